Background: an optimization exercise with open tools, aiming at small area. Do not read the settings as production practice. Where RTL was checked, it was by simulation tests only, not by an equivalence proof against the original. Runs are listed by start time; runs that overlapped did not see each other's results, and the first one shown may already differ from the original design. The series may have gaps, and a smaller design here may also do less where the tests do not look. The RTL of runs 3, 4, 9 and 10 was laid out without a check of its function.

==> design/flow/design.v <==
module miltest_endpoint #(
    parameter integer HB_TIMEOUT_TICKS = 1000
) (
    input  wire         clk,
    input  wire         rst,
    input  wire         tick,
    input  wire         rx_valid,
    output wire         rx_ready,
    input  wire [7:0]   rx_data,
    input  wire         rx_last,
    input  wire         rx_empty,
    output wire         tx_valid,
    input  wire         tx_ready,
    output reg  [7:0]   tx_data,
    output wire         tx_last,
    output reg          st_valid,
    output reg  [2:0]   st_code,
    output wire         safe,
    output wire         kill_latch,
    output wire [255:0] thrust_q
);
    localparam [7:0] START0 = 8'h47;
    localparam [7:0] START1 = 8'h44;
    localparam [7:0] ID_ACK       = 8'h00;
    localparam [7:0] ID_NACK      = 8'h01;
    localparam [7:0] ID_GETKILL   = 8'h02;
    localparam [7:0] ID_KILLSTAT  = 8'h03;
    localparam [7:0] ID_HEARTBEAT = 8'h04;
    localparam [7:0] ID_KILL      = 8'h05;
    localparam [7:0] ID_UNKILL    = 8'h06;
    localparam [7:0] ID_SETTHRUST = 8'h07;
    localparam [2:0] ST_OK        = 3'd0;
    localparam [2:0] ST_TOO_SHORT = 3'd1;
    localparam [2:0] ST_BAD_START = 3'd2;
    localparam [2:0] ST_UNKNOWN   = 3'd3;
    localparam [2:0] ST_LENGTH    = 3'd4;
    localparam [2:0] ST_CHECKSUM  = 3'd5;
    localparam [1:0] R_ACK  = 2'd0;
    localparam [1:0] R_NACK = 2'd1;
    localparam [1:0] R_KS0  = 2'd2;
    localparam [1:0] R_KS1  = 2'd3;
    localparam [1:0] S_RX   = 2'd0;
    localparam [1:0] S_PROC = 2'd1;
    localparam [1:0] S_TX   = 2'd2;
    reg         kill_q;
    reg  [63:0] now_q;
    reg  [63:0] last_hb_q;
    reg  [31:0] thrust [0:7];
    reg  [1:0]  state;
    reg  [3:0]  rx_count;       
    reg  [7:0]  hdr0, hdr1, hdr2;
    reg  [7:0]  pay [0:4];      
    reg  [7:0]  last_byte;      
    reg  [7:0]  acc;            
    reg  [7:0]  acc_prev;       
    reg  [1:0]  resp_kind;
    reg  [2:0]  tx_idx;
    localparam [63:0] HB_TIMEOUT = {32'd0, HB_TIMEOUT_TICKS[31:0]};
    wire [63:0] elapsed = now_q - last_hb_q;
    wire        wd_running = (elapsed < HB_TIMEOUT);
    wire        is_safe = !kill_q && wd_running;
    assign safe       = is_safe;
    assign kill_latch = kill_q;
    genvar gi;
    generate
        for (gi = 0; gi < 8; gi = gi + 1) begin : g_thrust_out
            assign thrust_q[32*gi +: 32] = thrust[gi];
        end
    endgenerate
    assign rx_ready = (state == S_RX);
    wire       rx_take  = rx_ready && rx_valid;
    wire       rx_zero  = rx_ready && !rx_valid && rx_empty && (rx_count == 4'd0);
    wire [7:0] acc_next = {acc[0], acc[7:1]} + rx_data;
    reg  [3:0]  exp_len;
    always @(*) begin
        case (hdr2)
            ID_KILLSTAT:  exp_len = 4'd5;
            ID_SETTHRUST: exp_len = 4'd9;
            default:      exp_len = 4'd4;
        endcase
    end
    reg  [2:0]  dec_code;
    always @(*) begin
        if (rx_count < 4'd4)
            dec_code = ST_TOO_SHORT;
        else if (hdr0 != START0 || hdr1 != START1)
            dec_code = ST_BAD_START;
        else if (hdr2 > ID_SETTHRUST)
            dec_code = ST_UNKNOWN;
        else if (rx_count != exp_len)
            dec_code = ST_LENGTH;
        else if (acc_prev != last_byte)
            dec_code = ST_CHECKSUM;
        else
            dec_code = ST_OK;
    end
    wire [7:0]  st_ch    = pay[0];
    wire [31:0] st_bits  = {pay[1], pay[2], pay[3], pay[4]};
    wire        in_range = (st_bits <= 32'h3F80_0000) || (st_bits == 32'h8000_0000);
    reg  [1:0]  h_resp;
    reg         h_hb;
    reg         h_kill;
    reg         h_thrust;
    always @(*) begin
        h_resp   = R_NACK;
        h_hb     = 1'b0;
        h_kill   = 1'b0;
        h_thrust = 1'b0;
        if (hdr2 == ID_HEARTBEAT) begin
            h_hb   = 1'b1;
            h_resp = R_ACK;
        end else if (is_safe) begin
            case (hdr2)
                ID_GETKILL:
                    h_resp = kill_q ? R_KS1 : R_KS0;
                ID_KILL:
                    if (!kill_q) begin
                        h_kill = 1'b1;
                        h_resp = R_ACK;
                    end
                ID_UNKILL:
                    h_resp = R_NACK;        
                ID_SETTHRUST:
                    if (st_ch <= 8'd7 && in_range) begin
                        h_thrust = 1'b1;
                        h_resp   = R_ACK;
                    end
                default:
                    h_resp = R_NACK;
            endcase
        end
    end
    wire dispatch = (state == S_PROC) && (dec_code == ST_OK);
    wire [2:0] tx_len = (resp_kind == R_KS0 || resp_kind == R_KS1) ? 3'd5 : 3'd4;
    assign tx_valid = (state == S_TX);
    assign tx_last  = (tx_idx == tx_len - 3'd1);
    always @(*) begin
        case (tx_idx)
            3'd0: tx_data = START0;
            3'd1: tx_data = START1;
            3'd2: tx_data = (resp_kind == R_ACK)  ? ID_ACK :
                            (resp_kind == R_NACK) ? ID_NACK : ID_KILLSTAT;
            3'd3: tx_data = (resp_kind == R_ACK)  ? 8'hF3 :
                            (resp_kind == R_NACK) ? 8'hF4 :
                            (resp_kind == R_KS1)  ? 8'h01 : 8'h00;
            3'd4: tx_data = (resp_kind == R_KS1)  ? 8'h7C : 8'h7B;
            default: tx_data = 8'h00;
        endcase
    end
    integer i;
    always @(posedge clk) begin
        if (rst)
            now_q <= 64'd0;
        else if (tick)
            now_q <= now_q + 64'd1;
    end
    always @(posedge clk) begin
        if (rst) begin
            kill_q    <= 1'b0;
            last_hb_q <= 64'd0;
            for (i = 0; i < 8; i = i + 1)
                thrust[i] <= 32'd0;
        end else if (dispatch) begin
            if (h_hb)
                last_hb_q <= now_q;
            if (h_kill)
                kill_q <= 1'b1;
            if (h_thrust)
                thrust[st_ch[2:0]] <= st_bits;
        end
    end
    always @(posedge clk) begin
        if (rx_take) begin
            case (rx_count)
                4'd0: hdr0   <= rx_data;
                4'd1: hdr1   <= rx_data;
                4'd2: hdr2   <= rx_data;
                4'd3: pay[0] <= rx_data;
                4'd4: pay[1] <= rx_data;
                4'd5: pay[2] <= rx_data;
                4'd6: pay[3] <= rx_data;
                4'd7: pay[4] <= rx_data;
                default: ;
            endcase
            last_byte <= rx_data;
        end
    end
    always @(posedge clk) begin
        if (rst) begin
            state     <= S_RX;
            rx_count  <= 4'd0;
            acc       <= 8'd0;
            acc_prev  <= 8'd0;
            resp_kind <= R_NACK;
            tx_idx    <= 3'd0;
            st_valid  <= 1'b0;
            st_code   <= ST_OK;
        end else begin
            st_valid <= 1'b0;
            case (state)
                S_RX: begin
                    if (rx_take) begin
                        acc_prev <= acc;
                        acc      <= acc_next;
                        if (rx_count != 4'd10)
                            rx_count <= rx_count + 4'd1;
                        if (rx_last)
                            state <= S_PROC;
                    end else if (rx_zero) begin
                        state <= S_PROC;
                    end
                end
                S_PROC: begin
                    st_valid  <= 1'b1;
                    st_code   <= dec_code;
                    resp_kind <= h_resp;
                    tx_idx    <= 3'd0;
                    rx_count  <= 4'd0;
                    acc       <= 8'd0;
                    acc_prev  <= 8'd0;
                    state     <= (dec_code == ST_OK) ? S_TX : S_RX;
                end
                S_TX: begin
                    if (tx_ready) begin
                        if (tx_last)
                            state <= S_RX;
                        else
                            tx_idx <= tx_idx + 3'd1;
                    end
                end
                default: state <= S_RX;
            endcase
        end
    end
endmodule
==> design/flow/run.sh <==
#!/bin/bash
# synth_recipe.tcl (not shown) runs the flow's synth.tcl, then flattens the netlist and writes it again
# the make line also repeats each setting of config.mk as NAME=value (left out here)
make -C /OpenROAD-flow-scripts/flow DESIGN_CONFIG=/design/flow/config.mk WORK_HOME=/design/flow/orfs CLKGATE_MAP_FILE= SYNTH_SCRIPT=/design/flow/synth_recipe.tcl finish
==> design/flow/config.mk <==
export PLATFORM = sky130hd
export DESIGN_NAME = miltest_endpoint
export DESIGN_NICKNAME = miltest_endpoint
export VERILOG_FILES = /design/flow/design.v
export SDC_FILE = /design/flow/constraint.sdc
export NUM_CORES = 4
export LEC_CHECK = 0
export CAP_MARGIN = 20
export CORE_MARGIN = 2
export CORE_UTILIZATION = 40
export SLEW_MARGIN = 20
==> design/flow/constraint.sdc <==
create_clock -name core_clock -period 10.0 [get_ports {clk}]
set_input_delay 2.0000 -clock core_clock [delete_from_list [all_inputs] [get_ports {clk}]]
set_output_delay 2.0000 -clock core_clock [all_outputs]
set_load 0.01 [all_outputs]
==> run summary, run 1 <==
Detailed routing:
- The total routed wirelength is 85,200 um.
- Using the TritonRoute via totals, the vias-per-cell ratio works out to around 5.9.
- After detailed routing, the average wire length per cell comes to about 24 um.
- In this run the remaining antenna-violating nets after routing total 0.
- The first routing iteration left between 1,500 and 2,000 violations.
- The number of remaining DRC errors is 0.
- Before antenna repair, the detailed router went through 7 iterations.
- The routed layout has roughly 21,000 vias.

Global route:
- The maximum number of pins on one net before global-route repair is between 200 and 250.
- Summed over all layers, the global routing overflow is 0.
- The via count of the first global-routing pass is 19,900.
- The total routing resource utilization after global routing is 0.257.
- The first global-routing pass estimated roughly 130,000 um of wire.
- The number of antenna violations at the first check in global routing is 0.

Yosys:
- Sorting the synthesized cells by area gives the leading types as sky130_fd_sc_hd__edfxtp_1 (39%), sky130_fd_sc_hd__dfxtp_1 (13%), sky130_fd_sc_hd__nor4_1 (6.9%), sky130_fd_sc_hd__nand2_1 (5.2%), sky130_fd_sc_hd__ha_1 (4.2%).
- The number of register bits inferred by synthesis is a little under 500.
- Of the post-synthesis cell area, the dominant cell type holds 0.393.
- For this run, the number of Yosys warnings is 2.
- Counting flops with a built-in enable in the synthesized netlist gives 328.
- The mean instance size in the synthesized netlist is 9.82 sq um.
- The synthesized instance count is roughly 2,600.
- Summed over all instances, the cell type with the most area after synthesis is sky130_fd_sc_hd__edfxtp_1.
- The share of the Yosys chip area taken by registers is 0.521.
- Of all flip-flops after synthesis, the portion carrying an async set or reset was 0.
- Among all flip-flop cells after synthesis, the most frequent one is sky130_fd_sc_hd__edfxtp_1.
- Summing every instance area after synthesis gives between 0.02 and 0.03 sq mm.
- After synthesis, the netlist uses a little over 90 different library cells.

Place:
- OpenSTA, run right after detailed placement, puts the worst setup slack at 2.89 ns.
- The global placement routability congestion is roughly 1.
- Once placement completed, the tool counted placed cells totaling roughly 3,500.
- The number of buffers added on ports is about 290.
- The estimated wirelength of the detail-placed design is between 60,000 and 70,000 um.

Floorplan:
- In this run the horizontal extent of the chip is 254 um.
- The die span in y is 254 um.
- The number of ports placed on the die boundary is 288.
- The count of standard-cell rows is 91.
- The die covers 0.0646 sq mm.
- The starting utilization of the core area is 0.405.
- In this run the standard cell core region covers 0.0618 sq mm.

CTS:
- The clock transition at the registers of the reported paths is ~0.060 ns.
- The post-CTS resize count is 0.
- The maximum number of buffers from clock root to sink is 3.
- TritonCTS built the clock tree.
- In this run, CTS created clock tree buffers numbering 52.
- The tree is rooted in a sky130_fd_sc_hd__clkbuf_16.
- The setup fix buffers added after clock tree synthesis is 0.
- The total clock sinks is 488.
- The number of hold buffers added after cts is 0.
- The level count of the clock H-tree is 2.
- The clock reaches the later pin of the worst-skew pair after a little over 0.6 ns.

STA:
- For the final database, setup skew stands at approximately 0.043 ns.
- Based on the critical path, the design can be clocked at up to ~130 MHz.
- The number of hold violations in the final report is 0.
- The post-layout minimum cycle time is 7.85 ns.
- Setup repair after global routing left no endpoint under its margin.
- The post-route fraction of the period consumed by the critical path is 0.785.
- The max-slew violation count is 0.
- Measured against its own limit, the worst slew margin works out to 0.322.
- The final setup slack of the worst path is roughly 2.1 ns.
- The measured slew at the worst slew-check pin is between 1 and 1.5 ns.
- Summed over all failing endpoints, the final setup total negative slack is 0 ns.
- The number of setup violations in the final report is 0.

Setup path:
- By startpoint and endpoint, the worst setup path is classified as reg -> out.
- For this design, the slowest cell found on the critical path is sky130_fd_sc_hd__nor4_1.
- The worst endpoint data arrival time is between 5 and 6 ns.
- The family with the most delay on the worst path is simple AND/OR/NAND/NOR gates.
- Traced cell by cell, the critical path runs through ha_1 -> a21oi_1 -> o21ai_0 -> a2111o_1 -> nor4_1 -> nand4bb_1 -> nor4_1 -> nand4_1 -> nor4_1 -> and3_1 -> nand4_4 -> inv_1 -> clkdlybuf4s50_1.
- The critical path startpoint category is a flip-flop.
- The required arrival time at the worst endpoint is about 8.0 ns.
- The number of buffers and inverters on the critical path is 2.
- The most frequent cell on the critical path is sky130_fd_sc_hd__nor4_1.
- In this design, the stage delay of the slowest critical-path cell is a little under 0.6 ns.
- The peak fanout along the critical path is 30.
- STA classifies the critical path endpoint as an output port.
- The worst setup slack for register-to-register paths is approximately 3.7 ns.

Cells and area:
- The top cell types in the final layout, fill and taps aside, are sky130_fd_sc_hd__nand2_1 (348), sky130_fd_sc_hd__edfxtp_1 (328), sky130_fd_sc_hd__clkdlybuf4s50_1 (286).
- Compared with the post-synthesis result, the final layout area differs by 20.2%.
- The library cell used most frequently in the layout, excluding fill and tap cells, is sky130_fd_sc_hd__nand2_1.
- Once layout is complete, the cells apart from fillers number 3,623.
- The number of antenna diodes in the final layout is 0.
- In the final design database the tool counted roughly 2,800 nets.
- The share of layout cells above drive strength 1 is 0.0560.

Outcome:
- The flow ran to the end and the layout has no timing, DRC or antenna violations.

Run:
- The number of max-capacitance violations reported is 0.

Worst hold path:
- The class of the worst hold path is reg -> reg.
[cell usage after synthesis (8+ instances only)]
cell and count:
sky130_fd_sc_hd__nand2_1 349, sky130_fd_sc_hd__edfxtp_1 328, sky130_fd_sc_hd__nor4_1 275, sky130_fd_sc_hd__nor2_1 179
sky130_fd_sc_hd__a21oi_1 177, sky130_fd_sc_hd__dfxtp_1 160, sky130_fd_sc_hd__clkbuf_1 105, sky130_fd_sc_hd__inv_1 102
sky130_fd_sc_hd__ha_1 84, sky130_fd_sc_hd__o21ai_0 75, sky130_fd_sc_hd__nand4_1 56, sky130_fd_sc_hd__nor3_1 55
sky130_fd_sc_hd__nand3_1 52, sky130_fd_sc_hd__xor2_1 48, sky130_fd_sc_hd__xnor2_1 45, sky130_fd_sc_hd__buf_2 42
sky130_fd_sc_hd__o21a_1 37, sky130_fd_sc_hd__and3_1 32, sky130_fd_sc_hd__buf_6 27, sky130_fd_sc_hd__or3_1 23
sky130_fd_sc_hd__a21o_1 21, sky130_fd_sc_hd__a22oi_1 18, sky130_fd_sc_hd__o21ai_1 17, sky130_fd_sc_hd__nand2b_1 15
sky130_fd_sc_hd__and2_1 14, sky130_fd_sc_hd__o211ai_1 14, sky130_fd_sc_hd__a211oi_1 11, sky130_fd_sc_hd__a31oi_1 10
sky130_fd_sc_hd__o41ai_1 10, sky130_fd_sc_hd__a21oi_2 8, sky130_fd_sc_hd__o21bai_1 8
[worst paths after layout]
check / from / endpoint / depth (start not counted)
worst max register to register: now_q[42]$_SDFFE_PP0P_ / thrust[5][5]$_SDFFCE_PN0P_ / 13
worst min register to register: last_hb_q[19]$_SDFFE_PP0P_ / last_hb_q[19]$_SDFFE_PP0P_ / 2
worst max-delay path: now_q[42]$_SDFFE_PP0P_ / safe / 13
worst min-delay path: last_hb_q[19]$_SDFFE_PP0P_ / last_hb_q[19]$_SDFFE_PP0P_ / 2
[worst register-to-register path, delay by kind of cell, from the launching register on]
kind	cells	cell delay (ns)
AO/OA/AOI/OAI	4	2.15
AND/OR/NAND/NOR	7	2.36
flip-flops	1	0.54
buffers and inverters	1	0.51
adder cells (fa/ha/maj)	1	0.42
[area by class of cell]
| type | count | area [sq um] |
|---|---|---|
| tap | 837 | 1050 |
| sequential | 488 | 13100 |
| fill | 5668 | 31700 |
| inverter | 103 | 387 |
| timing repair buffer | 312 | 3090 |
| clock buffer | 62 | 1390 |
| multi-input combinational | 1787 | 10800 |
| clock inverter | 34 | 342 |
[per-layer routing]
layer,track usage,wire (um),vias up
li1,-,-,9896
met1,0.337,35500,10400
met2,0.445,41400,841
met3,0.0331,5660,129
met4,0.0787,2570,0
met5,0,0,-
[logic make-up (layout without fill, tap and decap cells)]
kind of cell               Yosys count  in the layout  synth area share
and+or+nand+nor                   1105           1105             0.222
AOI/OAI and AO/OA                  489            489             0.125
DFF                                488            488             0.521
buffers and inverters              282            511            0.0528
xor gates and xnor gates            93             93            0.0325
adders and majority gates           85             85            0.0428
muxes                                7              7           0.00290
other                                1              8          0.000150
[stage by stage]
step / instance area, sq um / hold WS (ns) / utilization
floorplan: 25100 / 0.432 / -
CTS: 30100 / 0.452 / 0.486
detailed placement: 28300 / 0.444 / 0.458
global placement: 28300 / 0.439 / 0.458
global route: 30100 / 0.468 / 0.487
finish: 30100 / 0.450 / 0.487
[registers in the layout, indices dropped and copies added, names as in the netlist]
signal,count
resp_kind,2
acc_prev,8
st_code,3
acc,8
thrust,256
rx_count,4
now_q,64
hdr0,8
st_valid,1
hdr1,8
last_byte,8
pay,40
kill_q,1
hdr2,8
state,2
last_hb_q,64
tx_idx,3
Power of run 1 is not shown: the default activity estimate is doubtful for this run.
==> run 2: changes to the inputs <==
==> design/flow/design.v (replaced) <==
module miltest_endpoint #(
    parameter integer HB_TIMEOUT_TICKS = 1000
) (
    input  wire         clk,
    input  wire         rst,
    input  wire         tick,
    input  wire         rx_valid,
    output wire         rx_ready,
    input  wire [7:0]   rx_data,
    input  wire         rx_last,
    input  wire         rx_empty,
    output wire         tx_valid,
    input  wire         tx_ready,
    output reg  [7:0]   tx_data,
    output reg          tx_last,
    output reg          st_valid,
    output reg  [2:0]   st_code,
    output wire         safe,
    output wire         kill_latch,
    output wire [255:0] thrust_q
);
    function [9:0] lfsr_step(input [9:0] l);
        lfsr_step = {l[8:0], ~(l[9] ^ l[6])};
    endfunction
    function [9:0] lfsr_adv(input integer n);
        integer k;
        reg [9:0] l;
        begin
            l = 10'd0;
            for (k = 0; k < n; k = k + 1)
                l = lfsr_step(l);
            lfsr_adv = l;
        end
    endfunction
    localparam [9:0] WD_EXPIRED = lfsr_adv(HB_TIMEOUT_TICKS);
    reg  [9:0] wd;
    reg        kill_q;
    wire       expired = (wd == WD_EXPIRED);
    wire       is_safe = !kill_q && !expired;
    assign safe       = is_safe;
    assign kill_latch = kill_q;
    localparam [3:0] S_RX = 4'd0,  S_P  = 4'd1,
                     S_A0 = 4'd2,  S_A1 = 4'd3,  S_A2 = 4'd4,  S_A3 = 4'd5,
                     S_N0 = 4'd6,  S_N1 = 4'd7,  S_N2 = 4'd8,  S_N3 = 4'd9,
                     S_K0 = 4'd10, S_K1 = 4'd11, S_K2 = 4'd12, S_K3 = 4'd13,
                     S_K4 = 4'd14;
    reg  [3:0] state;
    assign rx_ready = (state == S_RX);
    assign tx_valid = (state != S_RX) && (state != S_P);
    always @(*) begin
        tx_last = 1'b0;
        case (state)
            S_A0, S_N0, S_K0: tx_data = 8'h47;
            S_A1, S_N1, S_K1: tx_data = 8'h44;
            S_A2:             tx_data = 8'h00;
            S_N2:             tx_data = 8'h01;
            S_K2:             tx_data = 8'h03;
            S_A3:    begin    tx_data = 8'hF3; tx_last = 1'b1; end
            S_N3:    begin    tx_data = 8'hF4; tx_last = 1'b1; end
            S_K3:             tx_data = 8'h00;
            S_K4:    begin    tx_data = 8'h7B; tx_last = 1'b1; end
            default:          tx_data = 8'h00;
        endcase
    end
    reg  [3:0]  cnt;         
    reg  [7:0]  acc;         
    reg         match;       
    reg         bad_start;
    reg  [2:0]  id;
    reg         id_unknown;
    reg  [2:0]  ch;
    reg         ch_bad;
    reg  [31:0] val;         
    wire take  = rx_ready && rx_valid;
    wire first = (cnt == 4'd0);
    wire empty = rx_ready && !rx_valid && rx_empty && first;
    wire [7:0] acc_base = first ? 8'd0 : {acc[0], acc[7:1]};
    always @(posedge clk) begin
        if (take) begin
            acc   <= acc_base + rx_data;
            match <= (rx_data == acc);
            if (first)
                bad_start <= (rx_data != 8'h47);
            else if (cnt == 4'd1 && rx_data != 8'h44)
                bad_start <= 1'b1;
            if (cnt == 4'd2) begin
                id         <= rx_data[2:0];
                id_unknown <= (rx_data[7:3] != 5'd0);
            end
            if (!rx_last) begin
                val    <= {val[23:0], rx_data};
                ch     <= val[26:24];
                ch_bad <= (val[31:27] != 5'd0);
            end
        end
    end
    wire len_ok = (id == 3'd3) ? (cnt == 4'd5) :
                  (id == 3'd7) ? (cnt == 4'd9) : (cnt == 4'd4);
    reg [2:0] code;
    always @(*) begin
        if (cnt[3:2] == 2'b00)   code = 3'd1;
        else if (bad_start)      code = 3'd2;
        else if (id_unknown)     code = 3'd3;
        else if (!len_ok)        code = 3'd4;
        else if (!match)         code = 3'd5;
        else                     code = 3'd0;
    end
    wire frame_ok = (code == 3'd0);
    wire in_range = (!val[31] && !val[30] &&
                     !(val[29:23] == 7'h7F && val[22:0] != 23'd0)) ||
                    (val == 32'h8000_0000);
    wire proc      = (state == S_P);
    wire do_hb     = proc && frame_ok && (id == 3'd4);
    wire gated_ok  = proc && frame_ok && is_safe;
    wire do_kill   = gated_ok && (id == 3'd5);
    wire do_thrust = gated_ok && (id == 3'd7) && !ch_bad && in_range;
    always @(posedge clk) begin
        st_code <= code;
        if (rst) begin
            state    <= S_RX;
            cnt      <= 4'd0;
            st_valid <= 1'b0;
        end else begin
            st_valid <= proc;
            case (state)
                S_RX: begin
                    if (take) begin
                        if (cnt != 4'd15)
                            cnt <= cnt + 4'd1;
                        if (rx_last)
                            state <= S_P;
                    end else if (empty) begin
                        state <= S_P;
                    end
                end
                S_P: begin
                    cnt <= 4'd0;
                    if (!frame_ok)
                        state <= S_RX;
                    else if (id == 3'd4 || do_kill || do_thrust)
                        state <= S_A0;
                    else if (id == 3'd2 && is_safe)
                        state <= S_K0;
                    else
                        state <= S_N0;
                end
                S_A3, S_N3, S_K4: if (tx_ready) state <= S_RX;
                default:          if (tx_ready) state <= state + 4'd1;
            endcase
        end
    end
    always @(posedge clk) begin
        if (rst)
            wd <= 10'd0;
        else if (do_hb)
            wd <= {9'd0, tick};
        else if (tick && !expired)
            wd <= lfsr_step(wd);
    end
    always @(posedge clk) begin
        if (rst)
            kill_q <= 1'b0;
        else if (do_kill)
            kill_q <= 1'b1;
    end
    wire [30:0] wdata = rst ? 31'd0 : {val[31], val[29:0]};
    genvar gi;
    generate
        for (gi = 0; gi < 8; gi = gi + 1) begin : g_thrust
            reg [30:0] t;
            always @(posedge clk)
                if (rst || (do_thrust && ch == gi))
                    t <= wdata;
            assign thrust_q[32*gi +: 32] = {t[30], 1'b0, t[29:0]};
        end
    endgenerate
endmodule
==> run summary, run 2 <==
STA:
- Timing would allow up to ~220 MHz.
- Setup repair after global routing left no endpoint under its margin.
- The number of hold violations in the final report is 0.
- The max-slew violation count is 0.
- For the pin with the worst max-slew slack, the measured transition is roughly 1.1 ns.
- The worst clock skew is 0.0145 ns.
- The max-slew headroom at the worst pin is 0.291.
- The clock period could shrink to 4.58 ns.
- Adding up every negative setup slack in the final design gives 0 ns.
- The post-route fraction of the period consumed by the critical path is 0.458.
- Setup violations remaining at the end of the flow were counted as 0.

Detailed routing:
- In the routed design, unresolved DRC markers number 0.
- Dividing the detail-routed wire length by the instance count gives 20.1 um.
- In this run, the number of DRC markers left after iteration 0 of detailed routing was between 400 and 500.
- The via count is between 6,000 and 7,000.
- The number of nets still failing antenna checks after routing is 0.
- The total routed wirelength is about 28,000 um.
- After detailed routing, the number of vias per cell comes to 4.80.
- The number of detailed-routing iterations run before antenna repair is 5.

Yosys:
- Counting distinct cell types in the post-synthesis netlist gives between 60 and 70.
- The commonest cells after synthesis are sky130_fd_sc_hd__edfxtp_1 (298), sky130_fd_sc_hd__nor2b_1 (32), sky130_fd_sc_hd__dfxtp_1 (30), sky130_fd_sc_hd__nand2_1 (30), sky130_fd_sc_hd__nor2_1 (30).
- The library cell with the highest instance count after synthesis is sky130_fd_sc_hd__edfxtp_1.
- In the post-synthesis netlist, the biggest area contributors are sky130_fd_sc_hd__edfxtp_1 (77%), sky130_fd_sc_hd__dfxtp_1 (5.2%), sky130_fd_sc_hd__ha_1 (2.0%), sky130_fd_sc_hd__nor2b_1 (1.7%), sky130_fd_sc_hd__xnor2_1 (1.1%).
- The synthesized instance count is approximately 650.
- In this run the cell area of the synthesized design comes to 0.0117 sq mm.
- Summed over all instances, the cell type with the most area after synthesis is sky130_fd_sc_hd__edfxtp_1.
- The mean instance size in the synthesized netlist is ~18 sq um.
- The number of synthesized flops with an enable pin is approximately 300.
- The sequential element share of the synthesized area is 0.819.
- The area share of the largest cell type after synthesis is 0.768.
- For this run, the number of Yosys warnings is 1.
- Counting flops with an async set or reset pin after synthesis yields a share of 0.
- The leading register cell type out of synthesis is sky130_fd_sc_hd__edfxtp_1.
- The number of register bits inferred by synthesis is 328.

Global route:
- Entering global routing, the biggest net connects 47 pins.
- For this run, the total global-route usage over all layers was measured as 0.178.
- The wire length of the first global-routing pass is 40,900 um.
- Summed over all layers, the global routing overflow is 0.
- The via count of the first global-routing pass is 6,553.
- The number of antenna violations at the first check in global routing is 0.

Worst hold path:
- The worst hold path stage count is 0.
- The sink of the worst hold path is val[20]$_DFFE_PP_.
- The start point of the worst hold path is val[12]$_DFFE_PP_.
- The class of the worst hold path is reg -> reg.

Cells and area:
- The largest registers in the layout are g_thrust.t x248, val x32, wd x10.
- The area growth from synthesis to layout is 39.0%.
- The number of flip-flops in the largest register is around 250.
- g_thrust.t holds more flip-flops than any other register.
- The number of antenna repair diodes is 0.
- The most frequent standard cell in the layout excluding fill and tap cells is sky130_fd_sc_hd__edfxtp_1.
- The library cells used most frequently in the layout, excluding fill and tap cells, are sky130_fd_sc_hd__edfxtp_1 (298), sky130_fd_sc_hd__clkdlybuf4s50_1 (278), sky130_fd_sc_hd__clkbuf_16 (35).
- The number of nets at the end of the flow is 998.
- The share of layout cells above drive strength 1 is 0.0823.

Setup path:
- The capture instance of the worst register-to-register path is tx_data[6]$_DFF_P_.
- The worst reg2reg path depth is 11.
- The worst endpoint data arrival time is between 2 and 3 ns.
- Of all nets on the critical path, the largest fanout is 6.
- The required arrival time at the worst endpoint is ~8.0 ns.
- The critical path startpoint category is a flip-flop.
- STA classifies the critical path endpoint as an output port.
- The launch instance of the worst register-to-register path is cnt[0]$_SDFFE_PP0P_.
- In this run the register-to-register setup slack is around 6.6 ns.
- The path type of the worst setup path is reg -> out.

CTS:
- The tree built by TritonCTS fans out to 328 sinks.
- The number of gates resized after CTS was 0.
- The clock tree from TritonCTS is built.
- Clock-pin slew was measured on the worst setup and hold paths at 0.06 ns.
- The number of setup buffers added after CTS is 0.
- The clock passes through at most 3 buffers.
- The H-tree was split into 2 levels.
- TritonCTS created 34 clock buffers.
- The cell sitting at the root of the clock tree is a sky130_fd_sc_hd__clkbuf_16.
- The clock latency at the later pin of the worst-skew pair is around 0.5 ns.
- The number of hold buffers added after cts is 0.

Run:
- The tool flagged a number of max-cap violations equal to 0.

Floorplan:
- The floorplan step defined a die boundary enclosing between 0.03 and 0.04 sq mm.
- The die span in y is 175 um.
- Pin placement for this block handled approximately 290 I/O pins.
- After floorplanning, the core was divided into 62 placement rows.
- The initial utilization of the core area, before any placement, comes to 0.406.
- The placeable core area is ~0.029 sq mm.
- The floorplan step set the die width to 175 um.

Place:
- The number of buffers added on ports is 279.
- The global placement routability congestion is between 0.8 and 0.9.
- The estimated wirelength of the detail-placed design is 19,900 um.

Outcome:
- The flow ran to the end and the layout has no timing, DRC or antenna violations.
==> run 2: cell count changes after synthesis, moves of 39 or more <==
cell,before,now
sky130_fd_sc_hd__clkbuf_1,105,7
sky130_fd_sc_hd__o21ai_0,75,19
sky130_fd_sc_hd__nor3_1,55,7
sky130_fd_sc_hd__nand4_1,56,8
sky130_fd_sc_hd__inv_1,102,23
sky130_fd_sc_hd__nor4_1,275,9
sky130_fd_sc_hd__xor2_1,48,3
sky130_fd_sc_hd__nand2_1,349,30
sky130_fd_sc_hd__a21oi_1,177,20
sky130_fd_sc_hd__buf_2,42,3
sky130_fd_sc_hd__dfxtp_1,160,30
sky130_fd_sc_hd__nand3_1,52,10
sky130_fd_sc_hd__nor2_1,179,30
sky130_fd_sc_hd__ha_1,84,19
==> run 2: logic make-up (layout without fill, tap and decap cells) <==
logic type,count (synthesis),in the layout,synth area share
DFF,328,328,0.819
and+or+nand+nor,165,165,0.0774
AOI/OAI and AO/OA,66,66,0.0407
buffers and inverters,46,370,0.0191
adders and majority gates,20,20,0.0221
xor gates and xnor gates,17,17,0.0128
muxes,10,10,0.00859
other,1,8,0.000322
==> run 2: worst max-delay path: stages (launching register included) <==
cell and delay, ns:
sky130_fd_sc_hd__dfxtp_1 0.44, sky130_fd_sc_hd__inv_1 0.12, sky130_fd_sc_hd__ha_1 0.23, sky130_fd_sc_hd__or2_2 0.30, sky130_fd_sc_hd__and2_0 0.25, sky130_fd_sc_hd__inv_1 0.17, sky130_fd_sc_hd__clkdlybuf4s50_1 0.56
==> run 2: final cells by class <==
cell class                 count  area (sq um)
tap                          384           480
multi-input combinational    286          2010
sequential                   328          9550
clock inverter                17           156
fill                        2270         12500
clock buffer                  40           895
timing repair buffer         290          3030
inverter                      23          86.3
==> run 2: per-stage QoR <==
stage / setup slack, ns / hold slack [ns] / util / instances / area [sq um]
CTS: 5.42 / 0.475 / 0.565 / 1368 / 16200
global route: 5.32 / 0.494 / 0.565 / 1368 / 16200
finish: 5.42 / 0.474 / 0.565 / 1368 / 16200
floorplan: 5.59 / 0.442 / - / 660 / 11700
global placement: 5.19 / 0.463 / 0.520 / 1301 / 14900
detailed placement: 5.07 / 0.460 / 0.528 / 1311 / 15200
==> run 2: worst max path at each step <==
stage                                from  cells after the start                          to  slack [ns]
global placement                      rst                      8          tx_data[6]$_DFF_P_        5.19
floorplan                 id[0]$_DFFE_PP_                      5  g_thrust[1].t[0]$_DFFE_PP_        5.59
detailed placement                    rst                      8          tx_data[6]$_DFF_P_        5.07
global route        state[0]$_SDFFE_PP0P_                      6                    tx_valid        5.32
finish              state[0]$_SDFFE_PP0P_                      6                    tx_valid        5.42
CTS                 state[0]$_SDFFE_PP0P_                      6                    tx_valid        5.42
==> run 2: metal layers <==
| metal | part of all wire | up-vias | wire length, um | track usage |
|---|---|---|---|---|
| met1 | 0.41 | 3231 | 11300 | 0.229 |
| met2 | 0.50 | 218 | 13700 | 0.295 |
| li1 | - | 3065 | - | - |
| met5 | 0 | - | 0 | 0 |
| met4 | 0.032 | 0 | 882 | 0.0649 |
| met3 | 0.059 | 51 | 1630 | 0.0435 |
Power of run 2 is not shown: the default activity estimate is doubtful for this run.
==> run 3: changes to the inputs <==
--- a/design/flow/design.v
+++ b/design/flow/design.v
@@ -145,6 +145,15 @@
                         state <= S_N0;
                 end
-                S_A3, S_N3, S_K4: if (tx_ready) state <= S_RX;
-                default:          if (tx_ready) state <= state + 4'd1;
+                S_A0: if (tx_ready) state <= S_A1;
+                S_A1: if (tx_ready) state <= S_A2;
+                S_A2: if (tx_ready) state <= S_A3;
+                S_N0: if (tx_ready) state <= S_N1;
+                S_N1: if (tx_ready) state <= S_N2;
+                S_N2: if (tx_ready) state <= S_N3;
+                S_K0: if (tx_ready) state <= S_K1;
+                S_K1: if (tx_ready) state <= S_K2;
+                S_K2: if (tx_ready) state <= S_K3;
+                S_K3: if (tx_ready) state <= S_K4;
+                default: if (tx_ready) state <= S_RX;
             endcase
         end
==> design/flow/flow/run.sh (new file) <==
#!/bin/bash
set -euo pipefail
cd "$(dirname "$0")/.."
export BUFFER_PORTS_ARGS="-buffer_cell sky130_fd_sc_hd__buf_1"
bash standard.sh > flow_make.log 2>&1
==> design/flow/standard.sh (new file) <==
#!/bin/bash
# synth_recipe.tcl (not shown) runs the flow's synth.tcl, then flattens the netlist and writes it again
# the make line also repeats each setting of config.mk as NAME=value (left out here)
make -C /OpenROAD-flow-scripts/flow DESIGN_CONFIG=/design/flow/config.mk WORK_HOME=/design/flow/orfs CLKGATE_MAP_FILE= SYNTH_SCRIPT=/design/flow/synth_recipe.tcl "${@:-finish}"
removed: design/flow/run.sh
==> run summary, run 3 <==
Cells and area:
- In the final layout, the share of cells above drive strength 1 is 0.0935.
- The most frequent standard cell in the layout excluding fill and tap cells is sky130_fd_sc_hd__edfxtp_1.
- The largest registers in the layout are g_thrust.t x248, val x32, wd x10.
- The cell area after layout is approximately 0.014 sq mm.
- The largest register by flop count is g_thrust.t.
- Summing all multi-input logic gate instances after layout gives slightly below 0.002 sq mm.
- The top cell types in the final layout, fill and taps aside, are sky130_fd_sc_hd__edfxtp_1 (298), sky130_fd_sc_hd__buf_1 (278), sky130_fd_sc_hd__clkbuf_16 (35).
- The final standard cell utilization of the core is 0.504.
- The sequential standard cell area is around 0.0095 sq mm.
- The register with the most flip-flops in the layout has 248 of them.
- The area growth from synthesis to layout is 24.4%.
- 0 antenna diodes ended up in the layout.
- The final layout contains around 1,000 nets.
- The fill cell instance count of the final layout is 2,431.

Detailed routing:
- Once detail routing completed, the nets flagged for antenna violations numbered 0.
- Dividing the detail-routed via count by the number of cells gives between 4 and 5.
- The first TritonRoute pass finished after 5 iterations.
- The detailed router used layers up to and including met4.
- The initial DRC count is 518.
- The wire length the detailed router placed on met1 is approximately 11,000 um.
- The via count is 6,490.
- The number of remaining DRC errors is 0.
- The routed wire length on met2 is ~12,000 um.
- The average wire per cell in the routed design is just under 20 um.
- Summed over all layers, the routed wires come to ~26,000 um.
- The sum of met3 wire segment lengths after detailed routing is 1990 um.

Yosys:
- The synthesized instance count is 641.
- The count of synthesis-stage warnings from yosys is 1.
- In the synthesized netlist the dominant register cell turns out to be sky130_fd_sc_hd__edfxtp_1.
- The synthesized netlist occupies a cell area of between 0.01 and 0.015 sq mm.
- The number of synthesized flops with an enable pin is 298.
- Averaged over all synthesized cells, the footprint is 18.2 sq um.
- The number of register bits inferred by synthesis is ~330.
- The netlist uses 66 different library cells.
- The leading area contributor after synthesis is sky130_fd_sc_hd__edfxtp_1.
- Sorting the synthesized cells by how often they occur yields sky130_fd_sc_hd__edfxtp_1 (298), sky130_fd_sc_hd__nor2b_1 (33), sky130_fd_sc_hd__dfxtp_1 (30), sky130_fd_sc_hd__nor2_1 (28), sky130_fd_sc_hd__inv_1 (24).
- The sequential element share of the synthesized area is 0.820.
- After synthesis, the cell types taking the most area are sky130_fd_sc_hd__edfxtp_1 (77%), sky130_fd_sc_hd__dfxtp_1 (5.2%), sky130_fd_sc_hd__nor2b_1 (1.8%), sky130_fd_sc_hd__ha_1 (1.6%), sky130_fd_sc_hd__xnor2_1 (1.1%).
- After synthesis, the share of flip-flops with an asynchronous set or reset is 0.
- The library cell with the highest instance count after synthesis is sky130_fd_sc_hd__edfxtp_1.
- The share of synthesized area in the top cell type comes to 0.769.

Worst hold path:
- The class of the worst hold path is reg -> reg.
- The worst hold path stage count is 2.

Global route:
- The first global-routing pass estimated 38,600 um of wire.
- Entering global routing, the biggest net connects 46 pins.
- The aggregate global routing overflow is 0.
- The total routing resource utilization after global routing is 0.167.
- The via count of the first global-routing pass came to about 6,300.
- The number of antenna violations at the first check in global routing was 0.

CTS:
- The cell at the root of the clock tree is sky130_fd_sc_hd__clkbuf_16.
- The clock tree from TritonCTS is built.
- After clock tree synthesis, the clock-pin slew on the worst setup and hold paths is approximately 0.06 ns.
- At the later pin of the worst-skew pair, clock insertion delay measures about 0.50 ns.
- Clock tree synthesis inserted a total of 34 buffers.
- The total clock sinks is approximately 330.
- In this run the deepest clock path goes through 3 buffers.
- For this design, the CTS-stage hold fixing added 0 buffers.
- In this run, post-CTS repair resized a total of 0 instances.
- In this run the number of H-tree levels came out at 2.
- Once the clock tree was built, the setup fixing pass inserted 0 buffers.

Setup path:
- The worst reg2reg path depth is 6.
- At the worst endpoint, the required time is 10.41 ns.
- The setup path with the least slack is of type in -> reg.
- For the worst setup path, the data arrival time is 4.62 ns.
- The peak fanout along the critical path is 45.
- STA classifies the critical path endpoint as a flip-flop.
- STA classifies the critical path startpoint as an input port.

STA:
- The number of hold violations in the final report is 0.
- The highest clock rate is around 240 MHz.
- For the finished layout, the period the worst path requires is roughly 4.2 ns.
- Setup violations remaining at the end of the flow were counted as 0.
- The max-slew violation count came to 0.
- The final sum of negative setup slack is 0 ns.
- The worst clock skew is roughly 0.016 ns.
- In this run the tightest slew margin relative to its limit is 0.316.
- Setup repair after global routing left no endpoint under its margin.
- The measured slew at the worst slew-check pin is between 1 and 1.5 ns.
- Of the available clock period, the critical path in the final layout requires 0.422.

Floorplan:
- The die span in y is 175 um.
- The die width is roughly 170 um.
- The starting utilization of the core area is 0.406.
- The placeable core area is 0.0287 sq mm.
- After floorplanning, the core was divided into just over 60 placement rows.
- The number of ports placed on the die boundary is around 290.
- The full die area is roughly 0.03 sq mm.

Place:
- The global placement routability congestion is roughly 0.80.
- The number of buffers added on ports is 279.
- In this run the cell area measured after placement is approximately 0.013 sq mm.
- The estimated wirelength of the detail-placed design is 18,300 um.

Outcome:
- The flow ran to the end and the layout has no timing, DRC or antenna violations.

Run:
- Max-cap violations in this run came to 0.
[run 3: path summary, 6_finish.rpt]
path / slack (ns) / end / start
setup reg to reg: 6.38 / g_thrust[3].t[8]$_DFFE_PP_ / state[0]$_SDFFE_PP0P_
setup / recovery: 5.78 / tx_data[6]$_DFF_P_ / rst
hold / removal: 0.47 / wd[2]$_SDFFE_PP0P_ / wd[2]$_SDFFE_PP0P_
hold reg to reg: 0.47 / wd[2]$_SDFFE_PP0P_ / wd[2]$_SDFFE_PP0P_
[run 3: layout make-up]
| class | count | share of cell area |
|---|---|---|
| clock buffer | 44 | 0.0642 |
| sequential | 328 | 0.659 |
| tap | 384 | 0.0332 |
| timing repair buffer | 290 | 0.0861 |
| multi-input combinational | 271 | 0.135 |
| clock inverter | 16 | 0.0154 |
| inverter | 24 | 0.00622 |
[run 3: logic make-up after synthesis]
| group | after synthesis | share of synthesized area |
|---|---|---|
| AOI/OAI and AO/OA | 72 | 0.0442 |
| xor gates and xnor gates | 16 | 0.0120 |
| adders and majority gates | 16 | 0.0178 |
| buffers and inverters | 49 | 0.0218 |
| DFF | 328 | 0.820 |
| muxes | 10 | 0.00924 |
| other | 1 | 0.000322 |
| and+or+nand+nor | 149 | 0.0743 |
[run 3: metal layers]
layer / vias up / track usage
met4: 0 / 0.0545
met2: 254 / 0.272
li1: 3038 / -
met3: 46 / 0.0483
met5: - / 0
met1: 3152 / 0.218
[run 3: worst max-delay path: stages]
cell                        delay (ns)
sky130_fd_sc_hd__clkbuf_2         0.08
sky130_fd_sc_hd__buf_4            0.26
sky130_fd_sc_hd__inv_1            0.70
sky130_fd_sc_hd__o311a_1          0.32
sky130_fd_sc_hd__o21a_1           0.18
sky130_fd_sc_hd__inv_1            0.10
sky130_fd_sc_hd__ha_1             0.24
sky130_fd_sc_hd__a2111oi_0        0.39
sky130_fd_sc_hd__a221oi_1         0.09
sky130_fd_sc_hd__a211oi_1         0.25
[run 3: per-stage QoR]
stage / worst slack, ns / instances / hold WS [ns]
detailed placement: 5.38 / 1296 / 0.460
finish: 5.78 / 1357 / 0.474
floorplan: 5.96 / 648 / 0.442
global route: 5.67 / 1357 / 0.492
CTS: 5.87 / 1356 / 0.474
global placement: 5.50 / 1290 / 0.454
Power of run 3 is not shown: the default activity estimate is doubtful for this run.
==> run 4: changes to the inputs <==
--- a/design/flow/config.mk
+++ b/design/flow/config.mk
@@ -8,4 +8,5 @@
 export CAP_MARGIN = 20
 export CORE_MARGIN = 2
-export CORE_UTILIZATION = 40
+export CORE_UTILIZATION = 60
+export CTS_BUF_LIST = sky130_fd_sc_hd__clkbuf_4
 export SLEW_MARGIN = 20
==> run summary, run 4 <==
Run:
- The number of max-capacitance violations reported is 0.

CTS:
- The number of hold buffers added after cts is 0.
- The clock latency at the later pin of the worst-skew pair is 0.66 ns.
- The clock tree from TritonCTS is built.
- The level count of the clock H-tree is 3.
- Counting the buffers created by CTS gives just under 80.
- Post-CTS timing repair inserted 0 buffers for setup.
- The maximum number of buffers from clock root to sink is 3.
- The clock transition at the registers of the reported paths is 0.06 ns.
- The post-CTS resize count is 0.
- The cell at the root of the clock tree is sky130_fd_sc_hd__clkbuf_4.
- The tree built by TritonCTS fans out to 328 sinks.

STA:
- Across all hold checks on the routed design, the worst slack comes to approximately 0.47 ns.
- The max-slew violation count was 0.
- The measured slew at the worst slew-check pin is 0.983 ns.
- Dividing the final minimum period by the clock period gives 0.410.
- The smallest clock period supported by the final layout is computed as 4.10 ns.
- Setup violations remaining at the end of the flow were counted as 0.
- The final sum of negative setup slack is 0 ns.
- The worst pin sits at a relative slew slack of 0.343.
- Across the routed clock network, the largest skew measured is 0.0407 ns.
- Setup repair after global routing left no endpoint under its margin.
- The number of hold violations in the final report came to 0.
- The highest clock rate is approximately 240 MHz.

Cells and area:
- The area growth from synthesis to layout is 21.4%.
- The most frequent standard cell in the layout excluding fill and tap cells is sky130_fd_sc_hd__edfxtp_1.
- The largest register by flop count is g_thrust.t.
- The register with the most flip-flops in the layout has 248 of them.
- The share of layout cells above drive strength 1 is 0.152.
- The final layout contains between 1,000 and 1,500 nets.
- The layout has 1,222 filler cells.
- In the final layout, the registers with the most flip-flops are g_thrust.t x248, val x32, wd x10.
- In the layout the commonest cells are sky130_fd_sc_hd__edfxtp_1 (298), sky130_fd_sc_hd__buf_1 (278), sky130_fd_sc_hd__clkbuf_4 (113).

Worst hold path:
- The path with the worst hold slack has its endpoint at wd[2]$_SDFFE_PP0P_.
- The worst hold path stage count is 2.
- The start point of the worst hold path is wd[2]$_SDFFE_PP0P_.
- In this run the worst hold path is classified as reg -> reg.

Yosys:
- Synthesis instantiated 66 different standard cells from the library.
- Yosys attributes the largest share of cell area to sky130_fd_sc_hd__edfxtp_1 (77%), sky130_fd_sc_hd__dfxtp_1 (5.2%), sky130_fd_sc_hd__nor2b_1 (1.8%), sky130_fd_sc_hd__ha_1 (1.6%), sky130_fd_sc_hd__xnor2_1 (1.1%).
- In this run the mean area of a mapped cell was between 15 and 20 sq um.
- Yosys instantiated no cell more often than sky130_fd_sc_hd__edfxtp_1.
- In the synthesized netlist, the cells that appear most often are sky130_fd_sc_hd__edfxtp_1 (298), sky130_fd_sc_hd__nor2b_1 (33), sky130_fd_sc_hd__dfxtp_1 (30), sky130_fd_sc_hd__nor2_1 (28), sky130_fd_sc_hd__inv_1 (24).
- The sequential element share of the synthesized area is 0.820.
- The number of register bits inferred by synthesis is 328.
- In the synthesized netlist the dominant register cell turns out to be sky130_fd_sc_hd__edfxtp_1.
- The area share of the largest cell type after synthesis is 0.769.
- Counting flops with an async set or reset pin after synthesis yields a share of 0.
- Counting every instance in the synthesized netlist gives roughly 640.
- The total standard cell area after synthesis is roughly 0.012 sq mm.
- Summed over all instances, the cell type with the most area after synthesis is sky130_fd_sc_hd__edfxtp_1.
- The number of synthesized flops with an enable pin is 298.
- For this run, the number of Yosys warnings is 1.

Outcome:
- The run finished with no timing, DRC or antenna violations.

Detailed routing:
- The routed wire length on met2 is around 14,000 um.
- The sum of met3 wire segment lengths after detailed routing is between 1500 and 2000 um.
- In the routed design, unresolved DRC markers number 0.
- For this block, wires on met1 add up to about 10000 um.
- The top layer reached by signal wires is met4.
- The number of nets still failing antenna checks after routing is 0.
- The initial DRC count is ~340.
- The number of detailed-routing iterations run before antenna repair is 5.
- The routed design has about 26,000 um of wire.
- For this block, the via count after detailed routing is approximately 7,000.
- The routed via count divided by cell count is about 5.3.
- The average wire per cell in the routed design is between 15 and 20 um.

Setup path:
- The worst setup path is launched from a flip-flop.
- For flop-to-flop paths, the worst setup slack is 6.54 ns.
- The peak fanout along the critical path is 4.
- The type of element capturing the critical path is an output port.
- The capture instance of the worst register-to-register path is g_thrust[2].t[27]$_DFFE_PP_.
- For the worst setup path, the data arrival time is 2.10 ns.
- The worst reg2reg path depth is 6.
- The required arrival time at the worst endpoint is 8.00 ns.
- The launch instance of the worst register-to-register path is state[0]$_SDFFE_PP0P_.
- The path type of the worst setup path is reg -> out.

Global route:
- The aggregate global routing overflow is 0.
- Entering global routing, the biggest net connects 46 pins.
- The via count of the first global-routing pass is between 6,000 and 7,000.
- The number of antenna violations at the first check in global routing is 1.
- The first global-routing pass estimated between 30,000 and 40,000 um of wire.
- The total routing resource utilization after global routing is 0.255.

Floorplan:
- The full die area is between 0.02 and 0.025 sq mm.
- The die span in y is around 140 um.
- The floorplan step set the die width to ~140 um.
- The number of ports placed on the die boundary is 288.
- The initial utilization of the core area, before any placement, comes to 0.616.
- In this run the standard cell core region covers about 0.019 sq mm.
- Row generation in the floorplan step produced 50 rows.

Place:
- The wire-length estimate of the detail-placed layout is roughly 18,000 um.
- The global placement routability congestion is 0.856.
- The number of buffers added on ports is roughly 280.
run 4: metrics by stage:
stage,util,instances,area [sq um],setup WS [ns]
final,0.748,1317,14100,5.90
after global routing,0.748,1317,14100,5.71
after CTS,0.743,1313,14000,5.86
after detailed placement,0.690,1168,13000,5.41
after global placement,0.689,1167,13000,5.57
after floorplan,-,648,11700,5.96
run 4: layout make-up:
cell class	count	area, sq um	share of cell area
inverter	24	90.1	0.00638
clock inverter	32	156	0.0111
antenna	1	2.50	0.000177
multi-input combinational	271	1960	0.139
clock buffer	113	848	0.0600
tap	260	325	0.0230
sequential	328	9550	0.676
timing repair buffer	288	1200	0.0847
run 4: kinds of logic (layout without fill, tap and decap cells):
logic type / after synthesis / count (layout) / share of synthesized area
AOI/OAI and AO/OA: 72 / 72 / 0.0442
xor gates and xnor gates: 16 / 16 / 0.0120
adders and majority gates: 16 / 16 / 0.0178
buffers and inverters: 49 / 457 / 0.0218
DFF: 328 / 328 / 0.820
muxes: 10 / 10 / 0.00924
other: 1 / 9 / 0.000322
and+or+nand+nor: 149 / 149 / 0.0743
run 4: how the worst max path moves through the flow:
stage                                  start                 end  slack, ns  cells past startpoint
final                     wd[9]$_SDFFE_PP0P_                safe       5.90                      3
after floorplan                     rx_valid     ch[0]$_DFFE_PP_       5.96                      2
after global placement                   rst  tx_data[6]$_DFF_P_       5.57                     10
after global routing      wd[9]$_SDFFE_PP0P_                safe       5.71                      3
after CTS                 wd[9]$_SDFFE_PP0P_                safe       5.86                      3
after detailed placement                 rst  tx_data[6]$_DFF_P_       5.41                     10
run 4: metal layers:
metal	global-route usage	vias to the layer above
met5	0	-
met3	0.0586	40
met4	0.0970	0
met1	0.318	3426
li1	-	3183
met2	0.440	344
run 4: worst max-delay path, stage by stage, from the launching register on:
cell and delay [ns]:
sky130_fd_sc_hd__dfxtp_1 0.33, sky130_fd_sc_hd__nor4b_1 0.54, sky130_fd_sc_hd__a31oi_1 0.36, sky130_fd_sc_hd__buf_1 0.22
Power of run 4 is not shown: the default activity estimate is doubtful for this run.
==> run 5: changes to the inputs <==
--- a/design/flow/design.v
+++ b/design/flow/design.v
@@ -40,26 +40,28 @@
     assign safe       = is_safe;
     assign kill_latch = kill_q;
-    localparam [3:0] S_RX = 4'd0,  S_P  = 4'd1,
+    localparam [3:0] S_RX = 4'd12, S_P  = 4'd15,
                      S_A0 = 4'd2,  S_A1 = 4'd3,  S_A2 = 4'd4,  S_A3 = 4'd5,
-                     S_N0 = 4'd6,  S_N1 = 4'd7,  S_N2 = 4'd8,  S_N3 = 4'd9,
-                     S_K0 = 4'd10, S_K1 = 4'd11, S_K2 = 4'd12, S_K3 = 4'd13,
-                     S_K4 = 4'd14;
+                     S_N0 = 4'd6,  S_N1 = 4'd7,  S_N2 = 4'd0,  S_N3 = 4'd1,
+                     S_K0 = 4'd10, S_K1 = 4'd11, S_K2 = 4'd8,  S_K3 = 4'd9,
+                     S_K4 = 4'd13;
     reg  [3:0] state;
+    wire in_a0 = (state == S_A0), in_a1 = (state == S_A1), in_a2 = (state == S_A2), in_a3 = (state == S_A3);
+    wire in_n0 = (state == S_N0), in_n1 = (state == S_N1), in_n2 = (state == S_N2), in_n3 = (state == S_N3);
+    wire in_k0 = (state == S_K0), in_k1 = (state == S_K1), in_k2 = (state == S_K2), in_k3 = (state == S_K3);
+    wire in_k4 = (state == S_K4);
+    wire pos0 = in_a0 | in_n0 | in_k0;      
+    wire pos1 = in_a1 | in_n1 | in_k1;      
     assign rx_ready = (state == S_RX);
     assign tx_valid = (state != S_RX) && (state != S_P);
     always @(*) begin
-        tx_last = 1'b0;
-        case (state)
-            S_A0, S_N0, S_K0: tx_data = 8'h47;
-            S_A1, S_N1, S_K1: tx_data = 8'h44;
-            S_A2:             tx_data = 8'h00;
-            S_N2:             tx_data = 8'h01;
-            S_K2:             tx_data = 8'h03;
-            S_A3:    begin    tx_data = 8'hF3; tx_last = 1'b1; end
-            S_N3:    begin    tx_data = 8'hF4; tx_last = 1'b1; end
-            S_K3:             tx_data = 8'h00;
-            S_K4:    begin    tx_data = 8'h7B; tx_last = 1'b1; end
-            default:          tx_data = 8'h00;
-        endcase
+        tx_last    = in_a3 | in_n3 | in_k4;
+        tx_data[7] = in_a3 | in_n3;
+        tx_data[6] = pos0 | pos1 | tx_last;
+        tx_data[5] = tx_last;
+        tx_data[4] = tx_last;
+        tx_data[3] = in_k4;
+        tx_data[2] = pos0 | pos1 | in_n3;
+        tx_data[1] = pos0 | in_k2 | in_a3 | in_k4;
+        tx_data[0] = pos0 | in_n2 | in_k2 | in_a3 | in_k4;
     end
     reg  [3:0]  cnt;         
@@ -71,5 +73,6 @@
     reg  [2:0]  ch;
     reg         ch_bad;
-    reg  [31:0] val;         
+    reg  [31:0] val_n;       
+    wire [31:0] val = ~val_n;
     wire take  = rx_ready && rx_valid;
     wire first = (cnt == 4'd0);
@@ -89,5 +92,5 @@
             end
             if (!rx_last) begin
-                val    <= {val[23:0], rx_data};
+                val_n  <= {val_n[23:0], ~rx_data};
                 ch     <= val[26:24];
                 ch_bad <= (val[31:27] != 5'd0);
@@ -173,5 +176,5 @@
             kill_q <= 1'b1;
     end
-    wire [30:0] wdata = rst ? 31'd0 : {val[31], val[29:0]};
+    wire [30:0] wdata = ~({val_n[31], val_n[29:0]} | {31{rst}});
     genvar gi;
     generate
==> design/flow/flow/run.sh (replaced) <==
#!/bin/bash
set -euo pipefail
cd "$(dirname "$0")/.."
export BUFFER_PORTS_ARGS="-buffer_cell sky130_fd_sc_hd__buf_1"
export CTS_ARGS="-sink_clustering_enable -repair_clock_nets -dont_use_dummy_load -buf_list sky130_fd_sc_hd__clkbuf_4 -sink_clustering_size 10 -sink_clustering_max_diameter 40"
bash standard.sh > flow_make.log 2>&1
--- a/design/flow/config.mk
+++ b/design/flow/config.mk
@@ -9,4 +9,3 @@
 export CORE_MARGIN = 2
 export CORE_UTILIZATION = 60
-export CTS_BUF_LIST = sky130_fd_sc_hd__clkbuf_4
 export SLEW_MARGIN = 20
==> run summary, run 5 <==
Outcome:
- The flow ran to the end and the layout has no timing, DRC or antenna violations.

Setup path:
- Walking the worst path, the cells encountered are nand2_1 -> nor3_1 -> nor2_1 -> buf_1.
- The worst setup path is launched from a flip-flop.
- The worst endpoint data arrival time is 1.96 ns.
- The critical path's largest stage delay is roughly 0.53 ns.
- The type of element capturing the critical path is an output port.
- The family with the most delay on the worst path is simple AND/OR/NAND/NOR gates.
- The peak fanout along the critical path is 10.
- The largest individual stage delay along the critical path comes from the cell sky130_fd_sc_hd__dfxtp_1.
- Data on the critical path is required at its endpoint by around 8.0 ns.
- The setup path with the least slack is of type reg -> out.
- The number of buffers and inverters on the critical path is 1.

STA:
- The highest clock rate is 253 MHz.
- The number of hold violations in the final report is 0.
- The max-slew violation count is 0.
- The clock arrives with 0.0521 ns of skew.
- Measured against its own limit, the worst slew margin works out to 0.266.
- The final sum of negative setup slack is 0 ns.
- The smallest clock period supported by the final layout is computed as 3.96 ns.
- Setup repair after global routing left no endpoint under its margin.
- The number of setup violations in the final report is 0.
- At the pin with the least slew margin, the transition time is about 1.1 ns.
- In the finished design, the share of the clock period the worst path needs comes to 0.396.

Yosys:
- The number of synthesized flops with an enable pin is ~300.
- The leading register cell type out of synthesis is sky130_fd_sc_hd__edfxtp_1.
- Among all cell types in the netlist, the one instantiated most often is sky130_fd_sc_hd__edfxtp_1.
- The commonest cells after synthesis are sky130_fd_sc_hd__edfxtp_1 (298), sky130_fd_sc_hd__nor2_1 (68), sky130_fd_sc_hd__inv_1 (25), sky130_fd_sc_hd__dfxtp_1 (23), sky130_fd_sc_hd__nand2_1 (22).
- Synthesis produced a netlist whose cell count is ~610.
- After synthesis, the share of cell area in mux cells is 0.00718.
- The dominant combinational cell family by area after synthesis is simple AND/OR/NAND/NOR gates.
- For this run, asynchronously set or reset flops after synthesis account for 0.
- By area the synthesized netlist is led by sky130_fd_sc_hd__edfxtp_1 (80%), sky130_fd_sc_hd__dfxtp_1 (4.1%), sky130_fd_sc_hd__nor2_1 (2.3%), sky130_fd_sc_hd__xnor2_1 (1.3%), sky130_fd_sc_hd__ha_1 (1.2%).
- Of all cell types, the one taking the most synthesized area is sky130_fd_sc_hd__edfxtp_1.
- The synthesized design contains about 320 register bits.
- Of the total synthesized cell area, the portion taken by full adders, half adders and majority gates is 0.0141.
- The share of the Yosys chip area taken by registers is 0.844.
- The post-synthesis compound-gate area fraction is 0.0323.
- The number of different library cells used by synthesis comes to 51.
- The average instance in the mapped netlist occupies 18.2 sq um.
- The post-synthesis share of cell area spent on xor and xnor gates is 0.0157.
- The total standard cell area after synthesis is ~0.011 sq mm.
- Of the total synthesized cell area, the portion taken by AND, OR, NAND and NOR gates is 0.0666.
- The area share of the largest cell type after synthesis is 0.802.
- The count of synthesis-stage warnings from yosys is 1.

Cells and area:
- From synthesis to final layout, the design area changed by 15.6%.
- Leaving out fill and tap cells, the most frequent cells in the layout are sky130_fd_sc_hd__edfxtp_1 (298), sky130_fd_sc_hd__buf_1 (278), sky130_fd_sc_hd__nor2_1 (67).
- The share of layout cells above drive strength 1 is 0.0727.
- The largest registers in the layout are g_thrust.t x248, val_n x32, wd x10.
- For this run, the post-layout net count is between 900 and 1,000.
- The final standard cell utilization of the core is 0.713.
- The library cell used most frequently in the layout, excluding fill and tap cells, is sky130_fd_sc_hd__edfxtp_1.
- The largest register by flop count is g_thrust.t.
- Counting the fill cells in the layout gives between 1,000 and 1,500.
- The number of flip-flops in the largest register is approximately 250.

Global route:
- The number of antenna violations at the first check in global routing came to 1.
- The total routing resource utilization after global routing is 0.243.
- The via count of the first global-routing pass came to 6,261.
- The first global-routing pass estimated ~36,000 um of wire.
- The total overflow left after global routing is 0.
- Entering global routing, the biggest net connects 50 pins.

CTS:
- Clock tree synthesis found a total of roughly 320 sinks.
- The clock transition at the registers of the reported paths is roughly 0.07 ns.
- Counting the buffers created by CTS gives 42.
- In this run the deepest clock path goes through 3 buffers.
- The cell at the root of the clock tree is sky130_fd_sc_hd__clkbuf_4.
- The post-CTS resize count is 0.
- The setup fix buffers added after clock tree synthesis is 0.
- The H-tree generated during clock tree synthesis spans 2 levels.
- The later pin in the worst-skew pair is clocked with a latency of 0.64 ns.
- The number of hold buffers added after cts is 0.
- The clock tree from TritonCTS is built.

Detailed routing:
- The routed via count divided by cell count is between 5 and 6.
- The initial DRC count is ~440.
- The average wire per cell in the routed design is 21.0 um.
- The number of detailed-routing iterations run before antenna repair is 5.
- Once detail routing completed, the nets flagged for antenna violations numbered 0.
- The total routed wirelength is roughly 24,000 um.
- After detailed routing, the number of remaining DRC violations is 0.
- Detailed routing inserted a total of around 6,300 vias.

Floorplan:
- From bottom edge to top edge, the die measures between 100 and 150 um.
- The die width is ~140 um.
- The starting utilization of the core area is 0.617.
- The number of ports placed on the die boundary is approximately 290.
- The placeable core area is ~0.018 sq mm.
- The die covers around 0.020 sq mm.
- In this run the core area contains between 40 and 50 standard-cell rows.

Place:
- The global placement routability congestion is ~0.86.
- Buffers placed on the I/O ports in this run total between 200 and 300.
- The estimated wirelength of the detail-placed design is between 15,000 and 20,000 um.

Run:
- Max-cap violations in this run came to 0.

Worst hold path:
- In this run the worst hold path is classified as reg -> reg.
## run 5: changes by cell type after synthesis, moves of 5 or more
cell                      previous run  this run
sky130_fd_sc_hd__dfxtp_1            30        23
sky130_fd_sc_hd__nor2b_1            33         3
sky130_fd_sc_hd__a31oi_1             8         3
sky130_fd_sc_hd__o21ai_1            10         0
sky130_fd_sc_hd__a21oi_1            19        14
sky130_fd_sc_hd__nor2_1             28        68
## run 5: area by class of cell
type                            count  area [sq um]  share of cell area
Timing Repair Buffer              284          1160              0.0897
Sequential cell                   321          9410               0.730
Tap cell                          229           287              0.0222
Inverter                           25          93.8             0.00728
Antenna cell                        1          2.50            0.000194
Clock buffer                       42           315              0.0245
Multi-Input combinational cell    250          1630               0.126
## run 5: stage by stage
stage                     hold slack (ns)  area, sq um  setup WS (ns)  instances
final                               0.474        12900           6.04       1152
after global routing                0.474        12900           5.84       1152
after CTS                           0.476        12800           6.00       1147
after detailed placement            0.465        12500           6.17       1105
after global placement              0.454        12500           6.21       1104
after floorplan                     0.439        11200           5.94        619
## run 5: final timing paths
check,start,endpoint,slack [ns],depth (start not counted)
worst max-delay path,state[2]$_SDFFE_PP1P_,tx_valid,6.04,4
worst min-delay path,wd[5]$_SDFFE_PP0P_,wd[5]$_SDFFE_PP0P_,0.47,2
worst max register to register,id[0]$_DFFE_PP_,g_thrust[7].t[15]$_DFFE_PP_,6.60,7
worst min register to register,wd[5]$_SDFFE_PP0P_,wd[5]$_SDFFE_PP0P_,0.47,2
## run 5: routing by layer
metal	vias to the layer above	global-route usage	share of wire
met2	329	0.415	0.51
met3	41	0.0472	0.079
met4	0	0.0872	0.024
li1	2888	-	-
met1	3085	0.317	0.39
met5	-	0	0
## run 5: worst min-delay path, cell delays in order, from the launching register on
cell,delay (ns)
sky130_fd_sc_hd__dfxtp_1,0.32
sky130_fd_sc_hd__nand2_1,0.06
sky130_fd_sc_hd__a21oi_1,0.05
## run 5: kinds of logic (layout without fill, tap and decap cells)
family	Yosys count	in the layout
AOI/OAI and AO/OA	50	50
buffers and inverters	48	351
adders and majority gates	12	12
muxes	8	8
and+or+nand+nor	152	152
other	1	9
xor gates and xnor gates	20	20
DFF	321	321
Power of run 5 is not shown: the default activity estimate is doubtful for this run.
==> run 6: changes to the inputs <==
--- a/design/flow/config.mk
+++ b/design/flow/config.mk
@@ -6,6 +6,6 @@
 export NUM_CORES = 4
 export LEC_CHECK = 0
-export CAP_MARGIN = 20
+export CAP_MARGIN = 0
 export CORE_MARGIN = 2
-export CORE_UTILIZATION = 60
-export SLEW_MARGIN = 20
+export CORE_UTILIZATION = 70
+export SLEW_MARGIN = 0
==> run summary, run 6 <==
Outcome:
- The flow ran to the end and the layout has no timing, DRC or antenna violations.

Cells and area:
- In the layout the commonest cells are sky130_fd_sc_hd__edfxtp_1 (298), sky130_fd_sc_hd__buf_1 (278), sky130_fd_sc_hd__nor2_1 (67).
- The largest register by flop count is g_thrust.t.
- The register with the most flip-flops in the layout has roughly 250 of them.
- The most frequent standard cell in the layout excluding fill and tap cells is sky130_fd_sc_hd__edfxtp_1.
- At the end of the flow, the number of nets in the layout was 943.
- The share of layout cells above drive strength 1 is 0.0646.
- The cell area after layout is about 0.013 sq mm.
- The largest registers in the layout are g_thrust.t x248, val_n x32, wd x10.
- From synthesis to final layout, the design area changed by 14.3%.

STA:
- The max-slew violation count is 0.
- The worst clock skew is ~0.053 ns.
- After layout, the worst setup slack is a little over 6 ns.
- The number of setup violations in the final report is 0.
- Across all hold checks on the routed design, the worst slack comes to around 0.47 ns.
- Setup total negative slack on the finished layout was measured at 0 ns.
- The max-slew headroom at the worst pin is 0.202.
- The number of hold violations in the final report came to 0.
- The measured slew at the worst slew-check pin is around 1.2 ns.
- Setup repair after global routing left no endpoint under its margin.
- The highest clock rate is ~250 MHz.
- After layout, the minimum clock period comes to slightly below 4 ns.
- Of the available clock period, the critical path in the final layout requires 0.395.

CTS:
- The post-CTS resize count is 0.
- The level count of the clock H-tree is 2.
- The maximum number of buffers from clock root to sink is 3.
- The setup fix buffers added after clock tree synthesis is 0.
- The number of clock buffers inserted by TritonCTS is 39.
- The clock latency at the later pin of the worst-skew pair is around 0.64 ns.
- Hold repair after CTS inserted 0 buffers.
- The clock transition at the registers of the reported paths is 0.09 ns.
- The total clock sinks is around 320.
- The clock tree from TritonCTS is built.
- The cell at the root of the clock tree is sky130_fd_sc_hd__clkbuf_4.

Place:
- The estimated wirelength of the detail-placed design is ~16,000 um.
- The total placed instance area is around 0.012 sq mm.
- At the end of routability-driven placement, the weighted congestion stood at 0.870.
- The count of buffers added on input and output ports is 279.
- The worst setup slack before clock tree synthesis is just over 6 ns.

Setup path:
- STA classifies the critical path startpoint as a flip-flop.
- The worst endpoint data arrival time is between 1.5 and 2 ns.
- STA classifies the critical path endpoint as an output port.
- In this run the worst path has a maximum fanout of 11.
- STA puts the critical path data required time at around 8 ns.
- The critical path in this run is classified as reg -> out.

Run:
- The tool flagged a number of max-cap violations equal to 0.

Yosys:
- The mean instance size in the synthesized netlist is 18.2 sq um.
- The count of synthesis-stage warnings from yosys is 1.
- Counting every instance in the synthesized netlist gives ~610.
- The count of distinct cell types in the synthesized netlist is around 50.
- Sorting the synthesized cells by area gives the leading types as sky130_fd_sc_hd__edfxtp_1 (80%), sky130_fd_sc_hd__dfxtp_1 (4.1%), sky130_fd_sc_hd__nor2_1 (2.3%), sky130_fd_sc_hd__xnor2_1 (1.3%), sky130_fd_sc_hd__ha_1 (1.2%).
- The total standard cell area after synthesis is around 0.011 sq mm.
- The leading area contributor after synthesis is sky130_fd_sc_hd__edfxtp_1.
- The area share of the largest cell type after synthesis is 0.802.
- In the synthesized netlist the dominant register cell turns out to be sky130_fd_sc_hd__edfxtp_1.
- The sequential element share of the synthesized area is 0.844.
- The number of synthesized flops with an enable pin is between 200 and 300.
- Of all flip-flops after synthesis, the portion carrying an async set or reset was 0.
- The commonest cells after synthesis are sky130_fd_sc_hd__edfxtp_1 (298), sky130_fd_sc_hd__nor2_1 (68), sky130_fd_sc_hd__inv_1 (25), sky130_fd_sc_hd__dfxtp_1 (23), sky130_fd_sc_hd__nand2_1 (22).
- The synthesized design contains roughly 320 register bits.
- By instance count, the leading cell after synthesis is sky130_fd_sc_hd__edfxtp_1.

Detailed routing:
- For this run, the detailed router's first-pass iteration total came to 5.
- The first routing iteration left between 500 and 600 violations.
- After detailed routing, the average wire length per cell comes to between 20 and 25 um.
- The number of remaining DRC errors is 0.
- Across all layers, the routed design uses 6,455 vias.
- The total routed wirelength is about 24,000 um.
- Using the TritonRoute via totals, the vias-per-cell ratio works out to 5.71.
- The count of nets left with antenna violations once routing finished came out at 0.

Floorplan:
- The count of standard-cell rows is 46.
- In this run the vertical extent of the chip is about 130 um.
- The die width is between 100 and 150 um.
- The starting utilization of the core area is 0.710.
- The region available for standard cell placement spans roughly 0.016 sq mm.
- The die covers between 0.015 and 0.02 sq mm.
- The number of ports placed on the die boundary is roughly 290.

Global route:
- The first global-routing pass estimated approximately 34,000 um of wire.
- Entering global routing, the biggest net connects 50 pins.
- The number of antenna violations at the first check in global routing is 1.
- The via count of the first global-routing pass is ~6,000.
- The aggregate global routing overflow is 0.
- The total routing resource utilization after global routing is 0.278.

Worst hold path:
- In this run the worst hold path is classified as reg -> reg.
run 6: logic make-up after synthesis:
kind of cell | share of synthesized area
fa+ha+maj | 0.0141
other cells | 0.000336
buf+inv | 0.0201
mux | 0.00718
xor+xnor | 0.0157
flops | 0.844
simple gates | 0.0666
compound gates | 0.0323
run 6: worst paths after layout:
check                        start                           to  slack, ns  cells after the start
max          state[3]$_SDFFE_PP1P_                     tx_valid       6.05                      4
min             wd[8]$_SDFFE_PP0P_           wd[8]$_SDFFE_PP0P_       0.47                      2
max reg2reg        id[0]$_DFFE_PP_  g_thrust[3].t[10]$_DFFE_PP_       6.54                      7
min reg2reg     wd[8]$_SDFFE_PP0P_           wd[8]$_SDFFE_PP0P_       0.47                      2
run 6: critical path, stage by stage (launching register included):
cell,delay [ns]
sky130_fd_sc_hd__dfxtp_1,0.55
sky130_fd_sc_hd__nand2_1,0.16
sky130_fd_sc_hd__nor3_1,0.40
sky130_fd_sc_hd__nor2_1,0.09
sky130_fd_sc_hd__buf_1,0.14
run 6: metrics by stage:
stage,util,instances
finish,0.811,1131
global route,0.811,1131
floorplan,-,619
global placement,0.792,1091
CTS,0.811,1130
detailed placement,0.792,1091
run 6: cell type report:
cell class	count	area, sq um
clock buffer	39	293
inverter	25	93.8
multi-input combinational	250	1630
sequential	321	9410
antenna	1	2.50
fill	867	2970
tap	216	270
timing repair buffer	279	1050
run 6: layer usage:
layer	part of all wire	wire length, um	global-route usage	vias up
met3	0.083	1980	0.0607	54
met1	0.37	8980	0.368	3131
met4	0.029	704	0.106	0
li1	-	-	-	2864
met5	0	0	0	-
met2	0.51	12300	0.464	406
Power of run 6 is not shown: the default activity estimate is doubtful for this run.
==> run 7: changes to the inputs <==
--- a/design/flow/design.v
+++ b/design/flow/design.v
@@ -40,30 +40,26 @@
     assign safe       = is_safe;
     assign kill_latch = kill_q;
-    localparam [3:0] S_RX = 4'd12, S_P  = 4'd15,
-                     S_A0 = 4'd2,  S_A1 = 4'd3,  S_A2 = 4'd4,  S_A3 = 4'd5,
-                     S_N0 = 4'd6,  S_N1 = 4'd7,  S_N2 = 4'd0,  S_N3 = 4'd1,
-                     S_K0 = 4'd10, S_K1 = 4'd11, S_K2 = 4'd8,  S_K3 = 4'd9,
-                     S_K4 = 4'd13;
-    reg  [3:0] state;
-    wire in_a0 = (state == S_A0), in_a1 = (state == S_A1), in_a2 = (state == S_A2), in_a3 = (state == S_A3);
-    wire in_n0 = (state == S_N0), in_n1 = (state == S_N1), in_n2 = (state == S_N2), in_n3 = (state == S_N3);
-    wire in_k0 = (state == S_K0), in_k1 = (state == S_K1), in_k2 = (state == S_K2), in_k3 = (state == S_K3);
-    wire in_k4 = (state == S_K4);
-    wire pos0 = in_a0 | in_n0 | in_k0;      
-    wire pos1 = in_a1 | in_n1 | in_k1;      
+    localparam [2:0] S_RX = 3'd0, S_P = 3'd1,
+                     S_TA = 3'd4,    
+                     S_TN = 3'd5,    
+                     S_TK = 3'd6;    
+    reg  [2:0] state;
+    reg  [3:0] cnt;         
+    wire in_ta = (state == S_TA), in_tn = (state == S_TN), in_tk = (state == S_TK);
+    wire p0 = (cnt == 4'd0), p1 = (cnt == 4'd1), p2 = (cnt == 4'd2);
+    wire p3 = (cnt == 4'd3), p4 = (cnt == 4'd4);
     assign rx_ready = (state == S_RX);
-    assign tx_valid = (state != S_RX) && (state != S_P);
+    assign tx_valid = state[2];
     always @(*) begin
-        tx_last    = in_a3 | in_n3 | in_k4;
-        tx_data[7] = in_a3 | in_n3;
-        tx_data[6] = pos0 | pos1 | tx_last;
+        tx_last    = ((in_ta | in_tn) & p3) | p4;
+        tx_data[7] = (in_ta | in_tn) & p3;
+        tx_data[6] = p0 | p1 | tx_last;
         tx_data[5] = tx_last;
         tx_data[4] = tx_last;
-        tx_data[3] = in_k4;
-        tx_data[2] = pos0 | pos1 | in_n3;
-        tx_data[1] = pos0 | in_k2 | in_a3 | in_k4;
-        tx_data[0] = pos0 | in_n2 | in_k2 | in_a3 | in_k4;
+        tx_data[3] = p4;
+        tx_data[2] = p0 | p1 | (in_tn & p3);
+        tx_data[1] = p0 | (in_tk & p2) | (in_ta & p3) | p4;
+        tx_data[0] = p0 | ((in_tn | in_tk) & p2) | (in_ta & p3) | p4;
     end
-    reg  [3:0]  cnt;         
     reg  [7:0]  acc;         
     reg         match;       
@@ -78,8 +74,19 @@
     wire first = (cnt == 4'd0);
     wire empty = rx_ready && !rx_valid && rx_empty && first;
-    wire [7:0] acc_base = first ? 8'd0 : {acc[0], acc[7:1]};
+    wire [7:0] acc_base = {acc[0], acc[7:1]} & {8{!first}};
+    wire [7:0] acc_p    = acc_base ^ rx_data;
+    wire [7:0] acc_g    = acc_base & rx_data;
+    wire [8:0] acc_c;
+    assign acc_c[0] = 1'b0;
+    genvar ai;
+    generate
+        for (ai = 0; ai < 8; ai = ai + 1) begin : g_acc_add
+            assign acc_c[ai+1] = acc_g[ai] | (acc_p[ai] & acc_c[ai]);
+        end
+    endgenerate
+    wire [7:0] acc_next = acc_p ^ acc_c[7:0];
     always @(posedge clk) begin
         if (take) begin
-            acc   <= acc_base + rx_data;
+            acc   <= acc_next;
             match <= (rx_data == acc);
             if (first)
@@ -142,21 +149,20 @@
                         state <= S_RX;
                     else if (id == 3'd4 || do_kill || do_thrust)
-                        state <= S_A0;
+                        state <= S_TA;
                     else if (id == 3'd2 && is_safe)
-                        state <= S_K0;
+                        state <= S_TK;
                     else
-                        state <= S_N0;
+                        state <= S_TN;
                 end
-                S_A0: if (tx_ready) state <= S_A1;
-                S_A1: if (tx_ready) state <= S_A2;
-                S_A2: if (tx_ready) state <= S_A3;
-                S_N0: if (tx_ready) state <= S_N1;
-                S_N1: if (tx_ready) state <= S_N2;
-                S_N2: if (tx_ready) state <= S_N3;
-                S_K0: if (tx_ready) state <= S_K1;
-                S_K1: if (tx_ready) state <= S_K2;
-                S_K2: if (tx_ready) state <= S_K3;
-                S_K3: if (tx_ready) state <= S_K4;
-                default: if (tx_ready) state <= S_RX;
+                default: begin
+                    if (tx_ready) begin
+                        if (tx_last) begin
+                            state <= S_RX;
+                            cnt   <= 4'd0;
+                        end else begin
+                            cnt   <= cnt + 4'd1;
+                        end
+                    end
+                end
             endcase
         end
==> run summary, run 7 <==
Outcome:
- The flow ran to the end and the layout has no timing, DRC or antenna violations.

Yosys:
- The leading register cell type out of synthesis is sky130_fd_sc_hd__edfxtp_1.
- The post-synthesis share of cell area spent on xor and xnor gates is 0.0111.
- Yosys mapped a number of flops with a built-in enable equal to approximately 300.
- The synthesized-area fraction occupied by adder cells is 0.0166.
- The area share of the largest cell type after synthesis is 0.812.
- The mean instance size in the synthesized netlist is about 19 sq um.
- The count of synthesis-stage warnings from yosys is 1.
- After synthesis, the share of cell area in mux cells is 0.00636.
- The share of the Yosys chip area taken by registers is 0.852.
- Yosys attributes the largest share of cell area to sky130_fd_sc_hd__edfxtp_1 (81%), sky130_fd_sc_hd__dfxtp_1 (4.0%), sky130_fd_sc_hd__nor2_1 (1.9%), sky130_fd_sc_hd__fa_1 (1.1%), sky130_fd_sc_hd__xnor2_1 (0.95%).
- The leading area contributor after synthesis is sky130_fd_sc_hd__edfxtp_1.
- Among all cell types in the netlist, the one instantiated most often is sky130_fd_sc_hd__edfxtp_1.
- Of the total synthesized cell area, the portion taken by AND, OR, NAND and NOR gates is 0.0612.
- Sorting the synthesized cells by how often they occur yields sky130_fd_sc_hd__edfxtp_1 (298), sky130_fd_sc_hd__nor2_1 (57), sky130_fd_sc_hd__dfxtp_1 (22), sky130_fd_sc_hd__inv_1 (21), sky130_fd_sc_hd__nand2_1 (16).
- Counting flops with an async set or reset pin after synthesis yields a share of 0.
- The total standard cell area after synthesis is approximately 0.011 sq mm.
- Synthesis handed over a netlist of about 570 instances.
- Yosys mapped the design onto 52 distinct sky130hd cell types.
- In this run, synthesis produced a sequential element count of 320.
- The post-synthesis compound-gate area fraction is 0.0316.
- After synthesis, the largest family of logic cells by area is simple AND/OR/NAND/NOR gates.

CTS:
- The number of hold buffers added after cts is 0.
- After clock tree synthesis, the clock-pin slew on the worst setup and hold paths is 0.09 ns.
- TritonCTS created 39 clock buffers.
- The clock tree from TritonCTS is built.
- The H-tree generated during clock tree synthesis spans 2 levels.
- The post-CTS resize count is 0.
- At the later pin of the worst-skew pair, clock insertion delay measures around 0.65 ns.
- Clock tree synthesis found a total of 320 sinks.
- The maximum number of buffers from clock root to sink is 3.
- The tree is rooted in a sky130_fd_sc_hd__clkbuf_4.
- The setup fix buffers added after clock tree synthesis is 0.

Place:
- The number of buffers added on ports is 279.
- The global placement routability congestion is a little under 0.9.
- The estimated wirelength of the detail-placed design is between 15,000 and 20,000 um.

Setup path:
- The peak fanout along the critical path is 5.
- The worst endpoint data arrival time is about 5.1 ns.
- By startpoint and endpoint, the worst setup path is classified as in -> reg.
- STA classifies the critical path endpoint as a flip-flop.
- The required arrival time at the worst endpoint is 10.34 ns.
- STA classifies the critical path startpoint as an input port.

Cells and area:
- In the layout the commonest cells are sky130_fd_sc_hd__edfxtp_1 (298), sky130_fd_sc_hd__buf_1 (278), sky130_fd_sc_hd__nor2_1 (57).
- The largest registers in the layout are g_thrust.t x248, val_n x32, wd x10.
- The area growth from synthesis to layout is 14.1%.
- Counting flops per register, the top entry is g_thrust.t.
- The library cell used most frequently in the layout, excluding fill and tap cells, is sky130_fd_sc_hd__edfxtp_1.
- Of the cells placed in the final design, the portion with a size suffix greater than 1 is 0.0622.
- The register with the most flip-flops in the layout has approximately 250 of them.
- The final layout contains 912 nets.

STA:
- In this run the tightest slew margin relative to its limit is 0.362.
- For the pin with the worst max-slew slack, the measured transition is 0.955 ns.
- The number of hold violations in the final report is 0.
- Setup violations remaining at the end of the flow were counted as 0.
- The final sum of negative setup slack is 0 ns.
- Static timing analysis puts the maximum clock frequency at roughly 210 MHz.
- The smallest hold slack is about 0.44 ns.
- The post-layout minimum cycle time is 4.76 ns.
- Setup repair after global routing left no endpoint under its margin.
- The worst clock skew is 0.0884 ns.
- The max-slew violation count is 0.
- The post-route fraction of the period consumed by the critical path is 0.476.

Floorplan:
- The die span in y is ~130 um.
- For this configuration, the core starts out at a cell density of 0.720.
- The core region is ~0.015 sq mm.
- The die width is 129 um.
- The full die area is between 0.015 and 0.02 sq mm.
- During I/O placement, the number of pins put on the boundary was between 200 and 300.
- In this run the core area contains 45 standard-cell rows.

Detailed routing:
- The total routed wirelength is 24,100 um.
- The average wire per cell in the routed design is around 22 um.
- The routed via count divided by cell count is 5.78.
- The initial DRC count is roughly 500.
- The number of nets still failing antenna checks after routing is 0.
- For this run, design rule violations remaining after detail routing come to 0.
- Before antenna repair, the detailed router went through 5 iterations.
- The via count is between 6,000 and 7,000.

Run:
- Max-cap violations in this run came to 0.

Global route:
- The maximum number of pins on one net before global-route repair is 48.
- For this run, the total global-route usage over all layers was measured as 0.286.
- The via count of the first global-routing pass was between 6,000 and 7,000.
- The aggregate global routing overflow is 0.
- The number of antenna violations at the first check in global routing came to 1.
- The first global-routing pass estimated 34,800 um of wire.

Worst hold path:
- The path class of the tightest hold or removal check is reg -> reg.
run 7: per-stage QoR:
step	worst slack, ns	cells	cell area (sq um)	utilization
after floorplan	5.02	580	11000	-
after global placement	4.78	1056	12300	0.802
after detailed placement	4.63	1056	12300	0.802
after CTS	5.29	1095	12600	0.821
after global routing	5.20	1096	12600	0.821
final	5.24	1096	12600	0.821
run 7: path summary, 6_finish.rpt:
check                           start  slack [ns]             endpoint  depth (start not counted)
setup / recovery           rx_data[0]        5.24     acc[7]$_DFFE_PP_                         10
hold / removal     val_n[6]$_DFFE_PP_        0.44  val_n[14]$_DFFE_PP_                          0
setup reg to reg  cnt[0]$_SDFFE_PP0P_        5.68     acc[7]$_DFFE_PP_                         13
hold reg to reg    val_n[6]$_DFFE_PP_        0.44  val_n[14]$_DFFE_PP_                          0
run 7: cell families after synthesis:
| family | count (synthesis) |
|---|---|
| flip-flops | 320 |
| AND/OR/NAND/NOR | 132 |
| AO/OA/AOI/OAI | 44 |
| buffers and inverters | 44 |
| XOR/XNOR | 14 |
| adder cells (fa/ha/maj) | 11 |
| multiplexers | 7 |
| other | 1 |
run 7: layout make-up:
| type | instances | area [sq um] |
|---|---|---|
| multi-input cells | 216 | 1440 |
| inverters | 21 | 78.8 |
| flip-flops and latches | 320 | 9390 |
| repair buffers | 288 | 1120 |
| fillers | 821 | 2740 |
| clock buffers | 39 | 293 |
| diodes | 1 | 2.50 |
| well taps | 211 | 264 |
run 7: per-layer routing:
metal  part of all wire  wire length (um)  GRT usage  vias up
met1               0.36              8650      0.367     3091
met3              0.087              2080     0.0582       55
li1                   -                 -          -     2781
met4              0.027               642      0.113        0
met5                  0                 0          0        -
met2               0.53             12700      0.489      404
run 7: worst max-delay path: stages:
cell and delay (ns):
sky130_fd_sc_hd__buf_1 0.15, sky130_fd_sc_hd__ha_1 0.24, sky130_fd_sc_hd__fa_1 0.39, sky130_fd_sc_hd__fa_1 0.43, sky130_fd_sc_hd__fa_1 0.40, sky130_fd_sc_hd__fa_1 0.39, sky130_fd_sc_hd__fa_1 0.40, sky130_fd_sc_hd__fa_1 0.39
sky130_fd_sc_hd__xor2_1 0.17, sky130_fd_sc_hd__xnor2_1 0.15
Power of run 7 is not shown: the default activity estimate is doubtful for this run.
==> run 8: changes to the inputs <==
--- a/design/flow/config.mk
+++ b/design/flow/config.mk
@@ -8,4 +8,4 @@
 export CAP_MARGIN = 0
 export CORE_MARGIN = 2
-export CORE_UTILIZATION = 70
+export CORE_UTILIZATION = 80
 export SLEW_MARGIN = 0
==> run summary, run 8 <==
Yosys:
- The cell count after synthesis came out at 573.
- The post-synthesis compound-gate area fraction came to 0.0316.
- The leading area contributor after synthesis is sky130_fd_sc_hd__edfxtp_1.
- Counting flops with a built-in enable in the synthesized netlist gives 298.
- The synthesized-area fraction occupied by adder cells is 0.0166.
- Counting distinct cell types in the post-synthesis netlist gives between 50 and 60.
- The area share of the largest cell type after synthesis is 0.812.
- For this run, the number of Yosys warnings is 1.
- The sequential element share of the synthesized area is 0.852.
- Yosys attributes the largest share of cell area to sky130_fd_sc_hd__edfxtp_1 (81%), sky130_fd_sc_hd__dfxtp_1 (4.0%), sky130_fd_sc_hd__nor2_1 (1.9%), sky130_fd_sc_hd__fa_1 (1.1%), sky130_fd_sc_hd__xnor2_1 (0.95%).
- Of the total synthesized cell area, the portion taken by AND, OR, NAND and NOR gates is 0.0612.
- By count the netlist is led by sky130_fd_sc_hd__edfxtp_1 (298), sky130_fd_sc_hd__nor2_1 (57), sky130_fd_sc_hd__dfxtp_1 (22), sky130_fd_sc_hd__inv_1 (21), sky130_fd_sc_hd__nand2_1 (16).
- The mux contribution to synthesized area is 0.00636.
- The share of synthesized registers carrying an async set or reset is 0.
- Of the total synthesized cell area, the portion taken by XOR and XNOR cells is 0.0111.
- The leading register cell type out of synthesis is sky130_fd_sc_hd__edfxtp_1.
- A synthesized cell averages 19.2 sq um.
- By area, the combinational part of the netlist is dominated by simple AND/OR/NAND/NOR gates.
- The synthesized design contains 320 register bits.
- sky130_fd_sc_hd__edfxtp_1 is the most common cell in the netlist.
- Summing every instance area after synthesis gives around 0.011 sq mm.

CTS:
- The number of hold buffers added after cts is 0.
- The total clock sinks is 320.
- The post-CTS resize count is 0.
- The level count of the clock H-tree is 2.
- The setup fix buffers added after clock tree synthesis is 0.
- The cell at the root of the clock tree is sky130_fd_sc_hd__clkbuf_4.
- Buffers inserted during clock tree synthesis total 38.
- The maximum number of buffers from clock root to sink is 3.

Outcome:
- The run stopped with a tool error.
- The stage where the flow stopped is 4_1_cts.
- The first error in the log reads "[ERROR DPL-0033] detailed placement checks failed during check placement".

Floorplan:
- For this design the top-level I/O count stands at between 200 and 300.
- The die span in y is between 100 and 150 um.
- For this configuration, the core starts out at a cell density of 0.826.
- After floorplanning, the core was divided into 42 placement rows.
- The die width is roughly 120 um.

Place:
- The global placement routability congestion is 0.828.
- The number of buffers added on ports is 279.
- The estimated wirelength of the detail-placed design is about 21,000 um.
-- run 8: per-stage QoR --
stage	setup slack, ns	cells	hold slack (ns)	area, sq um
detailed placement	4.58	1020	0.469	12200
global placement	4.78	1020	0.453	12200
floorplan	5.02	580	0.440	11000
-- run 8: cells by family after synthesis --
logic type      after synthesis
flops                       320
simple gates                132
compound gates               44
buf+inv                      44
xor+xnor                     14
fa+ha+maj                    11
mux                           7
other cells                   1
-- run 8: worst min path at each step --
stage | to | slack [ns] | depth (start not counted)
3_3_place_gp | wd[2]$_SDFFE_PP0P_ | 0.45 | 2
2_1_floorplan | wd[8]$_SDFFE_PP0P_ | 0.44 | 2
3_5_place_dp | wd[8]$_SDFFE_PP0P_ | 0.47 | 2
==> run 9: changes to the inputs <==
--- a/design/flow/design.v
+++ b/design/flow/design.v
@@ -47,6 +47,6 @@
     reg  [3:0] cnt;         
     wire in_ta = (state == S_TA), in_tn = (state == S_TN), in_tk = (state == S_TK);
-    wire p0 = (cnt == 4'd0), p1 = (cnt == 4'd1), p2 = (cnt == 4'd2);
-    wire p3 = (cnt == 4'd3), p4 = (cnt == 4'd4);
+    wire p0 = (cnt[2:0] == 3'd0), p1 = (cnt[2:0] == 3'd1), p2 = (cnt[2:0] == 3'd2);
+    wire p3 = (cnt[2:0] == 3'd3), p4 = cnt[2];
     assign rx_ready = (state == S_RX);
     assign tx_valid = state[2];
@@ -105,6 +105,7 @@
         end
     end
-    wire len_ok = (id == 3'd3) ? (cnt == 4'd5) :
-                  (id == 3'd7) ? (cnt == 4'd9) : (cnt == 4'd4);
+    wire len_ok = (id == 3'd3) ? (cnt[2:1] == 2'b10 && cnt[0]) :
+                  (id == 3'd7) ? (cnt[3] && cnt[0]) :
+                                 (cnt[2:1] == 2'b10 && !cnt[0]);
     reg [2:0] code;
     always @(*) begin
@@ -136,5 +137,5 @@
                 S_RX: begin
                     if (take) begin
-                        if (cnt != 4'd15)
+                        if (!(cnt[3] && cnt[1]))
                             cnt <= cnt + 4'd1;
                         if (rx_last)
--- a/design/flow/config.mk
+++ b/design/flow/config.mk
@@ -8,4 +8,4 @@
 export CAP_MARGIN = 0
 export CORE_MARGIN = 2
-export CORE_UTILIZATION = 80
+export CORE_UTILIZATION = 70
 export SLEW_MARGIN = 0
==> run summary, run 9 <==
Global route:
- The via count of the first global-routing pass is 5,879.
- After global routing the overflow that remains totals 0.
- Across every metal layer, demand over resource in global routing totals 0.272.
- The first global-routing pass estimated between 30,000 and 40,000 um of wire.
- The number of antenna violations at the first check in global routing is 0.
- Entering global routing, the biggest net connects 51 pins.

STA:
- The worst pin sits at a relative slew slack of 0.347.
- The worst clock skew is approximately 0.052 ns.
- The post-route fraction of the period consumed by the critical path is 0.475.
- Setup repair after global routing left no endpoint under its margin.
- The highest clock rate is roughly 210 MHz.
- The max-slew violation count is 0.
- The number of hold violations in the final report came to 0.
- The final sum of negative setup slack is 0 ns.
- At the pin with the least slew margin, the transition time is around 0.98 ns.
- Setup violations remaining at the end of the flow were counted as 0.
- The post-layout minimum cycle time is ~4.7 ns.

Cells and area:
- The fill cell instance count of the final layout is 793.
- The sequential standard cell area is 0.00939 sq mm.
- Of the cells placed in the final design, the portion with a size suffix greater than 1 is 0.0655.
- For this run, the number of standard cells in the final layout without fillers is 1,096.
- The largest register by flop count is g_thrust.t.
- With fillers left out, the area of the finished cells amounts to between 0.01 and 0.015 sq mm.
- In the layout the commonest cells are sky130_fd_sc_hd__edfxtp_1 (298), sky130_fd_sc_hd__buf_1 (278), sky130_fd_sc_hd__nor2_1 (59).
- The most frequent standard cell in the layout excluding fill and tap cells is sky130_fd_sc_hd__edfxtp_1.
- Relative to the synthesized area, the layout overhead comes to 14.3%.
- The largest registers in the layout are g_thrust.t x248, val_n x32, wd x10.
- The number of flip-flops in the largest register is between 200 and 250.
- The number of antenna diodes in the final layout is 0.
- Once layout is complete, the utilization of the core stands at 0.822.
- In the final layout, the multi-input gates occupy 0.00142 sq mm.
- After the last flow step, the layout net total stands at 914.

Yosys:
- By area, the combinational part of the netlist is dominated by simple AND/OR/NAND/NOR gates.
- Of the total synthesized cell area, the portion taken by XOR and XNOR cells is 0.00877.
- Of the total synthesized cell area, the portion taken by full adders, half adders and majority gates is 0.0178.
- The leading area contributor after synthesis is sky130_fd_sc_hd__edfxtp_1.
- After synthesis, the cell types taking the most area are sky130_fd_sc_hd__edfxtp_1 (81%), sky130_fd_sc_hd__dfxtp_1 (4.0%), sky130_fd_sc_hd__nor2_1 (2.0%), sky130_fd_sc_hd__fa_1 (1.1%), sky130_fd_sc_hd__mux2i_1 (0.91%).
- The cell count after synthesis came out at roughly 570.
- The count of distinct cell types in the synthesized netlist is 55.
- The area share of the largest cell type after synthesis is 0.815.
- The number of synthesized flops with an enable pin is roughly 300.
- The library cell with the highest instance count after synthesis is sky130_fd_sc_hd__edfxtp_1.
- In this run the mean area of a mapped cell was 19.1 sq um.
- In the synthesized netlist the dominant register cell turns out to be sky130_fd_sc_hd__edfxtp_1.
- The commonest cells after synthesis are sky130_fd_sc_hd__edfxtp_1 (298), sky130_fd_sc_hd__nor2_1 (59), sky130_fd_sc_hd__dfxtp_1 (22), sky130_fd_sc_hd__inv_1 (20), sky130_fd_sc_hd__nand2_1 (20).
- For this run, the number of Yosys warnings is 1.
- The share of synthesized registers carrying an async set or reset is 0.
- The share of the Yosys chip area taken by registers is 0.855.
- The total standard cell area after synthesis is 0.0110 sq mm.
- In this run, synthesis produced a sequential element count of 320.
- The post-synthesis compound-gate area fraction is 0.0301.
- Of the total synthesized cell area, the portion taken by AND, OR, NAND and NOR gates is 0.0588.
- After synthesis, the share of cell area in mux cells is 0.0101.

Setup path:
- The critical path in this run is classified as in -> reg.
- The critical path startpoint category is an input port.
- The worst setup path is captured at a flip-flop.
- Along the worst path, the maximum fanout reaches 5.
- The worst endpoint data arrival time is between 5 and 6 ns.
- STA puts the critical path data required time at 10.32 ns.

Place:
- The estimated wirelength of the detail-placed design is approximately 16,000 um.
- Port buffering added around 280 buffers.
- The congestion estimate from routability-driven global placement came to 0.876.
- Including well taps, the total number of placed cells is between 1,000 and 1,500.
- The total placed instance area is around 0.012 sq mm.

Floorplan:
- The core region is between 0.015 and 0.02 sq mm.
- During I/O placement, the number of pins put on the boundary was approximately 290.
- The starting utilization of the core area is 0.720.
- The full die area is about 0.017 sq mm.
- The floorplan step set the die width to about 130 um.
- The count of standard-cell rows is 45.
- The die is roughly 130 um tall.

CTS:
- After clock tree synthesis, the clock-pin slew on the worst setup and hold paths is 0.10 ns.
- After clock tree synthesis, the setup repair step added 0 buffers.
- Counting the buffers created by CTS gives 40.
- The H-tree was split into 2 levels.
- The clock passes through at most 3 buffers.
- The number of hold buffers added after cts is 0.
- The clock net in this run drives a total of between 300 and 400 sinks.
- After clock tree synthesis, the repair step resized 0 gates.
- TritonCTS built the clock tree.
- The clock latency at the later pin of the worst-skew pair is slightly above 0.6 ns.
- The cell at the root of the clock tree is sky130_fd_sc_hd__clkbuf_4.

Run:
- Max-cap violations in this run came to 0.

Detailed routing:
- The total routed wirelength is between 20,000 and 25,000 um.
- In the routed layout, each cell is associated on average with a via count of between 5 and 6.
- The number of remaining DRC errors is 0.
- The initial DRC count is ~540.
- For this block, the via count after detailed routing is 6,216.
- The pre-antenna-repair detailed-routing pass consisted of 4 iterations.
- Once detail routing completed, the nets flagged for antenna violations numbered 0.
- The average wire per cell in the routed design is 20.9 um.

Outcome:
- The flow ran to the end and the layout has no timing, DRC or antenna violations.

Worst hold path:
- The class of the worst hold path is reg -> reg.
[run 9: cell count changes after synthesis, moves of 3 or more]
| cell | delta |
|---|---|
| sky130_fd_sc_hd__nand2_1 | +4 |
| sky130_fd_sc_hd__or4_1 | -3 |
| sky130_fd_sc_hd__o22ai_1 | +3 |
| sky130_fd_sc_hd__a31o_2 | +3 |
| sky130_fd_sc_hd__o32ai_1 | -3 |
| sky130_fd_sc_hd__mux2i_1 | +3 |
| sky130_fd_sc_hd__nor4_1 | +3 |
| sky130_fd_sc_hd__a41o_1 | -3 |
| sky130_fd_sc_hd__nand3_1 | -3 |
[run 9: cells by family (layout without fill, tap and decap cells)]
logic type | count (synthesis) | count (layout)
fa+ha+maj | 12 | 12
simple gates | 132 | 132
buf+inv | 43 | 347
xor+xnor | 11 | 11
mux | 11 | 11
compound gates | 44 | 44
other cells | 1 | 8
flops | 320 | 320
[run 9: layout make-up]
class | instances | area share
Sequential cell | 320 | 0.748
Multi-Input combinational cell | 218 | 0.113
Timing Repair Buffer | 286 | 0.0877
Clock buffer | 40 | 0.0239
Tap cell | 211 | 0.0210
Inverter | 21 | 0.00628
[run 9: final timing paths]
check                                         start                   to  slack (ns)  depth (start not counted)
worst min register to register   val_n[5]$_DFFE_PP_  val_n[13]$_DFFE_PP_        0.48                          0
worst min-delay path             val_n[5]$_DFFE_PP_  val_n[13]$_DFFE_PP_        0.48                          0
worst max-delay path                     rx_data[0]     acc[7]$_DFFE_PP_        5.25                         10
worst max register to register  cnt[1]$_SDFFE_PP0P_     acc[7]$_DFFE_PP_        5.35                         13
[run 9: per-stage QoR]
| step | worst slack [ns] | hold slack [ns] |
|---|---|---|
| global placement | 4.77 | 0.455 |
| global route | 5.16 | 0.493 |
| detailed placement | 4.69 | 0.463 |
| CTS | 5.30 | 0.476 |
| finish | 5.25 | 0.476 |
| floorplan | 5.02 | 0.444 |
[run 9: critical path, cell delays in order]
cell	delay, ns
sky130_fd_sc_hd__buf_1	0.14
sky130_fd_sc_hd__ha_1	0.24
sky130_fd_sc_hd__fa_1	0.40
sky130_fd_sc_hd__fa_1	0.41
sky130_fd_sc_hd__fa_1	0.40
sky130_fd_sc_hd__fa_1	0.39
sky130_fd_sc_hd__fa_1	0.39
sky130_fd_sc_hd__fa_1	0.38
sky130_fd_sc_hd__xor2_1	0.16
sky130_fd_sc_hd__xnor2_1	0.14
[run 9: per-layer routing]
metal | share of wire | global-route usage
met1 | 0.38 | 0.366
met2 | 0.52 | 0.465
met3 | 0.074 | 0.0524
met4 | 0.023 | 0.0818
met5 | 0 | 0
Power of run 9 is not shown: the default activity estimate is doubtful for this run.
==> run 10: changes to the inputs <==
--- a/design/flow/config.mk
+++ b/design/flow/config.mk
@@ -8,4 +8,5 @@
 export CAP_MARGIN = 0
 export CORE_MARGIN = 2
-export CORE_UTILIZATION = 70
+export CORE_UTILIZATION = 75
+export GPL_TIMING_DRIVEN = 0
 export SLEW_MARGIN = 0
==> run summary, run 10 <==
Floorplan:
- In this run the horizontal extent of the chip is roughly 130 um.
- The die span in y is 125 um.
- The placeable core area is 0.0144 sq mm.
- The starting utilization of the core area is 0.761.
- The count of standard-cell rows is 44.
- around 290 I/O pins were placed.
- The floorplan step defined a die boundary enclosing between 0.015 and 0.02 sq mm.

Yosys:
- The count of synthesis-stage warnings from yosys is 1.
- The share of synthesized area in the top cell type comes to 0.815.
- Ranked by total cell area, the synthesized netlist is headed by sky130_fd_sc_hd__edfxtp_1 (81%), sky130_fd_sc_hd__dfxtp_1 (4.0%), sky130_fd_sc_hd__nor2_1 (2.0%), sky130_fd_sc_hd__fa_1 (1.1%), sky130_fd_sc_hd__mux2i_1 (0.91%).
- In the synthesized netlist the async set-or-reset flop fraction comes to 0.
- The library cell with the highest instance count after synthesis is sky130_fd_sc_hd__edfxtp_1.
- The synthesized instance count is 574.
- The synthesized design contains ~300 enable-type register cells.
- Of the total synthesized cell area, the portion taken by AND, OR, NAND and NOR gates is 0.0588.
- After synthesis the cells add up to around 0.011 sq mm.
- The dominant combinational cell family by area after synthesis is simple AND/OR/NAND/NOR gates.
- The synthesized-area fraction occupied by adder cells is 0.0178.
- The commonest cells after synthesis are sky130_fd_sc_hd__edfxtp_1 (298), sky130_fd_sc_hd__nor2_1 (59), sky130_fd_sc_hd__dfxtp_1 (22), sky130_fd_sc_hd__inv_1 (20), sky130_fd_sc_hd__nand2_1 (20).
- The number of register bits inferred by synthesis is 320.
- Summed over all instances, the cell type with the most area after synthesis is sky130_fd_sc_hd__edfxtp_1.
- Among all flip-flop cells after synthesis, the most frequent one is sky130_fd_sc_hd__edfxtp_1.
- The mux contribution to synthesized area is 0.0101.
- The post-synthesis compound-gate area fraction was 0.0301.
- A synthesized cell averages between 15 and 20 sq um.
- The count of distinct cell types in the synthesized netlist is 55.
- The post-synthesis share of cell area spent on xor and xnor gates is 0.00877.
- For this run, the register share of the synthesized area comes to 0.855.

Setup path:
- STA classifies the critical path endpoint as a flip-flop.
- The required arrival time at the worst endpoint is between 10 and 15 ns.
- The critical path startpoint category is a flip-flop.
- The worst endpoint data arrival time is between 5 and 6 ns.
- By startpoint and endpoint, the worst setup path is classified as reg -> reg.
- The peak fanout along the critical path is 10.

Detailed routing:
- The total routed wirelength is 24,800 um.
- The final route contains between 6,000 and 7,000 vias.
- The detail route stage leaves a number of antenna-violating nets equal to 0.
- The first TritonRoute pass finished after 6 iterations.
- The average wire per cell in the routed design is between 20 and 25 um.
- For this block, the initial DRC count from the detailed router was approximately 770.
- The number of remaining DRC errors is 0.
- In the routed layout, each cell is associated on average with a via count of approximately 6.

Cells and area:
- Relative to the synthesized area, the layout overhead comes to 14.6%.
- The largest registers in the layout are g_thrust.t x248, val_n x32, wd x10.
- Of the cells placed in the final design, the portion with a size suffix greater than 1 is 0.0747.
- Fill cells in the final layout number roughly 600.
- Leaving out fill and tap cells, the most frequent cell in the layout is sky130_fd_sc_hd__edfxtp_1.
- The register with the most flip-flops in the layout has approximately 250 of them.
- Counting flops per register, the top entry is g_thrust.t.
- The number of nets at the end of the flow is a little over 900.
- The top cell types in the final layout, fill and taps aside, are sky130_fd_sc_hd__edfxtp_1 (298), sky130_fd_sc_hd__buf_1 (279), sky130_fd_sc_hd__nor2_1 (59).
- The number of antenna repair diodes is 0.

Global route:
- The number of antenna violations at the first check in global routing is 0.
- The aggregate global routing overflow is 0.
- The via count of the first global-routing pass is around 6,300.
- The first global-routing pass estimated between 30,000 and 40,000 um of wire.
- The maximum number of pins on one net before global-route repair is 37.
- In the global route stage, overall resource usage came out at 0.316.

CTS:
- TritonCTS built the clock tree.
- After clock tree synthesis, the repair step resized 0 gates.
- The level count of the clock H-tree is 2.
- Clock-pin slew was measured on the worst setup and hold paths at 0.10 ns.
- The clock reaches the later pin of the worst-skew pair after between 0.6 and 0.7 ns.
- CTS saw 320 sinks.
- The clock passes through at most 3 buffers.
- Post-CTS timing repair inserted 0 buffers for setup.
- Clock tree synthesis inserted a total of 38 buffers.
- The number of hold buffers added after cts is 0.
- In this run the clock root is driven by a sky130_fd_sc_hd__clkbuf_4.

STA:
- The clock period could shrink to 4.76 ns.
- The number of hold violations in the final report is 0.
- Setup repair after global routing left no endpoint under its margin.
- The clock arrives with slightly below 0.05 ns of skew.
- In the finished design, the share of the clock period the worst path needs comes to 0.476.
- The measured slew at the worst slew-check pin is 1.14 ns.
- The final sum of negative setup slack is 0 ns.
- The max-slew violation count was 0.
- The highest clock rate is 210 MHz.
- The number of setup violations in the final report is 0.
- The max-slew headroom at the worst pin is 0.242.

Place:
- The estimated wirelength of the detail-placed design is ~17,000 um.
- Buffers placed on the I/O ports in this run total ~280.
- At the end of routability-driven placement, the weighted congestion stood at 0.849.

Worst hold path:
- The class of the worst hold path is reg -> reg.

Run:
- The number of max-capacitance violations reported is 0.

Outcome:
- The flow ran to the end and the layout has no timing, DRC or antenna violations.
[run 10: changes by cell type in the layout (fill, tap and decap cells not counted), sizes merged]
cell    delta
clkbuf     +5
buf        +7
[run 10: cells by family (layout without fill, tap and decap cells)]
group / count (synthesis) / count (layout)
AO/OA/AOI/OAI: 44 / 44
other: 1 / 8
flip-flops: 320 / 320
buffers and inverters: 43 / 359
multiplexers: 11 / 11
adder cells (fa/ha/maj): 12 / 12
XOR/XNOR: 11 / 11
AND/OR/NAND/NOR: 132 / 132
[run 10: worst max-delay path, cell delays in order (launching register included)]
cell                       delay, ns
sky130_fd_sc_hd__dfxtp_1        0.41
sky130_fd_sc_hd__inv_1          0.15
sky130_fd_sc_hd__ha_1           0.21
sky130_fd_sc_hd__or3b_2         0.45
sky130_fd_sc_hd__clkbuf_1       0.21
sky130_fd_sc_hd__and2_1         0.22
sky130_fd_sc_hd__ha_1           0.19
sky130_fd_sc_hd__fa_1           0.39
sky130_fd_sc_hd__fa_1           0.40
sky130_fd_sc_hd__fa_1           0.40
sky130_fd_sc_hd__fa_1           0.40
sky130_fd_sc_hd__fa_1           0.40
sky130_fd_sc_hd__fa_1           0.38
sky130_fd_sc_hd__xor2_1         0.16
sky130_fd_sc_hd__xnor2_1        0.14
[run 10: through the flow]
step	hold slack [ns]	cell area, sq um	setup slack [ns]	utilization	std cells
after detailed placement	0.462	12300	4.65	0.853	1043
final	0.491	12600	5.24	0.872	1081
after global placement	0.455	12300	4.71	0.852	1043
after global routing	0.507	12600	5.01	0.872	1081
after CTS	0.493	12600	5.26	0.872	1081
after floorplan	0.444	11000	5.02	-	581
[run 10: final timing paths]
kind | startpoint | endpoint | slack [ns] | cells after the start
max reg2reg | cnt[1]$_SDFFE_PP0P_ | acc[7]$_DFFE_PP_ | 5.24 | 14
min reg2reg | val_n[19]$_DFFE_PP_ | val_n[27]$_DFFE_PP_ | 0.49 | 0
min | val_n[19]$_DFFE_PP_ | val_n[27]$_DFFE_PP_ | 0.49 | 0
max | cnt[1]$_SDFFE_PP0P_ | acc[7]$_DFFE_PP_ | 5.24 | 14
[run 10: layout make-up]
class	instances	area [sq um]	share of cell area
buffer	22	133	0.0105
clock buffer	38	285	0.0227
inverter	21	78.8	0.00626
multi-input combinational	218	1420	0.113
sequential	320	9390	0.746
tap	184	230	0.0183
timing repair buffer	278	1040	0.0829
[run 10: per-layer routing]
layer | part of all wire | vias to the layer above | track usage
met5 | 0 | - | 0
met3 | 0.088 | 67 | 0.0659
met4 | 0.037 | 0 | 0.129
met2 | 0.52 | 470 | 0.534
li1 | - | 2789 | -
met1 | 0.36 | 3180 | 0.410
Power of run 10 is not shown: the default activity estimate is doubtful for this run.
==> run 11: changes to the inputs <==
--- a/design/flow/design.v
+++ b/design/flow/design.v
@@ -46,19 +46,24 @@
     reg  [2:0] state;
     reg  [3:0] cnt;         
-    wire in_ta = (state == S_TA), in_tn = (state == S_TN), in_tk = (state == S_TK);
-    wire p0 = (cnt[2:0] == 3'd0), p1 = (cnt[2:0] == 3'd1), p2 = (cnt[2:0] == 3'd2);
-    wire p3 = (cnt[2:0] == 3'd3), p4 = cnt[2];
     assign rx_ready = (state == S_RX);
     assign tx_valid = state[2];
+    wire k_ks   = state[1];
+    wire k_ack  = !state[1] && !state[0];
+    wire k_nack = !state[1] && state[0];
+    wire p01 = !cnt[2] && !cnt[1];                  
+    wire p0  = p01 && !cnt[0];
+    wire p2  = cnt[1] && !cnt[0];
+    wire p3  = cnt[1] && cnt[0];
+    wire p4  = cnt[2];
     always @(*) begin
-        tx_last    = ((in_ta | in_tn) & p3) | p4;
-        tx_data[7] = (in_ta | in_tn) & p3;
-        tx_data[6] = p0 | p1 | tx_last;
+        tx_last    = (!k_ks && p3) || p4;
+        tx_data[7] = !k_ks && p3;
+        tx_data[6] = p01 || tx_last;
         tx_data[5] = tx_last;
         tx_data[4] = tx_last;
         tx_data[3] = p4;
-        tx_data[2] = p0 | p1 | (in_tn & p3);
-        tx_data[1] = p0 | (in_tk & p2) | (in_ta & p3) | p4;
-        tx_data[0] = p0 | ((in_tn | in_tk) & p2) | (in_ta & p3) | p4;
+        tx_data[2] = p01 || (k_nack && p3);
+        tx_data[1] = p0 || (k_ks && p2) || (k_ack && p3) || p4;
+        tx_data[0] = p0 || (!k_ack && p2) || (k_ack && p3) || p4;
     end
     reg  [7:0]  acc;         
@@ -126,4 +131,5 @@
     wire do_kill   = gated_ok && (id == 3'd5);
     wire do_thrust = gated_ok && (id == 3'd7) && !ch_bad && in_range;
+    wire [3:0] cnt_inc = cnt + 4'd1;
     always @(posedge clk) begin
         st_code <= code;
@@ -138,5 +144,5 @@
                     if (take) begin
                         if (!(cnt[3] && cnt[1]))
-                            cnt <= cnt + 4'd1;
+                            cnt <= cnt_inc;
                         if (rx_last)
                             state <= S_P;
@@ -162,5 +168,5 @@
                             cnt   <= 4'd0;
                         end else begin
-                            cnt   <= cnt + 4'd1;
+                            cnt   <= cnt_inc;
                         end
                     end
==> design/flow/flow/run.sh (replaced) <==
#!/bin/bash
set -euo pipefail
cd "$(dirname "$0")/.."
export BUFFER_PORTS_ARGS="-buffer_cell sky130_fd_sc_hd__buf_1"
export RECOVER_POWER=100
export CTS_ARGS="-sink_clustering_enable -repair_clock_nets -dont_use_dummy_load -buf_list sky130_fd_sc_hd__clkbuf_4 -sink_clustering_size 10 -sink_clustering_max_diameter 40"
bash standard.sh > flow_make.log 2>&1
--- a/design/flow/config.mk
+++ b/design/flow/config.mk
@@ -8,5 +8,4 @@
 export CAP_MARGIN = 0
 export CORE_MARGIN = 2
-export CORE_UTILIZATION = 75
-export GPL_TIMING_DRIVEN = 0
+export CORE_UTILIZATION = 70
 export SLEW_MARGIN = 0
==> run summary, run 11 <==
Outcome:
- The flow ran to the end, but the layout failed its checks.
- The violated checks flagged are max-capacitance violations, max-slew violations.

Setup path:
- The critical path startpoint category is an input port.
- The worst register-to-register path begins at cnt[2]$_SDFFE_PP0P_.
- In this design, the stage delay of the slowest critical-path cell is between 1.5 and 2 ns.
- Along the worst path, the maximum fanout reaches between 50 and 60.
- The worst reg2reg path depth is 6.
- The slowest cell on the critical path is sky130_fd_sc_hd__clkbuf_1.
- Tracing the worst setup path back leads to its startpoint at rst.
- At the worst endpoint, the required time is about 10 ns.
- Across all register-to-register paths, the minimum setup slack is 5.25 ns.
- The endpoint identified for the worst register-to-register timing path is g_thrust[4].t[14]$_DFFE_PP_.
- The worst setup path is captured at a flip-flop.
- The worst endpoint data arrival time is around 5.3 ns.
- The most frequent cell on the critical path is sky130_fd_sc_hd__clkbuf_1.
- By startpoint and endpoint, the worst setup path is classified as in -> reg.
- The signal on the critical path passes through clkbuf_1 -> a41o_1 -> clkbuf_1.

Global route:
- Entering global routing, the biggest net connects 52 pins.
- The wire length of the first global-routing pass is around 33,000 um.
- For this run the aggregate overflow at the end of global routing stands at 0.
- The via count of the first global-routing pass is a little under 6,000.
- The total routing resource utilization after global routing is 0.269.
- The number of antenna violations at the first check in global routing came to 0.

Floorplan:
- The full die area is approximately 0.017 sq mm.
- The die is 129 um wide.
- The die span in y is about 130 um.
- For this configuration, the core starts out at a cell density of 0.717.
- The placeable core area is between 0.015 and 0.02 sq mm.
- After floorplanning, the core was divided into between 40 and 50 placement rows.
- around 290 I/O pins were placed.

CTS:
- The post-CTS resize count is 0.
- The setup fix buffers added after clock tree synthesis is 0.
- The total clock sinks is 320.
- The cell at the root of the clock tree is sky130_fd_sc_hd__clkbuf_4.
- The clock tree from TritonCTS is built.
- The number of clock buffers inserted by TritonCTS is 38.
- After clock tree synthesis, the clock-pin slew on the worst setup and hold paths is about 0.08 ns.
- The maximum number of buffers from clock root to sink is 3.
- At the later pin of the worst-skew pair, clock insertion delay measures ~0.62 ns.
- The clock tree synthesis step divided the H-tree into 2 levels.
- For this design, the CTS-stage hold fixing added 0 buffers.

Detailed routing:
- The total routed wirelength is ~23,000 um.
- The number of remaining DRC errors is 0.
- The average wire per cell in the routed design is approximately 21 um.
- The number of detailed-routing iterations run before antenna repair is 7.
- Across all layers, the routed design uses between 6,000 and 7,000 vias.
- For this block, the initial DRC count from the detailed router was 517.
- After detailed routing, the number of vias per cell comes to 5.68.
- In this run the remaining antenna-violating nets after routing total 0.

Worst hold path:
- The class of the worst hold path is reg -> reg.
- The startpoint identified for the worst hold timing path is wd[7]$_SDFFE_PP0P_.
- The sink of the worst hold path is wd[8]$_SDFFE_PP0P_.
- The worst hold path stage count is 2.

Yosys:
- In this run the mean area of a mapped cell was just under 20 sq um.
- Sorting the synthesized cells by how often they occur yields sky130_fd_sc_hd__edfxtp_1 (298), sky130_fd_sc_hd__nor2_1 (55), sky130_fd_sc_hd__inv_1 (24), sky130_fd_sc_hd__nand2_1 (23), sky130_fd_sc_hd__dfxtp_1 (22).
- The area share of the largest cell type after synthesis is 0.818.
- In this run the cell area of the synthesized design comes to roughly 0.011 sq mm.
- The leading area contributor after synthesis is sky130_fd_sc_hd__edfxtp_1.
- The leading register cell type out of synthesis is sky130_fd_sc_hd__edfxtp_1.
- Yosys mapped a number of flops with a built-in enable equal to 298.
- The count of synthesis-stage warnings from yosys is 1.
- Counting every instance in the synthesized netlist gives about 570.
- The share of synthesized registers carrying an async set or reset is 0.
- Of the synthesized area, sequential elements account for 0.858.
- The count of distinct cell types in the synthesized netlist is 50.
- Among all cell types in the netlist, the one instantiated most often is sky130_fd_sc_hd__edfxtp_1.
- The number of register bits inferred by synthesis is 320.
- Yosys attributes the largest share of cell area to sky130_fd_sc_hd__edfxtp_1 (82%), sky130_fd_sc_hd__dfxtp_1 (4.0%), sky130_fd_sc_hd__nor2_1 (1.9%), sky130_fd_sc_hd__fa_1 (1.1%), sky130_fd_sc_hd__buf_4 (0.96%).

STA:
- The max-slew violation count was approximately 220.
- The final sum of negative setup slack is 0 ns.
- The clock arrives with 0.0490 ns of skew.
- The number of setup violations in the final report is 0.
- Derived from the worst setup path, the maximum achievable clock frequency is roughly 190 MHz.
- Setup repair after global routing left no endpoint under its margin.
- In the finished design, the share of the clock period the worst path needs comes to 0.518.
- At the pin with the least slew margin, the transition time is roughly 2.9 ns.
- The number of hold violations in the final report was 0.
- The routed design could run at a clock period as short as 5.18 ns.
- The max-slew headroom at the worst pin is -0.929.

Cells and area:
- The top cell types in the final layout, fill and taps aside, are sky130_fd_sc_hd__edfxtp_1 (298), sky130_fd_sc_hd__buf_1 (274), sky130_fd_sc_hd__nor2_1 (55).
- With fillers left out, the area of the finished cells amounts to 0.0125 sq mm.
- The number of antenna repair diodes is 0.
- The filler cells instantiated in the layout total ~800.
- Ranked by flip-flop count, first place goes to g_thrust.t.
- The number of flip-flops in the largest register is 248.
- The area growth from synthesis to layout is 13.9%.
- Of the cells placed in the final design, the portion with a size suffix greater than 1 is 0.0500.
- For this run, the post-layout net count is slightly above 900.
- In the final layout, the registers with the most flip-flops are g_thrust.t x248, val_n x32, wd x10.
- The most frequent standard cell in the layout excluding fill and tap cells is sky130_fd_sc_hd__edfxtp_1.

Place:
- The number of buffers added on ports is around 280.
- The congestion estimate from routability-driven global placement came to just under 0.9.
- The estimated wirelength of the detail-placed design is approximately 16,000 um.
- The total placed instance area is 0.0122 sq mm.

Run:
- The number of max-capacitance violations reported is 6.
-- run 11: cell count changes in the layout (fill, tap and decap cells not counted), moves of 4 or more --
cell	delta
sky130_fd_sc_hd__a41o_1	+8
sky130_fd_sc_hd__a41o_2	-6
sky130_fd_sc_hd__buf_1	-5
sky130_fd_sc_hd__buf_4	-11
sky130_fd_sc_hd__clkbuf_1	+5
sky130_fd_sc_hd__inv_1	+4
sky130_fd_sc_hd__nand3_1	+5
sky130_fd_sc_hd__nor2_1	-4
-- run 11: routing by layer --
| layer | routed length, um | share of wire | track usage |
|---|---|---|---|
| met5 | 0 | 0 | 0 |
| met4 | 739 | 0.032 | 0.118 |
| met1 | 8640 | 0.38 | 0.359 |
| met2 | 11800 | 0.52 | 0.450 |
| met3 | 1690 | 0.074 | 0.0458 |
-- run 11: logic make-up after synthesis --
group,synth area share
adder cells (fa/ha/maj),0.0167
other,0.000343
AO/OA/AOI/OAI,0.0306
XOR/XNOR,0.00881
flip-flops,0.858
buffers and inverters,0.0204
AND/OR/NAND/NOR,0.0587
multiplexers,0.00640
-- run 11: how the worst max path moves through the flow --
stage,to,slack [ns],cells past startpoint
6_report,g_thrust[4].t[14]$_DFFE_PP_,4.82,3
5_1_grt,g_thrust[1].t[14]$_DFFE_PP_,4.56,3
3_3_place_gp,acc[7]$_DFFE_PP_,4.79,10
3_5_place_dp,acc[7]$_DFFE_PP_,4.75,10
4_1_cts,acc[7]$_DFFE_PP_,5.37,10
2_1_floorplan,acc[7]$_DFFE_PP_,5.02,9
-- run 11: layout make-up --
class,instances,area (sq um),area share
sequential,320,9390,0.753
multi-input combinational,211,1360,0.109
timing repair buffer,287,1080,0.0865
clock buffer,38,285,0.0229
tap,211,264,0.0212
inverter,24,90.1,0.00723
-- run 11: per-stage QoR --
stage               instances  utilization  setup slack (ns)  hold WS (ns)
global placement         1053        0.801              4.79         0.454
detailed placement       1053        0.801              4.75         0.474
CTS                      1091        0.819              5.37         0.482
floorplan                 576            -              5.02         0.426
finish                   1091        0.817              4.82         0.487
global route             1091        0.817              4.56         0.502
-- run 11: worst max-delay path, delay by kind of cell --
family	cells	cell delay [ns]
AO/OA/AOI/OAI	1	0.18
buffers and inverters	2	3.12
Power of run 11 is not shown: the default activity estimate is doubtful for this run.
==> run 12: changes to the inputs <==
==> design/flow/flow/run.sh (replaced) <==
#!/bin/bash
set -euo pipefail
cd "$(dirname "$0")/.."
export BUFFER_PORTS_ARGS="-buffer_cell sky130_fd_sc_hd__buf_1"
export CTS_ARGS="-sink_clustering_enable -repair_clock_nets -dont_use_dummy_load -buf_list sky130_fd_sc_hd__clkbuf_4 -sink_clustering_size 10 -sink_clustering_max_diameter 40"
bash standard.sh > flow_make.log 2>&1
==> run summary, run 12 <==
Floorplan:
- The die width is about 130 um.
- The placeable core area is 0.0153 sq mm.
- The full die area is ~0.017 sq mm.
- In this run the count of I/O pins placed on the die edge is 288.
- The initialized floorplan defines 45 standard-cell rows.
- The die span in y is 129 um.
- For this configuration, the core starts out at a cell density of 0.717.

Cells and area:
- The share of layout cells above drive strength 1 is 0.0625.
- From synthesis to final layout, the design area changed by 14.2%.
- The top cell types in the final layout, fill and taps aside, are sky130_fd_sc_hd__edfxtp_1 (298), sky130_fd_sc_hd__buf_1 (278), sky130_fd_sc_hd__nor2_1 (55).
- The most frequent standard cell in the layout excluding fill and tap cells is sky130_fd_sc_hd__edfxtp_1.
- The number of nets at the end of the flow is between 900 and 1,000.
- Counting flops per register, the top entry is g_thrust.t.
- The number of flip-flops in the largest register is 248.
- The fill cell instance count of the final layout is slightly below 800.
- The largest registers in the layout are g_thrust.t x248, val_n x32, wd x10.
- The repair_antennas step left the layout with diodes totalling 0.

CTS:
- CTS built an H-tree with a depth of 2.
- TritonCTS built the clock tree.
- The total clock sinks is 320.
- The number of clock buffers inserted by TritonCTS is 38.
- In this run the clock root is driven by a sky130_fd_sc_hd__clkbuf_4.
- The setup fix buffers added after clock tree synthesis is 0.
- The clock transition at the registers of the reported paths is ~0.080 ns.
- The number of hold buffers added after cts is 0.
- The maximum number of buffers from clock root to sink is 3.
- After clock tree synthesis, the repair step resized 0 gates.
- At the later pin of the worst-skew pair, clock insertion delay measures just over 0.6 ns.

Setup path:
- The number of buffers and inverters on the critical path is 1.
- The most frequent cell on the critical path is sky130_fd_sc_hd__fa_1.
- On the worst path, the slowest cell contributes a delay of 0.39 ns.
- The signal on the critical path passes through buf_1 -> ha_1 -> fa_1 -> fa_1 -> fa_1 -> fa_1 -> fa_1 -> fa_1 -> xor2_1 -> xnor2_1.
- Data on the critical path arrives at its endpoint at 5.00 ns.
- Of all nets on the critical path, the largest fanout is 5.
- The type of element capturing the critical path is a flip-flop.
- The path type of the worst setup path is in -> reg.
- STA classifies the critical path startpoint as an input port.
- The slowest cell on the critical path is sky130_fd_sc_hd__fa_1.
- Grouping stages by cell kind, the critical path spends the most delay in adder cells.
- The number of gates on the worst path with buffers counted is 10.
- The required arrival time at the worst endpoint is around 10 ns.
- The worst reg2reg path depth is 13.

STA:
- The post-layout minimum cycle time is around 4.7 ns.
- The number of setup violations in the final report is 0.
- The measured slew at the worst slew-check pin is between 0.9 and 1 ns.
- The max-slew headroom at the worst pin is 0.352.
- The final sum of negative setup slack is 0 ns.
- In the finished design, the share of the clock period the worst path needs comes to 0.465.
- Based on the critical path, the design can be clocked at up to ~210 MHz.
- The worst clock skew is about 0.046 ns.
- Setup repair after global routing left no endpoint under its margin.
- The number of hold violations in the final report is 0.
- The max-slew violation count is 0.

Global route:
- The via count of the first global-routing pass is approximately 5,900.
- The total routing resource utilization after global routing is 0.269.
- Entering global routing, the biggest net connects 52 pins.
- Summed over all layers, the global routing overflow is 0.
- The number of antenna violations at the first check in global routing came to 0.
- The first global-routing pass estimated ~33,000 um of wire.

Yosys:
- The share of synthesized registers carrying an async set or reset is 0.
- The synthesized design contains 320 register bits.
- In the synthesized netlist, the number of instances is 569.
- The number of synthesized flops with an enable pin is 298.
- In the post-synthesis netlist, the cell with the most instances is sky130_fd_sc_hd__edfxtp_1.
- Of the total synthesized cell area, the portion taken by full adders, half adders and majority gates is 0.0167.
- The leading register cell type out of synthesis is sky130_fd_sc_hd__edfxtp_1.
- Of the post-synthesis cell area, the part taken by muxes is 0.00640.
- Of the total synthesized cell area, the portion taken by AND, OR, NAND and NOR gates is 0.0587.
- For this run, the register share of the synthesized area comes to 0.858.
- The leading area contributor after synthesis is sky130_fd_sc_hd__edfxtp_1.
- The share of synthesized area in the top cell type comes to 0.818.
- The dominant combinational cell family by area after synthesis is simple AND/OR/NAND/NOR gates.
- The commonest cells after synthesis are sky130_fd_sc_hd__edfxtp_1 (298), sky130_fd_sc_hd__nor2_1 (55), sky130_fd_sc_hd__inv_1 (24), sky130_fd_sc_hd__nand2_1 (23), sky130_fd_sc_hd__dfxtp_1 (22).
- The count of synthesis-stage warnings from yosys is 1.
- The count of distinct cell types in the synthesized netlist is 50.
- The total standard cell area after synthesis is ~0.011 sq mm.
- Of the total synthesized cell area, the portion taken by XOR and XNOR cells is 0.00881.
- The average instance in the mapped netlist occupies 19.2 sq um.
- The post-synthesis compound-gate area fraction is 0.0306.
- Sorting the synthesized cells by area gives the leading types as sky130_fd_sc_hd__edfxtp_1 (82%), sky130_fd_sc_hd__dfxtp_1 (4.0%), sky130_fd_sc_hd__nor2_1 (1.9%), sky130_fd_sc_hd__fa_1 (1.1%), sky130_fd_sc_hd__buf_4 (0.96%).

Detailed routing:
- The via count is slightly above 6,000.
- The number of detailed-routing iterations run before antenna repair is 6.
- The number of remaining DRC errors is 0.
- The initial DRC count is around 560.
- The number of nets still failing antenna checks after routing is 0.
- The average wire per cell in the routed design is 21.0 um.
- The total routed wirelength is 22,900 um.
- The routed via count divided by cell count is about 5.7.

Worst hold path:
- Along the worst hold path, the cell count comes to 2.
- The class of the worst hold path is reg -> reg.

Run:
- The number of max-capacitance violations reported is 0.

Place:
- The congestion estimate from routability-driven global placement came to roughly 0.89.
- The estimated wirelength of the detail-placed design is around 16,000 um.
- Input and output buffers added on the ports amount to 279.

Outcome:
- The flow ran to the end and the layout has no timing, DRC or antenna violations.
-- run 12: cell types whose count changed in the layout (fill, tap and decap cells not counted), moves of 2 or more --
cell | before | now
sky130_fd_sc_hd__clkbuf_1 | 13 | 0
sky130_fd_sc_hd__buf_4 | 0 | 8
sky130_fd_sc_hd__buf_1 | 274 | 278
sky130_fd_sc_hd__and2_0 | 2 | 0
sky130_fd_sc_hd__and2_1 | 6 | 8
-- run 12: worst register-to-register path: cells and delay by family (launching register included) --
| family | cells | cell delay, ns |
|---|---|---|
| adder cells (fa/ha/maj) | 8 | 2.71 |
| AND/OR/NAND/NOR | 2 | 0.80 |
| flip-flops | 1 | 0.41 |
| XOR/XNOR | 2 | 0.30 |
| buffers and inverters | 1 | 0.14 |
-- run 12: kinds of logic (layout without fill, tap and decap cells) --
logic type               Yosys count  in the layout
AND/OR/NAND/NOR                  130            130
buffers and inverters             45            349
XOR/XNOR                          11             11
other                              1              8
flip-flops                       320            320
multiplexers                       7              7
AO/OA/AOI/OAI                     44             44
adder cells (fa/ha/maj)           11             11
-- run 12: path summary, 6_finish.rpt --
path / end / slack (ns) / start
setup / recovery: acc[7]$_DFFE_PP_ / 5.35 / rx_data[0]
hold / removal: wd[8]$_SDFFE_PP0P_ / 0.49 / wd[7]$_SDFFE_PP0P_
setup reg to reg: acc[7]$_DFFE_PP_ / 5.39 / cnt[1]$_SDFFE_PP0P_
hold reg to reg: wd[8]$_SDFFE_PP0P_ / 0.49 / wd[7]$_SDFFE_PP0P_
-- run 12: routing by layer --
metal  GRT usage  wire, um  vias up
li1            -         -     2742
met4       0.118       735        0
met3      0.0458      1810       50
met5           0         0        -
met1       0.359      8600     3028
met2       0.450     11800      366
-- run 12: cell type report --
class,instances,area [sq um],area share
inverters,24,90.1,0.00721
flip-flops and latches,320,9390,0.751
clock buffers,38,285,0.0228
well taps,211,264,0.0211
multi-input cells,211,1360,0.109
repair buffers,287,1110,0.0887
-- run 12: through the flow --
| step | util | hold WS (ns) | setup WS (ns) | cell area, sq um | instances |
|---|---|---|---|---|---|
| 2_1_floorplan | - | 0.426 | 5.02 | 11000 | 576 |
| 3_3_place_gp | 0.801 | 0.454 | 4.79 | 12200 | 1053 |
| 3_5_place_dp | 0.801 | 0.474 | 4.75 | 12200 | 1053 |
| 4_1_cts | 0.819 | 0.482 | 5.37 | 12500 | 1091 |
| 5_1_grt | 0.819 | 0.502 | 5.21 | 12500 | 1091 |
| 6_report | 0.819 | 0.489 | 5.35 | 12500 | 1091 |
Power of run 12 is not shown: the default activity estimate is doubtful for this run.
==> run 13: changes to the inputs <==
--- a/design/flow/design.v
+++ b/design/flow/design.v
@@ -70,10 +70,16 @@
     reg         match;       
     reg         bad_start;
+    localparam [2:0] I_NK = 3'd0,      
+                     I_UK = 3'd1,      
+                     I_GK = 3'd2,      
+                     I_KS = 3'd3,      
+                     I_HB = 3'd4,      
+                     I_KL = 3'd5,      
+                     I_SB = 3'd6,      
+                     I_ST = 3'd7;      
     reg  [2:0]  id;
-    reg         id_unknown;
     reg  [2:0]  ch;
-    reg         ch_bad;
-    reg  [31:0] val_n;       
-    wire [31:0] val = ~val_n;
+    reg  [30:0] val_n;       
+    wire [31:0] val = {~val_n[30], 1'b0, ~val_n[29:0]};
     wire take  = rx_ready && rx_valid;
     wire first = (cnt == 4'd0);
@@ -100,16 +106,22 @@
                 bad_start <= 1'b1;
             if (cnt == 4'd2) begin
-                id         <= rx_data[2:0];
-                id_unknown <= (rx_data[7:3] != 5'd0);
+                if (rx_data[7:3] != 5'd0)
+                    id <= I_UK;
+                else if (rx_data[2:0] == 3'd1 || rx_data[2:0] == 3'd6)
+                    id <= I_NK;
+                else
+                    id <= rx_data[2:0];
+            end else if ((cnt == 4'd3 || cnt == 4'd4) && id[2:1] == 2'b11) begin
+                if (cnt[2] ? rx_data[6] : (rx_data[7:3] != 5'd0))
+                    id[0] <= 1'b0;
             end
             if (!rx_last) begin
-                val_n  <= {val_n[23:0], ~rx_data};
+                val_n  <= {val_n[23], val_n[21:0], ~rx_data};
                 ch     <= val[26:24];
-                ch_bad <= (val[31:27] != 5'd0);
             end
         end
     end
-    wire len_ok = (id == 3'd3) ? (cnt[2:1] == 2'b10 && cnt[0]) :
-                  (id == 3'd7) ? (cnt[3] && cnt[0]) :
+    wire len_ok = (id == I_KS)     ? (cnt[2:1] == 2'b10 && cnt[0]) :
+                  (id[2:1] == 2'b11) ? (cnt[3] && cnt[0]) :
                                  (cnt[2:1] == 2'b10 && !cnt[0]);
     reg [2:0] code;
@@ -117,5 +129,5 @@
         if (cnt[3:2] == 2'b00)   code = 3'd1;
         else if (bad_start)      code = 3'd2;
-        else if (id_unknown)     code = 3'd3;
+        else if (id == I_UK)     code = 3'd3;
         else if (!len_ok)        code = 3'd4;
         else if (!match)         code = 3'd5;
@@ -123,12 +135,11 @@
     end
     wire frame_ok = (code == 3'd0);
-    wire in_range = (!val[31] && !val[30] &&
-                     !(val[29:23] == 7'h7F && val[22:0] != 23'd0)) ||
-                    (val == 32'h8000_0000);
+    wire in_range = val[31] ? (val[29:0] == 30'd0) :
+                              !(val[29:23] == 7'h7F && val[22:0] != 23'd0);
     wire proc      = (state == S_P);
-    wire do_hb     = proc && frame_ok && (id == 3'd4);
+    wire do_hb     = proc && frame_ok && (id == I_HB);
     wire gated_ok  = proc && frame_ok && is_safe;
-    wire do_kill   = gated_ok && (id == 3'd5);
-    wire do_thrust = gated_ok && (id == 3'd7) && !ch_bad && in_range;
+    wire do_kill   = gated_ok && (id == I_KL);
+    wire do_thrust = gated_ok && (id == I_ST) && in_range;
     wire [3:0] cnt_inc = cnt + 4'd1;
     always @(posedge clk) begin
@@ -155,7 +166,7 @@
                     if (!frame_ok)
                         state <= S_RX;
-                    else if (id == 3'd4 || do_kill || do_thrust)
+                    else if (id == I_HB || do_kill || do_thrust)
                         state <= S_TA;
-                    else if (id == 3'd2 && is_safe)
+                    else if (id == I_GK && is_safe)
                         state <= S_TK;
                     else
@@ -189,5 +200,5 @@
             kill_q <= 1'b1;
     end
-    wire [30:0] wdata = ~({val_n[31], val_n[29:0]} | {31{rst}});
+    wire [30:0] wdata = ~(val_n | {31{rst}});
     genvar gi;
     generate
==> run summary, run 13 <==
Outcome:
- The flow ran to the end and the layout has no timing, DRC or antenna violations.

Cells and area:
- Leaving out fill and tap cells, the most frequent cells in the layout are sky130_fd_sc_hd__edfxtp_1 (295), sky130_fd_sc_hd__buf_1 (278), sky130_fd_sc_hd__nor2_1 (58).
- In the final layout, the registers with the most flip-flops are g_thrust.t x248, val_n x31, wd x10.
- Of the cells placed in the final design, the portion with a size suffix greater than 1 is 0.0662.
- The number of flip-flops in the largest register is 248.
- The most frequent standard cell in the layout excluding fill and tap cells is sky130_fd_sc_hd__edfxtp_1.
- The largest register by flop count is g_thrust.t.
- Relative to the synthesized area, the layout overhead comes to 13.8%.
- The number of nets at the end of the flow is roughly 900.

Yosys:
- Of the total synthesized cell area, the portion taken by AND, OR, NAND and NOR gates is 0.0599.
- For this run, the leading register cell type out of synthesis is sky130_fd_sc_hd__edfxtp_1.
- After synthesis, the cell types taking the most area are sky130_fd_sc_hd__edfxtp_1 (81%), sky130_fd_sc_hd__dfxtp_1 (4.0%), sky130_fd_sc_hd__nor2_1 (2.0%), sky130_fd_sc_hd__fa_1 (1.1%), sky130_fd_sc_hd__xnor2_1 (0.88%).
- The most common cell in the synthesized netlist is sky130_fd_sc_hd__edfxtp_1.
- The count of synthesis-stage warnings from yosys is 1.
- Synthesis handed over a netlist of 569 instances.
- The sequential element share of the synthesized area is 0.853.
- The number of register bits inferred by synthesis is about 320.
- The portion of synthesized area spent on multiplexers is 0.00551.
- In the synthesized netlist the async set-or-reset flop fraction comes to 0.
- The mapped netlist covers between 0.01 and 0.015 sq mm.
- In this run, distinct cell masters in the synthesized netlist total 55.
- By count the netlist is led by sky130_fd_sc_hd__edfxtp_1 (295), sky130_fd_sc_hd__nor2_1 (59), sky130_fd_sc_hd__dfxtp_1 (22), sky130_fd_sc_hd__nand2_1 (21), sky130_fd_sc_hd__inv_1 (19).
- In this run the mean area of a mapped cell was roughly 19 sq um.
- The area share of the largest cell type after synthesis is 0.813.
- Counting flops with a built-in enable in the synthesized netlist gives ~300.
- The post-synthesis compound-gate area fraction was 0.0349.
- The post-synthesis share of cell area spent on xor and xnor gates is 0.0104.
- The biggest area contributor in the post-synthesis netlist is sky130_fd_sc_hd__edfxtp_1.
- After synthesis, the largest family of logic cells by area is simple AND/OR/NAND/NOR gates.
- The synthesized-area fraction occupied by adder cells is 0.0168.

STA:
- The worst clock skew is between 0.06 and 0.07 ns.
- The max-slew headroom at the worst pin is 0.255.
- In the final timing run, aggregate negative setup slack is 0 ns.
- Setup violations remaining at the end of the flow were counted as 0.
- The worst path needs 4.72 ns of the cycle, external delays included.
- The measured slew at the worst slew-check pin is ~1.1 ns.
- Setup repair after global routing left no endpoint under its margin.
- The post-route fraction of the period consumed by the critical path is 0.472.
- Timing would allow up to about 210 MHz.
- The max-slew violation count is 0.
- The number of hold violations in the final report was 0.

Floorplan:
- The starting utilization of the core area is 0.717.
- The die covers between 0.015 and 0.02 sq mm.
- The count of standard-cell rows is 45.
- Pin placement for this block handled approximately 290 I/O pins.
- In this run the standard cell core region covers around 0.015 sq mm.
- Measured along the y axis, the die boundary spans 129 um.
- The die is approximately 130 um wide.

Setup path:
- STA classifies the critical path startpoint as an input port.
- In this run the critical register-to-register path is captured at acc[7]$_DFFE_PP_.
- In this run the worst path has a maximum fanout of 7.
- The critical path's largest stage delay is 0.40 ns.
- Among the stages of the critical path, the cell type that occurs most often is sky130_fd_sc_hd__fa_1.
- The worst reg2reg path depth is 13.
- Data on the critical path is required at its endpoint by between 10 and 15 ns.
- The launch instance of the worst register-to-register path is cnt[0]$_SDFFE_PP0P_.
- The number of buffer and inverter instances along the worst setup path is 1.
- The path type of the worst setup path is in -> reg.
- Among all stages on the critical path, the largest delay is contributed by sky130_fd_sc_hd__fa_1.
- The worst endpoint data arrival time is 5.06 ns.
- The worst setup slack for register-to-register paths is 5.43 ns.
- Traced cell by cell, the critical path runs through buf_1 -> ha_1 -> fa_1 -> fa_1 -> fa_1 -> fa_1 -> fa_1 -> fa_1 -> xor2_1 -> xnor2_1.
- The family with the most delay on the worst path is adder cells.
- The type of element capturing the critical path is a flip-flop.

CTS:
- The clock transition at the registers of the reported paths is 0.09 ns.
- The number of setup buffers added after CTS is 0.
- The clock reaches the later pin of the worst-skew pair after roughly 0.63 ns.
- The clock tree from TritonCTS is built.
- In this run, post-CTS repair resized a total of 0 instances.
- The cell at the root of the clock tree is sky130_fd_sc_hd__clkbuf_4.
- The clock net in this run drives a total of between 300 and 400 sinks.
- In this run the deepest clock path goes through 3 buffers.
- The number of clock buffers inserted by TritonCTS is 38.
- The number of hold buffers added after cts is 0.
- CTS built an H-tree with a depth of 2.

Worst hold path:
- The worst hold path stage count is 0.
- The worst hold path begins at val_n[15]$_DFFE_PP_.
- The sink of the worst hold path is val_n[23]$_DFFE_PP_.
- The min-delay analysis places its worst path in the category reg -> reg.

Place:
- The estimated wirelength of the detail-placed design is around 16,000 um.
- The number of buffers added on ports is around 280.
- Routability-driven placement finished with a final weighted congestion of 0.896.

Detailed routing:
- The initial DRC count is approximately 660.
- After detailed routing, the number of remaining DRC violations is 0.
- Using the TritonRoute via totals, the vias-per-cell ratio works out to 5.80.
- Summing over every cut layer, the via total after detailed routing is 6,179.
- The average wire per cell in the routed design is between 20 and 25 um.
- The total routed wirelength is approximately 23,000 um.
- The number of detailed-routing iterations run before antenna repair is 5.
- The detail route stage leaves a number of antenna-violating nets equal to 0.

Global route:
- The via count of the first global-routing pass is approximately 5,800.
- The number of antenna violations at the first check in global routing was 1.
- The total routing resource utilization after global routing is 0.278.
- The total overflow left after global routing is 0.
- The first global-routing pass estimated roughly 34,000 um of wire.
- The maximum number of pins on one net before global-route repair is between 40 and 50.

Run:
- Max-cap violations in this run came to 0.
-- run 13: changes by cell type after synthesis, moves of 4 or more --
cell                      delta
sky130_fd_sc_hd__nand3_1     -4
sky130_fd_sc_hd__o21ai_0     +4
sky130_fd_sc_hd__nor2_1      +4
sky130_fd_sc_hd__inv_1       -5
-- run 13: cell type report --
cell class / instances / area (sq um)
fill: 817 / 2800
inverter: 19 / 71.3
sequential: 317 / 9300
tap: 188 / 235
multi-input combinational: 218 / 1430
antenna: 1 / 2.50
timing repair buffer: 284 / 1090
clock buffer: 38 / 285
-- run 13: worst max path at each step --
stage | from | end | slack [ns] | cells past startpoint
after global placement | rx_data[0] | acc[7]$_DFFE_PP_ | 4.76 | 10
after CTS | rx_data[0] | acc[7]$_DFFE_PP_ | 5.34 | 10
after global routing | rx_data[0] | acc[7]$_DFFE_PP_ | 5.21 | 10
final | rx_data[0] | acc[7]$_DFFE_PP_ | 5.28 | 10
after detailed placement | rx_data[0] | acc[7]$_DFFE_PP_ | 4.71 | 10
after floorplan | rx_data[0] | acc[7]$_DFFE_PP_ | 5.02 | 9
-- run 13: cell families (layout without fill, tap and decap cells) --
logic type | Yosys count | count (layout)
DFF | 317 | 317
and+or+nand+nor | 132 | 132
AOI/OAI and AO/OA | 48 | 48
buffers and inverters | 41 | 341
xor gates and xnor gates | 13 | 13
adders and majority gates | 11 | 11
muxes | 6 | 6
other | 1 | 9
-- run 13: per-stage QoR --
step	hold WS (ns)	instance area, sq um	std cells	utilization	setup slack (ns)
after floorplan	0.439	10900	576	-	5.02
after global placement	0.452	12100	1026	0.797	4.76
after CTS	0.473	12400	1064	0.816	5.34
after global routing	0.488	12400	1065	0.816	5.21
after detailed placement	0.467	12100	1026	0.797	4.71
final	0.469	12400	1065	0.816	5.28
-- run 13: routing by layer --
layer  up-vias  GRT usage  wire (um)
met3        28     0.0595       1840
met1      3058      0.379       8810
met4         0     0.0780        385
met5         -          0          0
met2       350      0.466      12100
li1       2743          -          -
Power of run 13 is not shown: the default activity estimate is doubtful for this run.
==> run 14: changes to the inputs <==
--- a/design/flow/config.mk
+++ b/design/flow/config.mk
@@ -9,3 +9,4 @@
 export CORE_MARGIN = 2
 export CORE_UTILIZATION = 70
+export GPL_TIMING_DRIVEN = 0
 export SLEW_MARGIN = 0
==> run summary, run 14 <==
Setup path:
- The peak fanout along the critical path is 10.
- The worst setup path is of the reg -> reg kind.
- The slowest cell on the critical path is sky130_fd_sc_hd__or3b_2.
- On the worst path, the slowest cell contributes a delay of approximately 0.44 ns.
- The capture instance of the worst register-to-register path is acc[7]$_DFFE_PP_.
- The worst register-to-register path has a depth of 14.
- The critical path startpoint category is a flip-flop.
- Together, buffers and inverters on the worst path number 2.
- The signal on the critical path passes through inv_1 -> ha_1 -> or3b_2 -> clkbuf_1 -> and2_1 -> ha_1 -> fa_1 -> fa_1 -> fa_1 -> fa_1 -> fa_1 -> fa_1 -> xor2_1 -> xnor2_1.
- STA puts the critical path data required time at between 10 and 15 ns.
- Among the stages of the critical path, the cell type that occurs most often is sky130_fd_sc_hd__fa_1.
- The worst register-to-register path begins at cnt[0]$_SDFFE_PP0P_.
- The setup check on the worst reg-to-reg path leaves a slack of 5.24 ns.
- Data arrives at the worst endpoint at 5.11 ns.
- The type of element capturing the critical path is a flip-flop.
- The family with the most delay on the worst path is adder cells.

Yosys:
- The mean instance size in the synthesized netlist is ~19 sq um.
- The share of synthesized area in the top cell type comes to 0.813.
- The leading register cell type out of synthesis is sky130_fd_sc_hd__edfxtp_1.
- Ranked by instance count, the synthesized netlist is headed by sky130_fd_sc_hd__edfxtp_1 (295), sky130_fd_sc_hd__nor2_1 (59), sky130_fd_sc_hd__dfxtp_1 (22), sky130_fd_sc_hd__nand2_1 (21), sky130_fd_sc_hd__inv_1 (19).
- Counting flops with an async set or reset pin after synthesis yields a share of 0.
- The share of the Yosys chip area taken by registers is 0.853.
- The count of synthesis-stage warnings from yosys is 1.
- The synthesized instance count is 569.
- The cell area that synthesis handed to floorplanning was 0.0109 sq mm.
- The library cell with the highest instance count after synthesis is sky130_fd_sc_hd__edfxtp_1.
- The leading area contributor after synthesis is sky130_fd_sc_hd__edfxtp_1.
- The synthesized design contains 295 enable-type register cells.
- By area the synthesized netlist is led by sky130_fd_sc_hd__edfxtp_1 (81%), sky130_fd_sc_hd__dfxtp_1 (4.0%), sky130_fd_sc_hd__nor2_1 (2.0%), sky130_fd_sc_hd__fa_1 (1.1%), sky130_fd_sc_hd__xnor2_1 (0.88%).
- In this run, distinct cell masters in the synthesized netlist total 55.
- Synthesis inferred 317 register bits.

Place:
- At the end of routability-driven placement, the weighted congestion stood at about 0.86.
- Before CTS, the worst setup slack after placement is roughly 4.7 ns.
- Detailed placement ended at an HPWL of between 15,000 and 20,000 um.
- The number of buffers added on ports is 278.

Cells and area:
- The filler cells instantiated in the layout total 827.
- The most frequent standard cell in the layout excluding fill and tap cells is sky130_fd_sc_hd__edfxtp_1.
- The area growth from synthesis to layout is 14.9%.
- In the final layout, the registers with the most flip-flops are g_thrust.t x248, val_n x31, wd x10.
- The register with the most flip-flops in the layout has between 200 and 250 of them.
- Of the cells placed in the final design, the portion with a size suffix greater than 1 is 0.0805.
- The number of nets at the end of the flow is around 900.
- Counting flops per register, the top entry is g_thrust.t.
- The number of antenna repair diodes is 0.
- In the layout the commonest cells are sky130_fd_sc_hd__edfxtp_1 (295), sky130_fd_sc_hd__buf_1 (281), sky130_fd_sc_hd__nor2_1 (58).

STA:
- The number of setup violations in the final report is 0.
- At the pin with the least slew margin, the transition time is 1.14 ns.
- On the final layout, the worst clock skew is 0.0655 ns.
- Final hold analysis gives a worst-case slack of between 0.4 and 0.5 ns.
- The post-layout minimum cycle time is roughly 4.8 ns.
- The worst path meets setup with 5.24 ns of slack.
- The max-slew violation count is 0.
- Setup repair after global routing left no endpoint under its margin.
- Summed over all failing endpoints, the final setup total negative slack is 0 ns.
- The max-slew headroom at the worst pin is 0.239.
- Of the available clock period, the critical path in the final layout requires 0.476.
- The highest clock rate is 210 MHz.
- The number of hold violations in the final report is 0.

CTS:
- The H-tree generated during clock tree synthesis spans 2 levels.
- The number of gates resized after CTS was 0.
- Clock-pin slew was measured on the worst setup and hold paths at 0.09 ns.
- The setup fix buffers added after clock tree synthesis is 0.
- The clock passes through at most 3 buffers.
- After clock tree synthesis, the flow added hold-fix buffers numbering 0.
- The clock latency at the later pin of the worst-skew pair is about 0.65 ns.
- The cell at the root of the clock tree is sky130_fd_sc_hd__clkbuf_4.
- The total clock sinks is between 300 and 400.
- The number of clock buffers inserted by TritonCTS is 40.
- The clock tree from TritonCTS is built.

Floorplan:
- The die covers 0.0166 sq mm.
- From left edge to right edge, the die measures 129 um.
- about 290 I/O pins were placed.
- The count of standard-cell rows is 45.
- The floorplan step defined a core boundary enclosing 0.0152 sq mm.
- For this configuration, the core starts out at a cell density of 0.717.
- From bottom edge to top edge, the die measures between 100 and 150 um.

Detailed routing:
- The initial DRC count is between 500 and 600.
- Dividing the detail-routed wire length by the instance count gives approximately 22 um.
- The total routed wirelength is ~24,000 um.
- The via count is 6,299.
- Before antenna repair, the detailed router went through 5 iterations.
- The number of nets still failing antenna checks after routing is 0.
- After detailed routing, the number of remaining DRC violations is 0.
- The routed via count divided by cell count is a little under 6.

Global route:
- The number of antenna violations at the first check in global routing came to 0.
- The via count of the first global-routing pass is 6,221.
- Entering global routing, the biggest net connects 35 pins.
- The aggregate global routing overflow is 0.
- The first global-routing pass estimated approximately 36,000 um of wire.
- The total routing resource utilization after global routing is 0.294.

Worst hold path:
- In this run the most critical hold path is launched from val_n[15]$_DFFE_PP_.
- Counting instances, the worst hold path has a depth of 0.
- The path with the worst hold slack has its endpoint at val_n[23]$_DFFE_PP_.
- The class of the worst hold path is reg -> reg.

Run:
- The number of max-capacitance violations reported is 0.

Outcome:
- The flow ran to the end and the layout has no timing, DRC or antenna violations.
==> run 14: cell types whose count changed in the layout (fill, tap and decap cells not counted), moves of 2 or more <==
cell,delta
sky130_fd_sc_hd__a41o_1,-4
sky130_fd_sc_hd__a41o_2,+4
sky130_fd_sc_hd__buf_1,+3
sky130_fd_sc_hd__buf_4,+6
sky130_fd_sc_hd__clkbuf_1,+5
sky130_fd_sc_hd__clkbuf_4,+2
==> run 14: how the worst max path moves through the flow <==
stage / depth (start not counted) / startpoint / slack (ns) / endpoint
after detailed placement: 10 / rx_data[0] / 4.66 / acc[7]$_DFFE_PP_
after floorplan: 9 / rx_data[0] / 5.02 / acc[7]$_DFFE_PP_
after global placement: 10 / rx_data[0] / 4.70 / acc[7]$_DFFE_PP_
after global routing: 14 / cnt[1]$_SDFFE_PP0P_ / 5.10 / acc[7]$_DFFE_PP_
final: 14 / cnt[0]$_SDFFE_PP0P_ / 5.24 / acc[7]$_DFFE_PP_
after CTS: 14 / cnt[1]$_SDFFE_PP0P_ / 5.26 / acc[7]$_DFFE_PP_
==> run 14: cell type report <==
cell class                 count  area, sq um  area share
multi-input combinational    218         1440       0.115
clock buffer                  40          300      0.0240
sequential                   317         9300       0.743
inverter                      19         71.3     0.00570
tap                          188          235      0.0188
buffer                        22          134      0.0107
timing repair buffer         278         1040      0.0834
==> run 14: metal layers <==
layer,GRT usage,routed length (um),share of wire
met1,0.369,8550,0.36
met2,0.517,12800,0.53
met3,0.0611,2010,0.084
met4,0.102,614,0.026
met5,0,0,0
==> run 14: cell families (layout without fill, tap and decap cells) <==
logic type | Yosys count | in the layout | share of synthesized area
flip-flops | 317 | 317 | 0.853
AND/OR/NAND/NOR | 132 | 132 | 0.0599
AO/OA/AOI/OAI | 48 | 48 | 0.0349
buffers and inverters | 41 | 359 | 0.0188
XOR/XNOR | 13 | 13 | 0.0104
adder cells (fa/ha/maj) | 11 | 11 | 0.0168
multiplexers | 6 | 6 | 0.00551
other | 1 | 8 | 0.000344
==> run 14: stage by stage <==
step | instances | area (sq um) | util
detailed placement | 1042 | 12200 | 0.804
global placement | 1042 | 12200 | 0.803
CTS | 1082 | 12500 | 0.823
global route | 1082 | 12500 | 0.823
finish | 1082 | 12500 | 0.823
floorplan | 576 | 10900 | -
Power of run 14 is not shown: the default activity estimate is doubtful for this run.
==> run 15: changes to the inputs <==
--- a/design/flow/config.mk
+++ b/design/flow/config.mk
@@ -8,5 +8,4 @@
 export CAP_MARGIN = 0
 export CORE_MARGIN = 2
-export CORE_UTILIZATION = 70
-export GPL_TIMING_DRIVEN = 0
+export CORE_UTILIZATION = 65
 export SLEW_MARGIN = 0
==> run summary, run 15 <==
Global route:
- The wire length of the first global-routing pass is 34,900 um.
- The number of antenna violations at the first check in global routing is 1.
- The aggregate global routing overflow is 0.
- The maximum number of pins on one net before global-route repair is between 40 and 50.
- The via count of the first global-routing pass is ~5,900.
- For this run, the total global-route usage over all layers was measured as 0.262.

Yosys:
- The post-synthesis compound-gate area fraction is 0.0349.
- Of the total synthesized cell area, the portion taken by full adders, half adders and majority gates is 0.0168.
- The post-synthesis share of cell area spent on xor and xnor gates is 0.0104.
- The most used flip-flop cell after synthesis is sky130_fd_sc_hd__edfxtp_1.
- Yosys attributes the largest share of cell area to sky130_fd_sc_hd__edfxtp_1 (81%), sky130_fd_sc_hd__dfxtp_1 (4.0%), sky130_fd_sc_hd__nor2_1 (2.0%), sky130_fd_sc_hd__fa_1 (1.1%), sky130_fd_sc_hd__xnor2_1 (0.88%).
- The number of register bits inferred by synthesis is about 320.
- The area share of and/or/nand/nor cells after synthesis is 0.0599.
- The area share of the largest cell type after synthesis is 0.813.
- The portion of synthesized area spent on multiplexers is 0.00551.
- The library cell with the highest instance count after synthesis is sky130_fd_sc_hd__edfxtp_1.
- The sequential element share of the synthesized area is 0.853.
- The count of distinct cell types in the synthesized netlist is 55.
- The leading area contributor after synthesis is sky130_fd_sc_hd__edfxtp_1.
- The count of synthesis-stage warnings from yosys is 1.
- The synthesized instance count is 569.
- The number of synthesized flops with an enable pin is slightly below 300.
- The total standard cell area after synthesis is 0.0109 sq mm.
- The share of synthesized registers carrying an async set or reset is 0.
- Ranked by instance count, the synthesized netlist is headed by sky130_fd_sc_hd__edfxtp_1 (295), sky130_fd_sc_hd__nor2_1 (59), sky130_fd_sc_hd__dfxtp_1 (22), sky130_fd_sc_hd__nand2_1 (21), sky130_fd_sc_hd__inv_1 (19).
- A synthesized cell averages approximately 19 sq um.
- After synthesis, the largest family of logic cells by area is simple AND/OR/NAND/NOR gates.

STA:
- For the pin with the worst max-slew slack, the measured transition is 0.970 ns.
- The number of hold violations in the final report is 0.
- The worst path needs about 4.7 ns of the cycle, external delays included.
- Across the routed clock network, the largest skew measured is roughly 0.055 ns.
- The max-slew violation count is 0.
- The highest clock rate is between 200 and 250 MHz.
- The worst pin sits at a relative slew slack of 0.353.
- Setup repair after global routing left no endpoint under its margin.
- The smallest hold slack is 0.449 ns.
- Of the available clock period, the critical path in the final layout requires 0.471.
- Adding up every negative setup slack in the final design gives 0 ns.
- Setup violations remaining at the end of the flow were counted as 0.

Place:
- The global placement routability congestion is about 0.86.
- Once placement completed, the tool counted placed cells totaling between 1,000 and 1,500.
- Detailed placement finished with a half-perimeter wire length of between 15,000 and 20,000 um.
- The number of buffers added on ports is 279.

Cells and area:
- The library cell used most frequently in the layout, excluding fill and tap cells, is sky130_fd_sc_hd__edfxtp_1.
- The number of nets at the end of the flow is roughly 900.
- The library cells used most frequently in the layout, excluding fill and tap cells, are sky130_fd_sc_hd__edfxtp_1 (295), sky130_fd_sc_hd__buf_1 (278), sky130_fd_sc_hd__nor2_1 (58).
- The count of cells in the finished layout, fillers not included, comes to about 1,100.
- The area growth from synthesis to layout is 14.1%.
- In the final layout, the share of cells above drive strength 1 is 0.0674.
- The largest registers in the layout are g_thrust.t x248, val_n x31, wd x10.
- Ranked by flip-flop count, first place goes to g_thrust.t.
- The register with the most flip-flops in the layout has between 200 and 250 of them.
- The final standard cell utilization of the core is 0.755.

CTS:
- TritonCTS built the clock tree.
- The number of clock buffers inserted by TritonCTS is 39.
- The tree is rooted in a sky130_fd_sc_hd__clkbuf_4.
- Counting every sink on the clock net gives about 320.
- The maximum number of buffers from clock root to sink is 3.
- The number of hold buffers added after CTS was 0.
- The setup fix buffers added after clock tree synthesis is 0.
- CTS built an H-tree with a depth of 2.
- The post-CTS resize count is 0.
- The clock latency at the later pin of the worst-skew pair is ~0.63 ns.
- Clock-pin slew was measured on the worst setup and hold paths at ~0.10 ns.

Detailed routing:
- The initial DRC count is 390.
- The number of nets still failing antenna checks after routing is 0.
- The detailed router placed ~6,100 vias in this run.
- Before antenna repair, the detailed router went through 5 iterations.
- The average wire per cell in the routed design is 21.2 um.
- The total routed wirelength is between 20,000 and 25,000 um.
- The routed via count divided by cell count is ~5.6.
- In the routed design, unresolved DRC markers number 0.

Floorplan:
- In this run the count of I/O pins placed on the die edge is between 200 and 300.
- From bottom edge to top edge, the die measures 133 um.
- For this configuration, the core starts out at a cell density of 0.662.
- In this run the core area contains 47 standard-cell rows.
- The placeable core area is 0.0165 sq mm.
- The full die area is around 0.018 sq mm.
- The die is about 130 um wide.

Worst hold path:
- The min-delay analysis places its worst path in the category reg -> reg.

Outcome:
- The flow ran to the end and the layout has no timing, DRC or antenna violations.

Setup path:
- The critical path in this run is classified as in -> reg.
- The peak fanout along the critical path is 7.
- The required arrival time at the worst endpoint is 10.35 ns.
- STA classifies the critical path startpoint as an input port.
- The type of element capturing the critical path is a flip-flop.
- The worst endpoint data arrival time is just over 5 ns.

Run:
- The number of max-capacitance violations reported is 0.
## run 15: area by class of cell
cell class / instances / area [sq um]
sequential: 317 / 9300
fill: 1019 / 4030
multi-input combinational: 218 / 1430
timing repair buffer: 282 / 1070
clock buffer: 39 / 293
tap: 220 / 275
inverter: 19 / 71.3
antenna: 1 / 2.50
## run 15: critical path, cell delays in order
cell                      delay (ns)
sky130_fd_sc_hd__buf_1          0.16
sky130_fd_sc_hd__ha_1           0.25
sky130_fd_sc_hd__fa_1           0.40
sky130_fd_sc_hd__fa_1           0.40
sky130_fd_sc_hd__fa_1           0.39
sky130_fd_sc_hd__fa_1           0.39
sky130_fd_sc_hd__fa_1           0.39
sky130_fd_sc_hd__fa_1           0.38
sky130_fd_sc_hd__xor2_1         0.16
sky130_fd_sc_hd__xnor2_1        0.13
## run 15: through the flow
step | setup slack [ns] | instance area (sq um)
after floorplan | 5.02 | 10900
after CTS | 5.36 | 12400
after global routing | 5.23 | 12400
after global placement | 4.76 | 12100
after detailed placement | 4.68 | 12100
final | 5.29 | 12400
## run 15: per-layer routing
metal / GRT usage / share of wire / vias to the layer above
met1: 0.354 / 0.39 / 3024
met3: 0.0502 / 0.073 / 42
met5: 0 / 0 / -
met4: 0.0839 / 0.023 / 0
met2: 0.443 / 0.52 / 316
li1: - / - / 2749
## run 15: logic make-up after synthesis
kind of cell | Yosys count
flops | 317
fa+ha+maj | 11
other cells | 1
simple gates | 132
compound gates | 48
xor+xnor | 13
mux | 6
buf+inv | 41
## run 15: final timing paths
| check | startpoint | to | slack, ns | cells after the start |
|---|---|---|---|---|
| max | rx_data[0] | acc[7]$_DFFE_PP_ | 5.29 | 10 |
| min | val_n[12]$_DFFE_PP_ | val_n[20]$_DFFE_PP_ | 0.45 | 0 |
| max reg2reg | cnt[1]$_SDFFE_PP0P_ | acc[7]$_DFFE_PP_ | 5.42 | 13 |
| min reg2reg | val_n[12]$_DFFE_PP_ | val_n[20]$_DFFE_PP_ | 0.45 | 0 |
Power of run 15 is not shown: the default activity estimate is doubtful for this run.

## static timing again, ports no longer ideal
In the flow no input, the clock included, has a driving cell. The finished layouts below were timed again as built, in two steps.
Step 1 (the two cells are an assumption about what drives the block):
set clk [get_ports {clk}]
set_driving_cell -lib_cell sky130_fd_sc_hd__clkbuf_16 $clk
set_driving_cell -lib_cell sky130_fd_sc_hd__buf_2 [delete_from_list [all_inputs] $clk]
Step 2, shift: input delay + t, output delay - t, t = (earliest + latest rising clock arrival at the registers) / 2. This alone moves slack from input paths to output paths.
a / b / c = no drivers / after step 1 / after step 2; a / b = the first two.
run	shift t [ns]	setup WS [ns]	latest minus earliest clock arrival (ns)	pins driven straight from the clock port
run 1	0.665	2.148 / 2.085 / 2.750	0.044 / 0.044	1
run 2	0.541	5.418 / 5.371 / 5.110	0.014 / 0.014	1
run 3	0.542	5.783 / 5.805 / 5.263	0.017 / 0.017	1
run 4	0.683	5.903 / 5.861 / 5.394	0.046 / 0.046	1
run 5	0.651	6.041 / 6.004 / 6.101	0.053 / 0.053	1
run 6	0.653	6.054 / 6.015 / 6.110	0.054 / 0.053	1
run 7	0.648	5.241 / 5.259 / 4.611	0.089 / 0.088	1
run 9	0.623	5.254 / 5.264 / 4.641	0.052 / 0.051	1
run 10	0.664	5.241 / 5.241 / 4.645	0.048 / 0.048	1
run 11	0.633	4.821 / 4.807 / 4.173	0.049 / 0.049	1
run 12	0.633	5.346 / 5.357 / 4.724	0.047 / 0.046	1
run 13	0.635	5.280 / 5.297 / 4.661	0.067 / 0.067	1
run 14	0.648	5.240 / 5.240 / 4.632	0.065 / 0.066	1
run 15	0.641	5.287 / 5.305 / 4.664	0.055 / 0.055	1
For run 11, which loses most, drivers alone change the setup slack by -0.014 ns; drivers and shift together by -0.648 ns.
